From an optimization exercise on the open Yosys and OpenROAD flow, aimed at small area, a short achievable clock period and few clock cycles; shortcuts taken in it are not production practice. Function was checked by simulation only, so behaviour that the tests miss may differ from the original. The runs stand in the order in which they began. Some may have run side by side, so a run need not build on the results above it, and the first need not be the original design. Some runs may be left out. An edit can pass the tests and still lose a function that they never use.

==> design/flow/design.v <==
module cm11a_ctrl (
  input  wire         clk,
  input  wire         rst,
  input  wire         open_ok,
  input  wire         in_valid,
  output wire         in_ready,
  input  wire [1:0]   in_kind,
  input  wire [7:0]   in_op,
  input  wire [7:0]   in_n,
  input  wire [127:0] in_data,
  output reg          tx_valid,
  input  wire         tx_ready,
  output reg  [7:0]   tx_data,
  output reg          hr_valid,
  input  wire         hr_ready,
  output reg  [1:0]   hr_kind,
  output reg  [7:0]   hr_val,
  output reg          ev_valid,
  input  wire         ev_ready,
  output reg  [3:0]   ev_type,
  output reg  [7:0]   ev_a,
  output reg  [7:0]   ev_b,
  output reg  [7:0]   ev_c,
  output reg  [7:0]   ev_d
);
  localparam QDEPTH    = 8;
  localparam RETRY_MAX = 3;
  localparam K_RX = 2'd0, K_HOST = 2'd1, K_IOERR = 2'd2, K_TMO = 2'd3;
  localparam OP_TRANSMIT = 8'h01, OP_ADDRESS = 8'h02, OP_LABEL = 8'h03,
             OP_COMMAND  = 8'h04, OP_RING_ON = 8'h05, OP_RING_OFF = 8'h06,
             OP_QUERY    = 8'h07;
  localparam HR_ACCEPT = 2'd0, HR_REJECT = 2'd1, HR_HOLD = 2'd2;
  localparam RJ_RANGE = 8'h10, RJ_NOADDR = 8'h11, RJ_FAULTED = 8'h12,
             RJ_ILLEGAL = 8'h13, RJ_FORM = 8'h14;
  localparam EV_READY = 4'd1, EV_POLL = 4'd2, EV_ADDRESS = 4'd3, EV_COMMAND = 4'd4,
             EV_POWERFAIL = 4'd5, EV_CKOK = 4'd6, EV_CKBAD = 4'd7, EV_RETX = 4'd8,
             EV_TXFAIL = 4'd9, EV_RINGON = 4'd10, EV_RINGOFF = 4'd11,
             EV_QSTATUS = 4'd12, EV_COMPLETE = 4'd13, EV_FAULT = 4'd14;
  localparam RES_OK = 8'd0, RES_STATUS = 8'd1, RES_ERR = 8'd2;
  localparam F_TRANSPORT = 8'h01, F_POLL_LEN = 8'h04, F_TIMEOUT = 8'h05;
  localparam L_UNREADY = 2'd0, L_READY = 2'd1, L_TX = 2'd2;
  localparam B_STATUS = 2'd0, B_RING = 2'd1, B_DONE = 2'd2, B_FAILED = 2'd3;
  localparam X_NONE = 2'd0, X_STATUS = 2'd1, X_CKSUM = 2'd2, X_POLL = 2'd3;
  localparam E_RAW = 3'd0, E_ADDR = 3'd1, E_FUNC = 3'd2, E_RON = 3'd3, E_ROFF = 3'd4;
  localparam S_BOOT    = 5'd0,  S_IDLE    = 5'd1,  S_DISP    = 5'd2,  S_PUSH    = 5'd3,
             S_TRY     = 5'd4,  S_REL     = 5'd5,  S_TXPAY   = 5'd6,  S_TXB     = 5'd7,
             S_CPL     = 5'd8,  S_CPL2    = 5'd9,  S_STAT    = 5'd10, S_STCPL   = 5'd11,
             S_CK      = 5'd12, S_RETX    = 5'd13, S_CKFAIL  = 5'd14, S_POLLRES = 5'd15,
             S_FAULT   = 5'd16, S_FAULTB  = 5'd17, S_FAULTO  = 5'd18;
  function [3:0] code_of;
    input [3:0] idx;
    begin
      case (idx)
        4'd0:  code_of = 4'h6;  4'd1:  code_of = 4'hE;  4'd2:  code_of = 4'h2;  4'd3:  code_of = 4'hA;
        4'd4:  code_of = 4'h1;  4'd5:  code_of = 4'h9;  4'd6:  code_of = 4'h5;  4'd7:  code_of = 4'hD;
        4'd8:  code_of = 4'h7;  4'd9:  code_of = 4'hF;  4'd10: code_of = 4'h3;  4'd11: code_of = 4'hB;
        4'd12: code_of = 4'h0;  4'd13: code_of = 4'h8;  4'd14: code_of = 4'h4;  default: code_of = 4'hC;
      endcase
    end
  endfunction
  function pair_ok;
    input [7:0] c;
    input [7:0] u;
    begin
      pair_ok = ((c >= 8'h41 && c <= 8'h50) || (c >= 8'h61 && c <= 8'h70)) &&
                (u >= 8'd1 && u <= 8'd16);
    end
  endfunction
  function [7:0] pair_addr;
    input [7:0] c;
    input [7:0] u;
    reg   [7:0] hi;
    reg   [7:0] ui;
    begin
      hi = (c >= 8'h61) ? (c - 8'h61) : (c - 8'h41);
      ui = u - 8'd1;
      pair_addr = {code_of(hi[3:0]), code_of(ui[3:0])};
    end
  endfunction
  reg [4:0]   st;
  reg         boot_ok;
  reg [1:0]   lstate;
  reg [1:0]   retry;
  reg         ring;
  reg [7:0]   last_addr;
  reg         last_addr_ok;
  reg         hold;
  reg [7:0]   opseq;
  reg [1:0]   boot;
  reg [7:0]   fault;
  reg [63:0]  q_pay  [0:QDEPTH-1];
  reg [3:0]   q_len  [0:QDEPTH-1];
  reg [2:0]   q_kind [0:QDEPTH-1];
  reg [7:0]   q_id   [0:QDEPTH-1];
  reg         q_last [0:QDEPTH-1];
  reg         q_doom [0:QDEPTH-1];
  reg [2:0]   q_head, q_tail;
  reg [3:0]   q_cnt;
  reg [1:0]   exp_kind;
  reg [3:0]   exp_cnt;
  reg [7:0]   exp_owner;
  reg [7:0]   exp_b7;
  reg [1:0]   sav_kind;
  reg [3:0]   sav_cnt;
  reg [7:0]   sav_owner;
  reg [7:0]   sav_b7;
  reg [3:0]   poll_len;
  reg [7:0]   poll_mask;
  reg [7:0]   poll_rep [0:7];
  reg         cp_valid;
  reg [2:0]   cp_kind;
  reg [7:0]   cp_id;
  reg         cp_last;
  reg         cp_doom;
  reg [1:0]   it_kind;
  reg [7:0]   it_op;
  reg [7:0]   it_n;
  reg [127:0] it_data;
  reg [3:0]   idx;
  reg [7:0]   w_id;
  reg [7:0]   w_byte;
  reg [7:0]   ck_c, ck_r;
  reg [7:0]   f_cause;
  reg         f_boot;
  reg         f_own_ok;
  reg [7:0]   f_owner;
  integer i;
  integer j;
  wire tx_free = !tx_valid || tx_ready;
  wire hr_free = !hr_valid || hr_ready;
  wire ev_free = !ev_valid || ev_ready;
  assign in_ready = (st == S_IDLE);
  wire [7:0] rxb = it_data[7:0];
  wire [63:0] head_pay = q_pay[q_head];
  wire [7:0]  head_sum = head_pay[7:0]   + head_pay[15:8]  + head_pay[23:16] + head_pay[31:24] +
                         head_pay[39:32] + head_pay[47:40] + head_pay[55:48] + head_pay[63:56];
  reg [8:0]  k_need;
  reg        n_bad;
  reg        labels_bad;
  reg [7:0]  final_addr;
  wire [3:0] n_pairs   = it_n[4:1];
  wire [2:0] last_byte = it_n[2:0] - 3'd1;
  wire [2:0] last_pair = n_pairs[2:0] - 3'd1;
  always @(*) begin
    case (it_op)
      OP_TRANSMIT: k_need = {1'b0, it_n};
      OP_ADDRESS:  k_need = {1'b0, it_n};
      OP_LABEL:    k_need = {2'b0, it_n[7:1]};
      OP_QUERY:    k_need = 9'd0;
      default:     k_need = 9'd1;
    endcase
    case (it_op)
      OP_TRANSMIT: n_bad = 1'b0;
      OP_ADDRESS:  n_bad = (it_n == 8'd0);
      OP_LABEL:    n_bad = (it_n == 8'd0) || it_n[0] || (it_n == 8'd255);
      OP_COMMAND:  n_bad = (it_n != 8'd1);
      default:     n_bad = (it_n != 8'd0);
    endcase
    labels_bad = 1'b0;
    for (i = 0; i < 8; i = i + 1)
      if (i < it_n[7:1] && !pair_ok(it_data[16*i +: 8], it_data[16*i+8 +: 8]))
        labels_bad = 1'b1;
    if (it_op == OP_ADDRESS)
      final_addr = it_data[8*last_byte +: 8];
    else
      final_addr = pair_addr(it_data[16*last_pair +: 8], it_data[16*last_pair + 8 +: 8]);
  end
  wire [7:0] push_addr = (it_op == OP_ADDRESS) ? it_data[8*idx[2:0] +: 8]
                                               : pair_addr(it_data[16*idx[2:0] +: 8],
                                                           it_data[16*idx[2:0] + 8 +: 8]);
  wire [7:0] next_opseq = (opseq == 8'd255) ? 8'd1 : opseq + 8'd1;
  task emit_ev;
    input [3:0] t;
    input [7:0] a, b, c, d;
    begin
      ev_valid <= 1'b1;
      ev_type  <= t;
      ev_a     <= a;
      ev_b     <= b;
      ev_c     <= c;
      ev_d     <= d;
    end
  endtask
  task emit_tx;
    input [7:0] b;
    begin
      tx_valid <= 1'b1;
      tx_data  <= b;
    end
  endtask
  task emit_hr;
    input [1:0] k;
    input [7:0] v;
    begin
      hr_valid <= 1'b1;
      hr_kind  <= k;
      hr_val   <= v;
    end
  endtask
  task push_entry;
    input [63:0] pay;
    input [3:0]  len;
    input [2:0]  kind;
    input [7:0]  id;
    input        last;
    begin
      q_pay[q_tail]  <= pay;
      q_len[q_tail]  <= len;
      q_kind[q_tail] <= kind;
      q_id[q_tail]   <= id;
      q_last[q_tail] <= last;
      q_doom[q_tail] <= 1'b0;
      q_tail         <= q_tail + 3'd1;
    end
  endtask
  always @(posedge clk) begin
    if (tx_valid && tx_ready) tx_valid <= 1'b0;
    if (hr_valid && hr_ready) hr_valid <= 1'b0;
    if (ev_valid && ev_ready) ev_valid <= 1'b0;
    if (rst) begin
      st           <= S_BOOT;
      boot_ok      <= open_ok;
      tx_valid     <= 1'b0;
      hr_valid     <= 1'b0;
      ev_valid     <= 1'b0;
      lstate       <= L_UNREADY;
      retry        <= 2'd0;
      ring         <= 1'b0;
      last_addr    <= 8'd0;
      last_addr_ok <= 1'b0;
      hold         <= 1'b0;
      opseq        <= 8'd1;
      boot         <= B_STATUS;
      fault        <= 8'd0;
      q_head       <= 3'd0;
      q_tail       <= 3'd0;
      q_cnt        <= 4'd0;
      exp_kind     <= open_ok ? X_STATUS : X_NONE;
      exp_cnt      <= 4'd0;
      exp_owner    <= 8'd0;
      sav_kind     <= X_NONE;
      cp_valid     <= 1'b0;
    end else begin
      case (st)
        S_BOOT: begin
          if (boot_ok) begin
            if (tx_free) begin
              emit_tx(8'h8B);
              st <= S_IDLE;
            end
          end else begin
            f_cause <= F_TRANSPORT;
            st      <= S_FAULT;
          end
        end
        S_IDLE: begin
          if (in_valid) begin
            it_kind <= in_kind;
            it_op   <= in_op;
            it_n    <= in_n;
            it_data <= in_data;
            st      <= S_DISP;
          end
        end
        S_DISP: begin
          case (it_kind)
            K_HOST: begin
              if (hr_free) begin
                if (fault != 8'd0) begin
                  emit_hr(HR_REJECT, RJ_FAULTED);
                  st <= S_IDLE;
                end else if (boot == B_STATUS || boot == B_RING) begin
                  emit_hr(HR_HOLD, 8'd0);
                  st <= S_IDLE;
                end else if (it_op == 8'd0 || it_op > OP_QUERY) begin
                  emit_hr(HR_REJECT, RJ_ILLEGAL);
                  st <= S_IDLE;
                end else if (n_bad || k_need > QDEPTH) begin
                  emit_hr(HR_REJECT, RJ_FORM);
                  st <= S_IDLE;
                end else if ((it_op == OP_LABEL && labels_bad) ||
                             (it_op == OP_COMMAND && it_data[7:0] > 8'd15)) begin
                  emit_hr(HR_REJECT, RJ_RANGE);
                  st <= S_IDLE;
                end else if (it_op == OP_COMMAND && !last_addr_ok) begin
                  emit_hr(HR_REJECT, RJ_NOADDR);
                  st <= S_IDLE;
                end else if ({5'd0, q_cnt} + k_need > QDEPTH) begin
                  emit_hr(HR_HOLD, 8'd0);
                  st <= S_IDLE;
                end else if (it_op == OP_QUERY &&
                             !(lstate == L_READY && exp_kind == X_NONE &&
                               sav_kind == X_NONE && !cp_valid)) begin
                  emit_hr(HR_HOLD, 8'd0);
                  st <= S_IDLE;
                end else begin
                  emit_hr(HR_ACCEPT, opseq);
                  opseq <= next_opseq;
                  w_id  <= opseq;
                  case (it_op)
                    OP_TRANSMIT: begin
                      if (it_n != 8'd0) begin
                        push_entry(it_data[63:0] & ~({64{1'b1}} << (8 * it_n[3:0])),
                                   it_n[3:0], E_RAW, opseq, 1'b1);
                        q_cnt <= q_cnt + 4'd1;
                      end
                      st <= S_TRY;
                    end
                    OP_ADDRESS, OP_LABEL: begin
                      last_addr    <= final_addr;
                      last_addr_ok <= 1'b1;
                      idx          <= 4'd0;
                      st           <= S_PUSH;
                    end
                    OP_COMMAND: begin
                      push_entry({48'd0, last_addr[7:4], it_data[3:0], 8'h06}, 4'd2,
                                 E_FUNC, opseq, 1'b1);
                      q_cnt <= q_cnt + 4'd1;
                      st    <= S_TRY;
                    end
                    OP_RING_ON: begin
                      push_entry({56'd0, 8'hEB}, 4'd1, E_RON, opseq, 1'b1);
                      q_cnt <= q_cnt + 4'd1;
                      st    <= S_TRY;
                    end
                    OP_RING_OFF: begin
                      push_entry({56'd0, 8'hDB}, 4'd1, E_ROFF, opseq, 1'b1);
                      q_cnt <= q_cnt + 4'd1;
                      st    <= S_TRY;
                    end
                    default: begin  
                      exp_kind  <= X_STATUS;
                      exp_cnt   <= 4'd0;
                      exp_owner <= opseq;
                      w_byte    <= 8'h8B;
                      st        <= S_TXB;
                    end
                  endcase
                end
              end
            end
            K_RX: begin
              if (fault != 8'd0) begin
                st <= S_IDLE;
              end else if (rxb == 8'h55) begin
                if (ev_free) begin
                  emit_ev(EV_READY, 8'd0, 8'd0, 8'd0, 8'd0);
                  lstate <= L_READY;
                  st     <= cp_valid ? S_CPL : S_TRY;
                end
              end else if (rxb == 8'h5A) begin
                if (ev_free && tx_free) begin
                  emit_tx(8'hC3);
                  emit_ev(EV_POLL, 8'd0, 8'd0, 8'd0, 8'd0);
                  if (exp_kind != X_POLL) begin
                    sav_kind  <= exp_kind;
                    sav_cnt   <= exp_cnt;
                    sav_owner <= exp_owner;
                    sav_b7    <= exp_b7;
                  end
                  exp_kind <= X_POLL;
                  exp_cnt  <= 4'd0;
                  st       <= S_IDLE;
                end
              end else if (rxb == 8'hA5) begin
                if (ev_free && tx_free) begin
                  emit_ev(EV_POWERFAIL, 8'd0, 8'd0, 8'd0, 8'd0);
                  emit_tx(8'h9B);
                  st <= S_IDLE;
                end
              end else begin
                case (exp_kind)
                  X_NONE: st <= S_IDLE;
                  X_STATUS: begin
                    if (exp_cnt == 4'd7) exp_b7 <= rxb;
                    exp_cnt <= exp_cnt + 4'd1;
                    st      <= (exp_cnt == 4'd13) ? S_STAT : S_IDLE;
                  end
                  X_CKSUM: begin
                    ck_r     <= rxb;
                    ck_c     <= head_sum;
                    exp_kind <= X_NONE;
                    st       <= S_CK;
                  end
                  default: begin  
                    if (exp_cnt == 4'd0) begin
                      if (rxb < 8'd2 || rxb > 8'd9) begin
                        f_cause <= F_POLL_LEN;
                        st      <= S_FAULT;
                      end else begin
                        poll_len <= rxb[3:0];
                        exp_cnt  <= 4'd1;
                        st       <= S_IDLE;
                      end
                    end else if (exp_cnt == 4'd1) begin
                      poll_mask <= rxb;
                      exp_cnt   <= 4'd2;
                      st        <= S_IDLE;
                    end else begin
                      poll_rep[exp_cnt[2:0] - 3'd2] <= rxb;
                      exp_cnt <= exp_cnt + 4'd1;
                      if (exp_cnt == poll_len) begin
                        idx <= 4'd0;
                        st  <= S_POLLRES;
                      end else begin
                        st  <= S_IDLE;
                      end
                    end
                  end
                endcase
              end
            end
            K_IOERR: begin
              if (fault == 8'd0) begin
                f_cause <= F_TRANSPORT;
                st      <= S_FAULT;
              end else begin
                st <= S_IDLE;
              end
            end
            K_TMO: begin
              if (fault == 8'd0 && (exp_kind != X_NONE || cp_valid)) begin
                f_cause <= F_TIMEOUT;
                st      <= S_FAULT;
              end else begin
                st <= S_IDLE;
              end
            end
          endcase
        end
        S_PUSH: begin
          push_entry({48'd0, push_addr, 8'h04}, 4'd2, E_ADDR, w_id,
                     idx == k_need[3:0] - 4'd1);
          q_cnt <= q_cnt + 4'd1;
          idx   <= idx + 4'd1;
          if (idx == k_need[3:0] - 4'd1) st <= S_TRY;
        end
        S_TRY: begin
          if (lstate == L_READY && q_cnt != 4'd0) begin
            if (exp_kind == X_NONE && sav_kind == X_NONE && !cp_valid) begin
              lstate   <= L_TX;
              hold     <= 1'b0;
              exp_kind <= X_CKSUM;
              exp_cnt  <= 4'd0;
              idx      <= 4'd0;
              st       <= S_TXPAY;
            end else begin
              hold <= 1'b1;
              st   <= S_IDLE;
            end
          end else begin
            st <= S_IDLE;
          end
        end
        S_REL: begin
          if (hold && exp_kind == X_NONE && sav_kind == X_NONE) begin
            hold <= 1'b0;
            st   <= S_TRY;
          end else begin
            st <= S_IDLE;
          end
        end
        S_TXPAY: begin
          if (tx_free) begin
            emit_tx(head_pay[8*idx[2:0] +: 8]);
            idx <= idx + 4'd1;
            if (idx + 4'd1 == q_len[q_head]) st <= S_IDLE;
          end
        end
        S_TXB: begin
          if (tx_free) begin
            emit_tx(w_byte);
            st <= S_IDLE;
          end
        end
        S_CPL: begin
          if (ev_free) begin
            case (cp_kind)
              E_RON: begin
                emit_ev(EV_RINGON, 8'd0, 8'd0, 8'd0, 8'd0);
                ring <= 1'b1;
                if (cp_id == 8'd0) boot <= B_DONE;
                st <= S_CPL2;
              end
              E_ROFF: begin
                emit_ev(EV_RINGOFF, 8'd0, 8'd0, 8'd0, 8'd0);
                ring <= 1'b0;
                st <= S_CPL2;
              end
              E_ADDR: begin
                if (cp_last && !cp_doom) emit_ev(EV_COMPLETE, cp_id, RES_OK, 8'd0, 8'd0);
                cp_valid <= 1'b0;
                st       <= S_TRY;
              end
              default: begin
                emit_ev(EV_COMPLETE, cp_id, RES_OK, 8'd0, 8'd0);
                cp_valid <= 1'b0;
                st       <= S_TRY;
              end
            endcase
          end
        end
        S_CPL2: begin
          if (ev_free) begin
            emit_ev(EV_COMPLETE, cp_id, RES_OK, 8'd0, 8'd0);
            cp_valid <= 1'b0;
            st       <= S_TRY;
          end
        end
        S_STAT: begin
          if (ev_free) begin
            emit_ev(EV_QSTATUS, exp_b7, 8'd0, 8'd0, 8'd0);
            exp_kind <= X_NONE;
            w_id     <= exp_owner;
            w_byte   <= exp_b7;
            if (exp_owner == 8'd0) begin
              lstate <= L_READY;
              boot   <= B_RING;
              push_entry({56'd0, 8'hEB}, 4'd1, E_RON, 8'd0, 1'b1);
              q_cnt  <= q_cnt + 4'd1;
              st     <= S_TRY;
            end else begin
              st <= S_STCPL;
            end
          end
        end
        S_STCPL: begin
          if (ev_free) begin
            emit_ev(EV_COMPLETE, w_id, RES_STATUS, w_byte, 8'd0);
            st <= S_REL;
          end
        end
        S_CK: begin
          if (ck_r == ck_c) begin
            if (ev_free && tx_free) begin
              emit_ev(EV_CKOK, ck_c, 8'd0, 8'd0, 8'd0);
              emit_tx(8'h00);
              retry    <= 2'd0;
              cp_valid <= 1'b1;
              cp_kind  <= q_kind[q_head];
              cp_id    <= q_id[q_head];
              cp_last  <= q_last[q_head];
              cp_doom  <= q_doom[q_head];
              q_head   <= q_head + 3'd1;
              q_cnt    <= q_cnt - 4'd1;
              st       <= S_REL;
            end
          end else if (ev_free) begin
            emit_ev(EV_CKBAD, ck_c, ck_r, 8'd0, 8'd0);
            if (retry < RETRY_MAX) begin
              retry  <= retry + 2'd1;
              lstate <= L_READY;
              st     <= S_RETX;
            end else begin
              st <= S_CKFAIL;
            end
          end
        end
        S_RETX: begin
          if (ev_free) begin
            emit_ev(EV_RETX, {6'd0, retry}, 8'd0, 8'd0, 8'd0);
            st <= S_TRY;
          end
        end
        S_CKFAIL: begin
          if (ev_free) begin
            emit_ev(EV_TXFAIL, ck_c, ck_r, q_id[q_head], {6'd0, retry});
            for (j = 0; j < QDEPTH; j = j + 1)
              if (q_id[j] == q_id[q_head]) q_doom[j] <= 1'b1;
            if (q_id[q_head] == 8'd0) boot <= B_FAILED;
            q_head <= q_head + 3'd1;
            q_cnt  <= q_cnt - 4'd1;
            retry  <= 2'd0;
            lstate <= L_READY;
            st     <= S_REL;
          end
        end
        S_POLLRES: begin
          if (ev_free) begin
            if (poll_mask[idx[2:0]])
              emit_ev(EV_COMMAND, poll_rep[idx[2:0]], 8'd0, 8'd0, 8'd0);
            else
              emit_ev(EV_ADDRESS, poll_rep[idx[2:0]], 8'd0, 8'd0, 8'd0);
            idx <= idx + 4'd1;
            if (idx + 4'd2 == poll_len) begin
              exp_kind  <= sav_kind;
              exp_cnt   <= sav_cnt;
              exp_owner <= sav_owner;
              exp_b7    <= sav_b7;
              sav_kind  <= X_NONE;
              st        <= S_REL;
            end
          end
        end
        S_FAULT: begin
          if (ev_free) begin
            emit_ev(EV_FAULT, f_cause, 8'd0, 8'd0, 8'd0);
            fault <= f_cause;
            f_boot <= (boot == B_STATUS || boot == B_RING);
            if (boot == B_STATUS || boot == B_RING) boot <= B_FAILED;
            f_own_ok <= 1'b0;
            f_owner  <= 8'd0;
            case ((exp_kind == X_POLL) ? sav_kind : exp_kind)
              X_STATUS: begin
                f_own_ok <= 1'b1;
                f_owner  <= (exp_kind == X_POLL) ? sav_owner : exp_owner;
              end
              X_CKSUM: begin
                f_own_ok <= 1'b1;
                f_owner  <= q_id[q_head];
              end
              default: begin
                f_own_ok <= cp_valid;
                f_owner  <= cp_id;
              end
            endcase
            st <= S_FAULTB;
          end
        end
        S_FAULTB: begin
          if (f_boot) begin
            if (ev_free) begin
              emit_ev(EV_COMPLETE, 8'd0, RES_ERR, fault, 8'd0);
              if (f_owner == 8'd0) f_own_ok <= 1'b0;
              st <= S_FAULTO;
            end
          end else begin
            st <= S_FAULTO;
          end
        end
        S_FAULTO: begin
          if (f_own_ok) begin
            if (ev_free) begin
              emit_ev(EV_COMPLETE, f_owner, RES_ERR, fault, 8'd0);
              st <= S_IDLE;
            end
          end else begin
            st <= S_IDLE;
          end
        end
        default: st <= S_IDLE;
      endcase
    end
  end
endmodule
==> design/flow/run.sh <==
#!/bin/bash
# synth_recipe.tcl (not shown) runs the flow's synth.tcl, then flattens the netlist and writes it again
# the make line also repeats each setting of config.mk as NAME=value (left out here)
make -C /OpenROAD-flow-scripts/flow DESIGN_CONFIG=/design/flow/config.mk WORK_HOME=/design/flow/orfs CLKGATE_MAP_FILE= SYNTH_SCRIPT=/design/flow/synth_recipe.tcl finish
==> design/flow/config.mk <==
export PLATFORM = sky130hd
export DESIGN_NAME = cm11a_ctrl
export DESIGN_NICKNAME = cm11a_ctrl
export VERILOG_FILES = /design/flow/design.v
export SDC_FILE = /design/flow/constraint.sdc
export NUM_CORES = 4
export LEC_CHECK = 0
export CAP_MARGIN = 20
export CORE_MARGIN = 2
export CORE_UTILIZATION = 40
export PLACE_DENSITY = 0.6
export SLEW_MARGIN = 20
==> design/flow/constraint.sdc <==
create_clock -name core_clock -period 8.0 [get_ports {clk}]
set_input_delay 1.6000 -clock core_clock [delete_from_list [all_inputs] [get_ports {clk}]]
set_output_delay 1.6000 -clock core_clock [all_outputs]
set_load 0.01 [all_outputs]
==> results.json, run 1 <==
{
  "status": "finished clean",
  "slew_headroom_pct": 20.2,
  "holdPathEnd": "sav_b7[4]",
  "layout_common_cells": "edfxtp_1, mux4_2, clkdlybuf4s50_1",
  "synth.distinct_cells": 96,
  "clock.fmax_ghz": 0.156,
  "ys_async_sr_fraction_pct": 0,
  "clockBufferDepth": 3,
  "wl_met3_um": 12500,
  "grt_pass1_vias": 30000,
  "critPathKind": "reg2reg",
  "boundaryPins": 211,
  "skew_ps": 40.4,
  "cts_root_buf": "clkbuf_16",
  "synth_ff_type": "edfxtp_1",
  "syn_area_um2": 49100,
  "die_y_um": 354,
  "top_layer": "met5",
  "min_path_cells": 0,
  "cts_tree": "done",
  "numCtsBuffers": 112,
  "crit_path_start_kind": "flop",
  "rows": 128,
  "whs_ps": 463,
  "grt_usage_pct": 23.2,
  "layout-drive-gt1-share_pct": 18.2,
  "first_pass_iters": 6,
  "drt_iter0_markers": 3449,
  "max-cap-violations": 0,
  "final-setup-viol-count": 0,
  "crit-reg2reg-capture": "q_pay[2][38]",
  "wl_per_cell_um": 28.8,
  "fin_crit_sh_pct": 80.3,
  "final_common_cell": "edfxtp_1",
  "grt_pass1_wl_um": 212000,
  "grt_max_degree": 135,
  "avgSynthCellArea_um2": 15.5,
  "holdBufCountCts": 0,
  "antenna_found_initial": 7,
  "synth_edf_count": 1004,
  "hpwl_um": 99100,
  "timing.rr.start": "it_op[7]",
  "met1_length_um": 63100,
  "drv_slew": 0,
  "htree_levels": 3,
  "cp.required_ps": 8370,
  "syn_inst": 3161,
  "yosysSeqAreaShare_pct": 64.2,
  "reg2reg_slack_ps": 1580,
  "core-area_um2": 122000,
  "port_buffers": 206,
  "die-area_um2": 126000,
  "endpoint_kind": "flop",
  "critPathArrivalTime_ps": 6800,
  "worstSkewPairLatency_ps": 720,
  "min_from": "exp_b7[4]",
  "die-width_um": 354,
  "viasPerCell": 5.91,
  "cp_max_fo": 40,
  "hp-class": "reg2reg",
  "nFillCells": 10600,
  "clock-sinks": 1072,
  "drcViolationCount": 0,
  "grt-ovfl-total": 0,
  "clk_pin_slew_worst_paths_ps": 60,
  "start_util_pct": 40.3,
  "ant_nets": 0,
  "syn_to_final_growth_pct": 16.2,
  "r2r_cells": 15,
  "postCtsSetupBuffers": 0,
  "place_congestion": 0.953,
  "hold_violations": 0,
  "post_cts_resized": 0,
  "synth_seq_cells": 1072,
  "finalCriticalPeriod_ps": 6420,
  "rsz0062_at_grt": "no",
  "ys.warnings.count": 1,
  "wirelength_um": 147000,
  "nets": 3626,
  "num_vias": 30200,
  "tightest_slew_ps": 1190,
  "dr_wl_met2_um": 66000
}
-- per-layer routing --
layer | vias to the layer above | GRT usage [%]
met3 | 250 | 4.69
met4 | 4 | 8.14
met5 | - | 0
met2 | 1435 | 35.2
met1 | 15600 | 33.3
li1 | 12900 | -
-- cells in the mapped netlist (8+ instances only) --
| master | count | share of area [%] |
|---|---|---|
| edfxtp_1 | 1004 | 61 |
| mux4_2 | 237 | 11 |
| nand2_1 | 191 | 1.5 |
| nor2_1 | 169 | 1.3 |
| clkbuf_1 | 116 | 0.89 |
| a21oi_1 | 114 | 1.2 |
| mux2i_1 | 96 | 2.0 |
| xnor2_1 | 92 | 1.6 |
| inv_1 | 90 | 0.69 |
| o21ai_0 | 81 | 0.83 |
| mux2_2 | 77 | 1.8 |
| nand3_1 | 73 | 0.74 |
| dfxtp_1 | 68 | 2.8 |
| nor4_1 | 62 | 0.79 |
| xor2_1 | 51 | 0.91 |
| nor3_1 | 43 | 0.44 |
| and2_1 | 41 | 0.52 |
| fa_1 | 41 | 1.7 |
| ha_1 | 38 | 0.97 |
| buf_2 | 36 | 0.37 |
| and3_1 | 30 | 0.38 |
| nand4_1 | 28 | 0.36 |
| buf_1 | 27 | 0.21 |
| nand2b_1 | 23 | 0.29 |
| a221o_1 | 19 | 0.39 |
| o22ai_1 | 19 | 0.24 |
| nor2b_1 | 18 | 0.23 |
| a31oi_1 | 16 | 0.20 |
| or3_1 | 16 | 0.20 |
| a211oi_1 | 14 | 0.21 |
| a221oi_1 | 14 | 0.25 |
| a22o_1 | 14 | 0.25 |
| a31o_2 | 13 | 0.23 |
| a22oi_1 | 12 | 0.18 |
| or2_2 | 12 | 0.15 |
| a2111oi_0 | 11 | 0.20 |
| o31ai_1 | 11 | 0.17 |
| nor3b_1 | 9 | 0.14 |
| or4_1 | 9 | 0.14 |
| a21o_1 | 8 | 0.12 |
-- critical path, cell delays in order (launching register included) --
cell and delay, ps:
edfxtp_1 390, nor4_1 880, nand2b_1 310, nor2_1 350, inv_1 90, ha_1 220, fa_1 400, a21o_1 220
a2111oi_0 410, o22ai_1 150, o211a_2 200, nor4b_4 280, buf_4 280, a31oi_2 370, nor4b_4 1050, buf_12 380
-- final cells by class --
class | count | area [um^2] | share of cell area, %
Antenna cell | 1 | 2.50 | 0.00439
Clock buffer | 138 | 2900 | 5.09
Tap cell | 1625 | 2030 | 3.57
Clock inverter | 62 | 629 | 1.10
Multi-Input combinational cell | 1816 | 16600 | 29.2
Timing Repair Buffer | 302 | 2970 | 5.20
Sequential cell | 1072 | 31500 | 55.3
Inverter | 90 | 338 | 0.592
-- flip-flops by register name, indices dropped and copies added (netlist names), 24 cells and up, named ones only --
name,cells
it_data,124
q_kind,24
q_id,64
q_len,32
poll_rep,64
q_pay,512
-- through the flow --
stage	std cells	area [um^2]	TNS [ps]	utilization, %	setup slack (ps)
floorplan	3161	49100	-377510	-	-1630
global placement	4905	53500	0	43.9	1840
detailed placement	4905	53500	0	43.9	1720
CTS	5105	57000	0	46.8	1680
global route	5105	57000	0	46.9	1410
finish	5106	57000	0	46.9	1580
-- worst max-delay path by stage --
stage | cells past startpoint | from | to
CTS | 15 | it_op[7] | q_pay[2][22]
global route | 15 | it_op[7] | q_pay[2][62]
detailed placement | 15 | it_op[7] | q_pay[2][13]
floorplan | 14 | it_op[7] | q_id[1][0]
finish | 15 | it_op[7] | q_pay[2][38]
global placement | 15 | it_op[7] | q_pay[2][13]
-- kinds of logic after synthesis --
family,synth area share [%]
flops,64.2
simple gates,7.84
compound gates,5.86
buf+inv,2.21
xor+xnor,2.60
mux,14.7
fa+ha+maj,2.64
Testbench counts, summed over its fixed seeds: cycles 15,787.
Power of run 1 is not shown: the default activity estimate is doubtful for this run.
==> run 2: changes to the inputs <==
==> design/flow/design.v (replaced) <==
module cm11a_ctrl (
  input  wire         clk,
  input  wire         rst,
  input  wire         open_ok,
  input  wire         in_valid,
  output wire         in_ready,
  input  wire [1:0]   in_kind,
  input  wire [7:0]   in_op,
  input  wire [7:0]   in_n,
  input  wire [127:0] in_data,
  output reg          tx_valid,
  input  wire         tx_ready,
  output reg  [7:0]   tx_data,
  output reg          hr_valid,
  input  wire         hr_ready,
  output reg  [1:0]   hr_kind,
  output reg  [7:0]   hr_val,
  output reg          ev_valid,
  input  wire         ev_ready,
  output reg  [3:0]   ev_type,
  output reg  [7:0]   ev_a,
  output reg  [7:0]   ev_b,
  output reg  [7:0]   ev_c,
  output reg  [7:0]   ev_d
);
  localparam K_RX = 2'd0, K_HOST = 2'd1, K_IOERR = 2'd2, K_TMO = 2'd3;
  localparam OP_TRANSMIT = 8'h01, OP_ADDRESS = 8'h02, OP_LABEL = 8'h03,
             OP_COMMAND  = 8'h04, OP_RING_ON = 8'h05, OP_RING_OFF = 8'h06,
             OP_QUERY    = 8'h07;
  localparam HR_ACCEPT = 2'd0, HR_REJECT = 2'd1, HR_HOLD = 2'd2;
  localparam RJ_RANGE = 8'h10, RJ_NOADDR = 8'h11, RJ_FAULTED = 8'h12,
             RJ_ILLEGAL = 8'h13, RJ_FORM = 8'h14;
  localparam EV_READY = 4'd1, EV_POLL = 4'd2, EV_ADDRESS = 4'd3, EV_COMMAND = 4'd4,
             EV_POWERFAIL = 4'd5, EV_CKOK = 4'd6, EV_CKBAD = 4'd7, EV_RETX = 4'd8,
             EV_TXFAIL = 4'd9, EV_RINGON = 4'd10, EV_RINGOFF = 4'd11,
             EV_QSTATUS = 4'd12, EV_COMPLETE = 4'd13, EV_FAULT = 4'd14;
  localparam RES_OK = 8'd0, RES_STATUS = 8'd1, RES_ERR = 8'd2;
  localparam F_TRANSPORT = 8'h01, F_POLL_LEN = 8'h04, F_TIMEOUT = 8'h05;
  localparam L_UNREADY = 2'd0, L_READY = 2'd1, L_TX = 2'd2;
  localparam B_STATUS = 2'd0, B_RING = 2'd1, B_DONE = 2'd2, B_FAILED = 2'd3;
  localparam X_NONE = 2'd0, X_STATUS = 2'd1, X_CKSUM = 2'd2, X_POLL = 2'd3;
  localparam Q_PLAIN = 2'd0, Q_ADDR = 2'd1, Q_RON = 2'd2, Q_ROFF = 2'd3;
  localparam C_NONE = 2'd0, C_OK = 2'd1, C_RON = 2'd2, C_ROFF = 2'd3;
  localparam T_IDLE = 4'd0, T_RING = 4'd1, T_CPL = 4'd2, T_STCPL = 4'd3,
             T_RETX = 4'd4, T_TXFAIL = 4'd5, T_POLL = 4'd6, T_FB = 4'd7,
             T_FO = 4'd8;
  function integer cap;
    input integer p;
    begin
      cap = (p == 7) ? 2 : 8 - p;
    end
  endfunction
  function integer off;
    input integer p;
    integer i;
    begin
      off = 0;
      for (i = 0; i < p; i = i + 1) off = off + cap(i);
    end
  endfunction
  localparam PAYB = 37;    
  function [3:0] code_n;
    input [3:0] x;
    begin
      case (x)
        4'd1:  code_n = 4'h6;  4'd2:  code_n = 4'hE;  4'd3:  code_n = 4'h2;  4'd4:  code_n = 4'hA;
        4'd5:  code_n = 4'h1;  4'd6:  code_n = 4'h9;  4'd7:  code_n = 4'h5;  4'd8:  code_n = 4'hD;
        4'd9:  code_n = 4'h7;  4'd10: code_n = 4'hF;  4'd11: code_n = 4'h3;  4'd12: code_n = 4'hB;
        4'd13: code_n = 4'h0;  4'd14: code_n = 4'h8;  4'd15: code_n = 4'h4;  default: code_n = 4'hC;
      endcase
    end
  endfunction
  function pair_ok;
    input [7:0] c;
    input [7:0] u;
    begin
      pair_ok = ((c >= 8'h41 && c <= 8'h50) || (c >= 8'h61 && c <= 8'h70)) &&
                (u >= 8'd1 && u <= 8'd16);
    end
  endfunction
  reg         boot_pend;
  reg         boot_ok;
  reg [7:0]   fault;
  reg [1:0]   boot;
  reg [1:0]   lstate;
  reg [1:0]   retry;
  reg         hold;
  reg [7:0]   opseq;
  reg [7:0]   last_addr;
  reg         last_addr_ok;
  reg [3:0]   nops;              
  reg [3:0]   qcnt;              
  reg [1:0]   qk   [0:7];
  reg [7:0]   qid  [0:7];
  reg [2:0]   qlm  [0:7];        
  reg [8*PAYB-1:0] qpay;
  reg         hdoom;             
  reg [1:0]   exp_kind;
  reg [3:0]   exp_cnt;
  reg [7:0]   exp_owner;
  reg [7:0]   exp_b7;
  reg [1:0]   sav_kind;
  reg [3:0]   sav_cnt;
  reg [7:0]   sav_owner;
  reg [7:0]   sav_b7;
  reg [3:0]   poll_len;
  reg [7:0]   poll_mask;
  reg [7:0]   poll_rep [0:7];
  reg         cp_valid;
  reg [1:0]   cp_kind;
  reg [7:0]   cp_id;
  reg [3:0]   et;                
  reg         et_fo;             
  reg [2:0]   pidx;
  reg         tx_act;            
  reg [2:0]   tx_idx;
  integer i;
  wire tx_free = !tx_valid || tx_ready;
  wire hr_free = !hr_valid || hr_ready;
  wire ev_free = !ev_valid || ev_ready;
  wire busy = boot_pend || tx_act || (et != T_IDLE);
  assign in_ready = !busy && tx_free && hr_free && ev_free;
  wire accept = in_valid && in_ready;
  wire [7:0] rxb = in_data[7:0];
  wire [63:0] s0 = qpay[63:0];
  wire [55:0] s1 = qpay[8*8 +: 56];
  wire        h_addr = (qk[0] == Q_ADDR);
  wire [7:0]  head_sum = h_addr ? (8'h04 + s0[7:0])
                                : (s0[7:0]   + s0[15:8]  + s0[23:16] + s0[31:24] +
                                   s0[39:32] + s0[47:40] + s0[55:48] + s0[63:56]);
  reg        own_ok;
  reg [7:0]  owner;
  always @(*) begin
    case ((exp_kind == X_POLL) ? sav_kind : exp_kind)
      X_STATUS: begin own_ok = 1'b1; owner = (exp_kind == X_POLL) ? sav_owner : exp_owner; end
      X_CKSUM:  begin own_ok = 1'b1; owner = qid[0]; end
      default:  begin own_ok = cp_valid; owner = cp_id; end
    endcase
  end
  reg [7:0]  k_need;
  reg        n_bad;
  reg        labels_bad;
  reg [63:0] codes;
  always @(*) begin
    case (in_op)
      OP_TRANSMIT: k_need = in_n;
      OP_ADDRESS:  k_need = in_n;
      OP_LABEL:    k_need = {1'b0, in_n[7:1]};
      OP_QUERY:    k_need = 8'd0;
      default:     k_need = 8'd1;
    endcase
    case (in_op)
      OP_TRANSMIT: n_bad = 1'b0;
      OP_ADDRESS:  n_bad = (in_n == 8'd0);
      OP_LABEL:    n_bad = (in_n == 8'd0) || in_n[0];
      OP_COMMAND:  n_bad = (in_n != 8'd1);
      default:     n_bad = (in_n != 8'd0);
    endcase
    labels_bad = 1'b0;
    for (i = 0; i < 8; i = i + 1) begin
      if (i < in_n[7:1] && !pair_ok(in_data[16*i +: 8], in_data[16*i+8 +: 8]))
        labels_bad = 1'b1;
      codes[8*i +: 8] = {code_n(in_data[16*i +: 4]), code_n(in_data[16*i+8 +: 4])};
    end
  end
  wire [63:0] abytes   = (in_op == OP_LABEL) ? codes : in_data[63:0];
  wire [2:0]  k_last   = k_need[2:0] - 3'd1;
  wire [7:0]  final_addr = abytes[8*k_last +: 8];
  wire [63:0] tx_mask  = ~({64{1'b1}} << {in_n[3:0], 3'b000});
  wire [7:0]  next_opseq = (opseq == 8'd255) ? 8'd1 : opseq + 8'd1;
  reg        n_boot_ok;
  reg [7:0]  n_fault;
  reg [1:0]  n_boot, n_lstate, n_retry;
  reg        n_hold;
  reg [7:0]  n_opseq, n_last_addr;
  reg        n_last_addr_ok;
  reg [1:0]  n_exp_kind, n_sav_kind;
  reg [3:0]  n_exp_cnt, n_sav_cnt;
  reg [7:0]  n_exp_owner, n_exp_b7, n_sav_owner, n_sav_b7;
  reg [3:0]  n_poll_len;
  reg [7:0]  n_poll_mask;
  reg        rep_we;
  reg [2:0]  rep_wi;
  reg        n_cp_valid;
  reg [1:0]  n_cp_kind;
  reg [7:0]  n_cp_id;
  reg        n_hdoom;
  reg        q_push, q_shift, q_sub;
  reg [1:0]  w_kind;
  reg [7:0]  w_id;
  reg [2:0]  w_lm;
  reg [63:0] w_pay;
  reg [3:0]  n_qcnt;
  reg        o_tx;  reg [7:0] o_tx_data;
  reg        o_hr;  reg [1:0] o_hr_kind; reg [7:0] o_hr_val;
  reg        o_ev;  reg [3:0] o_ev_type; reg [7:0] o_ev_a, o_ev_b, o_ev_c, o_ev_d;
  reg [3:0]  n_et;
  reg        n_et_fo;
  reg        n_tx_act;
  reg        do_fault;
  reg [7:0]  f_cause;
  reg        do_rel, do_try;
  reg [1:0]  h0_kind;
  reg [7:0]  h0_b0;
  reg [2:0]  h0_lm;
  reg        fb;
  always @(*) begin
    n_boot_ok      = boot_ok;
    n_fault        = fault;
    n_boot         = boot;
    n_lstate       = lstate;
    n_retry        = retry;
    n_hold         = hold;
    n_opseq        = opseq;
    n_last_addr    = last_addr;
    n_last_addr_ok = last_addr_ok;
    n_exp_kind     = exp_kind;
    n_exp_cnt      = exp_cnt;
    n_exp_owner    = exp_owner;
    n_exp_b7       = exp_b7;
    n_sav_kind     = sav_kind;
    n_sav_cnt      = sav_cnt;
    n_sav_owner    = sav_owner;
    n_sav_b7       = sav_b7;
    n_poll_len     = poll_len;
    n_poll_mask    = poll_mask;
    rep_we         = 1'b0;
    rep_wi         = exp_cnt[2:0] - 3'd2;
    n_cp_valid     = cp_valid;
    n_cp_kind      = cp_kind;
    n_cp_id        = cp_id;
    n_hdoom        = hdoom;
    q_push         = 1'b0;
    q_shift        = 1'b0;
    q_sub          = 1'b0;
    w_kind         = Q_PLAIN;
    w_id           = opseq;
    w_lm           = 3'd0;
    w_pay          = 64'd0;
    n_qcnt         = qcnt;
    o_tx = 1'b0; o_tx_data = 8'd0;
    o_hr = 1'b0; o_hr_kind = HR_ACCEPT; o_hr_val = 8'd0;
    o_ev = 1'b0; o_ev_type = 4'd0; o_ev_a = 8'd0; o_ev_b = 8'd0; o_ev_c = 8'd0; o_ev_d = 8'd0;
    n_et     = T_IDLE;
    n_et_fo  = 1'b0;
    n_tx_act = 1'b0;
    do_fault = 1'b0;
    f_cause  = F_TRANSPORT;
    do_rel   = 1'b0;
    do_try   = 1'b0;
    fb       = 1'b0;
    if (boot_pend) begin
      if (boot_ok) begin
        o_tx = 1'b1; o_tx_data = 8'h8B;
      end else begin
        do_fault = 1'b1;
        f_cause  = F_TRANSPORT;
      end
    end else if (accept) begin
      case (in_kind)
        K_HOST: begin
          o_hr = 1'b1;
          if (fault != 8'd0) begin
            o_hr_kind = HR_REJECT; o_hr_val = RJ_FAULTED;
          end else if (boot == B_STATUS || boot == B_RING) begin
            o_hr_kind = HR_HOLD;
          end else if (in_op == 8'd0 || in_op > OP_QUERY) begin
            o_hr_kind = HR_REJECT; o_hr_val = RJ_ILLEGAL;
          end else if (n_bad || k_need > 8'd8) begin
            o_hr_kind = HR_REJECT; o_hr_val = RJ_FORM;
          end else if ((in_op == OP_LABEL && labels_bad) ||
                       (in_op == OP_COMMAND && in_data[7:0] > 8'd15)) begin
            o_hr_kind = HR_REJECT; o_hr_val = RJ_RANGE;
          end else if (in_op == OP_COMMAND && !last_addr_ok) begin
            o_hr_kind = HR_REJECT; o_hr_val = RJ_NOADDR;
          end else if ({4'd0, qcnt} + k_need > 8'd8) begin
            o_hr_kind = HR_HOLD;
          end else if (in_op == OP_QUERY &&
                       !(lstate == L_READY && exp_kind == X_NONE &&
                         sav_kind == X_NONE && !cp_valid)) begin
            o_hr_kind = HR_HOLD;
          end else begin
            o_hr_kind = HR_ACCEPT; o_hr_val = opseq;
            n_opseq = next_opseq;
            w_id    = opseq;
            case (in_op)
              OP_TRANSMIT: begin
                if (in_n != 8'd0) begin
                  q_push = 1'b1;
                  w_kind = Q_PLAIN;
                  w_lm   = in_n[2:0] - 3'd1;
                  w_pay  = in_data[63:0] & tx_mask;
                  n_qcnt = qcnt + 4'd1;
                end
                do_try = 1'b1;
              end
              OP_ADDRESS, OP_LABEL: begin
                q_push = 1'b1;
                w_kind = Q_ADDR;
                w_lm   = k_last;
                w_pay  = abytes;
                n_qcnt = qcnt + k_need[3:0];
                n_last_addr    = final_addr;
                n_last_addr_ok = 1'b1;
                do_try = 1'b1;
              end
              OP_COMMAND: begin
                q_push = 1'b1;
                w_kind = Q_PLAIN;
                w_lm   = 3'd1;
                w_pay  = {48'd0, last_addr[7:4], in_data[3:0], 8'h06};
                n_qcnt = qcnt + 4'd1;
                do_try = 1'b1;
              end
              OP_RING_ON: begin
                q_push = 1'b1;
                w_kind = Q_RON;
                w_pay  = {56'd0, 8'hEB};
                n_qcnt = qcnt + 4'd1;
                do_try = 1'b1;
              end
              OP_RING_OFF: begin
                q_push = 1'b1;
                w_kind = Q_ROFF;
                w_pay  = {56'd0, 8'hDB};
                n_qcnt = qcnt + 4'd1;
                do_try = 1'b1;
              end
              default: begin  
                n_exp_kind  = X_STATUS;
                n_exp_cnt   = 4'd0;
                n_exp_owner = opseq;
                o_tx = 1'b1; o_tx_data = 8'h8B;
              end
            endcase
          end
        end
        K_RX: begin
          if (fault != 8'd0) begin
          end else if (rxb == 8'h55) begin
            o_ev = 1'b1; o_ev_type = EV_READY;
            n_lstate = L_READY;
            if (cp_valid) begin
              n_cp_valid = 1'b0;
              case (cp_kind)
                C_RON: begin
                  if (cp_id == 8'd0) n_boot = B_DONE;
                  n_et = T_RING;
                end
                C_ROFF: n_et = T_RING;
                C_OK:   n_et = T_CPL;
                default: ;
              endcase
            end
            do_try = 1'b1;
          end else if (rxb == 8'h5A) begin
            o_tx = 1'b1; o_tx_data = 8'hC3;
            o_ev = 1'b1; o_ev_type = EV_POLL;
            if (exp_kind != X_POLL) begin
              n_sav_kind  = exp_kind;
              n_sav_cnt   = exp_cnt;
              n_sav_owner = exp_owner;
              n_sav_b7    = exp_b7;
            end
            n_exp_kind = X_POLL;
            n_exp_cnt  = 4'd0;
          end else if (rxb == 8'hA5) begin
            o_ev = 1'b1; o_ev_type = EV_POWERFAIL;
            o_tx = 1'b1; o_tx_data = 8'h9B;
          end else begin
            case (exp_kind)
              X_NONE: ;
              X_STATUS: begin
                if (exp_cnt == 4'd7) n_exp_b7 = rxb;
                n_exp_cnt = exp_cnt + 4'd1;
                if (exp_cnt == 4'd13) begin
                  o_ev = 1'b1; o_ev_type = EV_QSTATUS; o_ev_a = exp_b7;
                  n_exp_kind = X_NONE;
                  if (exp_owner == 8'd0) begin
                    n_lstate = L_READY;
                    n_boot   = B_RING;
                    q_push   = 1'b1;
                    w_kind   = Q_RON;
                    w_id     = 8'd0;
                    w_pay    = {56'd0, 8'hEB};
                    n_qcnt   = qcnt + 4'd1;
                    do_try   = 1'b1;
                  end else begin
                    n_et   = T_STCPL;
                    do_rel = 1'b1;
                  end
                end
              end
              X_CKSUM: begin
                n_exp_kind = X_NONE;
                o_ev = 1'b1; o_ev_a = head_sum; o_ev_b = rxb;
                if (rxb == head_sum) begin
                  o_ev_type = EV_CKOK; o_ev_b = 8'd0;
                  o_tx = 1'b1; o_tx_data = 8'h00;
                  n_retry    = 2'd0;
                  n_cp_valid = 1'b1;
                  n_cp_id    = qid[0];
                  case (qk[0])
                    Q_ADDR:  n_cp_kind = (qlm[0] == 3'd0 && !hdoom) ? C_OK : C_NONE;
                    Q_RON:   n_cp_kind = C_RON;
                    Q_ROFF:  n_cp_kind = C_ROFF;
                    default: n_cp_kind = C_OK;
                  endcase
                  if (h_addr && qlm[0] != 3'd0) q_sub = 1'b1;
                  else q_shift = 1'b1;
                  n_qcnt = qcnt - 4'd1;
                  do_rel = 1'b1;
                end else begin
                  o_ev_type = EV_CKBAD;
                  if (retry != 2'd3) begin
                    n_retry  = retry + 2'd1;
                    n_lstate = L_READY;
                    n_et     = T_RETX;
                    do_try   = 1'b1;
                  end else begin
                    n_et    = T_TXFAIL;
                    n_cp_id = qid[0];
                    if (qid[0] == 8'd0) n_boot = B_FAILED;
                    if (h_addr && qlm[0] != 3'd0) begin
                      q_sub   = 1'b1;
                      n_hdoom = 1'b1;
                    end else begin
                      q_shift = 1'b1;
                    end
                    n_qcnt   = qcnt - 4'd1;
                    n_retry  = 2'd0;
                    n_lstate = L_READY;
                    do_rel   = 1'b1;
                  end
                end
              end
              default: begin  
                if (exp_cnt == 4'd0) begin
                  if (rxb < 8'd2 || rxb > 8'd9) begin
                    do_fault = 1'b1;
                    f_cause  = F_POLL_LEN;
                  end else begin
                    n_poll_len = rxb[3:0];
                    n_exp_cnt  = 4'd1;
                  end
                end else if (exp_cnt == 4'd1) begin
                  n_poll_mask = rxb;
                  n_exp_cnt   = 4'd2;
                end else begin
                  rep_we    = 1'b1;
                  n_exp_cnt = exp_cnt + 4'd1;
                  if (exp_cnt == poll_len) begin
                    o_ev = 1'b1;
                    o_ev_type = poll_mask[0] ? EV_COMMAND : EV_ADDRESS;
                    o_ev_a    = (poll_len == 4'd2) ? rxb : poll_rep[0];
                    if (poll_len != 4'd2) n_et = T_POLL;
                    n_exp_kind  = sav_kind;
                    n_exp_cnt   = sav_cnt;
                    n_exp_owner = sav_owner;
                    n_exp_b7    = sav_b7;
                    n_sav_kind  = X_NONE;
                    do_rel = 1'b1;
                  end
                end
              end
            endcase
          end
        end
        K_IOERR: begin
          if (fault == 8'd0) begin
            do_fault = 1'b1;
            f_cause  = F_TRANSPORT;
          end
        end
        default: begin  
          if (fault == 8'd0 && (exp_kind != X_NONE || cp_valid)) begin
            do_fault = 1'b1;
            f_cause  = F_TIMEOUT;
          end
        end
      endcase
    end
    if (do_fault) begin
      o_ev = 1'b1; o_ev_type = EV_FAULT; o_ev_a = f_cause;
      n_fault = f_cause;
      fb = (boot == B_STATUS || boot == B_RING);
      if (fb) begin
        n_boot = B_FAILED;
        n_et   = T_FB;
        n_et_fo = own_ok && owner != 8'd0;
      end else if (own_ok) begin
        n_et   = T_FO;
      end
    end
    if (do_rel && n_hold && n_exp_kind == X_NONE && n_sav_kind == X_NONE) begin
      n_hold = 1'b0;
      do_try = 1'b1;
    end
    if (q_shift) begin
      h0_kind = qk[1]; h0_b0 = s1[7:0]; h0_lm = qlm[1];
    end else if (q_push && nops == 4'd0) begin
      h0_kind = w_kind; h0_b0 = w_pay[7:0]; h0_lm = w_lm;
    end else begin
      h0_kind = qk[0]; h0_b0 = s0[7:0]; h0_lm = qlm[0];
    end
    if (do_try && n_lstate == L_READY && n_qcnt != 4'd0) begin
      if (n_exp_kind == X_NONE && n_sav_kind == X_NONE && !n_cp_valid) begin
        n_lstate  = L_TX;
        n_hold    = 1'b0;
        n_exp_kind = X_CKSUM;
        n_exp_cnt  = 4'd0;
        o_tx = 1'b1;
        o_tx_data = (h0_kind == Q_ADDR) ? 8'h04 : h0_b0;
        n_tx_act  = (h0_kind == Q_ADDR) || (h0_lm != 3'd0);
      end else begin
        n_hold = 1'b1;
      end
    end
  end
  reg        t_ev;
  reg [3:0]  t_type;
  reg [7:0]  t_a, t_b, t_c, t_d;
  reg        t_keep_ab;
  reg [3:0]  t_next;
  reg        t_next_fo;
  always @(*) begin
    t_ev = 1'b1; t_type = EV_COMPLETE; t_a = 8'd0; t_b = RES_OK; t_c = 8'd0; t_d = 8'd0;
    t_keep_ab = 1'b0; t_next = T_IDLE; t_next_fo = 1'b0;
    case (et)
      T_RING: begin
        t_type = (cp_kind == C_RON) ? EV_RINGON : EV_RINGOFF;
        t_next = T_CPL;
      end
      T_CPL: begin
        t_a = cp_id;
      end
      T_STCPL: begin
        t_a = exp_owner; t_b = RES_STATUS; t_c = exp_b7;
      end
      T_RETX: begin
        t_type = EV_RETX; t_a = {6'd0, retry}; t_b = 8'd0;
      end
      T_TXFAIL: begin
        t_type = EV_TXFAIL; t_keep_ab = 1'b1; t_c = cp_id; t_d = 8'd3;
      end
      T_POLL: begin
        t_type = poll_mask[pidx] ? EV_COMMAND : EV_ADDRESS;
        t_a    = poll_rep[pidx];
        if (pidx + 3'd2 != poll_len[2:0]) t_next = T_POLL;
      end
      T_FB: begin
        t_b = RES_ERR; t_c = fault;
        if (et_fo) t_next = T_FO;
      end
      T_FO: begin
        t_a = owner; t_b = RES_ERR; t_c = fault;
      end
      default: t_ev = 1'b0;
    endcase
  end
  always @(posedge clk) begin
    if (tx_valid && tx_ready) tx_valid <= 1'b0;
    if (hr_valid && hr_ready) hr_valid <= 1'b0;
    if (ev_valid && ev_ready) ev_valid <= 1'b0;
    if (rst) begin
      boot_pend    <= 1'b1;
      boot_ok      <= open_ok;
      tx_valid     <= 1'b0;
      hr_valid     <= 1'b0;
      ev_valid     <= 1'b0;
      fault        <= 8'd0;
      boot         <= B_STATUS;
      lstate       <= L_UNREADY;
      retry        <= 2'd0;
      hold         <= 1'b0;
      opseq        <= 8'd1;
      last_addr_ok <= 1'b0;
      nops         <= 4'd0;
      qcnt         <= 4'd0;
      exp_kind     <= open_ok ? X_STATUS : X_NONE;
      exp_cnt      <= 4'd0;
      exp_owner    <= 8'd0;
      sav_kind     <= X_NONE;
      cp_valid     <= 1'b0;
      et           <= T_IDLE;
      et_fo        <= 1'b0;
      tx_act       <= 1'b0;
    end else begin
      if (tx_act && tx_free) begin
        tx_valid <= 1'b1;
        tx_data  <= h_addr ? s0[7:0] : s0[8*tx_idx +: 8];
        tx_idx   <= tx_idx + 3'd1;
        if (h_addr || tx_idx == qlm[0]) tx_act <= 1'b0;
      end
      if (et != T_IDLE && ev_free) begin
        ev_valid <= 1'b1;
        ev_type  <= t_type;
        if (!t_keep_ab) begin
          ev_a <= t_a;
          ev_b <= t_b;
        end
        ev_c  <= t_c;
        ev_d  <= t_d;
        et    <= t_next;
        et_fo <= t_next_fo;
        pidx  <= pidx + 3'd1;
      end
      if (boot_pend || accept) begin
        boot_pend    <= 1'b0;
        fault        <= n_fault;
        boot         <= n_boot;
        lstate       <= n_lstate;
        retry        <= n_retry;
        hold         <= n_hold;
        opseq        <= n_opseq;
        last_addr    <= n_last_addr;
        last_addr_ok <= n_last_addr_ok;
        exp_kind     <= n_exp_kind;
        exp_cnt      <= n_exp_cnt;
        exp_owner    <= n_exp_owner;
        exp_b7       <= n_exp_b7;
        sav_kind     <= n_sav_kind;
        sav_cnt      <= n_sav_cnt;
        sav_owner    <= n_sav_owner;
        sav_b7       <= n_sav_b7;
        poll_len     <= n_poll_len;
        poll_mask    <= n_poll_mask;
        if (rep_we) poll_rep[rep_wi] <= rxb;
        cp_valid     <= n_cp_valid;
        cp_kind      <= n_cp_kind;
        cp_id        <= n_cp_id;
        hdoom        <= n_hdoom;
        qcnt         <= n_qcnt;
        et           <= n_et;
        et_fo        <= n_et_fo;
        pidx         <= 3'd1;
        tx_act       <= n_tx_act;
        tx_idx       <= 3'd1;
        if (o_tx) begin
          tx_valid <= 1'b1;
          tx_data  <= o_tx_data;
        end
        if (o_hr) begin
          hr_valid <= 1'b1;
          hr_kind  <= o_hr_kind;
          hr_val   <= o_hr_val;
        end
        if (o_ev) begin
          ev_valid <= 1'b1;
          ev_type  <= o_ev_type;
          ev_a     <= o_ev_a;
          ev_b     <= o_ev_b;
          ev_c     <= o_ev_c;
          ev_d     <= o_ev_d;
        end
        if (q_push)  nops <= nops + 4'd1;
        if (q_shift) nops <= nops - 4'd1;
        if (q_shift || (q_push && nops == 4'd0)) hdoom <= 1'b0;
      end
    end
  end
  wire q_step = !rst && !boot_pend && accept;
  genvar p, b;
  generate
    for (p = 0; p < 8; p = p + 1) begin : slot
      always @(posedge clk) begin
        if (q_step) begin
          if (q_shift) begin
            if (p < 7) begin
              qk[p]  <= qk[p+1];
              qid[p] <= qid[p+1];
              qlm[p] <= qlm[p+1];
            end
          end else if (q_sub) begin
            if (p == 0) qlm[p] <= qlm[p] - 3'd1;
          end else if (q_push && nops == p) begin
            qk[p]  <= w_kind;
            qid[p] <= w_id;
            qlm[p] <= w_lm;
          end
        end
      end
      for (b = 0; b < cap(p); b = b + 1) begin : byte_
        always @(posedge clk) begin
          if (q_step) begin
            if (q_shift) begin
              if (p < 7 && b < cap(p + 1))
                qpay[8*(off(p)+b) +: 8] <= qpay[8*(off(p+1)+b) +: 8];
              else
                qpay[8*(off(p)+b) +: 8] <= 8'd0;
            end else if (q_sub) begin
              if (p == 0) begin
                if (b < 7) qpay[8*b +: 8] <= qpay[8*(b+1) +: 8];
              end
            end else if (q_push && nops == p) begin
              qpay[8*(off(p)+b) +: 8] <= w_pay[8*b +: 8];
            end
          end
        end
      end
    end
  endgenerate
endmodule
==> run 2 against run 1 <==
  * Still clean on timing, DRC and antenna
  * Final cell count is 11% lower
  * Register-to-register slack worse by 880 ps
  * Core utilization is 0.60 points higher
  * Non-clock buffer count is 5 higher
  * Area after synthesis is 29% lower
  * Worst hold slack hardly changed
==> results.json, run 2 <==
{
  "cp-startpoint": "qpay[26]",
  "cp_max_fo": 88,
  "first_pass_iters": 7,
  "synth_edf_count": 582,
  "grt_pass1_vias": 25800,
  "ys_async_sr_fraction_pct": 0,
  "start_util_pct": 40.4,
  "synth.distinct_cells": 105,
  "timing.rr.start": "qpay[26]",
  "skew_ps": 34.7,
  "crit_path_start_kind": "flop",
  "ys.warnings.count": 4,
  "top_regs": "qpay (296), poll_rep (64), qid (64)",
  "layout_common_cells": "edfxtp_1, nor2_1, nand2_1",
  "synth_ff_type": "edfxtp_1",
  "die-width_um": 300,
  "clock-sinks": 635,
  "hp-class": "reg2reg",
  "htree_levels": 3,
  "cts_tree": "done",
  "ant_nets": 0,
  "synth_area_leader_cell": "edfxtp_1",
  "synth_seq_cells": 635,
  "syn_to_final_growth_pct": 17.4,
  "largest_register_ffs": 296,
  "worstSkewPairLatency_ps": 650,
  "crit-reg2reg-capture": "qpay[195]",
  "layout-drive-gt1-share_pct": 10.3,
  "final_common_cell": "edfxtp_1",
  "slew_headroom_pct": 23.8,
  "dpl_cell_area_um2": 38700,
  "die_y_um": 300,
  "die-area_um2": 90000,
  "post_cts_resized": 0,
  "ys_top_cells_by_count": "edfxtp_1, nor2_1, nand2_1",
  "avgSynthCellArea_um2": 11.0,
  "hpwl_um": 89400,
  "max_stage_delay_ps": 610,
  "postCtsSetupBuffers": 0,
  "drv_slew": 0,
  "viasPerCell": 6.01,
  "worstSetupEndpoint": "qpay[195]",
  "crit_buf_inv": 3,
  "reg2reg_slack_ps": 700,
  "nets": 3588,
  "fin_crit_sh_pct": 91.3,
  "path_cells": "fa_1, inv_1, fa_1, fa_1, fa_1, inv_1, ha_1, fa_1, xor2_1, mux2i_1, xnor2_1, or4_1, nor3_2, a21o_1, nand3_4, buf_4, nand2_1, nor2_1, a21o_1",
  "grt_max_degree": 89,
  "yosysSeqAreaShare_pct": 52.9,
  "finalCriticalPeriod_ps": 7300,
  "syn_area_um2": 35100,
  "grt-ovfl-total": 0,
  "core-area_um2": 86800,
  "synth_area_leaders": "edfxtp_1, a21o_1, nor2_1",
  "drt_iter0_markers": 3137,
  "boundaryPins": 211,
  "grt_pass1_wl_um": 176000,
  "status": "finished clean",
  "syn_inst": 3181,
  "worstSetupPathDepth": 19,
  "hold_violations": 0,
  "regMostFlops": "qpay",
  "wl_per_cell_um": 26.4,
  "numCtsBuffers": 72,
  "num_vias": 27400,
  "grt_usage_pct": 26.3,
  "port_buffers": 206,
  "holdBufCountCts": 0,
  "cp.required_ps": 8380,
  "critPathKind": "reg2reg",
  "place_congestion": 0.975,
  "crit_family": "adder cells",
  "clk_pin_slew_worst_paths_ps": 70,
  "critPathArrivalTime_ps": 7690,
  "r2r_cells": 19,
  "cpMostUsedCell": "fa_1",
  "setup_tns_ps": 0,
  "final-setup-viol-count": 0,
  "cts_root_buf": "clkbuf_16",
  "clockBufferDepth": 3,
  "synth_top_area_share_pct": 49.9,
  "endpoint_kind": "flop",
  "cp_slowest_cell": "edfxtp_1",
  "synth.most_common_cell": "edfxtp_1",
  "final_area_um2": 41200,
  "drcViolationCount": 0,
  "clock.fmax_ghz": 0.137,
  "tightest_slew_ps": 1130,
  "max-cap-violations": 0,
  "rows": 108,
  "wirelength_um": 121000,
  "antenna_found_initial": 2,
  "rsz0062_at_grt": "no"
}
## run 2: cell types whose count changed after synthesis, sizes merged, moves of 22 or more
cell	before	now
edfxtp	1004	582
mux4	237	41
a21o	8	170
nor2	170	298
a21oi	114	210
o21ai	83	173
nand2	191	264
o21a	4	51
mux2	78	36
a22o	14	49
xnor2	92	58
clkbuf	118	150
nor3	44	73
and3	30	52
## run 2: worst min-delay path by stage
stage	startpoint	end	slack [ps]	cells after the start
2_1_floorplan	exp_cnt[2]	sav_cnt[2]	410	0
3_3_place_gp	last_addr_ok	last_addr_ok	450	2
3_5_place_dp	last_addr_ok	last_addr_ok	450	2
4_1_cts	last_addr_ok	last_addr_ok	460	2
5_1_grt	last_addr_ok	last_addr_ok	480	2
6_report	last_addr_ok	last_addr_ok	460	2
## run 2: layer usage
layer / wire length [um] / track usage, %
met5: 0 / 0
met3: 12200 / 5.63
met4: 4330 / 9.60
met1: 52400 / 38.3
met2: 51700 / 38.6
## run 2: kinds of logic after synthesis
logic type	share of synthesized area [%]
xor gates and xnor gates	2.53
adders and majority gates	3.89
AOI/OAI and AO/OA	16.8
buffers and inverters	3.56
muxes	6.70
DFF	52.9
and+or+nand+nor	13.7
## run 2: through the flow
step	instances	hold WS, ps	setup slack, ps	utilization, %
detailed placement	4431	453	466	44.6
finish	4566	463	698	47.4
floorplan	3181	406	120	-
CTS	4564	463	738	47.4
global placement	4431	452	515	44.6
global route	4564	480	437	47.4
## run 2: cell type report
class                           count  area (um^2)
Fill cell                        8012        45600
Antenna cell                        2         5.00
Inverter                          104          390
Clock buffer                       95         1910
Timing Repair Buffer              307         2950
Sequential cell                   635        18500
Multi-Input combinational cell   2230        15400
Tap cell                         1155         1450
Clock inverter                     38          515
## run 2: worst min-delay path, stage by stage (launching register included)
cell and delay [ps]:
dfxtp_1 320, inv_1 50, a21oi_1 50
Testbench counts for the RTL of run 2, summed over its fixed seeds: cycles 5,901.
Power of run 2 is not shown: the default activity estimate is doubtful for this run.
==> run 3: changes to the inputs <==
--- a/design/flow/design.v
+++ b/design/flow/design.v
@@ -125,9 +125,9 @@
   wire [63:0] s0 = qpay[63:0];
   wire [55:0] s1 = qpay[8*8 +: 56];
   wire        h_addr = (qk[0] == Q_ADDR);
-  wire [7:0]  head_sum = h_addr ? (8'h04 + s0[7:0])
-                                : (s0[7:0]   + s0[15:8]  + s0[23:16] + s0[31:24] +
-                                   s0[39:32] + s0[47:40] + s0[55:48] + s0[63:56]);
+  reg  [7:0]  ck_acc;
+  wire [7:0]  head_sum = ck_acc;
+  wire [7:0]  tail_byte = h_addr ? s0[7:0] : s0[8*tx_idx +: 8];
   reg        own_ok;
   reg [7:0]  owner;
   always @(*) begin
@@ -166,7 +166,6 @@
   wire [63:0] abytes   = (in_op == OP_LABEL) ? codes : in_data[63:0];
   wire [2:0]  k_last   = k_need[2:0] - 3'd1;
   wire [7:0]  final_addr = abytes[8*k_last +: 8];
-  wire [63:0] tx_mask  = ~({64{1'b1}} << {in_n[3:0], 3'b000});
   wire [7:0]  next_opseq = (opseq == 8'd255) ? 8'd1 : opseq + 8'd1;
   reg        n_boot_ok;
   reg [7:0]  n_fault;
@@ -197,6 +196,7 @@
   reg [3:0]  n_et;
   reg        n_et_fo;
   reg        n_tx_act;
+  reg        o_start;
   reg        do_fault;
   reg [7:0]  f_cause;
   reg        do_rel, do_try;
@@ -244,6 +244,7 @@
     n_et     = T_IDLE;
     n_et_fo  = 1'b0;
     n_tx_act = 1'b0;
+    o_start  = 1'b0;
     do_fault = 1'b0;
     f_cause  = F_TRANSPORT;
     do_rel   = 1'b0;
@@ -289,7 +290,7 @@
                   q_push = 1'b1;
                   w_kind = Q_PLAIN;
                   w_lm   = in_n[2:0] - 3'd1;
-                  w_pay  = in_data[63:0] & tx_mask;
+                  w_pay  = in_data[63:0];
                   n_qcnt = qcnt + 4'd1;
                 end
                 do_try = 1'b1;
@@ -512,6 +513,7 @@
         o_tx = 1'b1;
         o_tx_data = (h0_kind == Q_ADDR) ? 8'h04 : h0_b0;
         n_tx_act  = (h0_kind == Q_ADDR) || (h0_lm != 3'd0);
+        o_start   = 1'b1;
       end else begin
         n_hold = 1'b1;
       end
@@ -588,7 +590,8 @@
     end else begin
       if (tx_act && tx_free) begin
         tx_valid <= 1'b1;
-        tx_data  <= h_addr ? s0[7:0] : s0[8*tx_idx +: 8];
+        tx_data  <= tail_byte;
+        ck_acc   <= ck_acc + tail_byte;
         tx_idx   <= tx_idx + 3'd1;
         if (h_addr || tx_idx == qlm[0]) tx_act <= 1'b0;
       end
@@ -636,6 +639,7 @@
         pidx         <= 3'd1;
         tx_act       <= n_tx_act;
         tx_idx       <= 3'd1;
+        if (o_start) ck_acc <= o_tx_data;
         if (o_tx) begin
           tx_valid <= 1'b1;
           tx_data  <= o_tx_data;
@@ -686,8 +690,6 @@
             if (q_shift) begin
               if (p < 7 && b < cap(p + 1))
                 qpay[8*(off(p)+b) +: 8] <= qpay[8*(off(p+1)+b) +: 8];
-              else
-                qpay[8*(off(p)+b) +: 8] <= 8'd0;
             end else if (q_sub) begin
               if (p == 0) begin
                 if (b < 7) qpay[8*b +: 8] <= qpay[8*(b+1) +: 8];
==> run 3 against run 2 <==
  * Area after synthesis down 5.0%
  * Sequential share of layout area up 2.8 points
  * Register-to-register slack better by 2300 ps
  * Critical path depth down 1
  * Wire length down 5.9%
  * First-iteration DRC count down 0.89%
  * Design area down 4.5%
  * Core utilization up 0.33 points
  * Via count down 4.9%
  * Non-clock buffer count down 15
  * Highest routed layer is now met5
  * Count of clock-buffer cells in the layout down 11
  * Critical endpoint is now tx_data[1]
==> results.json, run 3 <==
{
  "status": "finished clean",
  "crit_buf_inv": 3,
  "die-area_um2": 85600,
  "synth_comb_area_leader": "compound AO/OA/AOI/OAI gates",
  "yosysSeqAreaShare_pct": 56.4,
  "max-cap-violations": 0,
  "cp_slowest_cell": "fa_1",
  "endpoint_kind": "flop",
  "synthAdderAreaFrac_pct": 1.70,
  "ant_nets": 0,
  "grt_pass1_vias": 25600,
  "viasPerCell": 6.02,
  "die_y_um": 293,
  "ys_top_cells_by_count": "edfxtp_1, nand2_1, nor2_1",
  "cts_root_buf": "clkbuf_16",
  "setup_tns_ps": 0,
  "syn_to_final_growth_pct": 17.9,
  "crit_family": "simple AND/OR/NAND/NOR gates",
  "slew_headroom_pct": 22.3,
  "numCtsBuffers": 73,
  "min_path_cells": 0,
  "largest_register_ffs": 296,
  "synth_compound_area_share_pct": 15.9,
  "synth_ff_type": "edfxtp_1",
  "worst_slack_ps": 1140,
  "grt_pass1_wl_um": 168000,
  "fin_crit_sh_pct": 85.8,
  "grt-ovfl-total": 0,
  "cpMostUsedCell": "a21oi_1",
  "skew_ps": 41.6,
  "max_stage_delay_ps": 600,
  "yosys.area_share.simple_pct": 14.6,
  "synth_xor_area_share_pct": 2.52,
  "final_common_cell": "edfxtp_1",
  "synth_seq_cells": 643,
  "hp-class": "reg2reg",
  "regMostFlops": "qpay",
  "numPlacedInstances": 4202,
  "drt_iter0_markers": 3109,
  "cts_tree": "done",
  "path_cells": "clkdlybuf4s50_1, nor4_1, nand2_1, a21oi_1, inv_1, fa_1, nor4bb_1, a311oi_1, and2_0, a31oi_1, nand4_2, nor3_1, mux2_2, nand4_1, nand4_1, buf_12, a21oi_1, a21oi_1",
  "wirelength_um": 114000,
  "ys.warnings.count": 4,
  "hold_violations": 0,
  "synth_top_area_share_pct": 53.2,
  "worstSetupPathDepth": 18,
  "rsz0062_at_grt": "no",
  "synth_area_leaders": "edfxtp_1, nand2_1, dfxtp_1",
  "tightest_slew_ps": 1160,
  "place_ws_ps": 593,
  "postCtsSetupBuffers": 0,
  "clock.fmax_ghz": 0.146,
  "post_cts_resized": 0,
  "first_pass_iters": 9,
  "holdBufCountCts": 0,
  "stdcell_count": 4336,
  "holdPathEnd": "sav_b7[7]",
  "timing.rr.start": "qcnt[1]",
  "hpwl_um": 82500,
  "synth.most_common_cell": "edfxtp_1",
  "boundaryPins": 211,
  "avgSynthCellArea_um2": 11.0,
  "critPathArrivalTime_ps": 7240,
  "core-area_um2": 82200,
  "synth.distinct_cells": 91,
  "rows": 105,
  "synth_edf_count": 590,
  "clockBufferDepth": 3,
  "syn_area_um2": 33300,
  "nFillCells": 7488,
  "synth_area_leader_cell": "edfxtp_1",
  "antenna_found_initial": 3,
  "final-setup-viol-count": 0,
  "crit_path_start_kind": "input pin",
  "layout-drive-gt1-share_pct": 10.8,
  "cp_max_fo": 19,
  "final_util_pct": 47.8,
  "clk_pin_slew_worst_paths_ps": 60,
  "r2r_cells": 14,
  "num_vias": 26100,
  "synthMuxAreaShare_pct": 5.48,
  "start_util_pct": 40.5,
  "top_regs": "qpay (296), poll_rep (64), qid (64)",
  "worstSkewPairLatency_ps": 640,
  "port_buffers": 206,
  "drcViolationCount": 0,
  "grt_max_degree": 75,
  "wl_per_cell_um": 26.2,
  "die-width_um": 293,
  "htree_levels": 3,
  "clock-sinks": 643,
  "drv_slew": 0,
  "min_from": "exp_b7[7]",
  "nets": 3404,
  "syn_inst": 3033,
  "layout_common_cells": "edfxtp_1, nand2_1, nor2_1",
  "reg2reg_slack_ps": 3040,
  "cp.required_ps": 8380,
  "grt_usage_pct": 26.2,
  "finalCriticalPeriod_ps": 6860,
  "ys_async_sr_fraction_pct": 0,
  "critPathKind": "in2reg",
  "crit-reg2reg-capture": "tx_data[1]",
  "place_congestion": 0.969
}
run 3: cell types whose count changed after synthesis, sizes merged, moves of 32 or more:
cell	delta
nand2	+160
a21o	-71
a22oi	+50
mux2i	-48
a22o	-47
nor2	-43
a21oi	-42
fa	-38
and3	-36
buf	-36
a222oi	+32
run 3: metal layers:
metal,vias to the layer above,track usage (%),part of all wire (%)
li1,11700,-,-
met1,12900,33.8,40
met2,1272,44.3,48
met3,226,4.00,7.3
met4,4,10.7,4.0
met5,-,0,0.025
run 3: logic make-up after synthesis:
| logic type | count (synthesis) |
|---|---|
| buf+inv | 292 |
| compound gates | 785 |
| flops | 643 |
| simple gates | 1045 |
| fa+ha+maj | 44 |
| mux | 128 |
| xor+xnor | 96 |
run 3: worst max-delay path by stage:
stage | from | endpoint
after global routing | in_op[4] | tx_data[5]
after floorplan | in_op[4] | qpay[10]
final | in_op[4] | tx_data[1]
after detailed placement | in_op[3] | qid[2][6]
after CTS | in_op[4] | qpay[154]
after global placement | in_op[3] | qid[7][0]
run 3: layout make-up:
type | count | area, um^2 | area share (%)
Clock inverter | 49 | 593 | 1.51
Clock buffer | 84 | 1890 | 4.81
Timing Repair Buffer | 292 | 2790 | 7.10
Inverter | 99 | 372 | 0.946
Antenna cell | 1 | 2.50 | 0.00637
Multi-Input combinational cell | 2098 | 13500 | 34.4
Tap cell | 1070 | 1340 | 3.41
Sequential cell | 643 | 18800 | 47.8
run 3: metrics by stage:
step	hold slack (ps)	cell area (um^2)
2_1_floorplan	406	33300
3_3_place_gp	476	36800
3_5_place_dp	470	36800
4_1_cts	493	39300
5_1_grt	501	39300
6_report	497	39300
Testbench counts for the RTL of run 3, summed over its fixed seeds: cycles 5,901.
Power of run 3 is not shown: the default activity estimate is doubtful for this run.
==> run 4: changes to the inputs <==
--- a/design/flow/design.v
+++ b/design/flow/design.v
@@ -115,17 +115,36 @@
   reg         tx_act;            
   reg [2:0]   tx_idx;
   integer i;
-  wire tx_free = !tx_valid || tx_ready;
-  wire hr_free = !hr_valid || hr_ready;
-  wire ev_free = !ev_valid || ev_ready;
-  wire busy = boot_pend || tx_act || (et != T_IDLE);
-  assign in_ready = !busy && tx_free && hr_free && ev_free;
-  wire accept = in_valid && in_ready;
-  wire [7:0] rxb = in_data[7:0];
+  reg        txs_valid;
+  reg [7:0]  txs_data;
+  reg        hrs_valid;
+  reg [1:0]  hrs_kind;
+  reg [7:0]  hrs_val;
+  reg        evs_valid;
+  reg [3:0]  evs_type;
+  reg [7:0]  evs_a, evs_b, evs_c, evs_d;
+  reg         c_valid;
+  reg  [1:0]  c_kind;
+  reg  [2:0]  c_op;          
+  reg         c_illegal;     
+  reg         c_form;        
+  reg         c_range;       
+  reg  [3:0]  c_k;           
+  reg  [63:0] c_data;        
+  reg         c_r55, c_r5a, c_ra5;
+  reg         c_host;        
+  wire busy   = boot_pend || tx_act || (et != T_IDLE);
+  wire rooms  = !txs_valid && !hrs_valid && !evs_valid;
+  wire accept = c_valid && !boot_pend && rooms &&
+                (!tx_act || c_kind == K_HOST) && (et == T_IDLE || c_host);
+  assign in_ready = !c_valid || accept;
+  wire capture = in_valid && in_ready;
+  wire [7:0] rxb = c_data[7:0];
   wire [63:0] s0 = qpay[63:0];
   wire [55:0] s1 = qpay[8*8 +: 56];
   wire        h_addr = (qk[0] == Q_ADDR);
   reg  [7:0]  ck_acc;
+  reg  [7:0]  fl_c, fl_r;    
   wire [7:0]  head_sum = ck_acc;
   wire [7:0]  tail_byte = h_addr ? s0[7:0] : s0[8*tx_idx +: 8];
   reg        own_ok;
@@ -163,9 +182,8 @@
       codes[8*i +: 8] = {code_n(in_data[16*i +: 4]), code_n(in_data[16*i+8 +: 4])};
     end
   end
-  wire [63:0] abytes   = (in_op == OP_LABEL) ? codes : in_data[63:0];
-  wire [2:0]  k_last   = k_need[2:0] - 3'd1;
-  wire [7:0]  final_addr = abytes[8*k_last +: 8];
+  wire [2:0]  k_last   = c_k[2:0] - 3'd1;
+  wire [7:0]  final_addr = c_data[8*k_last +: 8];
   wire [7:0]  next_opseq = (opseq == 8'd255) ? 8'd1 : opseq + 8'd1;
   reg        n_boot_ok;
   reg [7:0]  n_fault;
@@ -258,25 +276,24 @@
         f_cause  = F_TRANSPORT;
       end
     end else if (accept) begin
-      case (in_kind)
+      case (c_kind)
         K_HOST: begin
           o_hr = 1'b1;
           if (fault != 8'd0) begin
             o_hr_kind = HR_REJECT; o_hr_val = RJ_FAULTED;
           end else if (boot == B_STATUS || boot == B_RING) begin
             o_hr_kind = HR_HOLD;
-          end else if (in_op == 8'd0 || in_op > OP_QUERY) begin
+          end else if (c_illegal) begin
             o_hr_kind = HR_REJECT; o_hr_val = RJ_ILLEGAL;
-          end else if (n_bad || k_need > 8'd8) begin
+          end else if (c_form) begin
             o_hr_kind = HR_REJECT; o_hr_val = RJ_FORM;
-          end else if ((in_op == OP_LABEL && labels_bad) ||
-                       (in_op == OP_COMMAND && in_data[7:0] > 8'd15)) begin
+          end else if (c_range) begin
             o_hr_kind = HR_REJECT; o_hr_val = RJ_RANGE;
-          end else if (in_op == OP_COMMAND && !last_addr_ok) begin
+          end else if (c_op == OP_COMMAND[2:0] && !last_addr_ok) begin
             o_hr_kind = HR_REJECT; o_hr_val = RJ_NOADDR;
-          end else if ({4'd0, qcnt} + k_need > 8'd8) begin
+          end else if ({1'b0, qcnt} + {1'b0, c_k} > 5'd8) begin
             o_hr_kind = HR_HOLD;
-          end else if (in_op == OP_QUERY &&
+          end else if (c_op == OP_QUERY[2:0] &&
                        !(lstate == L_READY && exp_kind == X_NONE &&
                          sav_kind == X_NONE && !cp_valid)) begin
             o_hr_kind = HR_HOLD;
@@ -284,13 +301,13 @@
             o_hr_kind = HR_ACCEPT; o_hr_val = opseq;
             n_opseq = next_opseq;
             w_id    = opseq;
-            case (in_op)
+            case ({5'd0, c_op})
               OP_TRANSMIT: begin
-                if (in_n != 8'd0) begin
+                if (c_k != 4'd0) begin
                   q_push = 1'b1;
                   w_kind = Q_PLAIN;
-                  w_lm   = in_n[2:0] - 3'd1;
-                  w_pay  = in_data[63:0];
+                  w_lm   = k_last;
+                  w_pay  = c_data;
                   n_qcnt = qcnt + 4'd1;
                 end
                 do_try = 1'b1;
@@ -299,8 +316,8 @@
                 q_push = 1'b1;
                 w_kind = Q_ADDR;
                 w_lm   = k_last;
-                w_pay  = abytes;
-                n_qcnt = qcnt + k_need[3:0];
+                w_pay  = c_data;
+                n_qcnt = qcnt + c_k;
                 n_last_addr    = final_addr;
                 n_last_addr_ok = 1'b1;
                 do_try = 1'b1;
@@ -309,7 +326,7 @@
                 q_push = 1'b1;
                 w_kind = Q_PLAIN;
                 w_lm   = 3'd1;
-                w_pay  = {48'd0, last_addr[7:4], in_data[3:0], 8'h06};
+                w_pay  = {48'd0, last_addr[7:4], c_data[3:0], 8'h06};
                 n_qcnt = qcnt + 4'd1;
                 do_try = 1'b1;
               end
@@ -338,7 +355,7 @@
         end
         K_RX: begin
           if (fault != 8'd0) begin
-          end else if (rxb == 8'h55) begin
+          end else if (c_r55) begin
             o_ev = 1'b1; o_ev_type = EV_READY;
             n_lstate = L_READY;
             if (cp_valid) begin
@@ -354,7 +371,7 @@
               endcase
             end
             do_try = 1'b1;
-          end else if (rxb == 8'h5A) begin
+          end else if (c_r5a) begin
             o_tx = 1'b1; o_tx_data = 8'hC3;
             o_ev = 1'b1; o_ev_type = EV_POLL;
             if (exp_kind != X_POLL) begin
@@ -365,7 +382,7 @@
             end
             n_exp_kind = X_POLL;
             n_exp_cnt  = 4'd0;
-          end else if (rxb == 8'hA5) begin
+          end else if (c_ra5) begin
             o_ev = 1'b1; o_ev_type = EV_POWERFAIL;
             o_tx = 1'b1; o_tx_data = 8'h9B;
           end else begin
@@ -522,12 +539,11 @@
   reg        t_ev;
   reg [3:0]  t_type;
   reg [7:0]  t_a, t_b, t_c, t_d;
-  reg        t_keep_ab;
   reg [3:0]  t_next;
   reg        t_next_fo;
   always @(*) begin
     t_ev = 1'b1; t_type = EV_COMPLETE; t_a = 8'd0; t_b = RES_OK; t_c = 8'd0; t_d = 8'd0;
-    t_keep_ab = 1'b0; t_next = T_IDLE; t_next_fo = 1'b0;
+    t_next = T_IDLE; t_next_fo = 1'b0;
     case (et)
       T_RING: begin
         t_type = (cp_kind == C_RON) ? EV_RINGON : EV_RINGOFF;
@@ -543,7 +559,7 @@
         t_type = EV_RETX; t_a = {6'd0, retry}; t_b = 8'd0;
       end
       T_TXFAIL: begin
-        t_type = EV_TXFAIL; t_keep_ab = 1'b1; t_c = cp_id; t_d = 8'd3;
+        t_type = EV_TXFAIL; t_a = fl_c; t_b = fl_r; t_c = cp_id; t_d = 8'd3;
       end
       T_POLL: begin
         t_type = poll_mask[pidx] ? EV_COMMAND : EV_ADDRESS;
@@ -560,16 +576,116 @@
       default: t_ev = 1'b0;
     endcase
   end
+  wire core_go = boot_pend || accept;
+  wire tx_go   = tx_act && !txs_valid;
+  wire et_go   = (et != T_IDLE) && !evs_valid;
+  wire       c_tx      = core_go && o_tx;
+  wire       c_ev      = core_go && o_ev;
+  wire       w_tx      = c_tx || tx_go;
+  wire [7:0] w_tx_data = c_tx ? o_tx_data : tail_byte;
+  wire       w_hr      = core_go && o_hr;
+  wire       w_ev      = c_ev || et_go;
+  wire [3:0] w_ev_type = c_ev ? o_ev_type : t_type;
+  wire [7:0] w_ev_a    = c_ev ? o_ev_a : t_a;
+  wire [7:0] w_ev_b    = c_ev ? o_ev_b : t_b;
+  wire [7:0] w_ev_c    = c_ev ? o_ev_c : t_c;
+  wire [7:0] w_ev_d    = c_ev ? o_ev_d : t_d;
+  always @(posedge clk) begin
+    if (rst) begin
+      tx_valid  <= 1'b0;
+      txs_valid <= 1'b0;
+    end else if (!tx_valid || tx_ready) begin
+      if (txs_valid) begin
+        tx_data   <= txs_data;
+        txs_valid <= 1'b0;
+      end else begin
+        tx_valid  <= w_tx;
+        if (w_tx) tx_data <= w_tx_data;
+      end
+    end else if (w_tx) begin
+      txs_valid <= 1'b1;
+      txs_data  <= w_tx_data;
+    end
+  end
+  always @(posedge clk) begin
+    if (rst) begin
+      hr_valid  <= 1'b0;
+      hrs_valid <= 1'b0;
+    end else if (!hr_valid || hr_ready) begin
+      if (hrs_valid) begin
+        hr_kind   <= hrs_kind;
+        hr_val    <= hrs_val;
+        hrs_valid <= 1'b0;
+      end else begin
+        hr_valid  <= w_hr;
+        if (w_hr) begin
+          hr_kind <= o_hr_kind;
+          hr_val  <= o_hr_val;
+        end
+      end
+    end else if (w_hr) begin
+      hrs_valid <= 1'b1;
+      hrs_kind  <= o_hr_kind;
+      hrs_val   <= o_hr_val;
+    end
+  end
+  always @(posedge clk) begin
+    if (rst) begin
+      ev_valid  <= 1'b0;
+      evs_valid <= 1'b0;
+    end else if (!ev_valid || ev_ready) begin
+      if (evs_valid) begin
+        ev_type   <= evs_type;
+        ev_a      <= evs_a;
+        ev_b      <= evs_b;
+        ev_c      <= evs_c;
+        ev_d      <= evs_d;
+        evs_valid <= 1'b0;
+      end else begin
+        ev_valid  <= w_ev;
+        if (w_ev) begin
+          ev_type <= w_ev_type;
+          ev_a    <= w_ev_a;
+          ev_b    <= w_ev_b;
+          ev_c    <= w_ev_c;
+          ev_d    <= w_ev_d;
+        end
+      end
+    end else if (w_ev) begin
+      evs_valid <= 1'b1;
+      evs_type  <= w_ev_type;
+      evs_a     <= w_ev_a;
+      evs_b     <= w_ev_b;
+      evs_c     <= w_ev_c;
+      evs_d     <= w_ev_d;
+    end
+  end
+  always @(posedge clk) begin
+    if (rst) begin
+      c_valid <= 1'b0;
+    end else begin
+      if (accept) c_valid <= 1'b0;
+      if (capture) begin
+        c_valid   <= 1'b1;
+        c_kind    <= in_kind;
+        c_op      <= in_op[2:0];
+        c_illegal <= (in_op == 8'd0 || in_op > OP_QUERY);
+        c_form    <= n_bad || k_need > 8'd8;
+        c_range   <= (in_op == OP_LABEL && labels_bad) ||
+                     (in_op == OP_COMMAND && in_data[7:0] > 8'd15);
+        c_k       <= k_need[3:0];
+        c_data    <= (in_kind == K_HOST && in_op == OP_LABEL) ? codes : in_data[63:0];
+        c_r55     <= (in_data[7:0] == 8'h55);
+        c_r5a     <= (in_data[7:0] == 8'h5A);
+        c_ra5     <= (in_data[7:0] == 8'hA5);
+        c_host    <= (in_kind == K_HOST && in_op != OP_QUERY);
+      end
+    end
+  end
   always @(posedge clk) begin
-    if (tx_valid && tx_ready) tx_valid <= 1'b0;
-    if (hr_valid && hr_ready) hr_valid <= 1'b0;
-    if (ev_valid && ev_ready) ev_valid <= 1'b0;
     if (rst) begin
       boot_pend    <= 1'b1;
       boot_ok      <= open_ok;
-      tx_valid     <= 1'b0;
-      hr_valid     <= 1'b0;
-      ev_valid     <= 1'b0;
       fault        <= 8'd0;
       boot         <= B_STATUS;
       lstate       <= L_UNREADY;
@@ -588,27 +704,17 @@
       et_fo        <= 1'b0;
       tx_act       <= 1'b0;
     end else begin
-      if (tx_act && tx_free) begin
-        tx_valid <= 1'b1;
-        tx_data  <= tail_byte;
+      if (tx_go) begin
         ck_acc   <= ck_acc + tail_byte;
         tx_idx   <= tx_idx + 3'd1;
         if (h_addr || tx_idx == qlm[0]) tx_act <= 1'b0;
       end
-      if (et != T_IDLE && ev_free) begin
-        ev_valid <= 1'b1;
-        ev_type  <= t_type;
-        if (!t_keep_ab) begin
-          ev_a <= t_a;
-          ev_b <= t_b;
-        end
-        ev_c  <= t_c;
-        ev_d  <= t_d;
+      if (et_go) begin
         et    <= t_next;
         et_fo <= t_next_fo;
         pidx  <= pidx + 3'd1;
       end
-      if (boot_pend || accept) begin
+      if (core_go) begin
         boot_pend    <= 1'b0;
         fault        <= n_fault;
         boot         <= n_boot;
@@ -634,28 +740,19 @@
         cp_id        <= n_cp_id;
         hdoom        <= n_hdoom;
         qcnt         <= n_qcnt;
-        et           <= n_et;
-        et_fo        <= n_et_fo;
-        pidx         <= 3'd1;
-        tx_act       <= n_tx_act;
-        tx_idx       <= 3'd1;
-        if (o_start) ck_acc <= o_tx_data;
-        if (o_tx) begin
-          tx_valid <= 1'b1;
-          tx_data  <= o_tx_data;
+        if (n_et != T_IDLE) begin
+          et    <= n_et;
+          et_fo <= n_et_fo;
+          pidx  <= 3'd1;
         end
-        if (o_hr) begin
-          hr_valid <= 1'b1;
-          hr_kind  <= o_hr_kind;
-          hr_val   <= o_hr_val;
+        if (o_start) begin
+          tx_act <= n_tx_act;
+          tx_idx <= 3'd1;
+          ck_acc <= o_tx_data;
         end
-        if (o_ev) begin
-          ev_valid <= 1'b1;
-          ev_type  <= o_ev_type;
-          ev_a     <= o_ev_a;
-          ev_b     <= o_ev_b;
-          ev_c     <= o_ev_c;
-          ev_d     <= o_ev_d;
+        if (n_et == T_TXFAIL) begin
+          fl_c <= head_sum;
+          fl_r <= rxb;
         end
         if (q_push)  nops <= nops + 4'd1;
         if (q_shift) nops <= nops - 4'd1;
==> run 4 against run 3 <==
  * Still clean on timing, DRC and antenna
  * Critical path depth is 3 lower
  * Area after synthesis is 12% higher
  * Synthesized cell count is 6.8% higher
  * Worst hold slack worse by 12 ps
  * Non-clock buffer count is 15 lower
  * Maximum frequency is 16% higher
  * Die area is 12% higher
  * Sequential cell count is 140 higher
  * Wire length is 1.6% lower
  * Design area is 12% higher
  * Critical endpoint is now tx_data[7]
==> results.json, run 4 <==
{
  "layout-drive-gt1-share_pct": 10.3,
  "stdcell_count": 4744,
  "tightest_slew_ps": 1200,
  "place_congestion": 0.938,
  "endpoint_kind": "flop",
  "wirelength_um": 112000,
  "num_vias": 26800,
  "clock-sinks": 783,
  "drt_iter0_markers": 2809,
  "cp.required_ps": 8360,
  "regMostFlops": "qpay",
  "hp-class": "reg2reg",
  "ys.warnings.count": 4,
  "core-area_um2": 93000,
  "setup_tns_ps": 0,
  "use_met2_pct": 37.0,
  "syn_to_final_growth_pct": 17.2,
  "fin_crit_sh_pct": 73.8,
  "grt-ovfl-total": 0,
  "port_buffers": 200,
  "seq_area_um2": 22900,
  "first_pass_iters": 6,
  "start_util_pct": 40.2,
  "layout_common_cells": "edfxtp_1, nand2_1, nor2_1",
  "rows": 112,
  "critPathKind": "reg2reg",
  "post_cts_resized": 0,
  "numCtsBuffers": 85,
  "syn_inst": 3239,
  "die-width_um": 310,
  "synth_ff_type": "edfxtp_1",
  "finalCriticalPeriod_ps": 5910,
  "htree_levels": 3,
  "nFillCells": 8563,
  "antenna_found_initial": 1,
  "skew_ps": 28.5,
  "grtUsageMet1_pct": 32.6,
  "holdBufCountCts": 0,
  "drcViolationCount": 0,
  "postCtsSetupBuffers": 0,
  "final-setup-viol-count": 0,
  "ant_nets": 0,
  "boundaryPins": 211,
  "synth.most_common_cell": "edfxtp_1",
  "yosysSeqAreaShare_pct": 61.3,
  "synth_edf_count": 726,
  "clock.fmax_ghz": 0.169,
  "hold_violations": 0,
  "status": "finished clean",
  "die-area_um2": 96100,
  "synth_seq_cells": 783,
  "syn_area_um2": 37400,
  "cp_max_fo": 29,
  "viasPerCell": 5.64,
  "nets": 3615,
  "ys_async_sr_fraction_pct": 0,
  "grt_pass1_wl_um": 166000,
  "cts_root_buf": "clkbuf_16",
  "numPlacedInstances": 4588,
  "ys_top_cells_by_count": "edfxtp_1, nand2_1, nor2_1",
  "timing.rr.start": "c_k[0]",
  "synth_area_leaders": "edfxtp_1, nand2_1, dfxtp_1",
  "rsz0062_at_grt": "no",
  "die_y_um": 310,
  "synth_area_leader_cell": "edfxtp_1",
  "synth.distinct_cells": 92,
  "hpwl_um": 78200,
  "largest_register_ffs": 296,
  "multi_input_area_um2": 13600,
  "gr-max-usage-layer": "met2",
  "wl_per_cell_um": 23.6,
  "clockBufferDepth": 3,
  "final_common_cell": "edfxtp_1",
  "clk_pin_slew_worst_paths_ps": 60,
  "synth_top_area_share_pct": 58.2,
  "grt_max_degree": 113,
  "min_from": "sav_kind[0]",
  "crit_path_start_kind": "flop",
  "avgSynthCellArea_um2": 11.6,
  "worstSkewPairLatency_ps": 660,
  "cp-startpoint": "c_k[0]",
  "slew_headroom_pct": 19.6,
  "critPathArrivalTime_ps": 6260,
  "grt_use_met3_pct": 3.51,
  "drv_slew": 0,
  "grt_usage_pct": 23.2,
  "max-cap-violations": 0,
  "cts_tree": "done",
  "grt_pass1_vias": 25800
}
run 4: cell types whose count changed after synthesis, moves of 19 or more:
| cell | change |
|---|---|
| o21a_1 | -19 |
| a222oi_1 | -20 |
| nand2_1 | +219 |
| and2_1 | +22 |
| o21ai_0 | +50 |
| nor3_1 | +26 |
| edfxtp_1 | +136 |
| mux2_2 | +21 |
| a22o_1 | +21 |
| a21o_1 | -27 |
| nor2_1 | -37 |
| a22oi_1 | -19 |
| or2_2 | -24 |
| a21oi_1 | -63 |
run 4: kinds of logic after synthesis:
logic type	count (synthesis)	synth area share [%]
simple gates	1226	14.8
flops	783	61.3
xor+xnor	95	2.22
fa+ha+maj	41	1.41
mux	142	5.39
other cells	1	0.0100
buf+inv	270	2.84
compound gates	681	12.0
run 4: worst max-delay path, stage by stage, from the launching register on:
cell and delay (ps):
edfxtp_1 770, ha_1 290, inv_1 60, fa_1 380, nand2b_1 210, o221ai_1 250, nor3_1 110, buf_4 190
nor4_1 470, o211ai_1 220, a2111oi_0 630, and2_1 250, nor4bb_4 770, buf_4 450, a21boi_1 380, o31ai_1 160
run 4: final timing paths:
| check | slack [ps] | end | cells after the start |
|---|---|---|---|
| min reg2reg | 480 | sav_kind[0] | 2 |
| max | 2090 | tx_data[7] | 15 |
| min | 480 | sav_kind[0] | 2 |
| max reg2reg | 2090 | tx_data[7] | 15 |
run 4: cell type report:
cell class / instances / area share, %
Tap cell: 1254 / 3.57
Timing Repair Buffer: 277 / 5.87
Multi-Input combinational cell: 2191 / 31.0
Clock buffer: 98 / 5.17
Inverter: 83 / 0.710
Clock inverter: 57 / 1.43
Antenna cell: 1 / 0.00570
Sequential cell: 783 / 52.3
run 4: stage by stage:
step	hold WS, ps	cell area [um^2]	utilization (%)	worst slack (ps)
floorplan	406	37500	-	2290
global placement	460	41000	44.0	2170
detailed placement	469	41000	44.0	2150
CTS	484	43900	47.2	2110
global route	503	43900	47.2	1920
finish	485	43900	47.2	2090
run 4: per-layer routing:
metal / share of wire (%) / vias up
met1: 44 / 13100
met2: 46 / 1171
met4: 3.0 / 0
li1: - / 12300
met3: 7.4 / 180
met5: 0 / -
Testbench counts for the RTL of run 4, summed over its fixed seeds: cycles 5,576.
Power of run 4 is not shown: the default activity estimate is doubtful for this run.
==> run 5: changes to the inputs <==
--- a/design/flow/config.mk
+++ b/design/flow/config.mk
@@ -5,8 +5,11 @@
 export SDC_FILE = /design/flow/constraint.sdc
 export NUM_CORES = 4
 export LEC_CHECK = 0
+export ABC_CLOCK_PERIOD_IN_PS = 3500
 export CAP_MARGIN = 20
 export CORE_MARGIN = 2
 export CORE_UTILIZATION = 40
 export PLACE_DENSITY = 0.6
+export SETUP_SLACK_MARGIN = 4.5
 export SLEW_MARGIN = 20
+export TNS_END_PERCENT = 100
==> run 5 against run 4 <==
  * Still clean
  * Maximum frequency is 42% higher
  * Worst hold slack worse by 1.8 ps
  * Clock skew is 6.1 ps higher
  * Worst setup slack better by 1800 ps
  * Sequential share of layout area is 4.2 points lower
  * Critical endpoint is now ck_acc[2]
  * Highest routed layer unchanged
==> results.json, run 5 <==
{
  "status": "finished clean",
  "place_congestion": 0.960,
  "layout-drive-gt1-share_pct": 20.6,
  "clock.fmax_ghz": 0.241,
  "synth_seq_cells": 783,
  "grt_max_degree": 102,
  "seq_area_um2": 23000,
  "endpoint_kind": "flop",
  "crit_path_start_kind": "flop",
  "tightest_slew_ps": 1110,
  "grt-ovfl-total": 0,
  "synth_top_area_share_pct": 58.2,
  "synth_edf_count": 726,
  "grt_pass1_vias": 26600,
  "drcViolationCount": 0,
  "holdBufCountCts": 0,
  "synth.distinct_cells": 92,
  "core-area_um2": 93000,
  "clockBufferDepth": 3,
  "fin_crit_sh_pct": 51.9,
  "ys_async_sr_fraction_pct": 0,
  "cp_max_fo": 9,
  "cts_tree": "done",
  "final_common_cell": "edfxtp_1",
  "syn_to_final_growth_pct": 27.7,
  "die_y_um": 310,
  "die-width_um": 310,
  "layout_common_cells": "edfxtp_1, nand2_1, nor2_1",
  "antenna_found_initial": 1,
  "max-cap-violations": 0,
  "clk_pin_slew_worst_paths_ps": 70,
  "rows": 112,
  "wirelength_um": 122000,
  "drt_iter0_markers": 2973,
  "die-area_um2": 96100,
  "multi_input_area_um2": 15100,
  "synth_area_leader_cell": "edfxtp_1",
  "nFillCells": 8113,
  "first_pass_iters": 6,
  "synth_area_leaders": "edfxtp_1, nand2_1, dfxtp_1",
  "hp-class": "reg2reg",
  "numCtsBuffers": 84,
  "synth.most_common_cell": "edfxtp_1",
  "rsz0062_at_grt": "yes",
  "hold_violations": 0,
  "max_stage_delay_ps": 560,
  "worstSkewPairLatency_ps": 660,
  "synth_ff_type": "edfxtp_1",
  "start_util_pct": 40.2,
  "ys.warnings.count": 4,
  "cts_root_buf": "clkbuf_16",
  "cp_slowest_cell": "dfxtp_1",
  "boundaryPins": 211,
  "syn_area_um2": 37400,
  "grt_usage_pct": 24.3,
  "critPathKind": "reg2reg",
  "htree_levels": 3,
  "critPathArrivalTime_ps": 4540,
  "clock-sinks": 783,
  "path_cells": "or4b_4, or4_4, or3_4, o31ai_4, a31oi_1, or3_4, nor4_4, buf_4, nor4bb_4, buf_4, buf_6, buf_12, buf_16, a211oi_2, a21oi_1",
  "yosysSeqAreaShare_pct": 61.3,
  "final-setup-viol-count": 0,
  "nets": 3787,
  "skew_ps": 34.6,
  "viasPerCell": 5.74,
  "avgSynthCellArea_um2": 11.6,
  "ant_nets": 0,
  "port_buffers": 200,
  "ys_top_cells_by_count": "edfxtp_1, nand2_1, nor2_1",
  "num_vias": 28200,
  "finalCriticalPeriod_ps": 4150,
  "drv_slew": 0,
  "slew_headroom_pct": 25.8,
  "wl_per_cell_um": 24.8,
  "syn_inst": 3239,
  "grt_pass1_wl_um": 173000,
  "regMostFlops": "qpay",
  "setup_tns_ps": 0,
  "cp.required_ps": 8390,
  "hpwl_um": 78000,
  "largest_register_ffs": 296,
  "final_util_pct": 51.4
}
run 5: cell families (layout without fill, tap and decap cells):
family          Yosys count  count (layout)  share of synthesized area, %
fa+ha+maj                41              41                          1.41
simple gates           1226            1234                          14.8
mux                     142             142                          5.39
flops                   783             783                          61.3
buf+inv                 270             682                          2.84
compound gates          681             681                          12.0
xor+xnor                 95              95                          2.22
other cells               1               7                        0.0100
run 5: final cells by class:
cell class                 instances  share of cell area [%]
antenna                            1                 0.00523
inverter                          83                   0.686
clock inverter                    59                    1.36
tap                             1254                    3.28
timing repair buffer             442                    10.5
clock buffer                      98                    4.57
sequential                       783                    48.0
multi-input combinational       2199                    31.6
run 5: metrics by stage:
step | hold WS, ps | cells | instance area [um^2] | setup WS [ps]
3_3_place_gp | 457 | 4577 | 41200 | 2520
2_1_floorplan | 406 | 3244 | 37900 | 4220
4_1_cts | 478 | 4845 | 46100 | 3970
6_report | 483 | 4919 | 47800 | 3850
3_5_place_dp | 464 | 4577 | 41200 | 2420
5_1_grt | 502 | 4918 | 47800 | 3770
run 5: per-layer routing:
metal	GRT usage, %	vias to the layer above	routed length [um]
li1	-	12700	-
met1	33.2	13800	50000
met2	38.5	1404	55800
met3	4.24	248	11100
met4	9.65	0	4850
met5	0	-	0
run 5: timing repair:
action,in CTS,in global routing
endpoints found under the setup margin,1229,785
gates cloned,16,26
pin swaps,67,70
gates resized for setup,344,179
setup buffers,95,46
run 5: path summary, 6_finish.rpt:
check	start	end	slack (ps)	cells past startpoint
worst max-delay path	boot[1]	ck_acc[2]	3850	15
worst min-delay path	sav_kind[1]	sav_kind[1]	480	2
worst max register to register	boot[1]	ck_acc[2]	3850	15
worst min register to register	sav_kind[1]	sav_kind[1]	480	2
run 5: critical path, delay by kind of cell, from the launching register on:
| family | cells | cell delay [ps] |
|---|---|---|
| flops | 1 | 560 |
| simple gates | 6 | 2050 |
| buf+inv | 5 | 730 |
| compound gates | 4 | 520 |
Power of run 5 is not shown: the default activity estimate is doubtful for this run.
==> run 6: changes to the inputs <==
--- a/design/flow/design.v
+++ b/design/flow/design.v
@@ -95,6 +95,7 @@
   reg [2:0]   qlm  [0:7];        
   reg [8*PAYB-1:0] qpay;
   reg         hdoom;             
+  reg  [2:0]  hsub;              
   reg [1:0]   exp_kind;
   reg [3:0]   exp_cnt;
   reg [7:0]   exp_owner;
@@ -146,7 +147,9 @@
   reg  [7:0]  ck_acc;
   reg  [7:0]  fl_c, fl_r;    
   wire [7:0]  head_sum = ck_acc;
-  wire [7:0]  tail_byte = h_addr ? s0[7:0] : s0[8*tx_idx +: 8];
+  wire [2:0]  tail_i    = h_addr ? hsub : tx_idx;
+  wire [7:0]  tail_byte = s0[8*tail_i +: 8];
+  wire        h_last    = (hsub == qlm[0]);    
   reg        own_ok;
   reg [7:0]  owner;
   always @(*) begin
@@ -419,12 +422,12 @@
                   n_cp_valid = 1'b1;
                   n_cp_id    = qid[0];
                   case (qk[0])
-                    Q_ADDR:  n_cp_kind = (qlm[0] == 3'd0 && !hdoom) ? C_OK : C_NONE;
+                    Q_ADDR:  n_cp_kind = (h_last && !hdoom) ? C_OK : C_NONE;
                     Q_RON:   n_cp_kind = C_RON;
                     Q_ROFF:  n_cp_kind = C_ROFF;
                     default: n_cp_kind = C_OK;
                   endcase
-                  if (h_addr && qlm[0] != 3'd0) q_sub = 1'b1;
+                  if (h_addr && !h_last) q_sub = 1'b1;
                   else q_shift = 1'b1;
                   n_qcnt = qcnt - 4'd1;
                   do_rel = 1'b1;
@@ -439,7 +442,7 @@
                     n_et    = T_TXFAIL;
                     n_cp_id = qid[0];
                     if (qid[0] == 8'd0) n_boot = B_FAILED;
-                    if (h_addr && qlm[0] != 3'd0) begin
+                    if (h_addr && !h_last) begin
                       q_sub   = 1'b1;
                       n_hdoom = 1'b1;
                     end else begin
@@ -595,15 +598,11 @@
       tx_valid  <= 1'b0;
       txs_valid <= 1'b0;
     end else if (!tx_valid || tx_ready) begin
-      if (txs_valid) begin
-        tx_data   <= txs_data;
-        txs_valid <= 1'b0;
-      end else begin
-        tx_valid  <= w_tx;
-        if (w_tx) tx_data <= w_tx_data;
-      end
-    end else if (w_tx) begin
-      txs_valid <= 1'b1;
+      tx_valid  <= txs_valid || w_tx;
+      tx_data   <= txs_valid ? txs_data : w_tx_data;
+      txs_valid <= 1'b0;
+    end else if (!txs_valid) begin
+      txs_valid <= w_tx;
       txs_data  <= w_tx_data;
     end
   end
@@ -612,19 +611,12 @@
       hr_valid  <= 1'b0;
       hrs_valid <= 1'b0;
     end else if (!hr_valid || hr_ready) begin
-      if (hrs_valid) begin
-        hr_kind   <= hrs_kind;
-        hr_val    <= hrs_val;
-        hrs_valid <= 1'b0;
-      end else begin
-        hr_valid  <= w_hr;
-        if (w_hr) begin
-          hr_kind <= o_hr_kind;
-          hr_val  <= o_hr_val;
-        end
-      end
-    end else if (w_hr) begin
-      hrs_valid <= 1'b1;
+      hr_valid  <= hrs_valid || w_hr;
+      hr_kind   <= hrs_valid ? hrs_kind : o_hr_kind;
+      hr_val    <= hrs_valid ? hrs_val : o_hr_val;
+      hrs_valid <= 1'b0;
+    end else if (!hrs_valid) begin
+      hrs_valid <= w_hr;
       hrs_kind  <= o_hr_kind;
       hrs_val   <= o_hr_val;
     end
@@ -634,25 +626,15 @@
       ev_valid  <= 1'b0;
       evs_valid <= 1'b0;
     end else if (!ev_valid || ev_ready) begin
-      if (evs_valid) begin
-        ev_type   <= evs_type;
-        ev_a      <= evs_a;
-        ev_b      <= evs_b;
-        ev_c      <= evs_c;
-        ev_d      <= evs_d;
-        evs_valid <= 1'b0;
-      end else begin
-        ev_valid  <= w_ev;
-        if (w_ev) begin
-          ev_type <= w_ev_type;
-          ev_a    <= w_ev_a;
-          ev_b    <= w_ev_b;
-          ev_c    <= w_ev_c;
-          ev_d    <= w_ev_d;
-        end
-      end
-    end else if (w_ev) begin
-      evs_valid <= 1'b1;
+      ev_valid  <= evs_valid || w_ev;
+      ev_type   <= evs_valid ? evs_type : w_ev_type;
+      ev_a      <= evs_valid ? evs_a : w_ev_a;
+      ev_b      <= evs_valid ? evs_b : w_ev_b;
+      ev_c      <= evs_valid ? evs_c : w_ev_c;
+      ev_d      <= evs_valid ? evs_d : w_ev_d;
+      evs_valid <= 1'b0;
+    end else if (!evs_valid) begin
+      evs_valid <= w_ev;
       evs_type  <= w_ev_type;
       evs_a     <= w_ev_a;
       evs_b     <= w_ev_b;
@@ -757,24 +739,24 @@
         if (q_push)  nops <= nops + 4'd1;
         if (q_shift) nops <= nops - 4'd1;
         if (q_shift || (q_push && nops == 4'd0)) hdoom <= 1'b0;
+        if (q_sub) hsub <= hsub + 3'd1;
       end
+      if (nops == 4'd0 || (core_go && q_shift)) hsub <= 3'd0;
     end
   end
-  wire q_step = !rst && !boot_pend && accept;
+  wire q_shift_go = accept && q_shift;
   genvar p, b;
   generate
     for (p = 0; p < 8; p = p + 1) begin : slot
+      wire ld   = (nops <= p) || q_shift_go;
+      wire from = (nops > p) && (p < 7);
       always @(posedge clk) begin
-        if (q_step) begin
-          if (q_shift) begin
-            if (p < 7) begin
-              qk[p]  <= qk[p+1];
-              qid[p] <= qid[p+1];
-              qlm[p] <= qlm[p+1];
-            end
-          end else if (q_sub) begin
-            if (p == 0) qlm[p] <= qlm[p] - 3'd1;
-          end else if (q_push && nops == p) begin
+        if (ld) begin
+          if (from) begin
+            qk[p]  <= qk[(p+1)%8];
+            qid[p] <= qid[(p+1)%8];
+            qlm[p] <= qlm[(p+1)%8];
+          end else begin
             qk[p]  <= w_kind;
             qid[p] <= w_id;
             qlm[p] <= w_lm;
@@ -783,17 +765,11 @@
       end
       for (b = 0; b < cap(p); b = b + 1) begin : byte_
         always @(posedge clk) begin
-          if (q_step) begin
-            if (q_shift) begin
-              if (p < 7 && b < cap(p + 1))
-                qpay[8*(off(p)+b) +: 8] <= qpay[8*(off(p+1)+b) +: 8];
-            end else if (q_sub) begin
-              if (p == 0) begin
-                if (b < 7) qpay[8*b +: 8] <= qpay[8*(b+1) +: 8];
-              end
-            end else if (q_push && nops == p) begin
+          if (ld) begin
+            if (from && b < cap(p + 1))
+              qpay[8*(off(p)+b) +: 8] <= qpay[8*(off(p+1)+b) +: 8];
+            else
               qpay[8*(off(p)+b) +: 8] <= w_pay[8*b +: 8];
-            end
           end
         end
       end
--- a/design/flow/config.mk
+++ b/design/flow/config.mk
@@ -5,7 +5,6 @@
 export SDC_FILE = /design/flow/constraint.sdc
 export NUM_CORES = 4
 export LEC_CHECK = 0
-export ABC_CLOCK_PERIOD_IN_PS = 3500
 export CAP_MARGIN = 20
 export CORE_MARGIN = 2
 export CORE_UTILIZATION = 40
==> run 6 against run 5 <==
  * Global-route usage shrank 1.2 points
  * Wire length shrank 5.1%
  * Via count shrank 0.18%
  * Sequential cell count grew 17
  * Synthesized cell count grew 2.0%
  * Critical path type unchanged
  * Largest cell class unchanged
  * Highest routed layer is now met5
==> results.json, run 6 <==
{
  "yosys.area_share.simple_pct": 13.9,
  "dpl_cell_area_um2": 41400,
  "holdPathEnd": "last_addr_ok",
  "start_util_pct": 40.5,
  "synthMuxAreaShare_pct": 5.00,
  "synth_area_leaders": "edfxtp_1, o21ai_0, nand2_1",
  "drv_slew": 0,
  "place_congestion": 0.933,
  "synthAdderAreaFrac_pct": 1.33,
  "finalCriticalPeriod_ps": 3960,
  "setup_tns_ps": 0,
  "ys_top_cells_by_count": "edfxtp_1, nand2_1, o21ai_0",
  "synth.distinct_cells": 94,
  "boundaryPins": 211,
  "rsz0062_at_grt": "yes",
  "synth_compound_area_share_pct": 13.2,
  "synth.most_common_cell": "edfxtp_1",
  "core-area_um2": 93600,
  "regMostFlops": "qpay",
  "synth_seq_cells": 800,
  "worstSkewPairLatency_ps": 670,
  "wirelength_um": 116000,
  "grt_usage_pct": 23.0,
  "slew_headroom_pct": 30.8,
  "clock.fmax_ghz": 0.253,
  "skew_ps": 35.2,
  "cts_tree": "done",
  "antenna-diode-count": 0,
  "first_pass_iters": 6,
  "tightest_slew_ps": 1030,
  "hp-class": "reg2reg",
  "ys_async_sr_fraction_pct": 0,
  "drt_iter0_markers": 3179,
  "clockBufferDepth": 3,
  "final_area_um2": 46800,
  "syn_area_um2": 37900,
  "synth_comb_area_leader": "simple AND/OR/NAND/NOR gates",
  "viasPerCell": 5.74,
  "htree_levels": 3,
  "max-cap-violations": 0,
  "timing.rr.start": "qk[0][1]",
  "syn_to_final_growth_pct": 23.3,
  "hpwl_um": 77600,
  "min_from": "last_addr_ok",
  "ys.warnings.count": 6,
  "ant_nets": 0,
  "numCtsBuffers": 87,
  "synth_top_area_share_pct": 58.8,
  "hold_violations": 0,
  "die_y_um": 312,
  "yosysSeqAreaShare_pct": 61.8,
  "min_path_cells": 2,
  "grt_max_degree": 101,
  "fin_crit_sh_pct": 49.5,
  "die-area_um2": 97400,
  "critPathArrivalTime_ps": 4350,
  "endpoint_kind": "flop",
  "synth_area_leader_cell": "edfxtp_1",
  "grt-ovfl-total": 0,
  "critPathKind": "reg2reg",
  "final-setup-viol-count": 0,
  "cts_root_buf": "clkbuf_16",
  "status": "finished clean",
  "crit-reg2reg-capture": "ck_acc[7]",
  "drcViolationCount": 0,
  "nets": 3771,
  "cp.required_ps": 8390,
  "die-width_um": 312,
  "port_buffers": 206,
  "layout-drive-gt1-share_pct": 16.7,
  "largest_register_ffs": 296,
  "clock-sinks": 800,
  "layout_common_cells": "edfxtp_1, nand2_1, o21ai_0",
  "wl_per_cell_um": 23.5,
  "synth_ff_type": "edfxtp_1",
  "synth_edf_count": 743,
  "syn_inst": 3305,
  "r2r_cells": 17,
  "reg2reg_slack_ps": 4040,
  "num_vias": 28200,
  "synth_xor_area_share_pct": 2.12,
  "clk_pin_slew_worst_paths_ps": 60,
  "rows": 112,
  "grt_pass1_wl_um": 170000,
  "nFillCells": 8425,
  "cp_max_fo": 7,
  "final_common_cell": "edfxtp_1",
  "whs_ps": 479,
  "grt_pass1_vias": 26500,
  "crit_path_start_kind": "flop",
  "avgSynthCellArea_um2": 11.5,
  "antenna_found_initial": 2
}
-- run 6: routing by layer --
metal  track usage, %  vias up  part of all wire (%)  wire [um]
met3             3.68      228                   7.6       8800
met4             7.50        2                   3.5       4090
met2             37.2     1245                    47      53900
met1             31.9    13800                    42      48700
li1                 -    12900                     -          -
met5                0        -                0.0069          8
-- run 6: area by class of cell --
type,count,area (um^2),area share [%]
flip-flops and latches,800,23500,50.2
clock buffers,103,2310,4.94
clock inverters,61,779,1.67
well taps,1254,1570,3.35
multi-input cells,2248,14700,31.5
inverters,65,248,0.530
repair buffers,377,3630,7.77
-- run 6: cells by family after synthesis --
kind of cell,after synthesis
adders and majority gates,39
muxes,131
AOI/OAI and AO/OA,839
xor gates and xnor gates,92
and+or+nand+nor,1144
DFF,800
buffers and inverters,260
-- run 6: worst max path at each step --
stage,startpoint,end,cells past startpoint
floorplan,qk[0][1],ck_acc[7],17
global placement,c_k[0],tx_data[6],14
detailed placement,c_k[0],tx_data[6],14
CTS,qk[0][1],ck_acc[6],16
global route,qk[0][1],ck_acc[7],16
finish,qk[0][1],ck_acc[7],17
-- run 6: what timing repair did --
| action | 4_1_cts | 5_1_grt |
|---|---|---|
| hold endpoints to repair | 0 | 0 |
| cloned | 6 | 1 |
| hold buffers | 0 | 0 |
| endpoints found under the setup margin | 1091 | 513 |
| setup buffers | 72 | 41 |
| pin swaps | 44 | 55 |
| gates resized for setup | 189 | 111 |
-- run 6: stage by stage --
step,worst slack [ps],std cells,utilization (%)
finish,4040,4908,50.0
global route,3970,4908,50.0
detailed placement,2700,4623,44.2
floorplan,4260,3305,-
CTS,4130,4865,49.1
global placement,2720,4622,44.2
-- run 6: critical path, cell delays in order (launching register included) --
cell and delay [ps]:
edfxtp_1 420, nor2b_4 250, mux2i_4 290, buf_12 160, buf_12 100, mux4_2 540, mux2i_4 300, inv_1 80
ha_1 280, a21o_1 170, a21oi_2 160, o21bai_1 100, a21oi_2 170, o21ai_1 90, xnor2_1 150, nand2_1 80
xnor2_1 170, o21a_1 180
Testbench counts for the RTL of run 6, summed over its fixed seeds: cycles 5,576.
Power of run 6 is not shown: the default activity estimate is doubtful for this run.
==> run 7: changes to the inputs <==
--- a/design/flow/config.mk
+++ b/design/flow/config.mk
@@ -9,6 +9,6 @@
 export CORE_MARGIN = 2
 export CORE_UTILIZATION = 40
 export PLACE_DENSITY = 0.6
-export SETUP_SLACK_MARGIN = 4.5
+export SETUP_SLACK_MARGIN = 5
 export SLEW_MARGIN = 20
 export TNS_END_PERCENT = 100
==> run 7 against run 6 <==
  * Sequential cell count unchanged
  * Core utilization is 3.7 points higher
  * Non-clock buffer count increased by 151
  * Register-to-register slack gained 70 ps
  * Global-route usage is 1.4 points higher
  * Maximum frequency increased by 1.7%
  * First-iteration DRC count grew 1.2%
  * Sequential share of layout area decreased by 3.5 points
==> results.json, run 7 <==
{
  "ant_nets": 0,
  "cts_root_buf": "clkbuf_16",
  "antenna_found_initial": 4,
  "synth_seq_cells": 800,
  "drt_iter0_markers": 3218,
  "avgSynthCellArea_um2": 11.5,
  "ys_async_sr_fraction_pct": 0,
  "nets": 3934,
  "regMostFlops": "qpay",
  "die-width_um": 312,
  "grt_max_degree": 95,
  "viasPerCell": 5.82,
  "syn_area_um2": 37900,
  "slew_headroom_pct": 32.5,
  "cp_max_fo": 7,
  "max-cap-violations": 0,
  "synth.most_common_cell": "edfxtp_1",
  "timing.rr.start": "qk[0][1]",
  "cp.required_ps": 8400,
  "layout-drive-gt1-share_pct": 29.2,
  "tightest_slew_ps": 1010,
  "worstSkewPairLatency_ps": 670,
  "die-area_um2": 97400,
  "cts_tree": "done",
  "fin_crit_sh_pct": 48.7,
  "port_buffers": 206,
  "grt_usage_pct": 24.5,
  "clock-sinks": 800,
  "hp-class": "reg2reg",
  "clockBufferDepth": 3,
  "synth_area_leader_cell": "edfxtp_1",
  "final-setup-viol-count": 0,
  "hpwl_um": 77600,
  "largest_register_ffs": 296,
  "setup_tns_ps": 0,
  "drcViolationCount": 0,
  "ys_top_cells_by_count": "edfxtp_1, nand2_1, o21ai_0",
  "boundaryPins": 211,
  "ys.warnings.count": 6,
  "clock.fmax_ghz": 0.257,
  "finalCriticalPeriod_ps": 3890,
  "wirelength_um": 125000,
  "critPathArrivalTime_ps": 4290,
  "endpoint_kind": "flop",
  "synth_edf_count": 743,
  "grt-ovfl-total": 0,
  "layout_common_cells": "edfxtp_1, nand2_1, o21ai_0",
  "rows": 112,
  "syn_inst": 3305,
  "status": "finished clean",
  "start_util_pct": 40.5,
  "cp-startpoint": "qk[0][1]",
  "syn_to_final_growth_pct": 32.4,
  "core-area_um2": 93600,
  "clk_pin_slew_worst_paths_ps": 70,
  "htree_levels": 3,
  "place_congestion": 0.949,
  "first_pass_iters": 6,
  "yosysSeqAreaShare_pct": 61.8,
  "synth.distinct_cells": 94,
  "skew_ps": 39.8,
  "crit_path_start_kind": "flop",
  "synth_top_area_share_pct": 58.8,
  "grt_pass1_wl_um": 179000,
  "num_vias": 29500,
  "synth_ff_type": "edfxtp_1",
  "final_common_cell": "edfxtp_1",
  "wl_per_cell_um": 24.6,
  "grt_pass1_vias": 27100,
  "hold_violations": 0,
  "rsz0062_at_grt": "yes",
  "numCtsBuffers": 87,
  "drv_slew": 0,
  "die_y_um": 312,
  "synth_area_leaders": "edfxtp_1, o21ai_0, nand2_1",
  "critPathKind": "reg2reg",
  "min_from": "et_fo"
}
[run 7: final timing paths]
kind	endpoint	slack, ps	cells after the start
setup / recovery	ck_acc[6]	4110	16
hold reg to reg	et_fo	500	1
hold / removal	et_fo	500	1
setup reg to reg	ck_acc[6]	4110	16
[run 7: timing repair]
item	4_1_cts	5_1_grt
endpoints found under the setup margin	1309	897
gates cloned	21	5
pin swaps	180	124
endpoints found under the hold margin	0	0
hold buffers	0	0
resized for setup	845	389
setup buffers	124	138
[run 7: logic make-up after synthesis]
logic type      after synthesis  share of synthesized area [%]
compound gates              839                           13.2
buf+inv                     260                           2.71
mux                         131                           5.00
simple gates               1144                           13.9
xor+xnor                     92                           2.12
fa+ha+maj                    39                           1.33
flops                       800                           61.8
[run 7: worst max-delay path: stages (launching register included)]
cell	delay, ps
edfxtp_1	430
nor2b_4	230
mux2i_4	320
buf_12	170
mux4_2	550
mux2_4	360
ha_4	180
inv_2	50
fa_2	220
nor2b_4	50
o21ai_1	140
nand2b_1	90
a21o_1	180
a21oi_2	130
xor2_1	160
a21oi_1	90
mux2_4	300
[run 7: layer usage]
layer  track usage (%)  routed length, um  vias to the layer above  share of wire (%)
met1              34.2              51200                    14600                 41
li1                  -                  -                    13300                  -
met2              38.9              57900                     1386                 46
met3              4.11              10600                      265                8.5
met4              8.12               4790                        8                3.8
met5                 0                 49                        -              0.039
[run 7: layout make-up]
| cell class | instances | area (um^2) |
|---|---|---|
| multi-input combinational | 2260 | 16900 |
| inverter | 65 | 258 |
| clock buffer | 114 | 2330 |
| fill | 8010 | 43400 |
| sequential | 800 | 23500 |
| antenna | 1 | 2.50 |
| tap | 1254 | 1570 |
| timing repair buffer | 528 | 5260 |
| clock inverter | 46 | 432 |
[run 7: stage by stage]
step                instances  setup slack (ps)  hold slack (ps)  utilization [%]  cell area, um^2
global route             5067              4010              519             53.7            50200
CTS                      4922              4210              483             50.9            47700
global placement         4617              2890              449             44.5            41600
floorplan                3305              4260              417                -            38600
finish                   5068              4110              502             53.7            50300
detailed placement       4617              2870              452             44.5            41600
Power of run 7 is not shown: the default activity estimate is doubtful for this run.
==> run 8: changes to the inputs <==
==> design/flow/design.v (replaced) <==
module cm11a_ctrl (
  input  wire         clk,
  input  wire         rst,
  input  wire         open_ok,
  input  wire         in_valid,
  output wire         in_ready,
  input  wire [1:0]   in_kind,
  input  wire [7:0]   in_op,
  input  wire [7:0]   in_n,
  input  wire [127:0] in_data,
  output reg          tx_valid,
  input  wire         tx_ready,
  output reg  [7:0]   tx_data,
  output reg          hr_valid,
  input  wire         hr_ready,
  output reg  [1:0]   hr_kind,
  output reg  [7:0]   hr_val,
  output reg          ev_valid,
  input  wire         ev_ready,
  output reg  [3:0]   ev_type,
  output reg  [7:0]   ev_a,
  output reg  [7:0]   ev_b,
  output reg  [7:0]   ev_c,
  output reg  [7:0]   ev_d
);
  localparam K_RX = 2'd0, K_HOST = 2'd1, K_IOERR = 2'd2, K_TMO = 2'd3;
  localparam OP_TRANSMIT = 8'h01, OP_ADDRESS = 8'h02, OP_LABEL = 8'h03,
             OP_COMMAND  = 8'h04, OP_RING_ON = 8'h05, OP_RING_OFF = 8'h06,
             OP_QUERY    = 8'h07;
  localparam HR_ACCEPT = 2'd0, HR_REJECT = 2'd1, HR_HOLD = 2'd2;
  localparam RJ_RANGE = 8'h10, RJ_NOADDR = 8'h11, RJ_FAULTED = 8'h12,
             RJ_ILLEGAL = 8'h13, RJ_FORM = 8'h14;
  localparam EV_READY = 4'd1, EV_POLL = 4'd2, EV_ADDRESS = 4'd3, EV_COMMAND = 4'd4,
             EV_POWERFAIL = 4'd5, EV_CKOK = 4'd6, EV_CKBAD = 4'd7, EV_RETX = 4'd8,
             EV_TXFAIL = 4'd9, EV_RINGON = 4'd10, EV_RINGOFF = 4'd11,
             EV_QSTATUS = 4'd12, EV_COMPLETE = 4'd13, EV_FAULT = 4'd14;
  localparam RES_OK = 8'd0, RES_STATUS = 8'd1, RES_ERR = 8'd2;
  localparam F_TRANSPORT = 8'h01, F_POLL_LEN = 8'h04, F_TIMEOUT = 8'h05;
  localparam L_UNREADY = 2'd0, L_READY = 2'd1, L_TX = 2'd2;
  localparam B_STATUS = 2'd0, B_RING = 2'd1, B_DONE = 2'd2, B_FAILED = 2'd3;
  localparam X_NONE = 2'd0, X_STATUS = 2'd1, X_CKSUM = 2'd2, X_POLL = 2'd3;
  localparam Q_PLAIN = 2'd0, Q_ADDR = 2'd1, Q_RON = 2'd2, Q_ROFF = 2'd3;
  localparam C_NONE = 2'd0, C_OK = 2'd1, C_RON = 2'd2, C_ROFF = 2'd3;
  localparam T_IDLE = 4'd0, T_RING = 4'd1, T_CPL = 4'd2, T_STCPL = 4'd3,
             T_RETX = 4'd4, T_TXFAIL = 4'd5, T_POLL = 4'd6, T_FB = 4'd7,
             T_FO = 4'd8;
  function integer cap;
    input integer p;
    begin
      cap = (p == 7) ? 2 : 8 - p;
    end
  endfunction
  function integer off;
    input integer p;
    integer i;
    begin
      off = 0;
      for (i = 0; i < p; i = i + 1) off = off + cap(i);
    end
  endfunction
  localparam PAYB = 37;    
  function [3:0] code_n;
    input [3:0] x;
    begin
      case (x)
        4'd1:  code_n = 4'h6;  4'd2:  code_n = 4'hE;  4'd3:  code_n = 4'h2;  4'd4:  code_n = 4'hA;
        4'd5:  code_n = 4'h1;  4'd6:  code_n = 4'h9;  4'd7:  code_n = 4'h5;  4'd8:  code_n = 4'hD;
        4'd9:  code_n = 4'h7;  4'd10: code_n = 4'hF;  4'd11: code_n = 4'h3;  4'd12: code_n = 4'hB;
        4'd13: code_n = 4'h0;  4'd14: code_n = 4'h8;  4'd15: code_n = 4'h4;  default: code_n = 4'hC;
      endcase
    end
  endfunction
  function pair_ok;
    input [7:0] c;
    input [7:0] u;
    begin
      pair_ok = ((c >= 8'h41 && c <= 8'h50) || (c >= 8'h61 && c <= 8'h70)) &&
                (u >= 8'd1 && u <= 8'd16);
    end
  endfunction
  reg         boot_pend;
  reg         boot_ok;
  reg [7:0]   fault;
  reg [1:0]   boot;
  reg [1:0]   lstate;
  reg [1:0]   retry;
  reg         hold;
  reg [7:0]   opseq;
  reg [7:0]   last_addr;
  reg         last_addr_ok;
  reg [3:0]   nops;              
  reg [3:0]   qcnt;              
  reg [1:0]   qk   [0:7];
  reg [7:0]   qid  [0:7];
  reg [2:0]   qlm  [0:7];        
  reg [8*PAYB-1:0] qpay;
  reg         hdoom;             
  reg  [2:0]  hsub;              
  reg [1:0]   exp_kind;
  reg [3:0]   exp_cnt;
  reg [7:0]   exp_owner;
  reg [7:0]   exp_b7;
  reg [1:0]   sav_kind;
  reg [3:0]   sav_cnt;
  reg [7:0]   sav_owner;
  reg [7:0]   sav_b7;
  reg [3:0]   poll_len;
  reg [7:0]   poll_mask;
  reg [7:0]   poll_rep [0:7];
  reg         cp_valid;
  reg [1:0]   cp_kind;
  reg [7:0]   cp_id;
  reg [3:0]   et;                
  reg         et_fo;             
  reg [2:0]   pidx;
  reg         tx_act;            
  reg [2:0]   ti;                
  reg [2:0]   tlast;             
  reg [7:0]   ck_acc;            
  reg [7:0]   fl_c, fl_r;        
  reg        txs_valid;
  reg [7:0]  txs_data;
  reg        hrs_valid;
  reg [1:0]  hrs_kind;
  reg [7:0]  hrs_val;
  reg        evs_valid;
  reg [3:0]  evs_type;
  reg [7:0]  evs_a, evs_b, evs_c, evs_d;
  reg         c_valid;
  reg  [1:0]  c_kind;
  reg         c_illegal;     
  reg         c_form;        
  reg         c_range;       
  reg         c_cmd, c_query, c_addrop, c_push;
  reg  [3:0]  c_k;           
  reg  [3:0]  c_inc;         
  reg  [1:0]  c_wkind;       
  reg  [2:0]  c_wlm;         
  reg  [63:0] c_data;        
  reg         c_r55, c_r5a, c_ra5, c_rother;
  reg         c_lenbad;      
  reg         c_host;        
  integer i;
  wire busy_tx = tx_act;
  wire busy_ev = (et != T_IDLE);
  wire rooms   = !txs_valid && !hrs_valid && !evs_valid;
  wire accept  = c_valid && !boot_pend && rooms &&
                 (!busy_tx || c_kind == K_HOST) && (!busy_ev || c_host);
  assign in_ready = !c_valid || accept;
  reg [7:0]  k_need;
  reg        n_bad;
  reg        labels_bad;
  reg [63:0] codes;
  always @(*) begin
    case (in_op)
      OP_TRANSMIT: k_need = in_n;
      OP_ADDRESS:  k_need = in_n;
      OP_LABEL:    k_need = {1'b0, in_n[7:1]};
      OP_QUERY:    k_need = 8'd0;
      default:     k_need = 8'd1;
    endcase
    case (in_op)
      OP_TRANSMIT: n_bad = 1'b0;
      OP_ADDRESS:  n_bad = (in_n == 8'd0);
      OP_LABEL:    n_bad = (in_n == 8'd0) || in_n[0];
      OP_COMMAND:  n_bad = (in_n != 8'd1);
      default:     n_bad = (in_n != 8'd0);
    endcase
    labels_bad = 1'b0;
    for (i = 0; i < 8; i = i + 1) begin
      if (i < in_n[7:1] && !pair_ok(in_data[16*i +: 8], in_data[16*i+8 +: 8]))
        labels_bad = 1'b1;
      codes[8*i +: 8] = {code_n(in_data[16*i +: 4]), code_n(in_data[16*i+8 +: 4])};
    end
  end
  always @(posedge clk) begin
    if (rst) c_valid <= 1'b0;
    else if (in_ready) c_valid <= in_valid;
  end
  always @(posedge clk) begin
    if (in_ready) begin
      c_kind    <= in_kind;
      c_illegal <= (in_op == 8'd0 || in_op > OP_QUERY);
      c_form    <= n_bad || k_need > 8'd8;
      c_range   <= (in_op == OP_LABEL && labels_bad) ||
                   (in_op == OP_COMMAND && in_data[7:0] > 8'd15);
      c_cmd     <= (in_op == OP_COMMAND);
      c_query   <= (in_op == OP_QUERY);
      c_addrop  <= (in_op == OP_ADDRESS || in_op == OP_LABEL);
      c_push    <= (in_op == OP_TRANSMIT) ? (in_n != 8'd0)
                                          : (in_op >= OP_ADDRESS && in_op <= OP_RING_OFF);
      c_k       <= k_need[3:0];
      c_inc     <= (in_op == OP_ADDRESS || in_op == OP_LABEL) ? k_need[3:0] : 4'd1;
      case (in_op)
        OP_ADDRESS, OP_LABEL: c_wkind <= Q_ADDR;
        OP_RING_ON:           c_wkind <= Q_RON;
        OP_RING_OFF:          c_wkind <= Q_ROFF;
        default:              c_wkind <= Q_PLAIN;
      endcase
      case (in_op)
        OP_TRANSMIT, OP_ADDRESS, OP_LABEL: c_wlm <= k_need[2:0] - 3'd1;
        OP_COMMAND:                        c_wlm <= 3'd1;
        default:                           c_wlm <= 3'd0;
      endcase
      if (in_kind == K_HOST && in_op == OP_LABEL)
        c_data <= codes;
      else if (in_kind == K_HOST && in_op == OP_COMMAND)
        c_data <= {48'd0, 4'd0, in_data[3:0], 8'h06};
      else if (in_kind == K_HOST && in_op == OP_RING_ON)
        c_data <= {56'd0, 8'hEB};
      else if (in_kind == K_HOST && in_op == OP_RING_OFF)
        c_data <= {56'd0, 8'hDB};
      else
        c_data <= in_data[63:0];
      c_r55     <= (in_data[7:0] == 8'h55);
      c_r5a     <= (in_data[7:0] == 8'h5A);
      c_ra5     <= (in_data[7:0] == 8'hA5);
      c_rother  <= (in_data[7:0] != 8'h55) && (in_data[7:0] != 8'h5A) &&
                   (in_data[7:0] != 8'hA5);
      c_lenbad  <= (in_data[7:0] < 8'd2) || (in_data[7:0] > 8'd9);
      c_host    <= (in_kind == K_HOST && in_op != OP_QUERY);
    end
  end
  wire [7:0] rxb = c_data[7:0];
  wire F       = (fault != 8'd0);
  wire itm     = !boot_pend;                
  wire k_host  = (c_kind == K_HOST) && itm;
  wire rx_ok   = (c_kind == K_RX) && !F && itm;
  wire r55     = rx_ok && c_r55;
  wire r5a     = rx_ok && c_r5a;
  wire ra5     = rx_ok && c_ra5;
  wire rxo     = rx_ok && c_rother;
  wire e_none  = (exp_kind == X_NONE);
  wire s_none  = (sav_kind == X_NONE);
  wire xs      = rxo && (exp_kind == X_STATUS);
  wire xs_end  = xs && (exp_cnt == 4'd13);
  wire own0    = (exp_owner == 8'd0);
  wire xs_b    = xs_end && own0;            
  wire xs_q    = xs_end && !own0;           
  wire xc      = rxo && (exp_kind == X_CKSUM);
  wire ck_eq   = (rxb == ck_acc);
  wire c_ok    = xc && ck_eq;
  wire c_bad   = xc && !ck_eq;
  wire c_retry = c_bad && (retry != 2'd3);
  wire c_fail  = c_bad && (retry == 2'd3);
  wire xp      = rxo && (exp_kind == X_POLL);
  wire p0      = xp && (exp_cnt == 4'd0);
  wire p_lbad  = p0 && c_lenbad;
  wire p_len   = p0 && !c_lenbad;
  wire p_mask  = xp && (exp_cnt == 4'd1);
  wire p_rep   = xp && (exp_cnt[3:1] != 3'd0);
  wire p_res   = p_rep && (exp_cnt == poll_len);
  wire f_io    = (c_kind == K_IOERR) && !F && itm;
  wire f_tmo   = (c_kind == K_TMO) && !F && itm && (!e_none || cp_valid);
  wire flt_b   = boot_pend && !boot_ok;
  wire flt     = boot_pend ? !boot_ok : (f_io || f_tmo || p_lbad);
  wire [7:0] f_cause = f_tmo ? F_TIMEOUT : p_lbad ? F_POLL_LEN : F_TRANSPORT;
  wire qfull   = ({1'b0, qcnt} + {1'b0, c_k}) > 5'd8;
  wire qok     = (lstate == L_READY) && e_none && s_none && !cp_valid;
  wire h_pass  = !F && boot[1] && !c_illegal && !c_form && !c_range &&
                 !(c_cmd && !last_addr_ok) && !qfull;
  wire h_acc   = k_host && h_pass && !(c_query && !qok);
  wire h_query = h_acc && c_query;
  wire h_try   = h_acc && !c_query;
  wire h_push  = h_acc && c_push;
  reg  [1:0] o_hr_kind;
  reg  [7:0] o_hr_val;
  always @(*) begin
    o_hr_kind = HR_REJECT;
    o_hr_val  = 8'd0;
    if (F)                               o_hr_val  = RJ_FAULTED;
    else if (!boot[1])                   o_hr_kind = HR_HOLD;
    else if (c_illegal)                  o_hr_val  = RJ_ILLEGAL;
    else if (c_form)                     o_hr_val  = RJ_FORM;
    else if (c_range)                    o_hr_val  = RJ_RANGE;
    else if (c_cmd && !last_addr_ok)     o_hr_val  = RJ_NOADDR;
    else if (qfull || (c_query && !qok)) o_hr_kind = HR_HOLD;
    else begin
      o_hr_kind = HR_ACCEPT;
      o_hr_val  = opseq;
    end
  end
  wire        h_addr  = (qk[0] == Q_ADDR);
  wire        h_last  = (hsub == qlm[0]);           
  wire        q_push  = h_push || xs_b;
  wire        pop     = c_ok || c_fail;
  wire        pop_sub = h_addr && !h_last;
  wire        q_sub   = pop && pop_sub;
  wire        q_shift = pop && !pop_sub;
  wire        w_host  = (c_kind == K_HOST);
  wire [1:0]  w_kind  = w_host ? c_wkind : Q_RON;
  wire [7:0]  w_id    = w_host ? opseq : 8'd0;
  wire [2:0]  w_lm    = w_host ? c_wlm : 3'd0;
  wire [63:0] w_pay   = !w_host ? {56'd0, 8'hEB} :
                        c_cmd   ? {c_data[63:16], last_addr[7:4], c_data[11:0]} : c_data;
  wire [2:0]  k_last     = c_k[2:0] - 3'd1;
  wire [7:0]  final_addr = c_data[8*k_last +: 8];
  wire [7:0]  next_opseq = (opseq == 8'd255) ? 8'd1 : opseq + 8'd1;
  wire n_ready   = r55 || xs_b || c_bad || (lstate == L_READY);
  wire n_qnz     = q_push ? 1'b1 : pop ? (qcnt[3:1] != 3'd0) : (qcnt != 4'd0);
  wire n_enone   = (xs_end || xc) ? 1'b1 :
                   p_res ? s_none :
                   (r5a || h_query) ? 1'b0 : e_none;
  wire n_snone   = (r5a && exp_kind != X_POLL) ? e_none :
                   p_res ? 1'b1 : s_none;
  wire n_cpv     = r55 ? 1'b0 : c_ok ? 1'b1 : cp_valid;
  wire do_try    = h_try || r55 || xs_b || c_retry;
  wire do_rel    = xs_q || c_ok || c_fail || p_res;
  wire rel_fire  = do_rel && hold && n_enone && n_snone;
  wire cand      = (do_try || rel_fire) && n_ready && n_qnz;
  wire start     = cand && n_enone && n_snone && !n_cpv;
  wire n_hold    = start ? 1'b0 : cand ? 1'b1 : rel_fire ? 1'b0 : hold;
  wire        sh_empty = q_push && (nops == 4'd0);
  wire [1:0]  s_kind   = q_shift ? qk[1] : sh_empty ? w_kind : qk[0];
  wire [7:0]  s_b0     = q_shift ? qpay[8*8 +: 8] : sh_empty ? w_pay[7:0] : qpay[7:0];
  wire [2:0]  s_lm     = q_shift ? qlm[1] : sh_empty ? w_lm : qlm[0];
  wire [2:0]  s_sub    = (q_shift || sh_empty) ? 3'd0 : q_sub ? hsub + 3'd1 : hsub;
  wire        s_addr   = (s_kind == Q_ADDR);
  wire [7:0]  s_first  = s_addr ? 8'h04 : s_b0;
  reg        o_tx;
  reg [7:0]  o_tx_data;
  always @(*) begin
    o_tx = 1'b1;
    if (start)                               o_tx_data = s_first;
    else if (boot_pend || h_query)           o_tx_data = 8'h8B;
    else if (r5a)                            o_tx_data = 8'hC3;
    else if (ra5)                            o_tx_data = 8'h9B;
    else if (c_ok)                           o_tx_data = 8'h00;
    else begin                               o_tx_data = 8'h00; o_tx = 1'b0; end
    if (boot_pend && !boot_ok) o_tx = 1'b0;
  end
  wire [7:0] first_rep = (poll_len == 4'd2) ? rxb : poll_rep[0];
  reg        o_ev;
  reg [3:0]  o_ev_type;
  reg [7:0]  o_ev_a, o_ev_b;
  always @(*) begin
    o_ev = 1'b1; o_ev_a = 8'd0; o_ev_b = 8'd0;
    if (flt) begin
      o_ev_type = EV_FAULT; o_ev_a = boot_pend ? F_TRANSPORT : f_cause;
    end else if (r55)   o_ev_type = EV_READY;
    else if (r5a)       o_ev_type = EV_POLL;
    else if (ra5)       o_ev_type = EV_POWERFAIL;
    else if (xs_end) begin
      o_ev_type = EV_QSTATUS; o_ev_a = exp_b7;
    end else if (xc) begin
      o_ev_type = ck_eq ? EV_CKOK : EV_CKBAD; o_ev_a = ck_acc; o_ev_b = ck_eq ? 8'd0 : rxb;
    end else if (p_res) begin
      o_ev_type = poll_mask[0] ? EV_COMMAND : EV_ADDRESS; o_ev_a = first_rep;
    end else begin
      o_ev_type = 4'd0; o_ev = 1'b0;
    end
  end
  wire o_hr = k_host && !boot_pend;
  reg        own_ok;
  reg [7:0]  owner;
  always @(*) begin
    case ((exp_kind == X_POLL) ? sav_kind : exp_kind)
      X_STATUS: begin own_ok = 1'b1; owner = (exp_kind == X_POLL) ? sav_owner : exp_owner; end
      X_CKSUM:  begin own_ok = 1'b1; owner = qid[0]; end
      default:  begin own_ok = cp_valid; owner = cp_id; end
    endcase
  end
  wire fb = !boot[1];      
  reg [3:0]  n_et;
  reg        n_et_fo;
  always @(*) begin
    n_et = T_IDLE; n_et_fo = 1'b0;
    if (flt) begin
      if (fb) begin
        n_et = T_FB; n_et_fo = own_ok && owner != 8'd0;
      end else if (own_ok) n_et = T_FO;
    end else if (r55 && cp_valid) begin
      case (cp_kind)
        C_RON, C_ROFF: n_et = T_RING;
        C_OK:          n_et = T_CPL;
        default:       n_et = T_IDLE;
      endcase
    end else if (xs_q)    n_et = T_STCPL;
    else if (c_retry)     n_et = T_RETX;
    else if (c_fail)      n_et = T_TXFAIL;
    else if (p_res && poll_len != 4'd2) n_et = T_POLL;
  end
  reg [3:0]  t_type;
  reg [7:0]  t_a, t_b, t_c, t_d;
  reg [3:0]  t_next;
  reg        t_next_fo;
  always @(*) begin
    t_type = EV_COMPLETE; t_a = 8'd0; t_b = RES_OK; t_c = 8'd0; t_d = 8'd0;
    t_next = T_IDLE; t_next_fo = 1'b0;
    case (et)
      T_RING: begin
        t_type = (cp_kind == C_RON) ? EV_RINGON : EV_RINGOFF;
        t_next = T_CPL;
      end
      T_CPL: begin
        t_a = cp_id;
      end
      T_STCPL: begin
        t_a = exp_owner; t_b = RES_STATUS; t_c = exp_b7;
      end
      T_RETX: begin
        t_type = EV_RETX; t_a = {6'd0, retry}; t_b = 8'd0;
      end
      T_TXFAIL: begin
        t_type = EV_TXFAIL; t_a = fl_c; t_b = fl_r; t_c = cp_id; t_d = 8'd3;
      end
      T_POLL: begin
        t_type = poll_mask[pidx] ? EV_COMMAND : EV_ADDRESS;
        t_a    = poll_rep[pidx];
        t_b    = 8'd0;
        if (pidx + 3'd2 != poll_len[2:0]) t_next = T_POLL;
      end
      T_FB: begin
        t_b = RES_ERR; t_c = fault;
        if (et_fo) t_next = T_FO;
      end
      default: begin  
        t_a = owner; t_b = RES_ERR; t_c = fault;
      end
    endcase
  end
  wire core_go = boot_pend || accept;
  wire tx_go   = busy_tx && !txs_valid;
  wire et_go   = busy_ev && !evs_valid;
  wire [7:0] tail_byte = qpay[8*ti +: 8];
  wire       c_tx      = core_go && o_tx;
  wire       c_ev      = core_go && o_ev;
  wire       w_tx      = c_tx || tx_go;
  wire [7:0] w_tx_data = c_tx ? o_tx_data : tail_byte;
  wire       w_hr      = accept && o_hr;
  wire       w_ev      = c_ev || et_go;
  wire [3:0] w_ev_type = c_ev ? o_ev_type : t_type;
  wire [7:0] w_ev_a    = c_ev ? o_ev_a : t_a;
  wire [7:0] w_ev_b    = c_ev ? o_ev_b : t_b;
  wire [7:0] w_ev_c    = c_ev ? 8'd0 : t_c;
  wire [7:0] w_ev_d    = c_ev ? 8'd0 : t_d;
  always @(posedge clk) begin
    if (rst) begin
      tx_valid  <= 1'b0;
      txs_valid <= 1'b0;
    end else if (!tx_valid || tx_ready) begin
      tx_valid  <= txs_valid || w_tx;
      txs_valid <= 1'b0;
    end else if (!txs_valid) begin
      txs_valid <= w_tx;
    end
  end
  always @(posedge clk) begin
    if (!tx_valid || tx_ready) tx_data <= txs_valid ? txs_data : w_tx_data;
    else if (!txs_valid)       txs_data <= w_tx_data;
  end
  always @(posedge clk) begin
    if (rst) begin
      hr_valid  <= 1'b0;
      hrs_valid <= 1'b0;
    end else if (!hr_valid || hr_ready) begin
      hr_valid  <= hrs_valid || w_hr;
      hrs_valid <= 1'b0;
    end else if (!hrs_valid) begin
      hrs_valid <= w_hr;
    end
  end
  always @(posedge clk) begin
    if (!hr_valid || hr_ready) begin
      hr_kind <= hrs_valid ? hrs_kind : o_hr_kind;
      hr_val  <= hrs_valid ? hrs_val : o_hr_val;
    end else if (!hrs_valid) begin
      hrs_kind <= o_hr_kind;
      hrs_val  <= o_hr_val;
    end
  end
  always @(posedge clk) begin
    if (rst) begin
      ev_valid  <= 1'b0;
      evs_valid <= 1'b0;
    end else if (!ev_valid || ev_ready) begin
      ev_valid  <= evs_valid || w_ev;
      evs_valid <= 1'b0;
    end else if (!evs_valid) begin
      evs_valid <= w_ev;
    end
  end
  always @(posedge clk) begin
    if (!ev_valid || ev_ready) begin
      ev_type <= evs_valid ? evs_type : w_ev_type;
      ev_a    <= evs_valid ? evs_a : w_ev_a;
      ev_b    <= evs_valid ? evs_b : w_ev_b;
      ev_c    <= evs_valid ? evs_c : w_ev_c;
      ev_d    <= evs_valid ? evs_d : w_ev_d;
    end else if (!evs_valid) begin
      evs_type <= w_ev_type;
      evs_a    <= w_ev_a;
      evs_b    <= w_ev_b;
      evs_c    <= w_ev_c;
      evs_d    <= w_ev_d;
    end
  end
  always @(posedge clk) begin
    if (rst) begin
      boot_pend    <= 1'b1;
      boot_ok      <= open_ok;
      fault        <= 8'd0;
      boot         <= B_STATUS;
      lstate       <= L_UNREADY;
      retry        <= 2'd0;
      hold         <= 1'b0;
      opseq        <= 8'd1;
      last_addr_ok <= 1'b0;
      nops         <= 4'd0;
      qcnt         <= 4'd0;
      exp_kind     <= open_ok ? X_STATUS : X_NONE;
      exp_cnt      <= 4'd0;
      exp_owner    <= 8'd0;
      sav_kind     <= X_NONE;
      cp_valid     <= 1'b0;
      et           <= T_IDLE;
      et_fo        <= 1'b0;
      tx_act       <= 1'b0;
    end else begin
      if (tx_go && ti == tlast) tx_act <= 1'b0;
      if (et_go) begin
        et    <= t_next;
        et_fo <= t_next_fo;
      end
      if (core_go) begin
        boot_pend <= 1'b0;
        if (flt) fault <= boot_pend ? F_TRANSPORT : f_cause;
        if (flt && fb)                                              boot <= B_FAILED;
        else if (c_fail && qid[0] == 8'd0)                          boot <= B_FAILED;
        else if (xs_b)                                              boot <= B_RING;
        else if (r55 && cp_valid && cp_kind == C_RON && cp_id == 8'd0) boot <= B_DONE;
        lstate <= start ? L_TX : n_ready ? L_READY : lstate;
        if (c_ok || c_fail) retry <= 2'd0;
        else if (c_retry)   retry <= retry + 2'd1;
        hold <= n_hold;
        if (h_acc) opseq <= next_opseq;
        if (h_acc && c_addrop) last_addr_ok <= 1'b1;
        if (q_push)  nops <= nops + 4'd1;
        if (q_shift) nops <= nops - 4'd1;
        qcnt <= qcnt + (h_push ? c_inc : {3'd0, xs_b}) - {3'd0, pop};
        exp_kind <= start ? X_CKSUM :
                    (r5a ? X_POLL : h_query ? X_STATUS : (xs_end || xc) ? X_NONE :
                     p_res ? sav_kind : exp_kind);
        if (start || r5a || h_query) exp_cnt <= 4'd0;
        else if (p_res)              exp_cnt <= sav_cnt;
        else if (xs || p_rep)        exp_cnt <= exp_cnt + 4'd1;
        else if (p_len)              exp_cnt <= 4'd1;
        else if (p_mask)             exp_cnt <= 4'd2;
        if (h_query)                 exp_owner <= opseq;
        else if (p_res)              exp_owner <= sav_owner;
        if (r5a && exp_kind != X_POLL) sav_kind <= exp_kind;
        else if (p_res)                sav_kind <= X_NONE;
        if (r55)       cp_valid <= 1'b0;
        else if (c_ok) cp_valid <= 1'b1;
        if (n_et != T_IDLE) begin
          et    <= n_et;
          et_fo <= n_et_fo;
        end
        if (start) tx_act <= s_addr || (s_lm != 3'd0);
      end
    end
  end
  always @(posedge clk) begin
    if (tx_go) begin
      ck_acc <= ck_acc + tail_byte;
      ti     <= ti + 3'd1;
    end
    if (et_go) pidx <= pidx + 3'd1;
    if (core_go) begin
      if (h_acc && c_addrop) last_addr <= final_addr;
      if (xs && exp_cnt == 4'd7) exp_b7 <= rxb;
      else if (p_res)            exp_b7 <= sav_b7;
      if (r5a && exp_kind != X_POLL) begin
        sav_cnt   <= exp_cnt;
        sav_owner <= exp_owner;
        sav_b7    <= exp_b7;
      end
      if (p_len)  poll_len <= rxb[3:0];
      if (p_mask) poll_mask <= rxb;
      if (p_rep)  poll_rep[exp_cnt[2:0] - 3'd2] <= rxb;
      if (c_ok) begin
        cp_id <= qid[0];
        case (qk[0])
          Q_ADDR:  cp_kind <= (h_last && !hdoom) ? C_OK : C_NONE;
          Q_RON:   cp_kind <= C_RON;
          Q_ROFF:  cp_kind <= C_ROFF;
          default: cp_kind <= C_OK;
        endcase
      end
      if (c_fail) begin
        cp_id <= qid[0];
        fl_c  <= ck_acc;
        fl_r  <= rxb;
      end
      if (n_et != T_IDLE) pidx <= 3'd1;
      if (start) begin
        ck_acc <= s_first;
        ti     <= s_addr ? s_sub : 3'd1;
        tlast  <= s_addr ? s_sub : s_lm;
      end
      if (q_sub) hsub <= hsub + 3'd1;
      if (c_fail && pop_sub) hdoom <= 1'b1;
    end
    if (nops == 4'd0 || (core_go && q_shift)) begin
      hsub  <= 3'd0;
      hdoom <= 1'b0;
    end
  end
  wire q_shift_go = accept && q_shift;
  genvar p, b;
  generate
    for (p = 0; p < 8; p = p + 1) begin : slot
      wire ld   = (nops <= p) || q_shift_go;
      wire from = (nops > p) && (p < 7);
      always @(posedge clk) begin
        if (ld) begin
          if (from) begin
            qk[p]  <= qk[(p+1)%8];
            qid[p] <= qid[(p+1)%8];
            qlm[p] <= qlm[(p+1)%8];
          end else begin
            qk[p]  <= w_kind;
            qid[p] <= w_id;
            qlm[p] <= w_lm;
          end
        end
      end
      for (b = 0; b < cap(p); b = b + 1) begin : byte_
        always @(posedge clk) begin
          if (ld) begin
            if (from && b < cap(p + 1))
              qpay[8*(off(p)+b) +: 8] <= qpay[8*(off(p+1)+b) +: 8];
            else
              qpay[8*(off(p)+b) +: 8] <= w_pay[8*b +: 8];
          end
        end
      end
    end
  endgenerate
endmodule
--- a/design/flow/config.mk
+++ b/design/flow/config.mk
@@ -9,6 +9,6 @@
 export CORE_MARGIN = 2
 export CORE_UTILIZATION = 40
 export PLACE_DENSITY = 0.6
-export SETUP_SLACK_MARGIN = 5
+export SETUP_SLACK_MARGIN = 4.5
 export SLEW_MARGIN = 20
 export TNS_END_PERCENT = 100
==> run 8 against run 7 <==
  * First-iteration DRC count down 16%
  * Area after synthesis down 2.0%
  * Final cell count down 6.1%
  * Wire length down 17%
  * Sequential share of layout area up 5.5 points
  * Non-clock buffer count down 184
  * Critical path depth up 2
  * Worst hold slack worse by 25 ps
  * Die area down 1.9%
  * Count of clock-buffer cells in the layout down 1
  * Critical endpoint is now qcnt[3]
  * Global-route usage down 3.1 points
  * Core utilization down 4.3 points
==> results.json, run 8 <==
{
  "port_buffers": 206,
  "final_util_pct": 49.4,
  "max-cap-violations": 0,
  "viasPerCell": 5.50,
  "skew_ps": 31.0,
  "setup_tns_ps": 0,
  "drcViolationCount": 0,
  "syn_area_um2": 37200,
  "seq_area_um2": 23700,
  "fin_crit_sh_pct": 48.9,
  "syn_inst": 3199,
  "crit_path_start_kind": "flop",
  "cp_max_fo": 4,
  "drv_slew": 0,
  "final_common_cell": "edfxtp_1",
  "regMostFlops": "qpay",
  "wirelength_um": 103000,
  "nFillCells": 8175,
  "reg2reg_slack_ps": 4090,
  "hold_violations": 0,
  "hpwl_um": 67400,
  "drt_iter0_markers": 2702,
  "first_pass_iters": 6,
  "r2r_cells": 18,
  "tightest_slew_ps": 1020,
  "grt_pass1_wl_um": 155000,
  "syn_to_final_growth_pct": 22.0,
  "holdPathEnd": "hdoom",
  "die_y_um": 309,
  "ys_top_cells_by_count": "edfxtp_1, nand2_1, o21ai_0",
  "slew_headroom_pct": 31.4,
  "ant_nets": 0,
  "die-width_um": 309,
  "nets": 3640,
  "ys.warnings.count": 6,
  "layout_common_cells": "edfxtp_1, nand2_1, o21ai_0",
  "synth.most_common_cell": "edfxtp_1",
  "cts_tree": "done",
  "multi_input_area_um2": 13500,
  "num_vias": 26200,
  "yosysSeqAreaShare_pct": 63.6,
  "final-setup-viol-count": 0,
  "dpl_cell_area_um2": 40700,
  "clk_pin_slew_worst_paths_ps": 60,
  "min_path_cells": 2,
  "grt_usage_pct": 21.3,
  "status": "finished clean",
  "grt-ovfl-total": 0,
  "ys_async_sr_fraction_pct": 0,
  "critPathKind": "reg2reg",
  "min_from": "hdoom",
  "rows": 111,
  "timing.rr.start": "c_k[0]",
  "finalCriticalPeriod_ps": 3910,
  "avgSynthCellArea_um2": 11.6,
  "critPathArrivalTime_ps": 4470,
  "place_congestion": 0.919,
  "numCtsBuffers": 84,
  "grt_max_degree": 103,
  "core-area_um2": 91900,
  "antenna_found_initial": 2,
  "synth_area_leaders": "edfxtp_1, o21ai_0, nand2_1",
  "largest_register_ffs": 296,
  "hp-class": "reg2reg",
  "synth_seq_cells": 812,
  "start_util_pct": 40.5,
  "die-area_um2": 95500,
  "antenna-diode-count": 0,
  "synth_ff_type": "edfxtp_1",
  "clock.fmax_ghz": 0.256,
  "cp.required_ps": 8570,
  "layout-drive-gt1-share_pct": 15.4,
  "endpoint_kind": "flop",
  "clock-sinks": 812,
  "htree_levels": 3,
  "synth_area_leader_cell": "edfxtp_1",
  "synth_edf_count": 740,
  "cts_root_buf": "clkbuf_16",
  "crit-reg2reg-capture": "qcnt[3]",
  "boundaryPins": 211,
  "rsz0062_at_grt": "yes",
  "wl_per_cell_um": 21.7,
  "grt_pass1_vias": 24800,
  "final_area_um2": 45400,
  "worstSkewPairLatency_ps": 640,
  "clockBufferDepth": 3,
  "synth_top_area_share_pct": 59.7,
  "synth.distinct_cells": 85
}
## run 8: changes by cell type after synthesis, sizes merged, moves of 15 or more
| cell | before | now |
|---|---|---|
| inv | 65 | 125 |
| and2 | 63 | 29 |
| nor2 | 160 | 136 |
| a21oi | 101 | 123 |
| nor3 | 61 | 39 |
| o21ai | 496 | 474 |
| o22ai | 20 | 1 |
| a22o | 17 | 1 |
| dfxtp | 57 | 72 |
| mux2i | 40 | 25 |
## run 8: stage by stage
step | setup WS, ps | std cells | hold WS, ps
after CTS | 4080 | 4720 | 478
after floorplan | 4090 | 3199 | 406
after global routing | 3900 | 4760 | 512
final | 4090 | 4760 | 477
after detailed placement | 2930 | 4509 | 464
after global placement | 2940 | 4509 | 459
## run 8: routing by layer
metal	share of wire (%)	track usage [%]
met4	3.8	8.38
met5	0.0077	0
met3	6.1	2.56
met1	42	28.5
met2	48	35.6
## run 8: layout make-up
type,instances,area share (%)
Clock buffer,113,5.08
Clock inverter,39,0.763
Inverter,125,1.03
Multi-Input combinational cell,2084,29.8
Sequential cell,812,52.2
Tap cell,1243,3.43
Timing Repair Buffer,344,7.69
## run 8: kinds of logic after synthesis
kind of cell               Yosys count  synth area share [%]
AOI/OAI and AO/OA                  780                  12.2
xor gates and xnor gates            97                  2.28
adders and majority gates           37                  1.30
buffers and inverters              311                  3.20
DFF                                812                  63.6
muxes                              121                  4.85
and+or+nand+nor                   1041                  12.5
## run 8: worst max-delay path by stage
stage	from	endpoint	slack [ps]	cells past startpoint
after floorplan	c_k[0]	qcnt[3]	4090	17
after global placement	in_op[2]	c_data[1]	2940	8
after detailed placement	in_op[2]	c_data[1]	2930	8
after CTS	c_k[0]	qcnt[3]	4080	18
after global routing	c_k[0]	qcnt[3]	3900	18
final	c_k[0]	qcnt[3]	4090	18
## run 8: repair_timing
action,in CTS,in global routing
cloned,9,4
setup buffers,50,34
hold endpoints to repair,0,0
endpoints found under the setup margin,660,536
pin swaps,44,54
gates resized for setup,198,94
hold buffers,0,0
## run 8: critical path, stage by stage, from the launching register on
cell	delay [ps]
edfxtp_1	390
ha_4	150
inv_2	30
fa_1	490
or3b_4	390
o32ai_2	110
a22oi_2	170
a2111oi_4	370
buf_6	170
nand2_4	50
ha_4	260
inv_2	40
ha_4	220
a21o_1	160
a21oi_2	130
xor2_1	180
xnor2_1	90
or3_1	320
a21oi_2	110
Testbench counts for the RTL of run 8, summed over its fixed seeds: cycles 5,576.
Power of run 8 is not shown: the default activity estimate is doubtful for this run.
==> run 9: changes to the inputs <==
--- a/design/flow/design.v
+++ b/design/flow/design.v
@@ -89,7 +89,7 @@
   reg [7:0]   last_addr;
   reg         last_addr_ok;
   reg [3:0]   nops;              
-  reg [3:0]   qcnt;              
+  reg [3:0]   qfree;             
   reg [1:0]   qk   [0:7];
   reg [7:0]   qid  [0:7];
   reg [2:0]   qlm  [0:7];        
@@ -111,6 +111,7 @@
   reg [1:0]   cp_kind;
   reg [7:0]   cp_id;
   reg [3:0]   et;                
+  reg         et_busy;           
   reg         et_fo;             
   reg [2:0]   pidx;
   reg         tx_act;            
@@ -133,6 +134,8 @@
   reg         c_range;       
   reg         c_cmd, c_query, c_addrop, c_push;
   reg  [3:0]  c_k;           
+  reg  [8:0]  c_kgt;         
+  reg         c_sok;         
   reg  [3:0]  c_inc;         
   reg  [1:0]  c_wkind;       
   reg  [2:0]  c_wlm;         
@@ -142,7 +145,7 @@
   reg         c_host;        
   integer i;
   wire busy_tx = tx_act;
-  wire busy_ev = (et != T_IDLE);
+  wire busy_ev = et_busy;
   wire rooms   = !txs_valid && !hrs_valid && !evs_valid;
   wire accept  = c_valid && !boot_pend && rooms &&
                  (!busy_tx || c_kind == K_HOST) && (!busy_ev || c_host);
@@ -190,6 +193,10 @@
       c_push    <= (in_op == OP_TRANSMIT) ? (in_n != 8'd0)
                                           : (in_op >= OP_ADDRESS && in_op <= OP_RING_OFF);
       c_k       <= k_need[3:0];
+      for (i = 0; i < 9; i = i + 1) c_kgt[i] <= (k_need > i);
+      c_sok     <= !(in_op == 8'd0 || in_op > OP_QUERY) && !(n_bad || k_need > 8'd8) &&
+                   !((in_op == OP_LABEL && labels_bad) ||
+                     (in_op == OP_COMMAND && in_data[7:0] > 8'd15));
       c_inc     <= (in_op == OP_ADDRESS || in_op == OP_LABEL) ? k_need[3:0] : 4'd1;
       case (in_op)
         OP_ADDRESS, OP_LABEL: c_wkind <= Q_ADDR;
@@ -255,10 +262,11 @@
   wire flt_b   = boot_pend && !boot_ok;
   wire flt     = boot_pend ? !boot_ok : (f_io || f_tmo || p_lbad);
   wire [7:0] f_cause = f_tmo ? F_TIMEOUT : p_lbad ? F_POLL_LEN : F_TRANSPORT;
-  wire qfull   = ({1'b0, qcnt} + {1'b0, c_k}) > 5'd8;
+  wire qfull   = c_kgt[qfree];
+  wire qnz     = !qfree[3];                   
+  wire q2      = (qfree <= 4'd6);             
   wire qok     = (lstate == L_READY) && e_none && s_none && !cp_valid;
-  wire h_pass  = !F && boot[1] && !c_illegal && !c_form && !c_range &&
-                 !(c_cmd && !last_addr_ok) && !qfull;
+  wire h_pass  = !F && boot[1] && c_sok && !(c_cmd && !last_addr_ok) && !qfull;
   wire h_acc   = k_host && h_pass && !(c_query && !qok);
   wire h_query = h_acc && c_query;
   wire h_try   = h_acc && !c_query;
@@ -296,20 +304,30 @@
   wire [2:0]  k_last     = c_k[2:0] - 3'd1;
   wire [7:0]  final_addr = c_data[8*k_last +: 8];
   wire [7:0]  next_opseq = (opseq == 8'd255) ? 8'd1 : opseq + 8'd1;
+  wire [3:0]  qf_push = qfree - c_inc;
+  wire [3:0]  qf_dec  = qfree - 4'd1;
+  wire [3:0]  qf_inc  = qfree + 4'd1;
   wire n_ready   = r55 || xs_b || c_bad || (lstate == L_READY);
-  wire n_qnz     = q_push ? 1'b1 : pop ? (qcnt[3:1] != 3'd0) : (qcnt != 4'd0);
-  wire n_enone   = (xs_end || xc) ? 1'b1 :
-                   p_res ? s_none :
-                   (r5a || h_query) ? 1'b0 : e_none;
-  wire n_snone   = (r5a && exp_kind != X_POLL) ? e_none :
-                   p_res ? 1'b1 : s_none;
-  wire n_cpv     = r55 ? 1'b0 : c_ok ? 1'b1 : cp_valid;
-  wire do_try    = h_try || r55 || xs_b || c_retry;
-  wire do_rel    = xs_q || c_ok || c_fail || p_res;
-  wire rel_fire  = do_rel && hold && n_enone && n_snone;
-  wire cand      = (do_try || rel_fire) && n_ready && n_qnz;
-  wire start     = cand && n_enone && n_snone && !n_cpv;
-  wire n_hold    = start ? 1'b0 : cand ? 1'b1 : rel_fire ? 1'b0 : hold;
+  wire l_rdy     = (lstate == L_READY);
+  wire idle3     = e_none && s_none && !cp_valid;
+  wire hs        = hold && s_none;
+  wire rel       = (xs_q || c_ok || c_fail || p_res) && hs;
+  wire cand      = (h_try && l_rdy && (qnz || c_push)) ||
+                   (r55 && qnz) ||
+                   xs_b ||
+                   (xs_q && hs && l_rdy && qnz) ||
+                   (c_ok && hs && l_rdy && q2) ||
+                   (c_retry && qnz) ||
+                   (c_fail && hs && q2) ||
+                   (p_res && hs && l_rdy && qnz);
+  wire start     = (h_try && l_rdy && (qnz || c_push) && idle3) ||
+                   (r55 && qnz && e_none && s_none) ||
+                   (xs_b && s_none && !cp_valid) ||
+                   (xs_q && hs && l_rdy && qnz && !cp_valid) ||
+                   (c_retry && qnz && s_none && !cp_valid) ||
+                   (c_fail && hs && q2 && !cp_valid) ||
+                   (p_res && hs && l_rdy && qnz && !cp_valid);
+  wire n_hold    = start ? 1'b0 : cand ? 1'b1 : rel ? 1'b0 : hold;
   wire        sh_empty = q_push && (nops == 4'd0);
   wire [1:0]  s_kind   = q_shift ? qk[1] : sh_empty ? w_kind : qk[0];
   wire [7:0]  s_b0     = q_shift ? qpay[8*8 +: 8] : sh_empty ? w_pay[7:0] : qpay[7:0];
@@ -507,20 +525,22 @@
       opseq        <= 8'd1;
       last_addr_ok <= 1'b0;
       nops         <= 4'd0;
-      qcnt         <= 4'd0;
+      qfree        <= 4'd8;
       exp_kind     <= open_ok ? X_STATUS : X_NONE;
       exp_cnt      <= 4'd0;
       exp_owner    <= 8'd0;
       sav_kind     <= X_NONE;
       cp_valid     <= 1'b0;
       et           <= T_IDLE;
+      et_busy      <= 1'b0;
       et_fo        <= 1'b0;
       tx_act       <= 1'b0;
     end else begin
       if (tx_go && ti == tlast) tx_act <= 1'b0;
       if (et_go) begin
-        et    <= t_next;
-        et_fo <= t_next_fo;
+        et      <= t_next;
+        et_busy <= (t_next != T_IDLE);
+        et_fo   <= t_next_fo;
       end
       if (core_go) begin
         boot_pend <= 1'b0;
@@ -537,7 +557,9 @@
         if (h_acc && c_addrop) last_addr_ok <= 1'b1;
         if (q_push)  nops <= nops + 4'd1;
         if (q_shift) nops <= nops - 4'd1;
-        qcnt <= qcnt + (h_push ? c_inc : {3'd0, xs_b}) - {3'd0, pop};
+        if (h_push)    qfree <= qf_push;
+        else if (xs_b) qfree <= qf_dec;
+        else if (pop)  qfree <= qf_inc;
         exp_kind <= start ? X_CKSUM :
                     (r5a ? X_POLL : h_query ? X_STATUS : (xs_end || xc) ? X_NONE :
                      p_res ? sav_kind : exp_kind);
@@ -553,8 +575,9 @@
         if (r55)       cp_valid <= 1'b0;
         else if (c_ok) cp_valid <= 1'b1;
         if (n_et != T_IDLE) begin
-          et    <= n_et;
-          et_fo <= n_et_fo;
+          et      <= n_et;
+          et_busy <= 1'b1;
+          et_fo   <= n_et_fo;
         end
         if (start) tx_act <= s_addr || (s_lm != 3'd0);
       end
==> run 9 against run 8 <==
  * Still clean on timing, DRC and antenna
  * Non-clock buffer count decreased by 43
  * Sequential cell count increased by 10
  * Die area increased by 0.59%
  * Clock skew decreased by 8.4 ps
  * Critical path depth decreased by 14
  * Design area decreased by 1.6%
  * Final cell count decreased by 1.3%
  * Via count decreased by 1.0%
  * Sequential share of layout area increased by 1.5 points
==> results.json, run 9 <==
{
  "port_buffers": 206,
  "place_ws_ps": 3210,
  "syn_inst": 3157,
  "hp-class": "reg2reg",
  "synth_area_leader_cell": "edfxtp_1",
  "timing.rr.start": "c_kind[1]",
  "final-setup-viol-count": 0,
  "status": "finished clean",
  "avgSynthCellArea_um2": 11.9,
  "rsz0062_at_grt": "yes",
  "regMostFlops": "qpay",
  "grt_pass1_wl_um": 154000,
  "place_congestion": 0.936,
  "layout-drive-gt1-share_pct": 13.0,
  "htree_levels": 3,
  "critPathArrivalTime_ps": 2080,
  "clock-sinks": 822,
  "drv_slew": 0,
  "grt_max_degree": 108,
  "layout_common_cells": "edfxtp_1, nand2_1, o21ai_0",
  "synthAdderAreaFrac_pct": 1.07,
  "crit_path_start_kind": "flop",
  "core-area_um2": 93000,
  "synthMuxAreaShare_pct": 5.30,
  "synth_top_area_share_pct": 60.1,
  "fin_crit_sh_pct": 46.0,
  "synth_comb_area_leader": "compound AO/OA/AOI/OAI gates",
  "slew_headroom_pct": 26.5,
  "setup_tns_ps": 0,
  "synth_area_leaders": "edfxtp_1, o21ai_0, nand2_1",
  "yosysSeqAreaShare_pct": 64.0,
  "synth_ff_type": "edfxtp_1",
  "grt-ovfl-total": 0,
  "viasPerCell": 5.52,
  "worst_slack_ps": 4320,
  "wirelength_um": 103000,
  "num_vias": 25900,
  "cp-startpoint": "c_kind[1]",
  "cts_tree": "done",
  "hold_violations": 0,
  "clockBufferDepth": 3,
  "drcViolationCount": 0,
  "cp.required_ps": 6400,
  "tightest_slew_ps": 1100,
  "worstSkewPairLatency_ps": 660,
  "ys_top_cells_by_count": "edfxtp_1, nand2_1, o21ai_0",
  "max-cap-violations": 0,
  "cts_root_buf": "clkbuf_16",
  "clock.fmax_ghz": 0.271,
  "final_area_um2": 44700,
  "synth.most_common_cell": "edfxtp_1",
  "boundaryPins": 211,
  "numCtsBuffers": 87,
  "yosys.area_share.simple_pct": 12.1,
  "die_y_um": 310,
  "largest_register_ffs": 296,
  "ys.warnings.count": 6,
  "final_common_cell": "edfxtp_1",
  "syn_to_final_growth_pct": 19.3,
  "wl_per_cell_um": 21.9,
  "first_pass_iters": 8,
  "nets": 3553,
  "start_util_pct": 40.2,
  "antenna-diode-count": 0,
  "min_from": "last_addr_ok",
  "die-area_um2": 96000,
  "clk_pin_slew_worst_paths_ps": 60,
  "grt_pass1_vias": 24800,
  "whs_ps": 473,
  "antenna_found_initial": 1,
  "hpwl_um": 69000,
  "synth_edf_count": 749,
  "dpl_cell_area_um2": 40800,
  "cp_max_fo": 9,
  "ys_async_sr_fraction_pct": 0,
  "synth_compound_area_share_pct": 12.2,
  "ant_nets": 0,
  "rows": 112,
  "skew_ps": 22.6,
  "finalCriticalPeriod_ps": 3680,
  "synth_seq_cells": 822,
  "critPathKind": "reg2out",
  "holdBufCountCts": 0,
  "synth.distinct_cells": 86,
  "grt_usage_pct": 21.3,
  "endpoint_kind": "primary output",
  "syn_area_um2": 37400,
  "synth_xor_area_share_pct": 2.27,
  "die-width_um": 310,
  "drt_iter0_markers": 2608
}
[run 9: cell types whose count changed after synthesis, sizes merged, moves of 9 or more]
cell	before	now
o22ai	1	12
buf	23	12
nor3	39	52
a32o	2	13
a22o	1	10
nand4	13	24
o21ai	474	450
nand2	614	567
a21oi	123	98
edfxtp	740	749
mux2	54	64
a211oi	26	13
o31ai	25	14
[run 9: cell type report]
| type | count | area [um^2] |
|---|---|---|
| sequential | 822 | 24000 |
| timing repair buffer | 301 | 2900 |
| tap | 1254 | 1570 |
| clock buffer | 109 | 2360 |
| clock inverter | 54 | 526 |
| multi-input combinational | 2036 | 12900 |
| inverter | 122 | 458 |
| fill | 8474 | 48400 |
[run 9: layer usage]
layer	part of all wire (%)	GRT usage, %
met1	42	28.2
met2	49	36.0
met3	5.8	2.90
met4	3.1	7.04
met5	0	0
[run 9: timing repair]
item,in CTS,in global routing
gates resized for setup,76,58
pin swaps,12,20
setup buffers,21,24
gates cloned,3,1
endpoints found under the setup margin,711,313
[run 9: metrics by stage]
step           std cells  utilization, %
2_1_floorplan       3157               -
3_3_place_gp        4485            43.9
3_5_place_dp        4485            43.9
4_1_cts             4672            47.5
5_1_grt             4698            48.0
6_report            4698            48.0
[run 9: worst paths after layout]
check                 endpoint  slack, ps  cells past startpoint
setup / recovery      in_ready       4320                      4
hold / removal    last_addr_ok        470                      2
setup reg to reg   txs_data[4]       4390                     11
hold reg to reg   last_addr_ok        470                      2
[run 9: cells by family (layout without fill, tap and decap cells)]
group,after synthesis,in the layout
adders and majority gates,31,31
buffers and inverters,300,586
muxes,135,135
and+or+nand+nor,1002,1003
xor gates and xnor gates,97,97
DFF,822,822
AOI/OAI and AO/OA,770,770
[run 9: critical path, stage by stage, from the launching register on]
cell,delay [ps]
edfxtp_1,440
nand2b_4,270
a2111oi_4,340
nand2b_4,250
buf_6,120
Testbench counts for the RTL of run 9, summed over its fixed seeds: cycles 5,576.
Power of run 9 is not shown: the default activity estimate is doubtful for this run.
==> run 10: changes to the inputs <==
==> design/flow/flow/run.sh (new file) <==
#!/bin/bash
# The standard layout, with the port buffers made from buf_2 cells instead of
# the cell buffer_ports picks by default (a slow clkdlybuf4s50_1). Every input
# and output port still gets its own buffer.
set -e
export BUFFER_PORTS_ARGS="-buffer_cell sky130_fd_sc_hd__buf_2"
bash standard.sh finish > standard_flow.log 2>&1
==> design/flow/standard.sh (new file) <==
#!/bin/bash
# synth_recipe.tcl (not shown) runs the flow's synth.tcl, then flattens the netlist and writes it again
# the make line also repeats each setting of config.mk as NAME=value (left out here)
make -C /OpenROAD-flow-scripts/flow DESIGN_CONFIG=/design/flow/config.mk WORK_HOME=/design/flow/orfs CLKGATE_MAP_FILE= SYNTH_SCRIPT=/design/flow/synth_recipe.tcl "${@:-finish}"
removed: design/flow/run.sh
==> run 10 against run 9 <==
  * Critical path depth increased by 1
  * Area after synthesis stayed put
  * Die area unchanged
  * Sequential share of layout area increased by 1.4 points
  * Sequential cell count unchanged
  * Final cell count about the same
  * Largest cell class unchanged
  * Global-route usage shrank 0.22 points
  * Wire length is 0.74% lower
  * Non-clock buffer count up 10
==> results.json, run 10 <==
{
  "status": "finished clean",
  "crit_buf_inv": 2,
  "hpwl_um": 68100,
  "tightest_slew_ps": 1180,
  "die-area_um2": 96000,
  "synth_area_leaders": "edfxtp_1, o21ai_0, nand2_1",
  "synth_edf_count": 749,
  "antenna-diode-count": 0,
  "antenna_found_initial": 2,
  "syn_area_um2": 37400,
  "cts_root_buf": "clkbuf_16",
  "ant_nets": 0,
  "rows": 112,
  "ys_async_sr_fraction_pct": 0,
  "grt_pass1_vias": 24200,
  "clock-sinks": 822,
  "largest_register_ffs": 296,
  "ys.warnings.count": 6,
  "place_congestion": 0.917,
  "worst_slack_ps": 4330,
  "regMostFlops": "qpay",
  "final-setup-viol-count": 0,
  "grt_pass1_wl_um": 153000,
  "hp-class": "reg2reg",
  "worstSkewPairLatency_ps": 670,
  "rsz0062_at_grt": "yes",
  "max_stage_delay_ps": 350,
  "finalCriticalPeriod_ps": 3670,
  "die-width_um": 310,
  "drv_slew": 0,
  "synth.distinct_cells": 86,
  "grtUsageMet1_pct": 28.0,
  "syn_to_final_growth_pct": 16.3,
  "synth.most_common_cell": "edfxtp_1",
  "grt-ovfl-total": 0,
  "final_common_cell": "edfxtp_1",
  "slew_headroom_pct": 21.4,
  "skew_ps": 44.0,
  "gr-max-usage-layer": "met2",
  "drt_iter0_markers": 2442,
  "final_area_um2": 43500,
  "num_vias": 25900,
  "die_y_um": 310,
  "syn_inst": 3157,
  "place_ws_ps": 3470,
  "start_util_pct": 40.2,
  "wirelength_um": 102000,
  "cp_slowest_cell": "dfxtp_4",
  "clockBufferDepth": 3,
  "yosysSeqAreaShare_pct": 64.0,
  "grt_usage_pct": 21.0,
  "layout_common_cells": "edfxtp_1, nand2_1, o21ai_0",
  "timing.rr.start": "c_kind[0]",
  "avgSynthCellArea_um2": 11.9,
  "clk_pin_slew_worst_paths_ps": 60,
  "fin_crit_sh_pct": 45.9,
  "critPathKind": "reg2out",
  "synth_area_leader_cell": "edfxtp_1",
  "clock.fmax_ghz": 0.272,
  "htree_levels": 3,
  "drcViolationCount": 0,
  "critPathArrivalTime_ps": 2070,
  "layout-drive-gt1-share_pct": 18.4,
  "crit_family": "simple AND/OR/NAND/NOR gates",
  "nets": 3561,
  "synth_top_area_share_pct": 60.1,
  "viasPerCell": 5.51,
  "cp.required_ps": 6400,
  "cp-startpoint": "evs_valid",
  "max-cap-violations": 0,
  "min_from": "lstate[0]",
  "cp_max_fo": 2,
  "final_util_pct": 46.8,
  "synth_ff_type": "edfxtp_1",
  "synth_seq_cells": 822,
  "core-area_um2": 93000,
  "dpl_cell_area_um2": 39800,
  "grt_max_degree": 108,
  "port_buffers": 206,
  "use_met2_pct": 34.7,
  "grt_use_met3_pct": 3.51,
  "ys_top_cells_by_count": "edfxtp_1, nand2_1, o21ai_0",
  "boundaryPins": 211,
  "numCtsBuffers": 85,
  "endpoint_kind": "primary output",
  "path_cells": "buf_12, or3_4, a2111oi_4, nand2b_4, buf_6",
  "crit_path_start_kind": "flop",
  "wl_per_cell_um": 21.7,
  "setup_tns_ps": 0,
  "hold_violations": 0,
  "first_pass_iters": 7,
  "cts_tree": "done"
}
[run 10: cell counts after synthesis]
No cell type changed its count.
[run 10: area by class of cell]
cell class | count | area [um^2]
repair buffers | 311 | 1990
multi-input cells | 2036 | 12800
clock inverters | 47 | 500
clock buffers | 105 | 2250
flip-flops and latches | 822 | 24000
fillers | 8499 | 49500
well taps | 1254 | 1570
inverters | 122 | 462
[run 10: layer usage]
layer / wire, um / share of wire, % / up-vias
met3: 6260 / 6.1 / 178
li1: - / - / 12200
met1: 43300 / 42 / 12700
met5: 8 / 0.0078 / -
met2: 48800 / 48 / 864
met4: 3690 / 3.6 / 2
[run 10: worst register-to-register path, stage by stage (launching register included)]
cell and delay (ps):
edfxtp_1 510, or3b_4 470, nor3_4 320, a32oi_2 250
o32ai_4 240, buf_12 160, nor2_4 60, a2111o_1 470
a2111o_1 360, a222oi_1 420
[run 10: path summary, 6_finish.rpt]
check                end  slack (ps)  depth (start not counted)
min            lstate[0]         470                          2
max reg2reg  txs_data[6]        4510                          9
min reg2reg    lstate[0]         470                          2
max             in_ready        4330                          5
[run 10: timing repair]
| item | in CTS | in global routing |
|---|---|---|
| resized for setup | 53 | 48 |
| setup endpoints to repair | 636 | 431 |
| hold endpoints to repair | 0 | 0 |
| pin swaps | 8 | 8 |
| hold buffers | 0 | 0 |
| gates cloned | 3 | 0 |
| setup buffers | 22 | 30 |
[run 10: through the flow]
stage | cells | hold WS, ps
after floorplan | 3157 | 406
after global placement | 4489 | 452
after detailed placement | 4489 | 465
after CTS | 4666 | 477
after global routing | 4697 | 496
final | 4697 | 471
[run 10: logic make-up (layout without fill, tap and decap cells)]
group                      after synthesis  in the layout  synth area share [%]
muxes                                  135            135                  5.30
DFF                                    822            822                  64.0
xor gates and xnor gates                97             97                  2.27
and+or+nand+nor                       1002           1003                  12.1
adders and majority gates               31             31                  1.07
AOI/OAI and AO/OA                      770            770                  12.2
buffers and inverters                  300            585                  3.03
Power of run 10 is not shown: the default activity estimate is doubtful for this run.
==> run 11: changes to the inputs <==
--- a/design/flow/design.v
+++ b/design/flow/design.v
@@ -143,12 +143,12 @@
   reg         c_r55, c_r5a, c_ra5, c_rother;
   reg         c_lenbad;      
   reg         c_host;        
+  reg         c_kh;          
+  reg         rdy0;          
   integer i;
   wire busy_tx = tx_act;
   wire busy_ev = et_busy;
-  wire rooms   = !txs_valid && !hrs_valid && !evs_valid;
-  wire accept  = c_valid && !boot_pend && rooms &&
-                 (!busy_tx || c_kind == K_HOST) && (!busy_ev || c_host);
+  wire accept  = c_valid && rdy0 && (!busy_tx || c_kh) && (!busy_ev || c_host);
   assign in_ready = !c_valid || accept;
   reg [7:0]  k_need;
   reg        n_bad;
@@ -181,6 +181,11 @@
     else if (in_ready) c_valid <= in_valid;
   end
   always @(posedge clk) begin
+    if (rst) rdy0 <= 1'b0;
+    else     rdy0 <= !(tx_valid && !tx_ready) && !(hr_valid && !hr_ready) &&
+                     !(ev_valid && !ev_ready);
+  end
+  always @(posedge clk) begin
     if (in_ready) begin
       c_kind    <= in_kind;
       c_illegal <= (in_op == 8'd0 || in_op > OP_QUERY);
@@ -226,6 +231,7 @@
                    (in_data[7:0] != 8'hA5);
       c_lenbad  <= (in_data[7:0] < 8'd2) || (in_data[7:0] > 8'd9);
       c_host    <= (in_kind == K_HOST && in_op != OP_QUERY);
+      c_kh      <= (in_kind == K_HOST);
     end
   end
   wire [7:0] rxb = c_data[7:0];
@@ -328,11 +334,13 @@
                    (c_fail && hs && q2 && !cp_valid) ||
                    (p_res && hs && l_rdy && qnz && !cp_valid);
   wire n_hold    = start ? 1'b0 : cand ? 1'b1 : rel ? 1'b0 : hold;
-  wire        sh_empty = q_push && (nops == 4'd0);
-  wire [1:0]  s_kind   = q_shift ? qk[1] : sh_empty ? w_kind : qk[0];
-  wire [7:0]  s_b0     = q_shift ? qpay[8*8 +: 8] : sh_empty ? w_pay[7:0] : qpay[7:0];
-  wire [2:0]  s_lm     = q_shift ? qlm[1] : sh_empty ? w_lm : qlm[0];
-  wire [2:0]  s_sub    = (q_shift || sh_empty) ? 3'd0 : q_sub ? hsub + 3'd1 : hsub;
+  wire        s_fail   = xc && (retry == 2'd3);
+  wire        s_next   = s_fail && !pop_sub;        
+  wire        s_new    = !s_fail && (nops == 4'd0);
+  wire [1:0]  s_kind   = s_next ? qk[1] : s_new ? w_kind : qk[0];
+  wire [7:0]  s_b0     = s_next ? qpay[8*8 +: 8] : s_new ? w_pay[7:0] : qpay[7:0];
+  wire [2:0]  s_lm     = s_next ? qlm[1] : s_new ? w_lm : qlm[0];
+  wire [2:0]  s_sub    = (s_next || s_new) ? 3'd0 : s_fail ? hsub + 3'd1 : hsub;
   wire        s_addr   = (s_kind == Q_ADDR);
   wire [7:0]  s_first  = s_addr ? 8'h04 : s_b0;
   reg        o_tx;
==> design/flow/run.sh (new file) <==
#!/bin/bash
# synth_recipe.tcl (not shown) runs the flow's synth.tcl, then flattens the netlist and writes it again
# the make line also repeats each setting of config.mk as NAME=value (left out here)
make -C /OpenROAD-flow-scripts/flow DESIGN_CONFIG=/design/flow/config.mk WORK_HOME=/design/flow/orfs CLKGATE_MAP_FILE= SYNTH_SCRIPT=/design/flow/synth_recipe.tcl finish
removed: design/flow/flow/run.sh
removed: design/flow/standard.sh
==> run 11 against run 10 <==
  * Wire length rose by 0.94%
  * Non-clock buffer count fell by 39
  * Clock skew decreased by 22 ps
  * Register-to-register slack better by 30 ps
  * Via count grew 0.64%
  * Worst hold slack got worse by 21 ps
  * Sequential cell count increased by 2
  * Final cell count is 0.23% lower
  * Maximum frequency rose by 3.3%
  * Area after synthesis is 0.70% higher
  * Design area is 2.9% higher
==> results.json, run 11 <==
{
  "status": "finished clean",
  "grt_max_degree": 108,
  "path_cells": "clkdlybuf4s50_1, xnor2_1, nand4_1, maj3_1, o22ai_1, or4b_4, a2111oi_4",
  "avgSynthCellArea_um2": 11.8,
  "die-width_um": 311,
  "layout-drive-gt1-share_pct": 12.4,
  "clock.fmax_ghz": 0.281,
  "yosys.area_share.simple_pct": 12.3,
  "htree_levels": 3,
  "core-area_um2": 93300,
  "clk_pin_slew_worst_paths_ps": 60,
  "synth_area_leaders": "edfxtp_1, o21ai_0, nand2_1",
  "regMostFlops": "qpay",
  "start_util_pct": 40.4,
  "fin_crit_sh_pct": 44.5,
  "holdBufCountCts": 0,
  "rows": 112,
  "synth_ff_type": "edfxtp_1",
  "hp-class": "reg2reg",
  "crit_buf_inv": 1,
  "largest_register_ffs": 296,
  "synthAdderAreaFrac_pct": 1.06,
  "synth_comb_area_leader": "compound AO/OA/AOI/OAI gates",
  "cts_root_buf": "clkbuf_16",
  "clockBufferDepth": 3,
  "synth_seq_cells": 824,
  "final-setup-viol-count": 0,
  "grt_pass1_vias": 24700,
  "numCtsBuffers": 86,
  "crit_family": "simple AND/OR/NAND/NOR gates",
  "grt_usage_pct": 20.9,
  "finalCriticalPeriod_ps": 3560,
  "ys_async_sr_fraction_pct": 0,
  "cts_tree": "done",
  "port_buffers": 206,
  "drv_slew": 0,
  "final_common_cell": "edfxtp_1",
  "synth_xor_area_share_pct": 2.14,
  "slew_headroom_pct": 27.8,
  "die_y_um": 311,
  "max-cap-violations": 0,
  "antenna_found_initial": 0,
  "seq_area_um2": 24000,
  "yosysSeqAreaShare_pct": 63.7,
  "layout_common_cells": "edfxtp_1, nand2_1, o21ai_0",
  "ant_nets": 0,
  "viasPerCell": 5.56,
  "nets": 3547,
  "hpwl_um": 69300,
  "drcViolationCount": 0,
  "ys_top_cells_by_count": "edfxtp_1, nand2_1, o21ai_0",
  "boundaryPins": 211,
  "endpoint_kind": "flop",
  "setup_tns_ps": 0,
  "synth.most_common_cell": "edfxtp_1",
  "syn_to_final_growth_pct": 18.9,
  "max_stage_delay_ps": 570,
  "syn_inst": 3188,
  "synth.distinct_cells": 98,
  "num_vias": 26000,
  "crit_path_start_kind": "input pin",
  "synth_edf_count": 750,
  "drt_iter0_markers": 2132,
  "die-area_um2": 96700,
  "cp_slowest_cell": "clkdlybuf4s50_1",
  "grt_pass1_wl_um": 155000,
  "synthMuxAreaShare_pct": 4.94,
  "critPathArrivalTime_ps": 4010,
  "multi_input_area_um2": 13200,
  "wirelength_um": 103000,
  "place_congestion": 0.917,
  "clock-sinks": 824,
  "grt-ovfl-total": 0,
  "syn_area_um2": 37700,
  "rsz0062_at_grt": "yes",
  "first_pass_iters": 5,
  "skew_ps": 21.8,
  "synth_area_leader_cell": "edfxtp_1",
  "synth_compound_area_share_pct": 12.7,
  "ys.warnings.count": 6,
  "nFillCells": 8477,
  "hold_violations": 0,
  "cp.required_ps": 8450,
  "critPathKind": "in2reg",
  "synth_top_area_share_pct": 59.8,
  "worstSkewPairLatency_ps": 650,
  "tightest_slew_ps": 1080,
  "cp_max_fo": 6,
  "wl_per_cell_um": 22.0
}
[run 11: cell count changes after synthesis, moves of 13 or more]
cell / delta
a211oi_1: +13
mux2i_1: +15
buf_2: +14
mux2_2: -24
nor3_1: -20
nand2_1: -13
[run 11: final cells by class]
class                           count  share of cell area (%)
Multi-Input combinational cell   2056                    29.4
Tap cell                         1254                    3.50
Timing Repair Buffer              272                    5.89
Clock buffer                       96                    4.93
Sequential cell                   824                    53.6
Antenna cell                        1                 0.00558
Clock inverter                     59                    1.62
Inverter                          124                    1.04
[run 11: logic make-up (layout without fill, tap and decap cells)]
| logic type | count (synthesis) | count (layout) |
|---|---|---|
| compound gates | 798 | 798 |
| xor+xnor | 92 | 92 |
| fa+ha+maj | 31 | 31 |
| buf+inv | 310 | 551 |
| flops | 824 | 824 |
| mux | 126 | 126 |
| other cells | 0 | 1 |
| simple gates | 1007 | 1009 |
[run 11: worst register-to-register path, cell delays in order, from the launching register on]
cell and delay (ps):
dfxtp_1 410, or3_1 550, or4_1 600, or3_1 450, or2_2 310, ha_1 180, inv_1 80, a21o_1 110
a21oi_1 80, a211o_1 270, a21oi_1 150, mux2i_1 190
[run 11: layer usage]
metal | part of all wire [%] | GRT usage, % | vias to the layer above
met5 | 0 | 0 | -
met2 | 47 | 33.8 | 915
met1 | 43 | 28.5 | 12800
met4 | 3.8 | 8.11 | 0
met3 | 6.2 | 3.23 | 183
li1 | - | - | 12200
[run 11: repair_timing]
action,4_1_cts,5_1_grt
endpoints found under the setup margin,484,441
pin swaps,26,32
cloned,2,1
resized for setup,138,88
setup buffers,8,6
[run 11: metrics by stage]
step / area, um^2 / std cells / util, % / hold WS (ps) / setup WS, ps
after floorplan: 37700 / 3188 / - / 406 / 4230
after global placement: 41100 / 4513 / 44.0 / 441 / 3130
after detailed placement: 41100 / 4513 / 44.0 / 447 / 3130
after CTS: 44500 / 4678 / 47.7 / 454 / 4300
after global routing: 44800 / 4685 / 48.0 / 468 / 4430
final: 44800 / 4686 / 48.0 / 450 / 4440
[run 11: final timing paths]
kind                    from   endpoint  slack, ps  cells after the start
setup reg to reg    fault[0]   qfree[3]       4540                     11
setup / recovery  in_data[4]      c_sok       4440                      7
hold reg to reg    lstate[1]  lstate[1]        450                      2
hold / removal     lstate[1]  lstate[1]        450                      2
Testbench counts for the RTL of run 11, summed over its fixed seeds: cycles 5,576.
Power of run 11 is not shown: the default activity estimate is doubtful for this run.
==> run 12: changes to the inputs <==
--- a/design/flow/design.v
+++ b/design/flow/design.v
@@ -599,8 +599,7 @@
     if (et_go) pidx <= pidx + 3'd1;
     if (core_go) begin
       if (h_acc && c_addrop) last_addr <= final_addr;
-      if (xs && exp_cnt == 4'd7) exp_b7 <= rxb;
-      else if (p_res)            exp_b7 <= sav_b7;
+      if (p_res) exp_b7 <= sav_b7;
       if (r5a && exp_kind != X_POLL) begin
         sav_cnt   <= exp_cnt;
         sav_owner <= exp_owner;
@@ -608,7 +607,6 @@
       end
       if (p_len)  poll_len <= rxb[3:0];
       if (p_mask) poll_mask <= rxb;
-      if (p_rep)  poll_rep[exp_cnt[2:0] - 3'd2] <= rxb;
       if (c_ok) begin
         cp_id <= qid[0];
         case (qk[0])
@@ -632,6 +630,8 @@
       if (q_sub) hsub <= hsub + 3'd1;
       if (c_fail && pop_sub) hdoom <= 1'b1;
     end
+    if (exp_kind == X_STATUS && exp_cnt == 4'd7) exp_b7 <= rxb;
+    if (exp_kind == X_POLL && exp_cnt[3:1] != 3'd0) poll_rep[exp_cnt[2:0] - 3'd2] <= rxb;
     if (nops == 4'd0 || (core_go && q_shift)) begin
       hsub  <= 3'd0;
       hdoom <= 1'b0;
==> design/flow/flow/run.sh (new file) <==
#!/bin/bash
# The standard layout, with the port buffers made from buf_2 cells instead of
# the cell buffer_ports picks by default (a slow clkdlybuf4s50_1). Every input
# and output port still gets its own buffer.
set -e
export BUFFER_PORTS_ARGS="-buffer_cell sky130_fd_sc_hd__buf_2"
bash standard.sh finish > standard_flow.log 2>&1
==> design/flow/standard.sh (new file) <==
#!/bin/bash
# synth_recipe.tcl (not shown) runs the flow's synth.tcl, then flattens the netlist and writes it again
# the make line also repeats each setting of config.mk as NAME=value (left out here)
make -C /OpenROAD-flow-scripts/flow DESIGN_CONFIG=/design/flow/config.mk WORK_HOME=/design/flow/orfs CLKGATE_MAP_FILE= SYNTH_SCRIPT=/design/flow/synth_recipe.tcl "${@:-finish}"
removed: design/flow/run.sh
==> run 12 against run 11 <==
  * Worst setup slack better by 53 ps
  * Via count decreased by 1.1%
  * First-iteration DRC count is 22% higher
  * Final cell count is 0.94% lower
  * Critical path type unchanged
  * Register-to-register slack improved by 20 ps
  * Core utilization fell by 1.1 points
  * Largest cell class unchanged
==> results.json, run 12 <==
{
  "layout_common_cells": "edfxtp_1, nand2_1, o21ai_0",
  "die_y_um": 310,
  "syn_area_um2": 37600,
  "nets": 3499,
  "largest_register_ffs": 296,
  "setup_tns_ps": 0,
  "finalCriticalPeriod_ps": 3510,
  "core-area_um2": 93200,
  "worstSkewPairLatency_ps": 670,
  "synth_ff_type": "edfxtp_1",
  "clock.fmax_ghz": 0.285,
  "cp_max_fo": 7,
  "slew_headroom_pct": 26.0,
  "hold_violations": 0,
  "rsz0062_at_grt": "yes",
  "start_util_pct": 40.3,
  "final_common_cell": "edfxtp_1",
  "num_vias": 25700,
  "drv_slew": 0,
  "wl_per_cell_um": 22.0,
  "regMostFlops": "qpay",
  "die-area_um2": 96400,
  "place_congestion": 0.918,
  "synth_comb_area_leader": "compound AO/OA/AOI/OAI gates",
  "holdBufCountCts": 0,
  "critPathKind": "in2reg",
  "antenna_found_initial": 2,
  "numCtsBuffers": 86,
  "status": "finished clean",
  "tightest_slew_ps": 1110,
  "synth_edf_count": 750,
  "max-cap-violations": 0,
  "synth.most_common_cell": "edfxtp_1",
  "synth_area_leader_cell": "edfxtp_1",
  "seq_area_um2": 24000,
  "boundaryPins": 211,
  "nFillCells": 8482,
  "hp-class": "reg2reg",
  "synth_seq_cells": 824,
  "syn_to_final_growth_pct": 16.2,
  "grt_pass1_vias": 24300,
  "viasPerCell": 5.55,
  "synth_area_leaders": "edfxtp_1, o21ai_0, nand2_1",
  "critPathArrivalTime_ps": 3890,
  "cp.required_ps": 8390,
  "ant_nets": 0,
  "wirelength_um": 102000,
  "crit_path_start_kind": "input pin",
  "port_buffers": 206,
  "clk_pin_slew_worst_paths_ps": 60,
  "grt-ovfl-total": 0,
  "endpoint_kind": "flop",
  "rows": 112,
  "grt_usage_pct": 21.1,
  "synthAdderAreaFrac_pct": 1.04,
  "htree_levels": 3,
  "cts_tree": "done",
  "grt_max_degree": 107,
  "synth.distinct_cells": 86,
  "avgSynthCellArea_um2": 12.0,
  "synthMuxAreaShare_pct": 5.26,
  "antenna-diode-count": 0,
  "syn_inst": 3130,
  "die-width_um": 310,
  "skew_ps": 34.8,
  "ys_async_sr_fraction_pct": 0,
  "clockBufferDepth": 3,
  "final-setup-viol-count": 0,
  "grt_pass1_wl_um": 153000,
  "yosysSeqAreaShare_pct": 63.9,
  "cts_root_buf": "clkbuf_16",
  "drt_iter0_markers": 2609,
  "first_pass_iters": 6,
  "yosys.area_share.simple_pct": 11.6,
  "synth_xor_area_share_pct": 2.26,
  "clock-sinks": 824,
  "synth_compound_area_share_pct": 12.7,
  "ys_top_cells_by_count": "edfxtp_1, nand2_1, o21ai_0",
  "drcViolationCount": 0,
  "layout-drive-gt1-share_pct": 18.4,
  "synth_top_area_share_pct": 59.9,
  "fin_crit_sh_pct": 43.8,
  "multi_input_area_um2": 13000,
  "hpwl_um": 67900,
  "ys.warnings.count": 6
}
==> run 12: cells by family (layout without fill, tap and decap cells) <==
kind of cell,count (synthesis),count (layout)
compound gates,774,776
xor+xnor,97,97
fa+ha+maj,30,30
buf+inv,314,567
flops,824,824
mux,137,137
simple gates,954,957
==> run 12: timing repair <==
item / 4_1_cts / 5_1_grt
setup endpoints to repair: 591 / 331
gates cloned: 4 / 2
setup buffers: 17 / 13
gates resized for setup: 60 / 33
pin swaps: 6 / 7
==> run 12: worst max-delay path: stages <==
cell      delay (ps)
buf_2             90
or4_4            560
nor2_4           210
nand2_2          110
or3_4            390
nor2_4           250
nor2_4           100
a221oi_2         500
a21oi_1           70
==> run 12: area by class of cell <==
class                   count  area share (%)
clock inverters            41            1.23
repair buffers            286            3.99
multi-input cells        1997            29.8
clock buffers             119            5.38
inverters                 121            1.04
well taps                1254            3.59
flip-flops and latches    824            55.0
==> run 12: final timing paths <==
kind               start  cells past startpoint          to  slack [ps]
min            lstate[1]                      2   lstate[1]         450
max             in_op[3]                      9  c_data[11]        4490
min reg2reg    lstate[1]                      2   lstate[1]         450
max reg2reg  exp_kind[1]                      8    tlast[2]        4560
==> run 12: per-stage QoR <==
step / util (%) / hold slack [ps] / worst slack, ps / std cells / cell area, um^2
6_report: 46.9 / 451 / 4490 / 4642 / 43700
5_1_grt: 46.9 / 475 / 4450 / 4642 / 43700
4_1_cts: 46.6 / 452 / 4500 / 4627 / 43400
3_5_place_dp: 43.0 / 444 / 3020 / 4446 / 40100
3_3_place_gp: 43.0 / 439 / 3130 / 4446 / 40100
2_1_floorplan: - / 406 / 4270 / 3130 / 37900
==> run 12: layer usage <==
layer  track usage (%)  part of all wire (%)
met5                 0                     0
met4              6.19                   2.7
met3              3.63                   7.3
met2              33.9                    46
met1              29.4                    44
Testbench counts for the RTL of run 12, summed over its fixed seeds: cycles 5,576.
Power of run 12 is not shown: the default activity estimate is doubtful for this run.
==> run 13: changes to the inputs <==
--- a/design/flow/config.mk
+++ b/design/flow/config.mk
@@ -8,6 +8,8 @@
 export CAP_MARGIN = 20
 export CORE_MARGIN = 2
 export CORE_UTILIZATION = 40
+export CTS_CLUSTER_DIAMETER = 80
+export CTS_CLUSTER_SIZE = 20
 export PLACE_DENSITY = 0.6
 export SETUP_SLACK_MARGIN = 4.5
 export SLEW_MARGIN = 20
==> run 13 against run 12 <==
  * Largest cell class unchanged
  * Die area did not move
  * Still clean
  * Critical path type unchanged
  * Core utilization shrank 1.6 points
  * Global-route usage is 0.30 points lower
  * Sequential cell count did not move
  * Non-clock buffer count is the same
  * Highest routed layer unchanged
  * Register-to-register slack improved by 30 ps
  * Synthesized cell count did not move
  * Design area decreased by 3.4%
  * Worst setup slack improved by 44 ps
  * Sequential share of layout area rose by 1.9 points
==> results.json, run 13 <==
{
  "status": "finished clean",
  "synth_area_leaders": "edfxtp_1, o21ai_0, nand2_1",
  "yosysSeqAreaShare_pct": 63.9,
  "synth_xor_area_share_pct": 2.26,
  "wl_per_cell_um": 22.2,
  "drv_slew": 0,
  "htree_levels": 2,
  "critPathKind": "in2reg",
  "synth_seq_cells": 824,
  "die_y_um": 310,
  "yosys.area_share.simple_pct": 11.6,
  "synth_ff_type": "edfxtp_1",
  "cp.required_ps": 8380,
  "antenna_found_initial": 2,
  "die-width_um": 310,
  "largest_register_ffs": 296,
  "nets": 3461,
  "hp-class": "reg2reg",
  "first_pass_iters": 6,
  "grt_pass1_vias": 23800,
  "cts_tree": "done",
  "tightest_slew_ps": 1120,
  "syn_inst": 3130,
  "synth_comb_area_leader": "compound AO/OA/AOI/OAI gates",
  "max_stage_delay_ps": 560,
  "clock-sinks": 824,
  "setup_tns_ps": 0,
  "hold_violations": 0,
  "endpoint_kind": "flop",
  "ys_async_sr_fraction_pct": 0,
  "crit_family": "simple AND/OR/NAND/NOR gates",
  "fin_crit_sh_pct": 43.3,
  "cp_slowest_cell": "or4_4",
  "boundaryPins": 211,
  "drt_iter0_markers": 2846,
  "reg2reg_slack_ps": 4590,
  "rsz0062_at_grt": "yes",
  "core-area_um2": 93200,
  "ant_nets": 0,
  "cpMostUsedCell": "nor2_4",
  "grt_max_degree": 107,
  "skew_ps": 38.1,
  "ys.warnings.count": 6,
  "synthMuxAreaShare_pct": 5.26,
  "crit_path_start_kind": "input pin",
  "layout-drive-gt1-share_pct": 16.9,
  "slew_headroom_pct": 25.1,
  "place_congestion": 0.918,
  "grt-ovfl-total": 0,
  "clock.fmax_ghz": 0.289,
  "avgSynthCellArea_um2": 12.0,
  "rows": 112,
  "antenna-diode-count": 0,
  "critPathArrivalTime_ps": 3840,
  "start_util_pct": 40.3,
  "num_vias": 25500,
  "path_cells": "buf_2, or4_4, nor2_4, nand2_2, or3_4, nor2_4, nor2_4, a221oi_2, a21oi_1",
  "final_common_cell": "edfxtp_1",
  "clockBufferDepth": 3,
  "numCtsBuffers": 48,
  "ys_top_cells_by_count": "edfxtp_1, nand2_1, o21ai_0",
  "synth_top_area_share_pct": 59.9,
  "regMostFlops": "qpay",
  "synth.most_common_cell": "edfxtp_1",
  "syn_area_um2": 37600,
  "synthAdderAreaFrac_pct": 1.04,
  "drcViolationCount": 0,
  "finalCriticalPeriod_ps": 3460,
  "synth_area_leader_cell": "edfxtp_1",
  "clk_pin_slew_worst_paths_ps": 80,
  "final-setup-viol-count": 0,
  "worstSkewPairLatency_ps": 640,
  "wirelength_um": 101000,
  "synth_edf_count": 750,
  "max-cap-violations": 0,
  "synth.distinct_cells": 86,
  "cp_max_fo": 7,
  "port_buffers": 206,
  "die-area_um2": 96400,
  "syn_to_final_growth_pct": 12.3,
  "grt_usage_pct": 20.8,
  "crit_buf_inv": 1,
  "grt_pass1_wl_um": 151000,
  "synth_compound_area_share_pct": 12.7,
  "nFillCells": 8622,
  "viasPerCell": 5.60,
  "cts_root_buf": "clkbuf_16",
  "hpwl_um": 67900,
  "layout_common_cells": "edfxtp_1, nand2_1, o21ai_0"
}
run 13: cell count changes in the layout (fill, tap and decap cells not counted), sizes merged:
cell / previous run / this run
bufinv: 11 / 0
inv: 122 / 125
clkinv: 29 / 5
clkbuf: 120 / 71
run 13: routing by layer:
metal / part of all wire, % / track usage [%] / routed length, um / up-vias
met4: 3.0 / 6.26 / 3000 / 0
met2: 47 / 33.5 / 47200 / 986
met5: 0 / 0 / 0 / -
met3: 7.1 / 2.73 / 7150 / 150
met1: 43 / 29.3 / 43900 / 12500
li1: - / - / - / 11900
run 13: per-stage QoR:
stage | cell area (um^2) | std cells | util (%) | hold slack, ps | setup slack (ps)
after CTS | 41900 | 4546 | 45.0 | 455 | 4440
after floorplan | 37900 | 3130 | - | 406 | 4270
after global placement | 40100 | 4446 | 43.0 | 439 | 3130
after global routing | 42200 | 4561 | 45.3 | 478 | 4440
final | 42200 | 4561 | 45.3 | 454 | 4540
after detailed placement | 40100 | 4446 | 43.0 | 444 | 3020
run 13: logic make-up after synthesis:
kind of cell | after synthesis
AOI/OAI and AO/OA | 774
DFF | 824
adders and majority gates | 30
buffers and inverters | 314
and+or+nand+nor | 954
muxes | 137
xor gates and xnor gates | 97
run 13: final cells by class:
cell class	instances	area, um^2	share of cell area, %
clock buffers	70	1310	3.09
repair buffers	286	1750	4.14
well taps	1254	1570	3.72
inverters	121	454	1.08
clock inverters	9	65.1	0.154
flip-flops and latches	824	24000	56.9
multi-input cells	1997	13000	30.9
run 13: worst min-delay path: stages, from the launching register on:
cell	delay (ps)
dfxtp_1	310
nand2_1	50
a21oi_1	50
run 13: path summary, 6_finish.rpt:
| kind | start | end | depth (start not counted) |
|---|---|---|---|
| min reg2reg | lstate[1] | lstate[1] | 2 |
| max reg2reg | exp_cnt[1] | exp_cnt[0] | 11 |
| min | lstate[1] | lstate[1] | 2 |
| max | in_op[3] | c_data[11] | 9 |
run 13: timing repair:
action                                  in CTS  in global routing
gates resized for setup                     59                 35
cloned                                       4                  2
endpoints found under the setup margin     592                403
pin swaps                                    6                  9
hold buffers                                 0                  0
setup buffers                               17                 13
Power of run 13 is not shown: the default activity estimate is doubtful for this run.
==> run 14: changes to the inputs <==
--- a/design/flow/design.v
+++ b/design/flow/design.v
@@ -97,6 +97,10 @@
   reg         hdoom;             
   reg  [2:0]  hsub;              
   reg [1:0]   exp_kind;
+  reg         faulted;           
+  reg         cnt13;             
+  reg         cntl;              
+  reg         own0, sav_own0;    
   reg [3:0]   exp_cnt;
   reg [7:0]   exp_owner;
   reg [7:0]   exp_b7;
@@ -235,7 +239,7 @@
     end
   end
   wire [7:0] rxb = c_data[7:0];
-  wire F       = (fault != 8'd0);
+  wire F       = faulted;
   wire itm     = !boot_pend;                
   wire k_host  = (c_kind == K_HOST) && itm;
   wire rx_ok   = (c_kind == K_RX) && !F && itm;
@@ -246,8 +250,7 @@
   wire e_none  = (exp_kind == X_NONE);
   wire s_none  = (sav_kind == X_NONE);
   wire xs      = rxo && (exp_kind == X_STATUS);
-  wire xs_end  = xs && (exp_cnt == 4'd13);
-  wire own0    = (exp_owner == 8'd0);
+  wire xs_end  = xs && cnt13;
   wire xs_b    = xs_end && own0;            
   wire xs_q    = xs_end && !own0;           
   wire xc      = rxo && (exp_kind == X_CKSUM);
@@ -262,7 +265,7 @@
   wire p_len   = p0 && !c_lenbad;
   wire p_mask  = xp && (exp_cnt == 4'd1);
   wire p_rep   = xp && (exp_cnt[3:1] != 3'd0);
-  wire p_res   = p_rep && (exp_cnt == poll_len);
+  wire p_res   = p_rep && cntl;
   wire f_io    = (c_kind == K_IOERR) && !F && itm;
   wire f_tmo   = (c_kind == K_TMO) && !F && itm && (!e_none || cp_valid);
   wire flt_b   = boot_pend && !boot_ok;
@@ -526,6 +529,9 @@
       boot_pend    <= 1'b1;
       boot_ok      <= open_ok;
       fault        <= 8'd0;
+      faulted      <= 1'b0;
+      cnt13        <= 1'b0;
+      own0         <= 1'b1;
       boot         <= B_STATUS;
       lstate       <= L_UNREADY;
       retry        <= 2'd0;
@@ -553,6 +559,7 @@
       if (core_go) begin
         boot_pend <= 1'b0;
         if (flt) fault <= boot_pend ? F_TRANSPORT : f_cause;
+        if (flt) faulted <= 1'b1;
         if (flt && fb)                                              boot <= B_FAILED;
         else if (c_fail && qid[0] == 8'd0)                          boot <= B_FAILED;
         else if (xs_b)                                              boot <= B_RING;
@@ -576,8 +583,14 @@
         else if (xs || p_rep)        exp_cnt <= exp_cnt + 4'd1;
         else if (p_len)              exp_cnt <= 4'd1;
         else if (p_mask)             exp_cnt <= 4'd2;
+        if (start || r5a || h_query) cnt13 <= 1'b0;
+        else if (p_res)              cnt13 <= (sav_cnt == 4'd13);
+        else if (xs || p_rep)        cnt13 <= (exp_cnt == 4'd12);
+        else if (p_len || p_mask)    cnt13 <= 1'b0;
         if (h_query)                 exp_owner <= opseq;
         else if (p_res)              exp_owner <= sav_owner;
+        if (h_query)                 own0 <= 1'b0;
+        else if (p_res)              own0 <= sav_own0;
         if (r5a && exp_kind != X_POLL) sav_kind <= exp_kind;
         else if (p_res)                sav_kind <= X_NONE;
         if (r55)       cp_valid <= 1'b0;
@@ -603,9 +616,12 @@
       if (r5a && exp_kind != X_POLL) begin
         sav_cnt   <= exp_cnt;
         sav_owner <= exp_owner;
+        sav_own0  <= own0;
         sav_b7    <= exp_b7;
       end
       if (p_len)  poll_len <= rxb[3:0];
+      if (p_mask)      cntl <= (poll_len == 4'd2);
+      else if (p_rep)  cntl <= (exp_cnt + 4'd1 == poll_len);
       if (p_mask) poll_mask <= rxb;
       if (c_ok) begin
         cp_id <= qid[0];
--- a/design/flow/config.mk
+++ b/design/flow/config.mk
@@ -11,6 +11,6 @@
 export CTS_CLUSTER_DIAMETER = 80
 export CTS_CLUSTER_SIZE = 20
 export PLACE_DENSITY = 0.6
-export SETUP_SLACK_MARGIN = 4.5
+export SETUP_SLACK_MARGIN = 4.8
 export SLEW_MARGIN = 20
 export TNS_END_PERCENT = 100
==> run 14 against run 13 <==
  * Die area increased by 1.0%
  * Critical path type unchanged
  * Sequential share of layout area fell by 0.97 points
  * Sequential cell count rose by 5
  * First-iteration DRC count fell by 1.1%
  * Design area is 2.3% higher
  * Wire length rose by 0.33%
  * Clock skew down 3.0 ps
==> results.json, run 14 <==
{
  "synth_xor_area_share_pct": 2.17,
  "final-setup-viol-count": 0,
  "numCtsBuffers": 48,
  "min_from": "cnt13",
  "rsz0062_at_grt": "yes",
  "ant_nets": 0,
  "r2r_cells": 11,
  "status": "finished clean",
  "holdBufCountCts": 0,
  "wl_per_cell_um": 21.7,
  "skew_ps": 35.1,
  "synth_comb_area_leader": "simple AND/OR/NAND/NOR gates",
  "finalCriticalPeriod_ps": 3240,
  "core-area_um2": 94600,
  "drt_iter0_markers": 2814,
  "cp_slowest_cell": "or4_4",
  "place_ws_ps": 3830,
  "slew_headroom_pct": 28.0,
  "endpoint_kind": "flop",
  "synth_seq_cells": 829,
  "hold_violations": 0,
  "cts_root_buf": "clkbuf_16",
  "final_common_cell": "edfxtp_1",
  "start_util_pct": 40.1,
  "clock-sinks": 829,
  "cp_max_fo": 3,
  "htree_levels": 2,
  "place_congestion": 0.967,
  "viasPerCell": 5.51,
  "boundaryPins": 211,
  "avgSynthCellArea_um2": 11.8,
  "grt-ovfl-total": 0,
  "worstSkewPairLatency_ps": 640,
  "die-area_um2": 97400,
  "critPathArrivalTime_ps": 3720,
  "yosysSeqAreaShare_pct": 63.5,
  "holdPathEnd": "cnt13",
  "die_y_um": 312,
  "syn_inst": 3212,
  "max_stage_delay_ps": 530,
  "syn_area_um2": 38000,
  "fin_crit_sh_pct": 40.5,
  "ys_async_sr_fraction_pct": 0,
  "layout_common_cells": "edfxtp_1, nand2_1, o21ai_0",
  "hp-class": "reg2reg",
  "synth_top_area_share_pct": 59.5,
  "reg2reg_slack_ps": 4830,
  "min_path_cells": 1,
  "path_cells": "buf_4, nor4_4, xnor2_1, nand4_1, buf_6, o41ai_2, a21oi_1, or4_4, nor3_2",
  "max-cap-violations": 0,
  "antenna_found_initial": 4,
  "num_vias": 25800,
  "hpwl_um": 68200,
  "layout-drive-gt1-share_pct": 18.0,
  "clockBufferDepth": 3,
  "clk_pin_slew_worst_paths_ps": 90,
  "cts_tree": "done",
  "regMostFlops": "qpay",
  "ys_top_cells_by_count": "edfxtp_1, nand2_1, o21ai_0",
  "synthMuxAreaShare_pct": 4.98,
  "tightest_slew_ps": 1080,
  "grt_usage_pct": 20.2,
  "crit_path_start_kind": "input pin",
  "synth_area_leaders": "edfxtp_1, o21ai_0, nand2_1",
  "wirelength_um": 102000,
  "critPathKind": "in2reg",
  "grt_max_degree": 108,
  "drcViolationCount": 0,
  "clock.fmax_ghz": 0.308,
  "grt_pass1_wl_um": 152000,
  "synth_area_leader_cell": "edfxtp_1",
  "timing.rr.start": "ti[0]",
  "crit_buf_inv": 2,
  "ys.warnings.count": 6,
  "crit_family": "simple AND/OR/NAND/NOR gates",
  "syn_to_final_growth_pct": 13.6,
  "synth.most_common_cell": "edfxtp_1",
  "rows": 113,
  "setup_tns_ps": 0,
  "crit-reg2reg-capture": "ck_acc[7]",
  "grt_pass1_vias": 24300,
  "final_util_pct": 45.6,
  "synth_edf_count": 752,
  "synth_compound_area_share_pct": 12.5,
  "whs_ps": 476,
  "port_buffers": 206,
  "drv_slew": 0,
  "first_pass_iters": 6,
  "largest_register_ffs": 296,
  "synth.distinct_cells": 92,
  "worst_slack_ps": 4760,
  "synthAdderAreaFrac_pct": 1.03,
  "yosys.area_share.simple_pct": 12.6,
  "die-width_um": 312,
  "nFillCells": 8668,
  "synth_ff_type": "edfxtp_1",
  "cp.required_ps": 8480,
  "nets": 3557
}
==> run 14: worst reg2reg max path, stage by stage, from the launching register on <==
cell and delay, ps:
dfxtp_4 410, buf_12 140, mux4_2 530, mux2_4 330
ha_4 280, inv_1 60, o211ai_1 300, a2111oi_2 130
or4_1 500, a21oi_2 170, xnor2_1 140, a21oi_1 80
==> run 14: layout make-up <==
class / count / area (um^2) / area share [%]
Inverter: 119 / 447 / 1.04
Antenna cell: 1 / 2.50 / 0.00580
Multi-Input combinational cell: 2073 / 13500 / 31.3
Timing Repair Buffer: 303 / 1980 / 4.59
Clock buffer: 83 / 1390 / 3.21
Clock inverter: 7 / 98.8 / 0.229
Tap cell: 1265 / 1580 / 3.67
Sequential cell: 829 / 24100 / 56.0
==> run 14: through the flow <==
stage	instance area [um^2]	cells
2_1_floorplan	38400	3212
3_5_place_dp	40600	4538
5_1_grt	43100	4679
3_3_place_gp	40600	4538
4_1_cts	42700	4656
6_report	43100	4680
==> run 14: worst max path at each step <==
stage	start	to	slack [ps]	cells past startpoint
after floorplan	in_op[7]	c_data[10]	4510	7
after global placement	in_data[43]	c_sok	3870	8
after detailed placement	in_op[7]	c_data[10]	3830	8
after CTS	c_host	in_ready	4800	5
after global routing	ti[0]	ck_acc[7]	4700	12
final	in_data[43]	c_sok	4760	9
==> run 14: timing repair <==
| action | 4_1_cts | 5_1_grt |
|---|---|---|
| gates resized for setup | 87 | 48 |
| setup endpoints to repair | 555 | 152 |
| gates cloned | 2 | 3 |
| endpoints found under the hold margin | 0 | 0 |
| pin swaps | 13 | 18 |
| setup buffers | 26 | 20 |
==> run 14: metal layers <==
| layer | part of all wire, % | global-route usage [%] | vias to the layer above |
|---|---|---|---|
| li1 | - | - | 12200 |
| met1 | 43 | 27.6 | 12600 |
| met2 | 49 | 33.9 | 785 |
| met3 | 5.6 | 2.60 | 137 |
| met4 | 2.8 | 5.94 | 0 |
| met5 | 0 | 0 | - |
==> run 14: cells by family after synthesis <==
kind of cell,Yosys count
flip-flops,829
adder cells (fa/ha/maj),30
AND/OR/NAND/NOR,1021
multiplexers,128
XOR/XNOR,94
AO/OA/AOI/OAI,798
buffers and inverters,312
Testbench counts for the RTL of run 14, summed over its fixed seeds: cycles 5,576.
Power of run 14 is not shown: the default activity estimate is doubtful for this run.
==> run 15: changes to the inputs <==
--- a/design/flow/config.mk
+++ b/design/flow/config.mk
@@ -11,6 +11,6 @@
 export CTS_CLUSTER_DIAMETER = 80
 export CTS_CLUSTER_SIZE = 20
 export PLACE_DENSITY = 0.6
-export SETUP_SLACK_MARGIN = 4.8
+export SETUP_SLACK_MARGIN = 4.5
 export SLEW_MARGIN = 20
 export TNS_END_PERCENT = 100
==> run 15 against run 14 <==
  * Still clean on timing, DRC and antenna
  * Clock skew fell by 13 ps
  * Count of clock-buffer cells in the layout rose by 1
  * Core utilization fell by 1.0 points
  * Worst setup slack got worse by 170 ps
  * Sequential share of layout area rose by 1.2 points
  * Die area did not move
  * Via count fell by 0.47%
  * Sequential cell count did not move
==> results.json, run 15 <==
{
  "place_ws_ps": 3640,
  "wirelength_um": 99300,
  "drv_slew": 0,
  "numCtsBuffers": 48,
  "cp.required_ps": 8240,
  "stdcell_count": 4641,
  "synth_top_area_share_pct": 59.5,
  "tightest_slew_ps": 1100,
  "port_buffers": 206,
  "multi_input_area_um2": 13100,
  "crit_path_start_kind": "flop",
  "clock.fmax_ghz": 0.293,
  "synth_edf_count": 752,
  "hold_violations": 0,
  "cts_tree": "done",
  "top_layer": "met4",
  "ys_top_cells_by_count": "edfxtp_1, nand2_1, o21ai_0",
  "worstSkewPairLatency_ps": 630,
  "clk_pin_slew_worst_paths_ps": 90,
  "viasPerCell": 5.53,
  "drcViolationCount": 0,
  "clock-sinks": 829,
  "wl_per_cell_um": 21.4,
  "grt_usage_pct": 20.0,
  "finalCriticalPeriod_ps": 3420,
  "synth_area_leaders": "edfxtp_1, o21ai_0, nand2_1",
  "first_pass_iters": 6,
  "max-cap-violations": 0,
  "num_vias": 25600,
  "synth_ff_type": "edfxtp_1",
  "synth_seq_cells": 829,
  "place_congestion": 0.929,
  "layout_common_cells": "edfxtp_1, nand2_1, o21ai_0",
  "ant_nets": 0,
  "syn_to_final_growth_pct": 11.1,
  "die_y_um": 312,
  "antenna_found_initial": 2,
  "met1_length_um": 42500,
  "synth_area_leader_cell": "edfxtp_1",
  "endpoint_kind": "flop",
  "critPathArrivalTime_ps": 3660,
  "critPathKind": "reg2reg",
  "wl_met3_um": 5830,
  "final-setup-viol-count": 0,
  "hp-class": "reg2reg",
  "cts_root_buf": "clkbuf_16",
  "dpl_cell_area_um2": 40300,
  "avgSynthCellArea_um2": 11.8,
  "yosysSeqAreaShare_pct": 63.5,
  "final_common_cell": "edfxtp_1",
  "htree_levels": 2,
  "clockBufferDepth": 3,
  "grt-ovfl-total": 0,
  "setup_tns_ps": 0,
  "regMostFlops": "qpay",
  "path_cells": "nor4_4, buf_4, and2_1, o21ai_0, nor2_1",
  "die-width_um": 312,
  "grt_pass1_vias": 24300,
  "skew_ps": 22.4,
  "seq_area_um2": 24100,
  "syn_inst": 3212,
  "status": "finished clean",
  "ys_async_sr_fraction_pct": 0,
  "reg2reg_slack_ps": 4580,
  "fin_crit_sh_pct": 42.7,
  "cp_max_fo": 22,
  "worst_slack_ps": 4580,
  "core-area_um2": 94600,
  "max_stage_delay_ps": 910,
  "numPlacedInstances": 4538,
  "start_util_pct": 40.1,
  "rsz0062_at_grt": "yes",
  "die-area_um2": 97400,
  "ys.warnings.count": 6,
  "grt_pass1_wl_um": 151000,
  "layout-drive-gt1-share_pct": 14.6,
  "slew_headroom_pct": 26.6,
  "boundaryPins": 211,
  "synth.distinct_cells": 92,
  "largest_register_ffs": 296,
  "syn_area_um2": 38000,
  "synth.most_common_cell": "edfxtp_1",
  "final_area_um2": 42200,
  "rows": 113,
  "grt_max_degree": 118,
  "cp_slowest_cell": "nor2_1",
  "nFillCells": 8821,
  "hpwl_um": 67700,
  "drt_iter0_markers": 2626,
  "nets": 3520,
  "dr_wl_met2_um": 48100
}
-- run 15: cell counts after synthesis --
No cell type changed its count.
-- run 15: cell families (layout without fill, tap and decap cells) --
logic type               Yosys count  in the layout  synth area share, %
multiplexers                     128            128                 4.98
flip-flops                       829            829                 63.5
AND/OR/NAND/NOR                 1021           1023                 12.6
other                              0              1                    0
XOR/XNOR                          94             94                 2.17
adder cells (fa/ha/maj)           30             30                 1.03
buffers and inverters            312            473                 3.19
AO/OA/AOI/OAI                    798            798                 12.5
-- run 15: layer usage --
| metal | global-route usage (%) | vias up |
|---|---|---|
| met5 | 0 | - |
| met4 | 6.15 | 0 |
| met3 | 2.74 | 147 |
| met2 | 33.5 | 773 |
| met1 | 27.2 | 12600 |
| li1 | - | 12100 |
-- run 15: worst paths after layout --
path | to | cells after the start | from
worst max-delay path | cp_id[4] | 5 | c_kind[0]
worst min-delay path | cnt13 | 1 | cnt13
worst max register to register | cp_id[4] | 5 | c_kind[0]
worst min register to register | cnt13 | 1 | cnt13
-- run 15: worst max-delay path: cells and delay by family (launching register included) --
| kind | cells | cell delay (ps) |
|---|---|---|
| buffers and inverters | 1 | 330 |
| AND/OR/NAND/NOR | 3 | 1740 |
| flip-flops | 1 | 600 |
| AO/OA/AOI/OAI | 1 | 360 |
-- run 15: per-stage QoR --
| stage | hold slack [ps] | utilization [%] |
|---|---|---|
| 6_report | 465 | 44.6 |
| 5_1_grt | 481 | 44.6 |
| 4_1_cts | 465 | 44.4 |
| 3_5_place_dp | 444 | 42.7 |
| 3_3_place_gp | 444 | 42.7 |
| 2_1_floorplan | 406 | - |
-- run 15: final cells by class --
type | count | share of cell area (%)
Clock inverter | 4 | 0.0742
Antenna cell | 1 | 0.00593
Clock buffer | 84 | 3.29
Tap cell | 1265 | 3.75
Inverter | 119 | 1.06
Timing Repair Buffer | 266 | 3.66
Sequential cell | 829 | 57.2
Multi-Input combinational cell | 2073 | 31.0
-- run 15: repair_timing --
| item | 4_1_cts | 5_1_grt |
|---|---|---|
| setup buffers | 5 | 6 |
| pin swaps | 3 | 4 |
| gates resized for setup | 32 | 31 |
| hold buffers | 0 | 0 |
| endpoints found under the setup margin | 446 | 401 |
| cloned | 1 | 1 |
Power of run 15 is not shown: the default activity estimate is doubtful for this run.
==> run 16: changes to the inputs <==
--- a/design/flow/design.v
+++ b/design/flow/design.v
@@ -218,16 +218,7 @@
         OP_COMMAND:                        c_wlm <= 3'd1;
         default:                           c_wlm <= 3'd0;
       endcase
-      if (in_kind == K_HOST && in_op == OP_LABEL)
-        c_data <= codes;
-      else if (in_kind == K_HOST && in_op == OP_COMMAND)
-        c_data <= {48'd0, 4'd0, in_data[3:0], 8'h06};
-      else if (in_kind == K_HOST && in_op == OP_RING_ON)
-        c_data <= {56'd0, 8'hEB};
-      else if (in_kind == K_HOST && in_op == OP_RING_OFF)
-        c_data <= {56'd0, 8'hDB};
-      else
-        c_data <= in_data[63:0];
+      c_data    <= (in_kind == K_HOST && in_op == OP_LABEL) ? codes : in_data[63:0];
       c_r55     <= (in_data[7:0] == 8'h55);
       c_r5a     <= (in_data[7:0] == 8'h5A);
       c_ra5     <= (in_data[7:0] == 8'hA5);
@@ -308,8 +299,11 @@
   wire [1:0]  w_kind  = w_host ? c_wkind : Q_RON;
   wire [7:0]  w_id    = w_host ? opseq : 8'd0;
   wire [2:0]  w_lm    = w_host ? c_wlm : 3'd0;
-  wire [63:0] w_pay   = !w_host ? {56'd0, 8'hEB} :
-                        c_cmd   ? {c_data[63:16], last_addr[7:4], c_data[11:0]} : c_data;
+  wire [63:0] w_pay   = {c_data[63:16],
+                         c_cmd ? {last_addr[7:4], c_data[3:0]} : c_data[15:8],
+                         (!w_host || c_wkind == Q_RON) ? 8'hEB :
+                         (c_wkind == Q_ROFF) ? 8'hDB :
+                         c_cmd ? 8'h06 : c_data[7:0]};
   wire [2:0]  k_last     = c_k[2:0] - 3'd1;
   wire [7:0]  final_addr = c_data[8*k_last +: 8];
   wire [7:0]  next_opseq = (opseq == 8'd255) ? 8'd1 : opseq + 8'd1;
--- a/design/flow/config.mk
+++ b/design/flow/config.mk
@@ -11,6 +11,6 @@
 export CTS_CLUSTER_DIAMETER = 80
 export CTS_CLUSTER_SIZE = 20
 export PLACE_DENSITY = 0.6
-export SETUP_SLACK_MARGIN = 4.5
+export SETUP_SLACK_MARGIN = 5
 export SLEW_MARGIN = 20
 export TNS_END_PERCENT = 100
==> run 16 against run 15 <==
  * First-iteration DRC count is 0.61% higher
  * Final cell count is 3.8% higher
  * Highest routed layer unchanged
  * Critical path type is now reg2out
  * Still clean
  * Maximum frequency is 1.4% higher
  * Non-clock buffer count is 125 higher
  * Largest cell class unchanged
==> results.json, run 16 <==
{
  "status": "finished clean",
  "hold_violations": 0,
  "die-width_um": 311,
  "nFillCells": 8420,
  "tightest_slew_ps": 1190,
  "finalCriticalPeriod_ps": 3370,
  "synth.most_common_cell": "nand2_1",
  "cp.required_ps": 6400,
  "syn_area_um2": 37800,
  "setup_tns_ps": 0,
  "place_ws_ps": 3080,
  "synth_top_area_share_pct": 59.8,
  "ys_async_sr_fraction_pct": 0,
  "wl_per_cell_um": 22.6,
  "numCtsBuffers": 51,
  "port_buffers": 206,
  "grt_pass1_vias": 25100,
  "ys.warnings.count": 6,
  "reg2reg_slack_ps": 4880,
  "first_pass_iters": 7,
  "max-cap-violations": 0,
  "crit_family": "simple AND/OR/NAND/NOR gates",
  "hp-class": "reg2reg",
  "final_common_cell": "nand2_1",
  "max_stage_delay_ps": 430,
  "yosysSeqAreaShare_pct": 63.9,
  "clk_pin_slew_worst_paths_ps": 90,
  "worst_slack_ps": 4630,
  "synth_area_leader_cell": "edfxtp_1",
  "worstSkewPairLatency_ps": 660,
  "critPathArrivalTime_ps": 1770,
  "syn_to_final_growth_pct": 18.3,
  "wirelength_um": 109000,
  "layout_common_cells": "nand2_1, edfxtp_1, o21ai_0",
  "critPathKind": "reg2out",
  "layout-drive-gt1-share_pct": 21.0,
  "synth_area_leaders": "edfxtp_1, nand2_1, o21ai_0",
  "path_cells": "nor2b_1, or3_4, nand2_8, buf_6",
  "synth_edf_count": 752,
  "final-setup-viol-count": 0,
  "grt_usage_pct": 21.5,
  "die-area_um2": 96900,
  "drt_iter0_markers": 2642,
  "endpoint_kind": "primary output",
  "cp_slowest_cell": "edfxtp_1",
  "synth_ff_type": "edfxtp_1",
  "grt_max_degree": 83,
  "clock-sinks": 829,
  "num_vias": 26800,
  "drv_slew": 0,
  "drcViolationCount": 0,
  "cts_root_buf": "clkbuf_16",
  "clockBufferDepth": 3,
  "crit_path_start_kind": "flop",
  "largest_register_ffs": 296,
  "boundaryPins": 211,
  "htree_levels": 2,
  "avgSynthCellArea_um2": 11.7,
  "nets": 3705,
  "clock.fmax_ghz": 0.297,
  "hpwl_um": 69200,
  "place_congestion": 0.934,
  "grt_pass1_wl_um": 159000,
  "cp_max_fo": 2,
  "die_y_um": 311,
  "antenna-diode-count": 0,
  "fin_crit_sh_pct": 42.1,
  "rsz0062_at_grt": "yes",
  "antenna_found_initial": 5,
  "ys_top_cells_by_count": "nand2_1, edfxtp_1, o21ai_0",
  "synth_seq_cells": 829,
  "core-area_um2": 93500,
  "rows": 112,
  "viasPerCell": 5.57,
  "slew_headroom_pct": 20.3,
  "synth.distinct_cells": 94,
  "skew_ps": 59.3,
  "cts_tree": "done",
  "start_util_pct": 40.4,
  "syn_inst": 3239,
  "grt-ovfl-total": 0,
  "ant_nets": 0,
  "crit_buf_inv": 1,
  "regMostFlops": "qpay"
}
-- run 16: cell types whose count changed after synthesis, moves of 9 or more --
cell	previous run	this run
mux2i_1	38	49
clkbuf_1	155	145
o211ai_1	18	7
o21ai_0	445	351
nand2_1	521	780
nand3_1	84	45
buf_2	21	12
inv_1	119	110
o21ai_1	15	4
a21oi_1	104	95
nand2b_1	27	17
and2_1	38	27
-- run 16: cell families after synthesis --
kind of cell | after synthesis | share of synthesized area [%]
compound gates | 674 | 10.9
xor+xnor | 94 | 2.18
fa+ha+maj | 31 | 1.07
buf+inv | 285 | 2.99
flops | 829 | 63.9
mux | 126 | 4.93
simple gates | 1200 | 14.1
-- run 16: path summary, 6_finish.rpt --
check               from  endpoint  cells past startpoint
max               c_host  in_ready                      4
min           c_data[57]  qpay[57]                      0
max reg2reg  exp_kind[1]  qfree[3]                     12
min reg2reg   c_data[57]  qpay[57]                      0
-- run 16: metal layers --
layer	global-route usage [%]	wire [um]	vias up
li1	-	-	12400
met1	29.3	46100	13200
met2	35.4	51400	1027
met3	2.81	7170	202
met4	7.40	4250	0
met5	0	0	-
-- run 16: metrics by stage --
step | instances | utilization [%] | cell area, um^2 | hold slack [ps]
6_report | 4817 | 47.8 | 44700 | 430
5_1_grt | 4817 | 47.8 | 44700 | 439
4_1_cts | 4756 | 46.5 | 43400 | 429
3_5_place_dp | 4566 | 43.0 | 40200 | 409
3_3_place_gp | 4566 | 43.0 | 40200 | 417
2_1_floorplan | 3239 | - | 38100 | 400
-- run 16: final cells by class --
cell class | count | area (um^2) | share of cell area (%)
clock buffers | 84 | 1430 | 3.20
flip-flops and latches | 829 | 24200 | 54.1
repair buffers | 391 | 2940 | 6.59
inverters | 110 | 417 | 0.933
well taps | 1254 | 1570 | 3.51
multi-input cells | 2138 | 14000 | 31.4
clock inverters | 11 | 131 | 0.294
-- run 16: what timing repair did --
action,4_1_cts,5_1_grt
hold buffers,0,0
gates resized for setup,142,143
setup buffers,78,50
endpoints found under the setup margin,675,554
pin swaps,48,57
cloned,17,11
Testbench counts for the RTL of run 16, summed over its fixed seeds: cycles 5,576.
Power of run 16 is not shown: the default activity estimate is doubtful for this run.
==> run 17: changes to the inputs <==
--- a/design/flow/config.mk
+++ b/design/flow/config.mk
@@ -11,6 +11,6 @@
 export CTS_CLUSTER_DIAMETER = 80
 export CTS_CLUSTER_SIZE = 20
 export PLACE_DENSITY = 0.6
-export SETUP_SLACK_MARGIN = 5
+export SETUP_SLACK_MARGIN = 4.8
 export SLEW_MARGIN = 20
 export TNS_END_PERCENT = 100
==> run 17 against run 16 <==
  * First-iteration DRC count rose by 4.3%
  * Still clean
  * Synthesized cell count did not move
  * Critical path type unchanged
  * Die area did not move
  * Worst setup slack improved by 4.4 ps
  * Global-route usage fell by 0.47 points
  * Worst hold slack got worse by 7.0 ps
  * Sequential cell count did not move
  * Critical path depth did not move
  * Critical endpoint unchanged
  * Core utilization fell by 1.7 points
  * Maximum frequency rose by 0.13%
  * Count of clock-buffer cells in the layout did not move
  * Non-clock buffer count fell by 80
==> results.json, run 17 <==
{
  "synth.most_common_cell": "nand2_1",
  "worstSkewPairLatency_ps": 630,
  "cp_max_fo": 2,
  "grt_pass1_wl_um": 156000,
  "critPathArrivalTime_ps": 1770,
  "clockBufferDepth": 3,
  "synth.distinct_cells": 94,
  "die-area_um2": 96900,
  "cp.required_ps": 6400,
  "num_vias": 26300,
  "rsz0062_at_grt": "yes",
  "syn_to_final_growth_pct": 14.0,
  "yosysSeqAreaShare_pct": 63.9,
  "grt_usage_pct": 21.0,
  "endpoint_kind": "primary output",
  "largest_register_ffs": 296,
  "boundaryPins": 211,
  "synth_seq_cells": 829,
  "skew_ps": 45.2,
  "antenna_found_initial": 2,
  "core-area_um2": 93500,
  "die-width_um": 311,
  "ys_top_cells_by_count": "nand2_1, edfxtp_1, o21ai_0",
  "clk_pin_slew_worst_paths_ps": 80,
  "grt_pass1_vias": 24700,
  "holdBufCountCts": 0,
  "hpwl_um": 68700,
  "slew_headroom_pct": 20.1,
  "ys.warnings.count": 6,
  "die_y_um": 311,
  "crit-reg2reg-capture": "txs_data[3]",
  "clock.fmax_ghz": 0.297,
  "start_util_pct": 40.4,
  "regMostFlops": "qpay",
  "final_common_cell": "nand2_1",
  "hold_violations": 0,
  "cts_tree": "done",
  "cts_root_buf": "clkbuf_16",
  "timing.rr.start": "c_kind[0]",
  "clock-sinks": 829,
  "cp-startpoint": "c_host",
  "first_pass_iters": 6,
  "grt_max_degree": 91,
  "ys_async_sr_fraction_pct": 0,
  "nets": 3621,
  "final_util_pct": 46.1,
  "htree_levels": 2,
  "setup_tns_ps": 0,
  "syn_inst": 3239,
  "critPathKind": "reg2out",
  "drcViolationCount": 0,
  "status": "finished clean",
  "worstSetupEndpoint": "in_ready",
  "numCtsBuffers": 50,
  "avgSynthCellArea_um2": 11.7,
  "reg2reg_slack_ps": 4770,
  "viasPerCell": 5.56,
  "finalCriticalPeriod_ps": 3370,
  "synth_top_area_share_pct": 59.8,
  "drt_iter0_markers": 2755,
  "ant_nets": 0,
  "synth_area_leaders": "edfxtp_1, nand2_1, o21ai_0",
  "fin_crit_sh_pct": 42.1,
  "whs_ps": 423,
  "hp-class": "reg2reg",
  "wl_per_cell_um": 22.2,
  "synth_ff_type": "edfxtp_1",
  "layout_common_cells": "nand2_1, edfxtp_1, o21ai_0",
  "rows": 112,
  "r2r_cells": 12,
  "crit_path_start_kind": "flop",
  "max-cap-violations": 0,
  "layout-drive-gt1-share_pct": 17.0,
  "synth_edf_count": 752,
  "drv_slew": 0,
  "port_buffers": 206,
  "nFillCells": 8576,
  "wirelength_um": 105000,
  "syn_area_um2": 37800,
  "grt-ovfl-total": 0,
  "tightest_slew_ps": 1200,
  "place_congestion": 0.945,
  "synth_area_leader_cell": "edfxtp_1",
  "final-setup-viol-count": 0
}
[run 17: layout make-up]
| cell class | count | area [um^2] | area share, % |
|---|---|---|---|
| diodes | 1 | 2.50 | 0.00581 |
| clock buffers | 84 | 1450 | 3.37 |
| clock inverters | 9 | 133 | 0.308 |
| inverters | 110 | 413 | 0.959 |
| multi-input cells | 2135 | 13300 | 31.0 |
| flip-flops and latches | 829 | 24100 | 56.1 |
| well taps | 1254 | 1570 | 3.64 |
| repair buffers | 311 | 2020 | 4.69 |
[run 17: logic make-up (layout without fill, tap and decap cells)]
kind of cell / count (synthesis) / count (layout) / share of synthesized area (%)
muxes: 126 / 126 / 4.93
AOI/OAI and AO/OA: 674 / 675 / 10.9
and+or+nand+nor: 1200 / 1209 / 14.1
xor gates and xnor gates: 94 / 94 / 2.18
buffers and inverters: 285 / 514 / 2.99
adders and majority gates: 31 / 31 / 1.07
other: 0 / 1 / 0
DFF: 829 / 829 / 63.9
[run 17: layer usage]
metal	vias to the layer above	part of all wire, %	track usage [%]
li1	12200	-	-
met3	143	6.9	2.50
met4	0	2.9	6.25
met1	12900	43	29.2
met5	-	0	0
met2	1035	48	34.7
[run 17: critical path, stage by stage (launching register included)]
cell      delay [ps]
edfxtp_1         440
nor2b_1          100
or3_4            370
nand2_8          110
buf_6            110
[run 17: worst min-delay path by stage]
stage,cells past startpoint,to,start
CTS,0,qpay[57],c_data[57]
detailed placement,0,qpay[57],c_data[57]
global route,0,qpay[57],c_data[57]
floorplan,0,qpay[56],c_data[56]
global placement,0,qpay[56],c_data[56]
finish,0,qpay[57],c_data[57]
[run 17: repair_timing]
action,CTS,global route
cloned,10,2
setup buffers,44,15
pin swaps,22,11
setup endpoints to repair,620,165
resized for setup,74,56
[run 17: through the flow]
step / setup WS (ps) / std cells / cell area [um^2]
final: 4630 / 4733 / 43100
after global routing: 4570 / 4732 / 43100
after CTS: 4650 / 4715 / 42700
after detailed placement: 3540 / 4568 / 40200
after global placement: 3690 / 4567 / 40200
after floorplan: 4120 / 3239 / 38000
Power of run 17 is not shown: the default activity estimate is doubtful for this run.
==> run 18: changes to the inputs <==
--- a/design/flow/design.v
+++ b/design/flow/design.v
@@ -21,7 +21,7 @@
   output reg  [7:0]   ev_a,
   output reg  [7:0]   ev_b,
   output reg  [7:0]   ev_c,
-  output reg  [7:0]   ev_d
+  output wire [7:0]   ev_d
 );
   localparam K_RX = 2'd0, K_HOST = 2'd1, K_IOERR = 2'd2, K_TMO = 2'd3;
   localparam OP_TRANSMIT = 8'h01, OP_ADDRESS = 8'h02, OP_LABEL = 8'h03,
@@ -120,7 +120,6 @@
   reg [2:0]   pidx;
   reg         tx_act;            
   reg [2:0]   ti;                
-  reg [2:0]   tlast;             
   reg [7:0]   ck_acc;            
   reg [7:0]   fl_c, fl_r;        
   reg        txs_valid;
@@ -130,7 +129,9 @@
   reg [7:0]  hrs_val;
   reg        evs_valid;
   reg [3:0]  evs_type;
-  reg [7:0]  evs_a, evs_b, evs_c, evs_d;
+  reg [7:0]  evs_a, evs_b, evs_c;
+  reg        ev_d3, evs_d3;
+  assign ev_d = {6'd0, ev_d3, ev_d3};
   reg         c_valid;
   reg  [1:0]  c_kind;
   reg         c_illegal;     
@@ -218,7 +219,16 @@
         OP_COMMAND:                        c_wlm <= 3'd1;
         default:                           c_wlm <= 3'd0;
       endcase
-      c_data    <= (in_kind == K_HOST && in_op == OP_LABEL) ? codes : in_data[63:0];
+      if (in_kind == K_HOST && in_op == OP_LABEL)
+        c_data <= codes;
+      else if (in_kind == K_HOST && in_op == OP_COMMAND)
+        c_data <= {48'd0, 4'd0, in_data[3:0], 8'h06};
+      else if (in_kind == K_HOST && in_op == OP_RING_ON)
+        c_data <= {56'd0, 8'hEB};
+      else if (in_kind == K_HOST && in_op == OP_RING_OFF)
+        c_data <= {56'd0, 8'hDB};
+      else
+        c_data <= in_data[63:0];
       c_r55     <= (in_data[7:0] == 8'h55);
       c_r5a     <= (in_data[7:0] == 8'h5A);
       c_ra5     <= (in_data[7:0] == 8'hA5);
@@ -299,11 +309,8 @@
   wire [1:0]  w_kind  = w_host ? c_wkind : Q_RON;
   wire [7:0]  w_id    = w_host ? opseq : 8'd0;
   wire [2:0]  w_lm    = w_host ? c_wlm : 3'd0;
-  wire [63:0] w_pay   = {c_data[63:16],
-                         c_cmd ? {last_addr[7:4], c_data[3:0]} : c_data[15:8],
-                         (!w_host || c_wkind == Q_RON) ? 8'hEB :
-                         (c_wkind == Q_ROFF) ? 8'hDB :
-                         c_cmd ? 8'h06 : c_data[7:0]};
+  wire [63:0] w_pay   = !w_host ? {56'd0, 8'hEB} :
+                        c_cmd   ? {c_data[63:16], last_addr[7:4], c_data[11:0]} : c_data;
   wire [2:0]  k_last     = c_k[2:0] - 3'd1;
   wire [7:0]  final_addr = c_data[8*k_last +: 8];
   wire [7:0]  next_opseq = (opseq == 8'd255) ? 8'd1 : opseq + 8'd1;
@@ -456,7 +463,7 @@
   wire [7:0] w_ev_a    = c_ev ? o_ev_a : t_a;
   wire [7:0] w_ev_b    = c_ev ? o_ev_b : t_b;
   wire [7:0] w_ev_c    = c_ev ? 8'd0 : t_c;
-  wire [7:0] w_ev_d    = c_ev ? 8'd0 : t_d;
+  wire       w_ev_d3   = !c_ev && t_d[0];
   always @(posedge clk) begin
     if (rst) begin
       tx_valid  <= 1'b0;
@@ -509,13 +516,13 @@
       ev_a    <= evs_valid ? evs_a : w_ev_a;
       ev_b    <= evs_valid ? evs_b : w_ev_b;
       ev_c    <= evs_valid ? evs_c : w_ev_c;
-      ev_d    <= evs_valid ? evs_d : w_ev_d;
+      ev_d3   <= evs_valid ? evs_d3 : w_ev_d3;
     end else if (!evs_valid) begin
       evs_type <= w_ev_type;
       evs_a    <= w_ev_a;
       evs_b    <= w_ev_b;
       evs_c    <= w_ev_c;
-      evs_d    <= w_ev_d;
+      evs_d3   <= w_ev_d3;
     end
   end
   always @(posedge clk) begin
@@ -544,7 +551,7 @@
       et_fo        <= 1'b0;
       tx_act       <= 1'b0;
     end else begin
-      if (tx_go && ti == tlast) tx_act <= 1'b0;
+      if (tx_go && (h_addr || ti == qlm[0])) tx_act <= 1'b0;
       if (et_go) begin
         et      <= t_next;
         et_busy <= (t_next != T_IDLE);
@@ -635,7 +642,6 @@
       if (start) begin
         ck_acc <= s_first;
         ti     <= s_addr ? s_sub : 3'd1;
-        tlast  <= s_addr ? s_sub : s_lm;
       end
       if (q_sub) hsub <= hsub + 3'd1;
       if (c_fail && pop_sub) hdoom <= 1'b1;
==> run 18 against run 17 <==
  * Core utilization is 0.24 points lower
  * Final cell count is 2.3% lower
  * Design area is 2.1% lower
  * Sequential share of layout area hardly changed
  * Clock skew is 13 ps lower
  * Via count is 3.0% lower
  * Largest cell class unchanged
  * Highest routed layer unchanged
==> results.json, run 18 <==
{
  "status": "finished clean",
  "num_vias": 25500,
  "syn_inst": 3162,
  "syn_area_um2": 37200,
  "clock.fmax_ghz": 0.298,
  "numCtsBuffers": 47,
  "final_common_cell": "edfxtp_1",
  "slew_headroom_pct": 27.7,
  "start_util_pct": 40.5,
  "cp_max_fo": 2,
  "ys_top_cells_by_count": "edfxtp_1, nand2_1, o21ai_0",
  "first_pass_iters": 5,
  "largest_register_ffs": 296,
  "die-width_um": 309,
  "clk_pin_slew_worst_paths_ps": 90,
  "grt_usage_pct": 20.8,
  "grt_max_degree": 109,
  "drv_slew": 0,
  "avgSynthCellArea_um2": 11.8,
  "wl_per_cell_um": 21.8,
  "nFillCells": 8488,
  "synth_area_leader_cell": "edfxtp_1",
  "synth_area_leaders": "edfxtp_1, o21ai_0, nand2_1",
  "drcViolationCount": 0,
  "port_buffers": 200,
  "die_y_um": 309,
  "critPathArrivalTime_ps": 1750,
  "layout_common_cells": "edfxtp_1, nand2_1, o21ai_0",
  "viasPerCell": 5.52,
  "regMostFlops": "qpay",
  "die-area_um2": 95500,
  "cts_tree": "done",
  "synth_top_area_share_pct": 59.3,
  "hold_violations": 0,
  "synth.distinct_cells": 99,
  "htree_levels": 2,
  "synth_seq_cells": 812,
  "endpoint_kind": "primary output",
  "final-setup-viol-count": 0,
  "clockBufferDepth": 3,
  "rows": 111,
  "antenna_found_initial": 2,
  "grt_pass1_vias": 24200,
  "place_congestion": 0.905,
  "wirelength_um": 101000,
  "synth_edf_count": 735,
  "ant_nets": 0,
  "nets": 3524,
  "drt_iter0_markers": 2558,
  "synth_ff_type": "edfxtp_1",
  "grt_pass1_wl_um": 150000,
  "worstSkewPairLatency_ps": 650,
  "hpwl_um": 66600,
  "syn_to_final_growth_pct": 13.2,
  "tightest_slew_ps": 1080,
  "clock-sinks": 812,
  "hp-class": "reg2reg",
  "antenna-diode-count": 0,
  "boundaryPins": 211,
  "yosysSeqAreaShare_pct": 63.4,
  "crit_path_start_kind": "flop",
  "setup_tns_ps": 0,
  "max-cap-violations": 0,
  "finalCriticalPeriod_ps": 3350,
  "fin_crit_sh_pct": 41.9,
  "grt-ovfl-total": 0,
  "cp.required_ps": 6400,
  "ys.warnings.count": 6,
  "critPathKind": "reg2out",
  "cts_root_buf": "clkbuf_16",
  "rsz0062_at_grt": "yes",
  "core-area_um2": 91900,
  "ys_async_sr_fraction_pct": 0,
  "skew_ps": 32.0,
  "final_util_pct": 45.8,
  "synth.most_common_cell": "edfxtp_1",
  "layout-drive-gt1-share_pct": 17.7
}
==> run 18: worst paths after layout <==
| check | start | slack [ps] | to | cells past startpoint |
|---|---|---|---|---|
| max reg2reg | ti[0] | 4880 | ck_acc[7] | 13 |
| min reg2reg | lstate[0] | 460 | lstate[0] | 2 |
| min | lstate[0] | 460 | lstate[0] | 2 |
| max | et_busy | 4650 | in_ready | 4 |
==> run 18: logic make-up (layout without fill, tap and decap cells) <==
logic type,after synthesis,count (layout),synth area share (%)
and+or+nand+nor,1017,1025,12.6
buffers and inverters,306,510,3.31
DFF,812,812,63.4
other,1,6,0.0101
xor gates and xnor gates,95,95,2.23
muxes,131,131,5.17
AOI/OAI and AO/OA,770,770,12.2
adders and majority gates,30,30,1.05
==> run 18: stage by stage <==
stage | hold slack [ps] | cells | instance area [um^2] | setup WS, ps
after global placement | 441 | 4463 | 39500 | 3490
after CTS | 466 | 4600 | 41700 | 4620
after detailed placement | 449 | 4463 | 39500 | 3440
final | 464 | 4622 | 42100 | 4650
after floorplan | 406 | 3167 | 37400 | 4220
after global routing | 490 | 4622 | 42100 | 4610
==> run 18: repair_timing <==
action,CTS,global route
gates resized for setup,83,70
pin swaps,18,22
setup buffers,42,22
endpoints found under the hold margin,0,0
hold buffers,0,0
setup endpoints to repair,598,370
gates cloned,8,0
==> run 18: cell type report <==
| type | instances | area [um^2] | share of cell area, % |
|---|---|---|---|
| clock inverter | 7 | 83.8 | 0.199 |
| timing repair buffer | 307 | 1950 | 4.63 |
| tap | 1243 | 1560 | 3.69 |
| multi-input combinational | 2057 | 13200 | 31.2 |
| clock buffer | 80 | 1310 | 3.11 |
| sequential | 812 | 23600 | 56.1 |
| inverter | 116 | 439 | 1.04 |
==> run 18: worst max-delay path, cell delays in order, from the launching register on <==
cell and delay [ps]:
dfxtp_4 370, nor2b_4 130, or3_4 400, nand2_8 100
buf_6 100
==> run 18: per-layer routing <==
metal	wire length [um]	GRT usage, %	part of all wire, %	vias to the layer above
met2	47200	33.6	47	818
met1	42500	27.5	42	12500
li1	-	-	-	12000
met3	6420	3.66	6.4	185
met4	4490	9.20	4.5	0
met5	0	0	0	-
Testbench counts for the RTL of run 18, summed over its fixed seeds: cycles 5,576.
Power of run 18 is not shown: the default activity estimate is doubtful for this run.
==> run 19: changes to the inputs <==
--- a/design/flow/config.mk
+++ b/design/flow/config.mk
@@ -8,8 +8,8 @@
 export CAP_MARGIN = 20
 export CORE_MARGIN = 2
 export CORE_UTILIZATION = 40
-export CTS_CLUSTER_DIAMETER = 80
-export CTS_CLUSTER_SIZE = 20
+export CTS_CLUSTER_DIAMETER = 90
+export CTS_CLUSTER_SIZE = 24
 export PLACE_DENSITY = 0.6
 export SETUP_SLACK_MARGIN = 4.8
 export SLEW_MARGIN = 20
==> run 19 against run 18 <==
  * Highest routed layer unchanged
  * Area after synthesis unchanged
  * Non-clock buffer count up 9
  * Global-route usage up 0.064 points
  * Core utilization down 0.079 points
  * Count of clock-buffer cells in the layout down 20
  * Critical path depth up 7
  * Design area down 0.17%
  * Still clean on timing, DRC and antenna
==> results.json, run 19 <==
{
  "syn_area_um2": 37200,
  "min_from": "lstate[0]",
  "min_path_cells": 2,
  "cts_root_buf": "clkbuf_16",
  "synth.most_common_cell": "edfxtp_1",
  "ys_async_sr_fraction_pct": 0,
  "cp_max_fo": 5,
  "critPathArrivalTime_ps": 3660,
  "ant_nets": 0,
  "slew_headroom_pct": 26.9,
  "seq_area_um2": 23600,
  "clk_pin_slew_worst_paths_ps": 100,
  "dr_wl_met2_um": 47700,
  "boundaryPins": 211,
  "clock.fmax_ghz": 0.302,
  "numCtsBuffers": 40,
  "holdPathEnd": "lstate[0]",
  "grt_pass1_vias": 24100,
  "tightest_slew_ps": 1090,
  "antenna-diode-count": 0,
  "wl_met3_um": 6550,
  "drv_slew": 0,
  "worst_slack_ps": 4690,
  "rows": 111,
  "ys_top_cells_by_count": "edfxtp_1, nand2_1, o21ai_0",
  "clock-sinks": 812,
  "die-area_um2": 95500,
  "drcViolationCount": 0,
  "die-width_um": 309,
  "endpoint_kind": "flop",
  "layout_common_cells": "edfxtp_1, nand2_1, o21ai_0",
  "reg2reg_slack_ps": 4790,
  "avgSynthCellArea_um2": 11.8,
  "fin_crit_sh_pct": 41.3,
  "place_ws_ps": 3440,
  "rsz0062_at_grt": "yes",
  "largest_register_ffs": 296,
  "grt_pass1_wl_um": 151000,
  "grt-ovfl-total": 0,
  "nets": 3528,
  "place_congestion": 0.905,
  "viasPerCell": 5.55,
  "status": "finished clean",
  "regMostFlops": "qpay",
  "syn_inst": 3162,
  "drt_iter0_markers": 2570,
  "finalCriticalPeriod_ps": 3310,
  "synth_area_leader_cell": "edfxtp_1",
  "synth_area_leaders": "edfxtp_1, o21ai_0, nand2_1",
  "layout-drive-gt1-share_pct": 17.9,
  "synth.distinct_cells": 99,
  "ys.warnings.count": 6,
  "timing.rr.start": "c_kind[0]",
  "clockBufferDepth": 3,
  "critPathKind": "in2reg",
  "synth_edf_count": 735,
  "synth_top_area_share_pct": 59.3,
  "multi_input_area_um2": 13300,
  "wl_per_cell_um": 21.9,
  "htree_levels": 2,
  "setup_tns_ps": 0,
  "core-area_um2": 91900,
  "wirelength_um": 101000,
  "crit_path_start_kind": "input pin",
  "synth_ff_type": "edfxtp_1",
  "final-setup-viol-count": 0,
  "path_cells": "buf_6, or4_4, or3_4, nor2_4, a22oi_2, ha_4, a21oi_2, o21ai_1, o211ai_1, o21bai_4, nor3_2",
  "cp_slowest_cell": "or4_4",
  "start_util_pct": 40.5,
  "r2r_cells": 9,
  "max_stage_delay_ps": 580,
  "hp-class": "reg2reg",
  "skew_ps": 31.0,
  "nFillCells": 8483,
  "antenna_found_initial": 2,
  "grt_usage_pct": 20.8,
  "hold_violations": 0,
  "yosysSeqAreaShare_pct": 63.4,
  "grt_max_degree": 109,
  "cts_tree": "done",
  "hpwl_um": 66600,
  "num_vias": 25600,
  "synth_seq_cells": 812,
  "syn_to_final_growth_pct": 13.0,
  "max-cap-violations": 0,
  "worstSkewPairLatency_ps": 610,
  "final_common_cell": "edfxtp_1",
  "met1_length_um": 42500,
  "top_layer": "met4",
  "first_pass_iters": 7,
  "port_buffers": 200,
  "crit-reg2reg-capture": "tx_data[6]",
  "die_y_um": 309,
  "cp.required_ps": 8350
}
==> run 19: cell count changes in the layout (fill, tap and decap cells not counted), sizes merged <==
cell	delta
buf	+8
nand2	+2
clkinvlp	+2
clkinv	-3
clkbuf	-19
==> run 19: final cells by class <==
class                   count  area share (%)
clock buffers              60            2.61
clock inverters             6           0.125
inverters                 116            1.04
multi-input cells        2059            31.5
flip-flops and latches    812            56.2
well taps                1243            3.70
repair buffers            316            4.83
==> run 19: what timing repair did <==
action	in CTS	in global routing
gates cloned	9	2
resized for setup	90	57
pin swaps	19	27
hold buffers	0	0
endpoints found under the setup margin	598	503
setup buffers	44	28
==> run 19: per-stage QoR <==
step	hold WS, ps	cell area [um^2]	cells	utilization (%)
2_1_floorplan	406	37400	3167	-
5_1_grt	492	42100	4612	45.8
6_report	469	42100	4612	45.8
3_5_place_dp	449	39500	4463	43.0
4_1_cts	467	41500	4582	45.1
3_3_place_gp	441	39500	4463	43.0
==> run 19: logic make-up (layout without fill, tap and decap cells) <==
kind of cell,Yosys count,count (layout),share of synthesized area (%)
multiplexers,131,131,5.17
adder cells (fa/ha/maj),30,30,1.05
flip-flops,812,812,63.4
AO/OA/AOI/OAI,770,770,12.2
AND/OR/NAND/NOR,1017,1027,12.6
XOR/XNOR,95,95,2.23
buffers and inverters,306,498,3.31
other,1,6,0.0101
==> run 19: worst max-delay path by stage <==
stage / cells past startpoint / endpoint / slack, ps / startpoint
2_1_floorplan: 11 / c_sok / 4220 / in_op[5]
3_3_place_gp: 8 / c_sok / 3490 / in_data[31]
3_5_place_dp: 8 / c_sok / 3440 / in_data[31]
4_1_cts: 4 / in_ready / 4660 / et_busy
5_1_grt: 11 / c_sok / 4630 / in_op[5]
6_report: 11 / c_sok / 4690 / in_op[5]
==> run 19: worst max-delay path, delay by kind of cell <==
family | cells | cell delay [ps]
fa+ha+maj | 1 | 210
simple gates | 4 | 1130
compound gates | 5 | 630
buf+inv | 1 | 90
==> run 19: routing by layer <==
metal	GRT usage, %	vias up
li1	-	12000
met1	27.9	12500
met2	33.8	852
met3	3.27	173
met4	8.79	0
met5	0	-
Power of run 19 is not shown: the default activity estimate is doubtful for this run.
==> run 20: changes to the inputs <==
--- a/design/flow/config.mk
+++ b/design/flow/config.mk
@@ -7,10 +7,10 @@
 export LEC_CHECK = 0
 export CAP_MARGIN = 20
 export CORE_MARGIN = 2
-export CORE_UTILIZATION = 40
-export CTS_CLUSTER_DIAMETER = 90
-export CTS_CLUSTER_SIZE = 24
-export PLACE_DENSITY = 0.6
+export CORE_UTILIZATION = 65
+export CTS_CLUSTER_DIAMETER = 80
+export CTS_CLUSTER_SIZE = 20
+export PLACE_DENSITY = 0.75
 export SETUP_SLACK_MARGIN = 4.8
 export SLEW_MARGIN = 20
 export TNS_END_PERCENT = 100
==> run 20 against run 19 <==
  * Still clean on timing, DRC and antenna
  * Wire length decreased by 0.98%
  * Sequential share of layout area increased by 0.64 points
  * Worst setup slack got worse by 29 ps
  * Critical path type is now reg2out
  * Critical endpoint is now in_ready
==> results.json, run 20 <==
{
  "status": "finished clean",
  "path_cells": "nor2b_4, or3_4, nand2_8, buf_6",
  "crit_path_start_kind": "flop",
  "max-cap-violations": 0,
  "numCtsBuffers": 46,
  "hpwl_um": 66100,
  "critPathArrivalTime_ps": 1740,
  "htree_levels": 2,
  "drv_slew": 0,
  "setup_tns_ps": 0,
  "clock-sinks": 812,
  "worstSkewPairLatency_ps": 620,
  "drt_iter0_markers": 2772,
  "grt_usage_pct": 33.7,
  "rsz0062_at_grt": "yes",
  "start_util_pct": 65.9,
  "layout-drive-gt1-share_pct": 17.8,
  "synth.most_common_cell": "edfxtp_1",
  "timing.rr.start": "c_kind[1]",
  "grt_pass1_wl_um": 152000,
  "antenna_found_initial": 0,
  "yosysSeqAreaShare_pct": 63.4,
  "ys_top_cells_by_count": "edfxtp_1, nand2_1, o21ai_0",
  "syn_to_final_growth_pct": 11.7,
  "avgSynthCellArea_um2": 11.8,
  "synth_seq_cells": 812,
  "grt-ovfl-total": 0,
  "cts_root_buf": "clkbuf_16",
  "slew_headroom_pct": 30.1,
  "regMostFlops": "qpay",
  "drcViolationCount": 0,
  "synth_edf_count": 735,
  "ys.warnings.count": 6,
  "ys_async_sr_fraction_pct": 0,
  "grtUsageMet1_pct": 43.0,
  "first_pass_iters": 8,
  "worstSetupPathDepth": 4,
  "ant_nets": 0,
  "cp_max_fo": 2,
  "final_common_cell": "edfxtp_1",
  "synth_top_area_share_pct": 59.3,
  "syn_area_um2": 37200,
  "place_congestion": 0.945,
  "num_vias": 26600,
  "wl_per_cell_um": 24.2,
  "synth.distinct_cells": 99,
  "r2r_cells": 7,
  "final_area_um2": 41600,
  "cp_slowest_cell": "or3_4",
  "clk_pin_slew_worst_paths_ps": 90,
  "finalCriticalPeriod_ps": 3340,
  "reg2reg_slack_ps": 4780,
  "core-area_um2": 56500,
  "die-area_um2": 59200,
  "holdPathEnd": "lstate[1]",
  "viasPerCell": 6.44,
  "crit_family": "simple AND/OR/NAND/NOR gates",
  "synth_area_leader_cell": "edfxtp_1",
  "cp.required_ps": 6400,
  "grt_max_degree": 123,
  "dpl_cell_area_um2": 38900,
  "syn_inst": 3162,
  "hold_violations": 0,
  "critPathKind": "reg2out",
  "min_from": "lstate[1]",
  "endpoint_kind": "primary output",
  "cts_tree": "done",
  "rows": 87,
  "skew_ps": 27.3,
  "min_path_cells": 2,
  "antenna-diode-count": 0,
  "port_buffers": 200,
  "die-width_um": 243,
  "crit_buf_inv": 1,
  "hp-class": "reg2reg",
  "nets": 3523,
  "gr-max-usage-layer": "met2",
  "tightest_slew_ps": 1050,
  "final_util_pct": 73.6,
  "max_stage_delay_ps": 400,
  "synth_area_leaders": "edfxtp_1, o21ai_0, nand2_1",
  "wirelength_um": 100000,
  "fin_crit_sh_pct": 41.7,
  "boundaryPins": 211,
  "final-setup-viol-count": 0,
  "grt_pass1_vias": 25600,
  "synth_ff_type": "edfxtp_1",
  "crit-reg2reg-capture": "tx_data[5]",
  "largest_register_ffs": 296,
  "die_y_um": 243,
  "clockBufferDepth": 3,
  "layout_common_cells": "edfxtp_1, nand2_1, o21ai_0",
  "use_met2_pct": 56.5,
  "grt_use_met3_pct": 4.31,
  "clock.fmax_ghz": 0.300
}
-- run 20: cell counts after synthesis --
Identical to the previous run, type by type.
-- run 20: per-stage QoR --
stage / worst slack [ps] / std cells / hold slack [ps]
2_1_floorplan: 4220 / 3167 / 406
3_3_place_gp: 3750 / 3974 / 439
3_5_place_dp: 3650 / 3974 / 454
4_1_cts: 4650 / 4112 / 466
5_1_grt: 4620 / 4134 / 483
6_report: 4660 / 4134 / 473
-- run 20: what timing repair did --
| action | 4_1_cts | 5_1_grt |
|---|---|---|
| setup buffers | 40 | 21 |
| gates cloned | 12 | 1 |
| hold buffers | 0 | 0 |
| gates resized for setup | 94 | 69 |
| endpoints found under the setup margin | 602 | 496 |
| pin swaps | 20 | 26 |
-- run 20: worst register-to-register path, stage by stage, from the launching register on --
cell	delay, ps
edfxtp_1	500
or4_4	560
or4_4	670
nor2_1	210
a21oi_2	100
o221ai_1	490
nor3_2	100
a221o_1	320
-- run 20: kinds of logic (layout without fill, tap and decap cells) --
logic type               Yosys count  in the layout  share of synthesized area, %
other                              1              6                        0.0101
flip-flops                       812            812                          63.4
multiplexers                     131            131                          5.17
AO/OA/AOI/OAI                    770            771                          12.2
adder cells (fa/ha/maj)           30             30                          1.05
AND/OR/NAND/NOR                 1017           1028                          12.6
XOR/XNOR                          95             95                          2.23
buffers and inverters            306            505                          3.31
-- run 20: final cells by class --
cell class | instances | area (um^2)
tap | 756 | 946
inverter | 116 | 439
multi-input combinational | 2061 | 13300
clock buffer | 81 | 1280
timing repair buffer | 303 | 1950
clock inverter | 5 | 93.8
sequential | 812 | 23600
fill | 3822 | 14900
-- run 20: how the worst max path moves through the flow --
stage | startpoint | end
2_1_floorplan | in_op[5] | c_sok
3_3_place_gp | in_op[5] | c_data[9]
3_5_place_dp | in_op[5] | c_data[10]
4_1_cts | et_busy | in_ready
5_1_grt | in_op[5] | c_sok
6_report | et_busy | in_ready
-- run 20: routing by layer --
metal	share of wire, %	vias to the layer above	routed length [um]
met2	49	1305	49500
met4	6.1	0	6080
li1	-	12000	-
met3	7.5	295	7530
met5	0	-	0
met1	37	13000	37100
Power of run 20 is not shown: the default activity estimate is doubtful for this run.
==> run 21: changes to the inputs <==
--- a/design/flow/config.mk
+++ b/design/flow/config.mk
@@ -7,10 +7,10 @@
 export LEC_CHECK = 0
 export CAP_MARGIN = 20
 export CORE_MARGIN = 2
-export CORE_UTILIZATION = 65
+export CORE_UTILIZATION = 55
 export CTS_CLUSTER_DIAMETER = 80
 export CTS_CLUSTER_SIZE = 20
-export PLACE_DENSITY = 0.75
+export PLACE_DENSITY = 0.7
 export SETUP_SLACK_MARGIN = 4.8
 export SLEW_MARGIN = 20
 export TNS_END_PERCENT = 100
==> run 21 against run 20 <==
  * Design area grew 2.3%
  * First-iteration DRC count down 3.0%
  * Register-to-register slack improved by 80 ps
  * Non-clock buffer count increased by 18
  * Sequential cell count did not move
  * Clock skew up 2.0 ps
  * Critical path depth is 8 higher
  * Die area grew 18%
  * Maximum frequency decreased by 1.5%
  * Still clean on timing, DRC and antenna
  * Global-route usage decreased by 3.9 points
==> results.json, run 21 <==
{
  "max-cap-violations": 0,
  "start_util_pct": 55.5,
  "synth.most_common_cell": "edfxtp_1",
  "final_common_cell": "edfxtp_1",
  "syn_inst": 3162,
  "hold_violations": 0,
  "boundaryPins": 211,
  "status": "finished clean",
  "synth_ff_type": "edfxtp_1",
  "synth_area_leader_cell": "edfxtp_1",
  "setup_tns_ps": 0,
  "timing.rr.start": "c_data[0]",
  "worstSkewPairLatency_ps": 640,
  "clock.fmax_ghz": 0.295,
  "clk_pin_slew_worst_paths_ps": 80,
  "antenna-diode-count": 0,
  "first_pass_iters": 6,
  "avgSynthCellArea_um2": 11.8,
  "ys.warnings.count": 6,
  "ant_nets": 0,
  "grt_pass1_wl_um": 157000,
  "min_path_cells": 2,
  "wl_per_cell_um": 24.8,
  "grt-ovfl-total": 0,
  "final-setup-viol-count": 0,
  "fin_crit_sh_pct": 42.3,
  "critPathArrivalTime_ps": 3760,
  "port_buffers": 200,
  "r2r_cells": 9,
  "skew_ps": 29.3,
  "htree_levels": 2,
  "hpwl_um": 67800,
  "syn_area_um2": 37200,
  "endpoint_kind": "flop",
  "viasPerCell": 6.30,
  "grt_max_degree": 107,
  "wirelength_um": 106000,
  "cp_max_fo": 5,
  "antenna_found_initial": 1,
  "die_y_um": 264,
  "hp-class": "reg2reg",
  "tightest_slew_ps": 1000,
  "synth_edf_count": 735,
  "regMostFlops": "qpay",
  "clockBufferDepth": 3,
  "layout-drive-gt1-share_pct": 19.3,
  "syn_to_final_growth_pct": 14.3,
  "critPathKind": "in2reg",
  "die-area_um2": 69800,
  "drv_slew": 0,
  "clock-sinks": 812,
  "cp.required_ps": 8370,
  "cts_tree": "done",
  "slew_headroom_pct": 32.9,
  "yosysSeqAreaShare_pct": 63.4,
  "rsz0062_at_grt": "yes",
  "nFillCells": 5161,
  "numCtsBuffers": 50,
  "largest_register_ffs": 296,
  "holdPathEnd": "lstate[1]",
  "grt_usage_pct": 29.8,
  "crit_path_start_kind": "input pin",
  "synth.distinct_cells": 99,
  "drt_iter0_markers": 2688,
  "layout_common_cells": "edfxtp_1, nand2_1, o21ai_0",
  "reg2reg_slack_ps": 4860,
  "cts_root_buf": "clkbuf_16",
  "synth_area_leaders": "edfxtp_1, o21ai_0, nand2_1",
  "grt_pass1_vias": 25600,
  "crit-reg2reg-capture": "exp_kind[1]",
  "ys_top_cells_by_count": "edfxtp_1, nand2_1, o21ai_0",
  "min_from": "lstate[1]",
  "place_congestion": 0.943,
  "synth_seq_cells": 812,
  "ys_async_sr_fraction_pct": 0,
  "finalCriticalPeriod_ps": 3390,
  "nets": 3562,
  "core-area_um2": 67000,
  "drcViolationCount": 0,
  "synth_top_area_share_pct": 59.3,
  "num_vias": 27000,
  "die-width_um": 264,
  "rows": 95
}
## run 21: cell counts after synthesis
No cell type changed its count.
## run 21: cells by family (layout without fill, tap and decap cells)
| kind of cell | after synthesis | in the layout | share of synthesized area [%] |
|---|---|---|---|
| other | 1 | 6 | 0.0101 |
| buffers and inverters | 306 | 531 | 3.31 |
| AO/OA/AOI/OAI | 770 | 771 | 12.2 |
| AND/OR/NAND/NOR | 1017 | 1045 | 12.6 |
| adder cells (fa/ha/maj) | 30 | 30 | 1.05 |
| multiplexers | 131 | 131 | 5.17 |
| flip-flops | 812 | 812 | 63.4 |
| XOR/XNOR | 95 | 95 | 2.23 |
## run 21: layer usage
metal / vias to the layer above / share of wire (%) / wire, um / GRT usage (%)
met5: - / 0 / 0 / 0
met4: 0 / 4.9 / 5260 / 13.5
met3: 251 / 7.2 / 7660 / 4.21
met2: 1300 / 50 / 53100 / 50.6
met1: 13300 / 38 / 40500 / 38.1
li1: 12200 / - / - / -
## run 21: critical path, stage by stage
cell and delay [ps]:
buf_6 90, or4_4 590, nor3_4 270, nand2_2 130
nor2_4 130, a22oi_2 100, ha_4 200, a21oi_2 140
o21ai_1 90, o211ai_1 160, o21bai_4 200, nor3_2 50
## run 21: how the worst max path moves through the flow
stage                start       end  slack, ps  depth (start not counted)
6_report          in_op[5]     c_sok       4610                         12
5_1_grt           in_op[5]     c_sok       4550                         12
4_1_cts            et_busy  in_ready       4620                          4
3_5_place_dp       in_n[4]     c_sok       3520                          9
3_3_place_gp   in_data[67]     c_sok       3480                          9
2_1_floorplan     in_op[5]     c_sok       4220                         11
## run 21: final cells by class
| type | count | area [um^2] | area share [%] |
|---|---|---|---|
| sequential | 812 | 23600 | 55.5 |
| multi-input combinational | 2078 | 13700 | 32.3 |
| timing repair buffer | 321 | 2120 | 4.97 |
| clock buffer | 83 | 1400 | 3.28 |
| tap | 873 | 1090 | 2.57 |
| inverter | 116 | 439 | 1.03 |
| clock inverter | 11 | 131 | 0.309 |
## run 21: timing repair
item	4_1_cts	5_1_grt
setup buffers	53	28
cloned	26	4
gates resized for setup	105	78
hold buffers	0	0
endpoints found under the setup margin	599	166
pin swaps	37	34
## run 21: through the flow
stage / worst slack (ps) / util, % / instance area (um^2) / hold WS (ps) / std cells
after global routing: 4550 / 63.5 / 42600 / 471 / 4294
after floorplan: 4220 / - / 37400 / 406 / 3167
after global placement: 3480 / 58.2 / 39000 / 439 / 4088
after detailed placement: 3520 / 58.2 / 39000 / 448 / 4088
final: 4610 / 63.5 / 42600 / 466 / 4294
after CTS: 4620 / 62.5 / 41900 / 464 / 4261
Power of run 21 is not shown: the default activity estimate is doubtful for this run.

[port drivers added, routing unchanged]
The results above use ideal ports. As a check the final layouts listed here were re-extracted and re-timed, cells and wires unchanged.
Step 1: set_driving_cell puts a clkbuf_16 on clk and a buf_2 on each other input, an assumption about the parent block.
Step 2 times the ports against the registers' clock, not the clock port: input delays grow and output delays shrink by t, the midpoint of the rising clock arrivals with the driver on.
Three values: no drivers, after step 1, after step 2; two values: the first two.
| run | shift t [ns] | slack for setup (ns) | latest minus earliest clock arrival (ns) |
|---|---|---|---|
| run 1 | 0.774 | 1.576 / 1.576 / 1.576 | 0.040 / 0.040 |
| run 2 | 0.699 | 0.698 / 0.698 / 0.352 | 0.035 / 0.035 |
| run 3 | 0.685 | 1.136 / 1.182 / 0.497 | 0.041 / 0.042 |
| run 4 | 0.712 | 2.094 / 2.094 / 2.094 | 0.029 / 0.029 |
| run 5 | 0.716 | 3.851 / 3.852 / 3.662 | 0.035 / 0.036 |
| run 6 | 0.717 | 4.040 / 4.040 / 3.865 | 0.035 / 0.036 |
| run 7 | 0.724 | 4.107 / 4.061 / 4.107 | 0.041 / 0.041 |
| run 8 | 0.690 | 4.090 / 4.090 / 3.930 | 0.031 / 0.032 |
| run 9 | 0.712 | 4.316 / 4.248 / 3.868 | 0.023 / 0.023 |
| run 10 | 0.714 | 4.325 / 4.259 / 4.077 | 0.047 / 0.047 |
| run 11 | 0.709 | 4.441 / 4.487 / 3.778 | 0.022 / 0.022 |
| run 12 | 0.718 | 4.494 / 4.483 / 3.824 | 0.034 / 0.035 |
| run 13 | 0.689 | 4.537 / 4.515 / 3.897 | 0.038 / 0.038 |
| run 14 | 0.691 | 4.756 / 4.769 / 4.109 | 0.036 / 0.036 |
| run 15 | 0.687 | 4.583 / 4.579 / 3.963 | 0.023 / 0.022 |
| run 16 | 0.695 | 4.629 / 4.563 / 4.021 | 0.059 / 0.059 |
| run 17 | 0.680 | 4.633 / 4.560 / 4.013 | 0.047 / 0.047 |
| run 18 | 0.702 | 4.649 / 4.579 / 4.074 | 0.032 / 0.032 |
| run 19 | 0.657 | 4.692 / 4.627 / 4.064 | 0.031 / 0.031 |
| run 20 | 0.673 | 4.663 / 4.598 / 4.070 | 0.027 / 0.027 |
| run 21 | 0.696 | 4.612 / 4.577 / 3.953 | 0.029 / 0.029 |
After both steps setup and hold are still met in every run listed. For run 12, which loses most, drivers alone change the setup slack by -0.011 ns; drivers and shift together by -0.670 ns.
